Context: an optimization exercise on an open-source flow, tuned for small area. The choices shown serve that exercise and are no tape-out recipe.
The RTL was checked by simulation tests, not by an equivalence proof against the original design.
Order is by start time. A run may have started before the one above it ended, and the first run may already hold edits.
Some runs may be left out. An edit can pass the tests and still lose a function that they never use.

===== design/flow/run.sh =====
#!/bin/bash
# synth_recipe.tcl (not shown) runs the flow's synth.tcl, then flattens the netlist and writes it again
# the make line also repeats each setting of config.mk as NAME=value (left out here)
make -C /OpenROAD-flow-scripts/flow DESIGN_CONFIG=/design/flow/config.mk WORK_HOME=/design/flow/orfs CLKGATE_MAP_FILE= SYNTH_SCRIPT=/design/flow/synth_recipe.tcl finish

===== design/flow/config.mk =====
export PLATFORM = sky130hd
export DESIGN_NAME = dmd_draw
export DESIGN_NICKNAME = dmd_draw
export VERILOG_FILES = /design/flow/design.v
export SDC_FILE = /design/flow/constraint.sdc
export NUM_CORES = 4
export LEC_CHECK = 0
export CAP_MARGIN = 20
export CORE_MARGIN = 2
export CORE_UTILIZATION = 40
export SLEW_MARGIN = 20

===== design/flow/constraint.sdc =====
create_clock -name core_clock -period 12.0 [get_ports {clk}]
set_input_delay 2.4000 -clock core_clock [delete_from_list [all_inputs] [get_ports {clk}]]
set_output_delay 2.4000 -clock core_clock [all_outputs]
set_load 0.01 [all_outputs]

===== design/flow/design.v =====
module dmd_draw (
    input  wire        clk,
    input  wire        rst,
    input  wire        cmd_valid,
    output wire        cmd_ready,
    input  wire [31:0] cmd_data,
    output wire        busy,
    output wire        ill,
    input  wire [6:0]  rd_addr,
    output wire [7:0]  rd_data
);
    localparam [2:0] S_IDLE = 3'd0;
    localparam [2:0] S_PASS = 3'd1;    
    localparam [2:0] S_WPIX = 3'd2;    
    localparam [2:0] S_LINE = 3'd3;    
    localparam [2:0] S_CPLT = 3'd4;    
    localparam [2:0] S_CS1  = 3'd5;    
    localparam [2:0] S_CS2  = 3'd6;    
    localparam [2:0] S_CS3  = 3'd7;    
    reg  [1023:0] ring;             
    reg  [6:0]    c;                
    wire [7:0]    tin = ring[1023:1016];
    wire [7:0]    tnew;
    wire [6:0] ridx = c + ~rd_addr;
    assign rd_data = ring[{ridx, 3'b000} +: 8];
    always @(posedge clk) begin
        ring <= {ring[1015:0], tnew};
        c    <= rst ? 7'd0 : c + 7'd1;
    end
    reg  [2:0]  st;
    reg  [1:0]  ph;             
    reg         wp;             
    reg  [1:0]  kd;             
    reg         bad;            
    reg         nop;            
    reg         opf, opv;       
    reg         ill_q;
    reg  [15:0] X, Y;           
    reg  [15:0] P, Q;           
    reg  [17:0] F;              
    reg         sxn, syn, xmaj;
    reg  [2:0]  k;              
    assign busy = (st != S_IDLE);
    assign ill  = ill_q;
    wire [7:0]  op0  = cmd_data[31:24];
    wire [2:0]  md0  = cmd_data[18:16];
    wire        mok  = (md0 <= 3'd4);
    wire        multi = (op0 == 8'h01) | (op0[7:2] == 6'b000100);
    wire        lg_clr = ((cmd_data & 32'hFFFFFFFE) == 32'h02000000);
    wire        lg_tst = ((cmd_data & 32'hFFFFFFFC) == 32'h14000000);
    wire        lg_wp  = ((cmd_data & 32'hFFF8FFFE) == 32'h01000000) & mok;
    wire        lg_sh  = ((cmd_data & 32'h00F8FFFF) == 32'h0) & mok;
    wire        lg0    = (op0 == 8'h01) ? lg_wp : lg_sh;
    wire        v0     = (op0 == 8'h01) ? cmd_data[0] : 1'b1;
    wire        circ = st[2];
    wire [15:0] ca = k[2] ? Q : P;
    wire [15:0] cb = k[2] ? P : Q;
    wire [15:0] axo = circ ? ca : 16'd1;
    wire [15:0] ayo = circ ? cb : 16'd1;
    wire        axn = circ ? k[0] : sxn;
    wire        ayn = circ ? k[1] : syn;
    wire [16:0] AX = {X[15], X} + (axn ? ~{1'b0, axo} + 17'd1 : {1'b0, axo});
    wire [16:0] AY = {Y[15], Y} + (ayn ? ~{1'b0, ayo} + 17'd1 : {1'b0, ayo});
    wire [16:0] px = circ ? AX : {X[15], X};
    wire [16:0] py = circ ? AY : {Y[15], Y};
    wire        pon  = (px[16:6] == 11'd0) & (py[16:4] == 13'd0);
    wire        phit = ({py[3:0], px[5:3]} == c);
    wire        c_eq = (P == Q);
    wire        c_lt = (P < Q);
    wire        c_sk = (~c_lt & ~c_eq) | (k[2] & c_eq) |
                       (k[0] & (ca == 16'd0)) | (k[1] & (cb == 16'd0));
    wire        c_go = c_sk | ~pon | phit;
    wire [16:0] ux  = {cmd_data[15], cmd_data[15:0]}  - {X[15], X};
    wire [16:0] uy  = {cmd_data[31], cmd_data[31:16]} - {Y[15], Y};
    wire [15:0] dx  = ux[16] ? (~ux[15:0] + 16'd1) : ux[15:0];
    wire [15:0] dy  = uy[16] ? (~uy[15:0] + 16'd1) : uy[15:0];
    wire        xm  = (dx > dy);
    wire [15:0] lm  = xm ? dy : dx;
    wire [15:0] lM  = xm ? dx : dy;
    wire [15:0] lD  = lM - lm;
    wire        rev = ux[16] | ((ux == 17'd0) & uy[16]);
    wire [17:0] F0  = {2'b00, lm} - {2'b00, lD} - {17'd0, rev};
    wire        l_end = ({Y, X} == cmd_data);
    wire        l_s   = ~F[17];
    wire [3:0]  row = c[6:3];
    wire [2:0]  col = c[2:0];
    function [15:0] xthr;           
        input [15:0] t;
        input [2:0]  cl;
        integer j;
        begin
            for (j = 0; j < 8; j = j + 1) begin
                if (t[15]) begin
                    xthr[8 + j] = 1'b1; xthr[j] = 1'b0;
                end else if (t[14:6] != 9'd0) begin
                    xthr[8 + j] = 1'b0; xthr[j] = 1'b1;
                end else if (cl != t[5:3]) begin
                    xthr[8 + j] = (cl > t[5:3]); xthr[j] = (cl < t[5:3]);
                end else begin
                    xthr[8 + j] = (j >= t[2:0]); xthr[j] = (j <= t[2:0]);
                end
            end
        end
    endfunction
    function [1:0] ythr;            
        input [15:0] t;
        input [3:0]  r;
        begin
            if (t[15])                 ythr = 2'b10;
            else if (t[14:4] != 11'd0) ythr = 2'b01;
            else                       ythr = {r >= t[3:0], r <= t[3:0]};
        end
    endfunction
    wire [15:0] tx1 = xthr(X, col);
    wire [15:0] tx2 = xthr(cmd_data[15:0], col);
    wire [1:0]  ty1 = ythr(Y, row);
    wire [1:0]  ty2 = ythr(cmd_data[31:16], row);
    wire [7:0]  ge1 = tx1[15:8], le1 = tx1[7:0];
    wire [7:0]  ge2 = tx2[15:8], le2 = tx2[7:0];
    wire [7:0]  bR  = (ge1 & le2) | (ge2 & le1);
    wire [7:0]  bE1 = ge1 & le1;
    wire [7:0]  bE2 = ge2 & le2;
    wire [7:0]  bIx = (~le1 & ~ge2) | (~le2 & ~ge1);
    wire        bC  = (ty1[1] & ty2[0]) | (ty2[1] & ty1[0]);
    wire        bF1 = ty1[1] & ty1[0];
    wire        bF2 = ty2[1] & ty2[0];
    wire        bIy = (~ty1[0] & ~ty2[1]) | (~ty2[0] & ~ty1[1]);
    wire [7:0]  bodd = ({8{bF1 ^ bF2}} & bR) ^ ((bE1 ^ bE2) & {8{bC}}) ^ (bIx & {8{bIy & kd[0]}});
    wire [7:0]  bany = ({8{bF1 | bF2}} & bR) | ((bE1 | bE2) & {8{bC}}) | (bIx & {8{bIy & kd[0]}});
    wire [7:0]  bpix = opf ? bodd : bany;
    wire        fsel  = cmd_data[0] ^ (~cmd_data[1] & c[3]);
    wire [7:0]  fbyte = cmd_data[26] ? (fsel ? 8'hAA : 8'h55)
                                     : {8{~cmd_data[0]}};
    wire ill2    = bad | ((kd == 2'd1) & (cmd_data[31:16] != 16'd0));
    wire pass_go = (st == S_PASS) |
                   ((st == S_IDLE) & (c == 7'd0) & cmd_valid &
                    (((ph == 2'd0) & (lg_clr | lg_tst)) | ((ph == 2'd2) & kd[1] & ~ill2)));
    wire pass_fill = (ph == 2'd0);
    wire pw = ((st == S_WPIX) | (st == S_LINE) | ((st == S_CPLT) & ~c_sk)) & pon & phit;
    reg  [7:0] pmask;
    always @(*) begin
        pmask = 8'd0;
        pmask[~px[2:0]] = pw;
    end
    wire [7:0] wmask = pass_go ? (pass_fill ? 8'hFF : {bpix[0], bpix[1], bpix[2], bpix[3],
                                                       bpix[4], bpix[5], bpix[6], bpix[7]})
                               : pmask;
    wire [7:0] wval  = (pass_go & pass_fill) ? fbyte : {8{opv}};
    wire       wflip = ~(pass_go & pass_fill) & opf;
    assign tnew = (tin & ~wmask) | (wmask & (wflip ? ~tin : wval));
    reg rdy;
    always @(*) begin
        rdy = 1'b0;
        case (st)
            S_IDLE: case (ph)
                2'd0:    rdy = ~(lg_clr | lg_tst);
                2'd1:    rdy = 1'b1;
                default: rdy = ill2 | ((kd == 2'd1) & cmd_data[15]);
            endcase
            S_PASS: rdy = (c == 7'd127);
            S_LINE: rdy = l_end & (~pon | phit);
            S_CPLT: rdy = c_go & (k == 3'd7) & ~c_lt;
            default: rdy = 1'b0;
        endcase
    end
    assign cmd_ready = rdy;
    always @(posedge clk) begin
        if (rst) begin
            st    <= S_IDLE;
            ph    <= 2'd0;
            ill_q <= 1'b0;
        end else begin
            case (st)
                S_IDLE: if (cmd_valid) begin
                    case (ph)
                        2'd0: begin
                            if (multi) begin
                                ph  <= 2'd1;
                                wp  <= (op0 == 8'h01);
                                kd  <= op0[1:0];
                                bad <= ~lg0;
                                nop <= (md0 == 3'd3) & ~v0;
                                opf <= (md0 == 3'd2) | ((md0 == 3'd4) & ~v0);
                                opv <= v0 ^ ((md0 == 3'd1) | (md0 == 3'd4));
                            end else if (lg_clr | lg_tst) begin
                                if (c == 7'd0) st <= S_PASS;
                            end else
                                ill_q <= 1'b1;
                        end
                        2'd1: begin
                            X <= cmd_data[15:0];
                            Y <= cmd_data[31:16];
                            if (wp) begin
                                ph <= 2'd0;
                                if (bad)       ill_q <= 1'b1;
                                else if (!nop) st <= S_WPIX;
                            end else
                                ph <= 2'd2;
                        end
                        default: begin
                            if (ill2) begin
                                ill_q <= 1'b1;
                                ph    <= 2'd0;
                            end else case (kd)
                                2'd0: begin
                                    P    <= lm;
                                    Q    <= lD;
                                    F    <= F0;
                                    sxn  <= ux[16];
                                    syn  <= uy[16];
                                    xmaj <= xm;
                                    st   <= S_LINE;
                                end
                                2'd1: begin
                                    if (cmd_data[15])
                                        ph <= 2'd0;
                                    else begin
                                        P  <= 16'd0;
                                        Q  <= cmd_data[15:0];
                                        F  <= 18'd1 - {2'b00, cmd_data[15:0]};
                                        k  <= 3'd0;
                                        st <= S_CPLT;
                                    end
                                end
                                default: if (c == 7'd0) st <= S_PASS;
                            endcase
                        end
                    endcase
                end
                S_PASS: if (c == 7'd127) begin
                    st <= S_IDLE;
                    ph <= 2'd0;
                end
                S_WPIX: if (~pon | phit) st <= S_IDLE;
                S_LINE: if (~pon | phit) begin
                    if (l_end) begin
                        st <= S_IDLE;
                        ph <= 2'd0;
                    end else begin
                        if (xmaj | l_s) X <= AX[15:0];
                        if (~xmaj | l_s) Y <= AY[15:0];
                        F <= F + (l_s ? (~{1'b0, Q, 1'b0} + 18'd1) : {1'b0, P, 1'b0});
                    end
                end
                S_CPLT: if (c_go) begin
                    k <= k + 3'd1;
                    if (k == 3'd7) begin
                        if (c_lt) st <= S_CS1;
                        else begin
                            st <= S_IDLE;
                            ph <= 2'd0;
                        end
                    end
                end
                S_CS1: begin
                    P <= P + 16'd1;
                    if (~F[17]) Q <= Q - 16'd1;
                    st <= S_CS2;
                end
                S_CS2: begin
                    if (~F[17]) F <= F + ~{1'b0, Q, 1'b0} + 18'd1;
                    st <= S_CS3;
                end
                default: begin       
                    F  <= F + {1'b0, P, 1'b1};
                    st <= S_CPLT;
                end
            endcase
        end
    end
endmodule

==> results of run 1 <==
[through the flow]
stage	instances	hold slack, ns	setup slack [ns]
final	5751	0.3113	0.5901
after global routing	5749	0.3248	0.0009557
after CTS	5748	0.3194	0.7951
after detailed placement	5553	0.3315	0.1129
after global placement	5553	0.3265	0.2585
after floorplan	4087	0.3259	1.072
[state kept, by name, indices dropped and copies added, names as in the netlist]
signal  flops
ph          2
k           3
wp          1
F          18
opf         1
sxn         1
P          16
xmaj        1
bad         1
c           7
ring     1024
Y          16
opv         1
nop         1
syn         1
ill_q       1
Q          16
st          3
X          16
kd          2
[area by class of cell]
class	instances	area (sq um)
fillers	10690	64190
flip-flops and latches	1132	23610
multi-input cells	2605	22800
clock buffers	146	3100
well taps	1536	1922
repair buffers	129	1199
clock inverters	49	675.6
inverters	152	573.1
diodes	2	5.005
[layout by cell type (no fill, tap or decap), drive strengths merged, types with 67 or more instances in the layout]
cell,count
dfxtp,1037
nand2,324
mux4,320
o21ai,205
nor2,203
ha,192
a21oi,180
inv,158
clkbuf,146
xnor2,137
edfxtp,95
xor2,91
nand3,82
nor3,80
buf,77
a21o,67
[routing by layer]
layer  routed length [um]  vias to the layer above  track usage, %
met3                 7233                      230           3.359
met2                54890                      933           31.25
met4                 4370                        2           6.747
li1                     -                    15200               -
met5                   10                        -               0
met1                56560                    15980           28.38
[final timing paths]
kind	start	end	slack, ns
min	ring[461]	ring[469]	0.31
min reg2reg	ring[461]	ring[469]	0.31
max reg2reg	X[1]	F[14]	2.33
max	cmd_data[0]	F[14]	0.59
[synth_stat cells, drive strengths merged, types with 13 or more instances]
| master | count |
|---|---|
| a211oi | 28 |
| a21boi | 13 |
| a21o | 67 |
| a21oi | 180 |
| a22o | 16 |
| a22oi | 13 |
| a31oi | 27 |
| and2 | 27 |
| and3 | 26 |
| buf | 46 |
| clkbuf | 152 |
| dfxtp | 1037 |
| edfxtp | 95 |
| ha | 192 |
| inv | 149 |
| mux2 | 22 |
| mux2i | 42 |
| mux4 | 320 |
| nand2 | 324 |
| nand2b | 43 |
| nand3 | 82 |
| nand3b | 13 |
| nand4 | 39 |
| nor2 | 203 |
| nor2b | 30 |
| nor3 | 80 |
| nor3b | 17 |
| nor4 | 40 |
| o211ai | 33 |
| o21a | 24 |
| o21ai | 205 |
| o21bai | 17 |
| o221ai | 13 |
| o22ai | 14 |
| o31ai | 17 |
| or2 | 19 |
| or3 | 27 |
| xnor2 | 137 |
| xor2 | 91 |
[worst max-delay path: cells and delay by family]
| family | cells | cell delay (ns) |
|---|---|---|
| buffers and inverters | 3 | 0.87 |
| and+or+nand+nor | 11 | 3.27 |
| xor gates and xnor gates | 4 | 0.80 |
| AOI/OAI and AO/OA | 11 | 2.83 |
| adders and majority gates | 5 | 1.62 |
[cell families (layout without fill, tap and decap cells)]
| logic type | count (synthesis) | count (layout) | synth area share [%] |
|---|---|---|---|
| flops | 1132 | 1132 | 49.57 |
| buf+inv | 350 | 476 | 2.837 |
| compound gates | 786 | 786 | 10.93 |
| mux | 384 | 384 | 16.55 |
| simple gates | 1002 | 1002 | 10.28 |
| fa+ha+maj | 200 | 200 | 5.379 |
| other cells | 0 | 2 | 0 |
| xor+xnor | 233 | 233 | 4.449 |
==> results.yml, run 1 <==
sta:
  hold_viol: 0
  period_minus_slack_ns: 11.41
  period_share_pct: 95.08
  slew_headroom_pct: 26.96
  finalMaxSlewViolations: 0
  setup_viol: 0
  setup-tns-final_ns: 0
  grt_setup_unrepaired: "false"
  fmax_ghz: 0.08764
  tightest_slew_ns: 1.096
  fin_skew_ns: 0.04485
global_route:
  antenna_found_initial: 4
  grt_first_pass_wirelength_um: 190900
  grt-ovfl-total: 0
  track_usage_pct: 20.10
  grt_pass1_vias: 31890
  grt_max_degree: 90
routing:
  ant_nets: 0
  routed_wl_um: 123100
  drt_iter0_markers: 2802
  vias: 32340
  drc: 0
  dr.pass1.iters: 7
  drt-wirelength-per-cell_um: 21.40
  viasPerCell: 5.623
cts:
  clk_pin_slew_ns: 0.06
  h-tree-depth: 3
  worstSkewPairLatency_ns: 0.69
  clockBufferDepth: 3
  cts.sinks: 1132
  postCtsSetupRepairBufs: 0
  cts_tree: "done"
  cts_resized: 0
  cts_hold_buf: 0
  cts_root_buf: "clkbuf_16"
  tritoncts.num_buffers: 107
place:
  gp_congestion: 0.9461
  place_area_sq_um: 50090
  port_buffers: 52
  hpwl_um: 88460
yosys:
  yosysSeqAreaShare_pct: 49.57
  postSynth.asyncResetShare_pct: 0
  synth_top_area_share_pct: 43.58
  ys_ff_latch: 1132
  ys_top_cells_by_area: "dfxtp_1 44%, mux4_2 15%, edfxtp_1 6.0%, ha_1 5.0%, nand2_1 2.5%"
  syn_nets: 4329
  synth_cell_types: 106
  synth_top_area_cell: "dfxtp_1"
  synthesis.instances: 4087
  avgSynthCellArea_sq_um: 11.66
  synthFlopType: "dfxtp_1"
  synth_edf_count: 95
  syn_area_sq_um: 47640
  yosysWarnings: 1
worst_setup_path:
  required_ns: 12.41
  critPathMaxFanout: 9
  ff2ff_path_depth: 33
  setup.worst_path.start_class: "primary input"
  cp_slowest_stage_delay_ns: 0.66
  cpMaxStageDelayCell: "clkdlybuf4s50_1"
  critPathArrivalTime_ns: 11.82
  cp_common_cell: "ha_1"
  crit_type: "primary input to flop"
  endpoint_kind: "flop"
final_layout:
  fin_util_pct: 45.64
  area_delta_synth_final_pct: 13.13
  num-nets-final: 4369
  drive_gt1_share_pct: 16.05
  final_cell_area_sq_um: 53890
die:
  die_h_um: 349.1
  rows: 126
  coreArea_sq_um: 118100
  die_w_um: 349.1
  dieArea_sq_um: 121900
  ioPinCount: 53
  start_util_pct: 40.34
flow_run:
  drv_cap: 0
worst_hold_path:
  hold_path_depth: 0
  hold_path_class: "flop to flop"
status:
  status: "no timing/DRC/antenna violations"
Power of run 1 is not shown: the default activity estimate is doubtful for this run.
==> inputs of run 2 (changes only) <==
--- a/design/flow/design.v
+++ b/design/flow/design.v
@@ -9,25 +9,43 @@
     input  wire [6:0]  rd_addr,
     output wire [7:0]  rd_data
 );
-    localparam [2:0] S_IDLE = 3'd0;
-    localparam [2:0] S_PASS = 3'd1;    
-    localparam [2:0] S_WPIX = 3'd2;    
-    localparam [2:0] S_LINE = 3'd3;    
-    localparam [2:0] S_CPLT = 3'd4;    
-    localparam [2:0] S_CS1  = 3'd5;    
-    localparam [2:0] S_CS2  = 3'd6;    
-    localparam [2:0] S_CS3  = 3'd7;    
+    localparam [3:0] S_IDLE = 4'd0;
+    localparam [3:0] S_PASS = 4'd1;    
+    localparam [3:0] S_WPIX = 4'd2;    
+    localparam [3:0] S_T1   = 4'd3;    
+    localparam [3:0] S_T2   = 4'd4;    
+    localparam [3:0] S_T3   = 4'd5;    
+    localparam [3:0] S_T4   = 4'd6;    
+    localparam [3:0] S_LA   = 4'd7;    
+    localparam [3:0] S_LB   = 4'd8;    
+    localparam [3:0] S_CI   = 4'd9;    
+    localparam [3:0] S_CPLT = 4'd10;   
+    localparam [3:0] S_CS1  = 4'd11;   
+    localparam [3:0] S_CS0  = 4'd14;   
+    localparam [3:0] S_CS2  = 4'd12;   
+    localparam [3:0] S_CS3  = 4'd13;   
     reg  [1023:0] ring;             
     reg  [6:0]    c;                
     wire [7:0]    tin = ring[1023:1016];
     wire [7:0]    tnew;
     wire [6:0] ridx = c + ~rd_addr;
-    assign rd_data = ring[{ridx, 3'b000} +: 8];
+    reg  [7:0] rd_or, rd_g;
+    integer ri, rj;
+    always @(*) begin
+        rd_or = 8'd0;
+        for (ri = 0; ri < 16; ri = ri + 1) begin
+            rd_g = 8'd0;
+            for (rj = 0; rj < 8; rj = rj + 1)
+                rd_g = rd_g | (ring[64*ri + 8*rj +: 8] & {8{ridx[2:0] == rj[2:0]}});
+            rd_or = rd_or | (rd_g & {8{ridx[6:3] == ri[3:0]}});
+        end
+    end
+    assign rd_data = rd_or;
     always @(posedge clk) begin
         ring <= {ring[1015:0], tnew};
         c    <= rst ? 7'd0 : c + 7'd1;
     end
-    reg  [2:0]  st;
+    reg  [3:0]  st;
     reg  [1:0]  ph;             
     reg         wp;             
     reg  [1:0]  kd;             
@@ -36,9 +54,9 @@
     reg         opf, opv;       
     reg         ill_q;
     reg  [15:0] X, Y;           
-    reg  [15:0] P, Q;           
+    reg  [16:0] P, Q;           
     reg  [17:0] F;              
-    reg         sxn, syn, xmaj;
+    reg         xmaj;
     reg  [2:0]  k;              
     assign busy = (st != S_IDLE);
     assign ill  = ill_q;
@@ -52,34 +70,50 @@
     wire        lg_sh  = ((cmd_data & 32'h00F8FFFF) == 32'h0) & mok;
     wire        lg0    = (op0 == 8'h01) ? lg_wp : lg_sh;
     wire        v0     = (op0 == 8'h01) ? cmd_data[0] : 1'b1;
-    wire        circ = st[2];
-    wire [15:0] ca = k[2] ? Q : P;
-    wire [15:0] cb = k[2] ? P : Q;
-    wire [15:0] axo = circ ? ca : 16'd1;
-    wire [15:0] ayo = circ ? cb : 16'd1;
-    wire        axn = circ ? k[0] : sxn;
-    wire        ayn = circ ? k[1] : syn;
-    wire [16:0] AX = {X[15], X} + (axn ? ~{1'b0, axo} + 17'd1 : {1'b0, axo});
-    wire [16:0] AY = {Y[15], Y} + (ayn ? ~{1'b0, ayo} + 17'd1 : {1'b0, ayo});
-    wire [16:0] px = circ ? AX : {X[15], X};
-    wire [16:0] py = circ ? AY : {Y[15], Y};
+    wire        idle = (st == S_IDLE);
+    wire        cplt = (st == S_CPLT);
+    wire [16:0] ca = k[2] ? Q : P;
+    wire [16:0] cb = k[2] ? P : Q;
+    wire [16:0] axb = cplt ? ca : idle ? {cmd_data[15], cmd_data[15:0]}  : 17'd1;
+    wire [16:0] ayb = cplt ? cb : idle ? {cmd_data[31], cmd_data[31:16]} : 17'd1;
+    wire        axi = cplt ? k[0] : (idle | ~P[16]);
+    wire        ayi = cplt ? k[1] : (idle | ~Q[16]);
+    wire [16:0] AX = {X[15], X} + (axb ^ {17{axi}}) + {16'd0, axi};
+    wire [16:0] AY = {Y[15], Y} + (ayb ^ {17{ayi}}) + {16'd0, ayi};
+    wire [16:0] px = cplt ? AX : {X[15], X};
+    wire [16:0] py = cplt ? AY : {Y[15], Y};
     wire        pon  = (px[16:6] == 11'd0) & (py[16:4] == 13'd0);
     wire        phit = ({py[3:0], px[5:3]} == c);
+    wire        Pz   = (P == 17'd0);
+    wire        Qz   = (Q == 17'd0);
     wire        c_eq = (P == Q);
     wire        c_lt = (P < Q);
     wire        c_sk = (~c_lt & ~c_eq) | (k[2] & c_eq) |
-                       (k[0] & (ca == 16'd0)) | (k[1] & (cb == 16'd0));
+                       (k[0] & (k[2] ? Qz : Pz)) | (k[1] & (k[2] ? Pz : Qz));
     wire        c_go = c_sk | ~pon | phit;
-    wire [16:0] ux  = {cmd_data[15], cmd_data[15:0]}  - {X[15], X};
-    wire [16:0] uy  = {cmd_data[31], cmd_data[31:16]} - {Y[15], Y};
-    wire [15:0] dx  = ux[16] ? (~ux[15:0] + 16'd1) : ux[15:0];
-    wire [15:0] dy  = uy[16] ? (~uy[15:0] + 16'd1) : uy[15:0];
-    wire        xm  = (dx > dy);
-    wire [15:0] lm  = xm ? dy : dx;
-    wire [15:0] lM  = xm ? dx : dy;
-    wire [15:0] lD  = lM - lm;
-    wire        rev = ux[16] | ((ux == 17'd0) & uy[16]);
-    wire [17:0] F0  = {2'b00, lm} - {2'b00, lD} - {17'd0, rev};
+    wire        rev  = (~P[16] & ~Pz) | (Pz & ~Q[16] & ~Qz);
+    wire        xm   = (st == S_T3) ? F[17] : xmaj;
+    reg         f_keep, f_m1, f_q, f_sh, f_b0, f_sub, f_ci;
+    always @(*) begin
+        f_keep = 1'b1; f_m1 = 1'b0; f_q = 1'b0; f_sh = 1'b1; f_b0 = 1'b0; f_sub = 1'b0; f_ci = 1'b0;
+        case (st)
+            S_T1:  begin f_keep = 1'b0; f_q = 1'b1; f_sh = 1'b0; end
+            S_T2:  begin f_sh = 1'b0; f_sub = 1'b1; end
+            S_T3:  begin f_keep = 1'b0; f_m1 = rev; f_q = xm; end
+            S_T4:  begin f_q = ~xm; f_sh = 1'b0; f_sub = 1'b1; end
+            S_LA:  begin f_q = ~xm; f_sub = 1'b1; end
+            S_LB:  begin f_q = xm; end
+            S_CI:  begin f_keep = 1'b0; f_q = 1'b1; f_sh = 1'b0; f_sub = 1'b1; end
+            S_CS2: begin f_q = 1'b1; f_sub = 1'b1; end
+            S_CS1: begin f_keep = 1'b0; f_sh = 1'b0; f_ci = 1'b1; end       
+            S_CS0: begin f_keep = 1'b0; f_m1 = 1'b1; f_q = 1'b1; f_sh = 1'b0; end   
+            default: begin f_b0 = 1'b1; end       
+        endcase
+    end
+    wire [16:0] fbv = f_q ? Q : P;
+    wire [17:0] fb  = f_sh ? {fbv, f_b0} : {fbv[16], fbv};
+    wire        fi  = fbv[16] ^ f_sub;
+    wire [17:0] FS  = (f_keep ? F : {18{f_m1}}) + (fb ^ {18{fi}}) + {17'd0, fi | f_ci};
     wire        l_end = ({Y, X} == cmd_data);
     wire        l_s   = ~F[17];
     wire [3:0]  row = c[6:3];
@@ -133,10 +167,10 @@
                                      : {8{~cmd_data[0]}};
     wire ill2    = bad | ((kd == 2'd1) & (cmd_data[31:16] != 16'd0));
     wire pass_go = (st == S_PASS) |
-                   ((st == S_IDLE) & (c == 7'd0) & cmd_valid &
+                   (idle & (c == 7'd0) & cmd_valid &
                     (((ph == 2'd0) & (lg_clr | lg_tst)) | ((ph == 2'd2) & kd[1] & ~ill2)));
     wire pass_fill = (ph == 2'd0);
-    wire pw = ((st == S_WPIX) | (st == S_LINE) | ((st == S_CPLT) & ~c_sk)) & pon & phit;
+    wire pw = ((st == S_WPIX) | (st == S_LA) | (cplt & ~c_sk)) & pon & phit;
     reg  [7:0] pmask;
     always @(*) begin
         pmask = 8'd0;
@@ -158,7 +192,7 @@
                 default: rdy = ill2 | ((kd == 2'd1) & cmd_data[15]);
             endcase
             S_PASS: rdy = (c == 7'd127);
-            S_LINE: rdy = l_end & (~pon | phit);
+            S_LA:   rdy = l_end & (~pon | phit);
             S_CPLT: rdy = c_go & (k == 3'd7) & ~c_lt;
             default: rdy = 1'b0;
         endcase
@@ -203,23 +237,18 @@
                                 ph    <= 2'd0;
                             end else case (kd)
                                 2'd0: begin
-                                    P    <= lm;
-                                    Q    <= lD;
-                                    F    <= F0;
-                                    sxn  <= ux[16];
-                                    syn  <= uy[16];
-                                    xmaj <= xm;
-                                    st   <= S_LINE;
+                                    P  <= AX;
+                                    Q  <= AY;
+                                    st <= S_T1;
                                 end
                                 2'd1: begin
                                     if (cmd_data[15])
                                         ph <= 2'd0;
                                     else begin
-                                        P  <= 16'd0;
-                                        Q  <= cmd_data[15:0];
-                                        F  <= 18'd1 - {2'b00, cmd_data[15:0]};
+                                        P  <= 17'd0;
+                                        Q  <= {1'b0, cmd_data[15:0]};
                                         k  <= 3'd0;
-                                        st <= S_CPLT;
+                                        st <= S_CI;
                                     end
                                 end
                                 default: if (c == 7'd0) st <= S_PASS;
@@ -232,16 +261,23 @@
                     ph <= 2'd0;
                 end
                 S_WPIX: if (~pon | phit) st <= S_IDLE;
-                S_LINE: if (~pon | phit) begin
+                S_T1: begin F <= FS; st <= S_T2; end
+                S_T2: begin F <= FS; st <= S_T3; end
+                S_T3: begin F <= FS; xmaj <= xm; st <= S_T4; end
+                S_T4: begin F <= FS; st <= S_LA; end
+                S_LA: if (~pon | phit) begin
                     if (l_end) begin
                         st <= S_IDLE;
                         ph <= 2'd0;
                     end else begin
                         if (xmaj | l_s) X <= AX[15:0];
                         if (~xmaj | l_s) Y <= AY[15:0];
-                        F <= F + (l_s ? (~{1'b0, Q, 1'b0} + 18'd1) : {1'b0, P, 1'b0});
+                        if (l_s) F <= FS;
+                        st <= S_LB;
                     end
                 end
+                S_LB: begin F <= FS; st <= S_LA; end
+                S_CI: begin F <= FS; st <= S_CS3; end
                 S_CPLT: if (c_go) begin
                     k <= k + 3'd1;
                     if (k == 3'd7) begin
@@ -253,18 +289,22 @@
                     end
                 end
                 S_CS1: begin
-                    P <= P + 16'd1;
-                    if (~F[17]) Q <= Q - 16'd1;
+                    P  <= FS[16:0];
+                    st <= S_CS0;
+                end
+                S_CS0: begin
+                    if (~F[17]) Q <= FS[16:0];
                     st <= S_CS2;
                 end
                 S_CS2: begin
-                    if (~F[17]) F <= F + ~{1'b0, Q, 1'b0} + 18'd1;
+                    if (~F[17]) F <= FS;
                     st <= S_CS3;
                 end
-                default: begin       
-                    F  <= F + {1'b0, P, 1'b1};
+                S_CS3: begin
+                    F  <= FS;
                     st <= S_CPLT;
                 end
+                default: st <= S_IDLE;
             endcase
         end
     end
==> design/flow/config.mk (replaced) <==
export PLATFORM = sky130hd
export DESIGN_NAME = dmd_draw
export DESIGN_NICKNAME = dmd_draw
export VERILOG_FILES = /design/flow/design.v
export SDC_FILE = /design/flow/constraint.sdc
export NUM_CORES = 4
export LEC_CHECK = 0
export CAP_MARGIN = 0
export CORE_MARGIN = 2
export CORE_UTILIZATION = 60
export CTS_BUF_LIST = sky130_fd_sc_hd__clkbuf_8
export CTS_CLUSTER_SIZE = 25
export PLACE_DENSITY = 0.7
export SLEW_MARGIN = 0
==> run 2 against run 1 <==
Net effect:
- die area is 44% lower
- clock-buffer cell count is 73 higher
- routed wire length is 8.3% lower
- critical path depth is 17 lower
- via count is 8.1% lower
- area after synthesis is 16% lower
- flip-flop and latch count is 1 higher
- non-clock buffer count is 35 lower
- clock skew is 0.010 ns higher
- global-route usage is 13 points higher
- critical endpoint is now cmd_ready
==> results.yml, run 2 <==
status:
  status: "no timing/DRC/antenna violations"
cts:
  cts_tree: "done"
  cts_hold_buf: 0
  cts_resized: 0
  postCtsSetupRepairBufs: 0
  clockBufferDepth: 3
  tritoncts.num_buffers: 167
  worstSkewPairLatency_ns: 0.83
  cts_root_buf: "clkbuf_8"
  clk_pin_slew_ns: 0.06
  cts.sinks: 1133
  h-tree-depth: 4
routing:
  wl_met2_um: 51630
  drt-wirelength-per-cell_um: 24.47
  dr.pass1.iters: 6
  routed_wl_um: 112900
  ant_nets: 0
  wl_met3_um: 8662
  top_layer_used: "met4"
  drc: 0
  m1WireLength_um: 48400
  drt_iter0_markers: 2371
  vias: 29720
  viasPerCell: 6.440
die:
  rows: 94
  ioPinCount: 53
  die_h_um: 261.6
  coreArea_sq_um: 65750
  start_util_pct: 60.57
  dieArea_sq_um: 68450
  die_w_um: 261.6
sta:
  worst_slack_ns: 1.983
  slew_headroom_pct: 11.48
  fin_skew_ns: 0.05516
  grt_setup_unrepaired: "false"
  setup-tns-final_ns: 0
  fmax_ghz: 0.09983
  hold_viol: 0
  period_share_pct: 83.48
  period_minus_slack_ns: 10.02
  tightest_slew_ns: 1.328
  setup_viol: 0
  finalMaxSlewViolations: 0
yosys:
  ys_ff_latch: 1133
  synth_top_area_cell: "dfxtp_1"
  synthesis.instances: 3558
  synth_top_area_share_pct: 52.18
  synthMostInstantiatedCell: "dfxtp_1"
  syn_area_sq_um: 39820
  synth_commonest_cells: "1038 x dfxtp_1, 580 x a22oi_1, 176 x clkbuf_1"
  synthFlopType: "dfxtp_1"
  avgSynthCellArea_sq_um: 11.19
  synth_cell_types: 97
  synth_edf_count: 95
  syn_nets: 3702
  yosysWarnings: 1
  postSynth.asyncResetShare_pct: 0
  ys_top_cells_by_area: "dfxtp_1 52%, a22oi_1 11%, edfxtp_1 7.2%, ha_1 3.0%, nand4_1 2.5%"
  yosysSeqAreaShare_pct: 59.34
global_route:
  grt-ovfl-total: 0
  grt_first_pass_wirelength_um: 173700
  antenna_found_initial: 1
  grt_pass1_vias: 30010
  grt_max_degree: 129
  track_usage_pct: 32.80
final_layout:
  final_common_cell: "dfxtp_1"
  num-nets-final: 3757
  fin_util_pct: 68.39
  final_cell_area_sq_um: 44960
  area_delta_synth_final_pct: 12.90
  largest_register: "ring"
  drive_gt1_share_pct: 10.32
  largest_reg_flops: 1024
  final_cell_mix: "1038 x dfxtp_1, 580 x a22oi_1, 219 x clkbuf_8, 157 x nand2_1, 156 x nand4_1"
  multi_input_area_sq_um: 15250
  reg_top3: "ring x1024, F x18"
  register_area_sq_um: 23630
  fill_cells: 4794
worst_setup_path:
  rrSetupSlack_ns: 4.84
  crit_type: "primary input to output pin"
  critPathMaxFanout: 12
  r2r_start: "st[2]"
  critPathArrivalTime_ns: 7.62
  cpMaxStageDelayCell: "clkdlybuf4s50_1"
  r2r-end: "X[10]"
  cp_slowest_stage_delay_ns: 0.79
  endpoint_kind: "output pin"
  ff2ff_path_depth: 19
  required_ns: 9.60
  setup.worst_path.start_class: "primary input"
  path_cells: "clkdlybuf4s50_1 > inv_1 > a221oi_1 > or2_2 > fa_1 > nor2b_1 > o31ai_1 > a21oi_1 > and4b_1 > nor3_1 > nor4b_1 > and4b_1 > nand4b_2 > o21a_1 > a211oi_1 > o21ai_1 > clkdlybuf4s50_1"
place:
  dp_slack_ns: 2.116
  gp_congestion: 0.9402
  place_area_sq_um: 41140
  port_buffers: 52
  hpwl_um: 70930
worst_hold_path:
  hold_path_class: "flop to flop"
  hold_path_depth: 0
  min_from: "ring[161]"
  holdPathEnd: "ring[169]"
flow_run:
  drv_cap: 0
## run 2: cell count changes after synthesis, moves of 77 or more
cell | before | now
mux4_2 | 320 | 14
nand2_1 | 323 | 157
ha_1 | 192 | 97
a22oi_1 | 13 | 580
nand4_1 | 39 | 156
o21ai_0 | 195 | 110
inv_1 | 147 | 70
## run 2: cell families after synthesis
group,count (synthesis),share of synthesized area (%)
multiplexers,78,2.429
AND/OR/NAND/NOR,742,9.815
buffers and inverters,280,2.674
XOR/XNOR,154,3.497
adder cells (fa/ha/maj),102,3.299
flip-flops,1133,59.34
AO/OA/AOI/OAI,1069,18.95
## run 2: area by class of cell
type / instances / area share (%)
clock buffers: 219 / 6.704
flip-flops and latches: 1133 / 52.56
clock inverters: 87 / 1.787
inverters: 72 / 0.6011
repair buffers: 94 / 2.026
multi-input cells: 2145 / 33.91
diodes: 1 / 0.005566
well taps: 864 / 2.404
## run 2: per-layer routing
metal	GRT usage, %	vias to the layer above
li1	-	13500
met3	6.424	255
met2	51.80	1351
met4	13.49	0
met5	0	-
met1	44.39	14620
## run 2: worst max-delay path by stage
stage                       from   endpoint  slack [ns]  cells past startpoint
floorplan           cmd_data[18]  cmd_ready        3.87                     16
global placement     cmd_data[0]  cmd_ready        2.29                     17
detailed placement   cmd_data[0]  cmd_ready        2.12                     17
CTS                  cmd_data[0]  cmd_ready        2.09                     17
global route         cmd_data[0]  cmd_ready        1.60                     17
finish               cmd_data[0]  cmd_ready        1.98                     17
## run 2: worst max-delay path, delay by kind of cell
kind | cells | cell delay, ns
buffers and inverters | 3 | 1.56
AND/OR/NAND/NOR | 7 | 1.69
adder cells (fa/ha/maj) | 1 | 0.20
AO/OA/AOI/OAI | 6 | 1.76
## run 2: metrics by stage
step	hold slack, ns	std cells
floorplan	0.3311	3558
global placement	0.3332	4308
detailed placement	0.3355	4308
CTS	0.3111	4614
global route	0.3173	4615
finish	0.3171	4615
Power of run 2 is not shown: the default activity estimate is doubtful for this run.
==> inputs of run 3 (changes only) <==
==> design/flow/config.mk (replaced) <==
export PLATFORM = sky130hd
export DESIGN_NAME = dmd_draw
export DESIGN_NICKNAME = dmd_draw
export VERILOG_FILES = /design/flow/design.v
export SDC_FILE = /design/flow/constraint.sdc
export NUM_CORES = 4
export LEC_CHECK = 0
export CAP_MARGIN = 20
export CORE_MARGIN = 2
export CORE_UTILIZATION = 40
export SLEW_MARGIN = 20
==> run 3 against run 2 <==
Net effect:
- flip-flop and latch count is the same
- fmax up 1.4%
- final area grew 0.97%
- critical path depth stayed put
- non-clock buffer count increased by 18
- via count is 3.6% lower
- die area up 49%
- first-iteration DRC count is 7.9% higher
- clock skew shrank 0.022 ns
- largest cell class unchanged
- highest routed layer unchanged
==> results.yml, run 3 <==
global_route:
  grt_pass1_vias: 28440
  grt_util_met2_pct: 31.83
  grt-ovfl-total: 0
  track_usage_pct: 21.18
  grt_first_pass_wirelength_um: 169900
  antenna_found_initial: 1
  grt-busiest-layer: "met2"
  grt_util_met3_pct: 2.926
  grt_use_met1_pct: 31.33
  grt_max_degree: 129
cts:
  clk_pin_slew_ns: 0.06
  cts_hold_buf: 0
  postCtsSetupRepairBufs: 0
  cts_root_buf: "clkbuf_16"
  tritoncts.num_buffers: 108
  cts_tree: "done"
  cts.sinks: 1133
  cts_resized: 0
  h-tree-depth: 3
  worstSkewPairLatency_ns: 0.69
  clockBufferDepth: 3
final_layout:
  num-nets-final: 3716
  register_area_sq_um: 23630
  final_common_cell: "dfxtp_1"
  largest_reg_flops: 1024
  final_cell_mix: "1038 x dfxtp_1, 580 x a22oi_1, 157 x nand2_1, 157 x nor2_1, 156 x nand4_1"
  drive_gt1_share_pct: 8.103
  fill_cells: 8985
  area_delta_synth_final_pct: 13.99
  reg_top3: "ring x1024, F x18"
  final_cell_area_sq_um: 45400
  multi_input_area_sq_um: 15210
  largest_register: "ring"
yosys:
  syn_nets: 3702
  synth_top_area_share_pct: 52.18
  synthFlopType: "dfxtp_1"
  ys_top_cells_by_area: "dfxtp_1 52%, a22oi_1 11%, edfxtp_1 7.2%, ha_1 3.0%, nand4_1 2.5%"
  synthesis.instances: 3558
  yosys.area_share.simple_pct: 9.815
  synth-xor-area-share_pct: 3.497
  synth_cell_types: 97
  synth_top_area_cell: "dfxtp_1"
  ys_ff_latch: 1133
  synth_mux_area_share_pct: 2.429
  synth_edf_count: 95
  synthAdderAreaFrac_pct: 3.299
  postSynth.asyncResetShare_pct: 0
  yosysSeqAreaShare_pct: 59.34
  synth_commonest_cells: "1038 x dfxtp_1, 580 x a22oi_1, 176 x clkbuf_1"
  synth_comb_area_leader: "compound AO/OA/AOI/OAI gates"
  synth_compound_area_share_pct: 18.94
  synthMostInstantiatedCell: "dfxtp_1"
  syn_area_sq_um: 39820
  avgSynthCellArea_sq_um: 11.19
  yosysWarnings: 1
place:
  place_area_sq_um: 41780
  hpwl_um: 68940
  gp_congestion: 0.8923
  port_buffers: 52
die:
  ioPinCount: 53
  rows: 115
  die_h_um: 319.5
  start_util_pct: 40.40
  coreArea_sq_um: 98560
  dieArea_sq_um: 102100
  die_w_um: 319.5
routing:
  ant_nets: 0
  routed_wl_um: 110100
  viasPerCell: 5.801
  drt_iter0_markers: 2558
  drc: 0
  drt-wirelength-per-cell_um: 22.28
  dr.pass1.iters: 7
  vias: 28670
sta:
  tightest_slew_ns: 1.098
  setup-tns-final_ns: 0
  hold_viol: 0
  period_minus_slack_ns: 9.877
  period_share_pct: 82.31
  setup_viol: 0
  slew_headroom_pct: 26.81
  fin_skew_ns: 0.03309
  fmax_ghz: 0.1012
  grt_setup_unrepaired: "false"
  finalMaxSlewViolations: 0
worst_hold_path:
  hold_path_class: "flop to flop"
flow_run:
  drv_cap: 0
worst_setup_path:
  critPathMaxFanout: 12
  critPathArrivalTime_ns: 7.48
  crit_type: "primary input to output pin"
  endpoint_kind: "output pin"
  required_ns: 9.60
  setup.worst_path.start_class: "primary input"
status:
  status: "no timing/DRC/antenna violations"
-- run 3: cell counts after synthesis --
No cell type changed its count.
-- run 3: worst paths after layout --
path,startpoint,endpoint,slack (ns),cells past startpoint
min,ring[316],ring[324],0.33,0
max,cmd_data[0],cmd_ready,2.12,17
max reg2reg,st[1],ring[4],5.23,16
min reg2reg,ring[316],ring[324],0.33,0
-- run 3: worst max-delay path: stages --
cell	delay, ns
clkdlybuf4s50_1	0.79
inv_1	0.22
a221oi_1	0.45
or2_2	0.20
fa_1	0.20
nor2b_1	0.07
o31ai_1	0.34
a21oi_1	0.27
and4b_1	0.25
nor3_1	0.30
nor4b_1	0.34
and4b_1	0.26
nand4b_2	0.20
o21a_1	0.29
a211oi_1	0.20
o21ai_1	0.17
clkdlybuf4s50_1	0.52
-- run 3: cells by family (layout without fill, tap and decap cells) --
| logic type | after synthesis | in the layout |
|---|---|---|
| other | 0 | 1 |
| xor gates and xnor gates | 154 | 154 |
| and+or+nand+nor | 742 | 742 |
| muxes | 78 | 78 |
| buffers and inverters | 280 | 375 |
| AOI/OAI and AO/OA | 1069 | 1069 |
| adders and majority gates | 102 | 102 |
| DFF | 1133 | 1133 |
-- run 3: final cells by class --
class	instances	share of cell area, %
flip-flops and latches	1133	52.06
multi-input cells	2145	33.50
clock buffers	149	6.780
well taps	1287	3.547
repair buffers	112	2.332
clock inverters	42	1.182
inverters	72	0.5953
diodes	1	0.005512
-- run 3: metal layers --
metal  up-vias  share of wire, %
li1      13360                 -
met1     14060                48
met2      1055                43
met3       190               6.6
met4         0               2.9
met5         -                 0
-- run 3: per-stage QoR --
step / instances / util, % / hold WS (ns) / setup slack, ns
2_1_floorplan: 3558 / - / 0.3311 / 3.874
3_3_place_gp: 4749 / 42.39 / 0.3325 / 2.308
3_5_place_dp: 4749 / 42.39 / 0.3355 / 2.213
4_1_cts: 4940 / 46.06 / 0.3185 / 2.200
5_1_grt: 4940 / 46.06 / 0.3391 / 1.803
6_report: 4941 / 46.06 / 0.3275 / 2.123
Power of run 3 is not shown: the default activity estimate is doubtful for this run.
==> inputs of run 4 (changes only) <==
==> design/flow/flow/run.sh (new file) <==
#!/bin/bash
# The standard ORFS layout (standard.sh), except that synthesis maps the
# logic with an area-oriented ABC script (flow/abc_area_map.script) in place
# of ORFS's speed script.  Registers, flattening and renaming are those of
# the standard synthesis; every later step is the standard flow.
set -euo pipefail
here=$(pwd)
rm -rf "$here/scripts_abc"
cp -r "$FLOW_HOME/scripts" "$here/scripts_abc"
cp "$here/flow/abc_area_map.script" "$here/scripts_abc/abc_speed.script"
bash standard.sh SCRIPTS_DIR="$here/scripts_abc" synth > "$here/synth.log" 2>&1
bash standard.sh finish > "$here/layout.log" 2>&1
==> design/flow/flow/abc_area_map.script (new file) <==
strash
&get -n
&st
&dch
&nf -R 1000 -p
&put
mfs2
strash
dch -f
amap
topo
stime -c
buffer -c
dnsize -c
==> design/flow/standard.sh (new file) <==
#!/bin/bash
# synth_recipe.tcl (not shown) runs the flow's synth.tcl, then flattens the netlist and writes it again
# the make line also repeats each setting of config.mk as NAME=value (left out here)
make -C /OpenROAD-flow-scripts/flow DESIGN_CONFIG=/design/flow/config.mk WORK_HOME=/design/flow/orfs CLKGATE_MAP_FILE= SYNTH_SCRIPT=/design/flow/synth_recipe.tcl "${@:-finish}"
removed: design/flow/run.sh
==> run 4 against run 3 <==
Net effect:
- still clean on timing, DRC and antenna
- utilization rose by 0.44 points
- fmax fell by 8.4%
- synthesized cell count decreased by 3.1%
- critical path depth is 11 higher
- final area fell by 4.6%
- setup slack lost 0.91 ns
- via count fell by 2.3%
- area after synthesis fell by 5.7%
- global-route usage increased by 0.78 points
- largest cell class unchanged
- highest routed layer unchanged
==> results.yml, run 4 <==
global_route:
  grt_util_met3_pct: 3.760
  track_usage_pct: 21.95
  grt_max_degree: 129
  grt_first_pass_wirelength_um: 163600
  antenna_found_initial: 0
  grt_pass1_vias: 27280
  grt-busiest-layer: "met2"
  grt_use_met1_pct: 31.37
  grt-ovfl-total: 0
  grt_util_met2_pct: 33.18
worst_hold_path:
  hold_path_depth: 0
  hold_path_class: "flop to flop"
  min_from: "ring[597]"
  holdPathEnd: "ring[605]"
final_layout:
  drive_gt1_share_pct: 7.314
  fin_util_pct: 46.50
  largest_register: "ring"
  final_cell_mix: "1038 x dfxtp_1, 239 x nor2_1, 236 x nand2_1, 218 x inv_1, 183 x a222oi_1"
  final_common_cell: "dfxtp_1"
  num-nets-final: 3634
  reg_top3: "ring x1024, F x18"
  area_delta_synth_final_pct: 15.44
  largest_reg_flops: 1024
worst_setup_path:
  critPathArrivalTime_ns: 8.39
  r2r-end: "ring[7]"
  rrSetupSlack_ns: 3.97
  critPathBufInv: 6
  required_ns: 9.60
  critPathMaxFanout: 6
  cpMaxStageDelayCell: "clkdlybuf4s50_1"
  critPathTopFamily: "compound AO/OA/AOI/OAI gates"
  crit_type: "primary input to output pin"
  cp_common_cell: "nor2_1"
  endpoint_kind: "output pin"
  ff2ff_path_depth: 30
  r2r_start: "k[2]"
  setup.worst_path.start_class: "primary input"
  cp_slowest_stage_delay_ns: 0.60
routing:
  routed_wl_um: 107300
  dr.pass1.iters: 9
  vias: 28000
  drt-wirelength-per-cell_um: 22.18
  ant_nets: 0
  drc: 0
  viasPerCell: 5.790
  drt_iter0_markers: 3642
place:
  port_buffers: 52
  gp_congestion: 0.9686
  hpwl_um: 68170
yosys:
  ys_ff_latch: 1133
  synthMostInstantiatedCell: "dfxtp_1"
  synth_cell_types: 59
  yosysWarnings: 1
  postSynth.asyncResetShare_pct: 0
  synth_top_area_share_pct: 55.36
  ys_top_cells_by_area: "dfxtp_1 55%, edfxtp_1 7.6%, a222oi_1 4.9%, a22oi_1 3.4%, ha_1 3.2%"
  yosysSeqAreaShare_pct: 62.96
  synthesis.instances: 3448
  synth_edf_count: 95
  syn_nets: 3592
  syn_area_sq_um: 37530
  synth_top_area_cell: "dfxtp_1"
  avgSynthCellArea_sq_um: 10.89
  synthFlopType: "dfxtp_1"
  synth_commonest_cells: "1038 x dfxtp_1, 240 x nor2_1, 236 x nand2_1"
die:
  rows: 112
  dieArea_sq_um: 96300
  coreArea_sq_um: 93190
  ioPinCount: 53
  die_h_um: 310.3
  start_util_pct: 40.28
  die_w_um: 310.3
cts:
  clk_pin_slew_ns: 0.06
  cts_root_buf: "clkbuf_16"
  cts.sinks: 1133
  clockBufferDepth: 3
  postCtsSetupRepairBufs: 0
  h-tree-depth: 3
  tritoncts.num_buffers: 108
  worstSkewPairLatency_ns: 0.70
  cts_hold_buf: 0
  cts_tree: "done"
  cts_resized: 0
sta:
  fin_skew_ns: 0.06344
  slew_headroom_pct: 23.70
  grt_setup_unrepaired: "false"
  tightest_slew_ns: 1.116
  period_minus_slack_ns: 10.79
  hold_viol: 0
  fmax_ghz: 0.09272
  finalMaxSlewViolations: 0
  setup_viol: 0
  period_share_pct: 89.88
  setup-tns-final_ns: 0
status:
  status: "no timing/DRC/antenna violations"
flow_run:
  drv_cap: 0
[run 4: changes by cell type after synthesis, moves of 85 or more]
cell / delta
a222oi_1: +183
o22ai_1: +150
xor2_1: -85
a22oi_1: -411
nand4_1: -114
inv_1: +149
[run 4: cell type report]
type	instances	area [sq um]
fillers	8512	49860
flip-flops and latches	1133	23630
multi-input cells	1922	12500
clock buffers	153	3132
well taps	1254	1569
repair buffers	99	980.9
inverters	226	848.3
clock inverters	49	665.6
diodes	1	2.502
[run 4: how the worst max path moves through the flow]
stage,start,end,slack (ns),cells past startpoint
after floorplan,cmd_data[16],cmd_ready,3.51,26
after global placement,cmd_data[16],cmd_ready,1.44,28
after detailed placement,cmd_data[16],cmd_ready,1.37,28
after CTS,cmd_data[16],cmd_ready,1.35,28
after global routing,cmd_data[16],cmd_ready,0.77,28
final,cmd_data[16],cmd_ready,1.21,28
[run 4: cell families (layout without fill, tap and decap cells)]
kind of cell,after synthesis,in the layout,synth area share [%]
fa+ha+maj,102,102,3.500
simple gates,712,712,8.464
xor+xnor,2,2,0.04668
compound gates,1106,1106,21.09
flops,1133,1133,62.96
buf+inv,393,527,3.933
other cells,0,1,0
[run 4: routing by layer]
metal	routed length (um)	share of wire, %	vias up
met4	3342	3.1	0
met3	8295	7.7	171
met2	46030	43	1188
li1	-	-	13130
met5	0	0	-
met1	49620	46	13520
[run 4: per-stage QoR]
| step | hold WS (ns) | setup WS, ns | instance area, sq um | std cells |
|---|---|---|---|---|
| after floorplan | 0.3235 | 3.511 | 37530 | 3448 |
| after CTS | 0.2934 | 1.348 | 43330 | 4836 |
| after global routing | 0.2980 | 0.7744 | 43330 | 4836 |
| final | 0.2964 | 1.214 | 43330 | 4837 |
| after global placement | 0.3254 | 1.440 | 39510 | 4632 |
| after detailed placement | 0.3324 | 1.372 | 39530 | 4634 |
Power of run 4 is not shown: the default activity estimate is doubtful for this run.
==> inputs of run 5 (changes only) <==
==> design/flow/run.sh (new file) <==
#!/bin/bash
# synth_recipe.tcl (not shown) runs the flow's synth.tcl, then flattens the netlist and writes it again
# the make line also repeats each setting of config.mk as NAME=value (left out here)
make -C /OpenROAD-flow-scripts/flow DESIGN_CONFIG=/design/flow/config.mk WORK_HOME=/design/flow/orfs CLKGATE_MAP_FILE= SYNTH_SCRIPT=/design/flow/synth_recipe.tcl finish
--- a/design/flow/config.mk
+++ b/design/flow/config.mk
@@ -8,4 +8,7 @@
 export CAP_MARGIN = 20
 export CORE_MARGIN = 2
 export CORE_UTILIZATION = 40
+export CTS_BUF_LIST = sky130_fd_sc_hd__clkbuf_16
+export CTS_CLUSTER_DIAMETER = 120
+export CTS_CLUSTER_SIZE = 24
 export SLEW_MARGIN = 20
removed: design/flow/flow/run.sh
removed: design/flow/flow/abc_area_map.script
removed: design/flow/standard.sh
==> run 5 against run 4 <==
Net effect:
- critical path depth fell by 11
- sequential share of layout area fell by 0.068 points
- still clean on timing, DRC and antenna
- final area rose by 0.12%
==> results.yml, run 5 <==
worst_setup_path:
  r2r_start: "st[1]"
  critPathArrivalTime_ns: 7.50
  ff2ff_path_depth: 16
  endpoint: "cmd_ready"
  rrSetupSlack_ns: 5.19
  critPathMaxFanout: 12
  endpoint_kind: "output pin"
  crit_start: "cmd_data[0]"
  required_ns: 9.60
  crit_type: "primary input to output pin"
  setup.worst_path.start_class: "primary input"
  r2r-end: "ring[4]"
yosys:
  synth_top_area_cell: "dfxtp_1"
  synth_commonest_cells: "1038 x dfxtp_1, 580 x a22oi_1, 176 x clkbuf_1"
  postSynth.asyncResetShare_pct: 0
  synth_cell_types: 97
  synth_comb_area_leader: "compound AO/OA/AOI/OAI gates"
  synth_edf_count: 95
  yosysSeqAreaShare_pct: 59.34
  synth_compound_area_share_pct: 18.94
  ys_top_cells_by_area: "dfxtp_1 52%, a22oi_1 11%, edfxtp_1 7.2%, ha_1 3.0%, nand4_1 2.5%"
  syn_nets: 3702
  yosysWarnings: 1
  avgSynthCellArea_sq_um: 11.19
  synth_mux_area_share_pct: 2.429
  synthFlopType: "dfxtp_1"
  synth-xor-area-share_pct: 3.497
  synthMostInstantiatedCell: "dfxtp_1"
  synthesis.instances: 3558
  syn_area_sq_um: 39820
  synth_top_area_share_pct: 52.18
  synthAdderAreaFrac_pct: 3.299
  ys_ff_latch: 1133
  yosys.area_share.simple_pct: 9.815
die:
  ioPinCount: 53
  start_util_pct: 40.40
  rows: 115
  dieArea_sq_um: 102100
  die_h_um: 319.5
  die_w_um: 319.5
  coreArea_sq_um: 98560
sta:
  slew_headroom_pct: 25.55
  hold_viol: 0
  period_minus_slack_ns: 9.901
  setup_viol: 0
  fin_skew_ns: 0.05554
  finalMaxSlewViolations: 0
  timing.hold.ws_ns: 0.3236
  setup-tns-final_ns: 0
  tightest_slew_ns: 1.117
  fmax_ghz: 0.1010
  period_share_pct: 82.51
  grt_setup_unrepaired: "false"
cts:
  cts_resized: 0
  cts.sinks: 1133
  clk_pin_slew_ns: 0.09
  postCtsSetupRepairBufs: 0
  cts_root_buf: "clkbuf_16"
  cts_tree: "done"
  h-tree-depth: 2
  clockBufferDepth: 3
  worstSkewPairLatency_ns: 0.71
  cts_hold_buf: 0
  tritoncts.num_buffers: 56
final_layout:
  largest_register: "ring"
  fill_cells: 9162
  reg_top3: "ring x1024, F x18"
  final_cell_mix: "1038 x dfxtp_1, 580 x a22oi_1, 157 x nand2_1, 157 x nor2_1, 156 x nand4_1"
  largest_reg_flops: 1024
  num-nets-final: 3664
  antenna_cells: 0
  fin_cells: 4819
  area_delta_synth_final_pct: 8.942
  drive_gt1_share_pct: 5.521
  final_common_cell: "dfxtp_1"
global_route:
  grt_max_degree: 129
  grt_util_met2_pct: 31.72
  track_usage_pct: 20.79
  grt_pass1_vias: 27730
  antenna_found_initial: 1
  grt_use_met1_pct: 31.01
  grt_util_met3_pct: 2.115
  grt-busiest-layer: "met2"
  grt_first_pass_wirelength_um: 167000
  grt-ovfl-total: 0
flow_run:
  drv_cap: 0
routing:
  routed_wl_um: 108700
  viasPerCell: 5.823
  drc: 0
  ant_nets: 0
  vias: 28060
  drt-wirelength-per-cell_um: 22.56
  drt_iter0_markers: 2449
  dr.pass1.iters: 5
status:
  status: "no timing/DRC/antenna violations"
place:
  hpwl_um: 68940
  port_buffers: 52
  gp_congestion: 0.8923
  place_inst: 4749
worst_hold_path:
  min_from: "ring[909]"
  hold_path_class: "flop to flop"
==> run 5: changes by cell type after synthesis, moves of 55 or more <==
cell	previous run	this run
o22ai_1	177	27
a31oi_1	79	9
nand2_1	236	157
nor2_1	240	163
a222oi_1	183	0
xnor2_1	2	66
nand4_1	42	156
o21ai_0	167	110
xor2_1	0	85
a22oi_1	169	580
inv_1	219	70
mux2i_1	0	55
==> run 5: worst min path at each step <==
| stage | to | slack [ns] | cells past startpoint |
|---|---|---|---|
| after floorplan | ring[1008] | 0.33 | 0 |
| after global placement | ring[507] | 0.33 | 0 |
| after detailed placement | ring[684] | 0.34 | 0 |
| after CTS | ring[245] | 0.33 | 0 |
| after global routing | ring[368] | 0.34 | 0 |
| final | ring[917] | 0.32 | 0 |
==> run 5: final cells by class <==
cell class                 count  area, sq um  area share (%)
timing repair buffer         112         1059           2.440
inverter                      72        270.3          0.6229
sequential                  1133        23630           54.47
clock buffer                  57         1426           3.288
multi-input combinational   2145        15210           35.05
tap                         1287         1610           3.712
clock inverter                13        178.9          0.4124
==> run 5: per-layer routing <==
metal  vias up  share of wire (%)
met4         0                2.6
li1      13200                  -
met3       144                5.6
met5         -                  0
met1     13860                 49
met2       852                 43
==> run 5: critical path, stage by stage <==
cell             delay [ns]
clkdlybuf4s50_1        0.80
inv_1                  0.21
a221oi_1               0.45
or2_2                  0.20
fa_1                   0.20
nor2b_1                0.07
o31ai_1                0.34
a21oi_1                0.27
and4b_1                0.25
nor3_1                 0.30
nor4b_1                0.34
and4b_1                0.26
nand4b_2               0.21
o21a_1                 0.29
a211oi_1               0.19
o21ai_1                0.17
clkdlybuf4s50_1        0.52
==> run 5: cell families (layout without fill, tap and decap cells) <==
kind of cell / Yosys count / in the layout
DFF: 1133 / 1133
AOI/OAI and AO/OA: 1069 / 1069
and+or+nand+nor: 742 / 742
buffers and inverters: 280 / 254
xor gates and xnor gates: 154 / 154
adders and majority gates: 102 / 102
muxes: 78 / 78
==> run 5: through the flow <==
step                cell area, sq um  util [%]  setup WS, ns
finish                         43390     44.02         2.099
global placement               41780     42.39         2.308
floorplan                      39820         -         3.874
global route                   43390     44.02         1.810
CTS                            43390     44.02         2.200
detailed placement             41780     42.39         2.213
Power of run 5 is not shown: the default activity estimate is doubtful for this run.
==> inputs of run 6 (changes only) <==
--- a/design/flow/config.mk
+++ b/design/flow/config.mk
@@ -10,5 +10,5 @@
 export CORE_UTILIZATION = 40
 export CTS_BUF_LIST = sky130_fd_sc_hd__clkbuf_16
 export CTS_CLUSTER_DIAMETER = 120
-export CTS_CLUSTER_SIZE = 24
+export CTS_CLUSTER_SIZE = 30
 export SLEW_MARGIN = 20
==> run 6 against run 5 <==
Net effect:
- global-route usage shrank 0.085 points
- sequential share of layout area rose by 0.25 points
- first-iteration DRC count rose by 1.9%
- cell count down 0.21%
- non-clock buffer count unchanged
- clock skew fell by 0.017 ns
- via count up 0.17%
- synthesized cell count unchanged
- routed wire length down 0.14%
- largest cell class unchanged
==> results.yml, run 6 <==
cts:
  h-tree-depth: 2
  clockBufferDepth: 3
  cts_tree: "done"
  tritoncts.num_buffers: 47
  cts_resized: 0
  cts_hold_buf: 0
  worstSkewPairLatency_ns: 0.66
  clk_pin_slew_ns: 0.11
  cts_root_buf: "clkbuf_16"
  postCtsSetupRepairBufs: 0
  cts.sinks: 1133
sta:
  setup_viol: 0
  fin_skew_ns: 0.03833
  setup-tns-final_ns: 0
  slew_headroom_pct: 24.73
  finalMaxSlewViolations: 0
  tightest_slew_ns: 1.129
  fmax_ghz: 0.1010
  hold_viol: 0
  period_share_pct: 82.53
  period_minus_slack_ns: 9.903
  grt_setup_unrepaired: "false"
worst_hold_path:
  hold_path_depth: 0
  hold_path_class: "flop to flop"
worst_setup_path:
  required_ns: 9.60
  ff2ff_path_depth: 25
  setup.worst_path.start_class: "primary input"
  critPathArrivalTime_ns: 7.50
  endpoint_kind: "output pin"
  crit_type: "primary input to output pin"
  critPathMaxFanout: 12
yosys:
  synth_commonest_cells: "1038 x dfxtp_1, 580 x a22oi_1, 176 x clkbuf_1"
  postSynth.asyncResetShare_pct: 0
  synth_mux_area_share_pct: 2.429
  ys_ff_latch: 1133
  synth_cell_types: 97
  syn_nets: 3702
  yosys.area_share.simple_pct: 9.815
  synthMostInstantiatedCell: "dfxtp_1"
  yosysSeqAreaShare_pct: 59.34
  synth_top_area_cell: "dfxtp_1"
  ys_top_cells_by_area: "dfxtp_1 52%, a22oi_1 11%, edfxtp_1 7.2%, ha_1 3.0%, nand4_1 2.5%"
  synth_compound_area_share_pct: 18.94
  syn_area_sq_um: 39820
  synth_comb_area_leader: "compound AO/OA/AOI/OAI gates"
  synthFlopType: "dfxtp_1"
  synthesis.instances: 3558
  synthAdderAreaFrac_pct: 3.299
  avgSynthCellArea_sq_um: 11.19
  synth_edf_count: 95
  synth_top_area_share_pct: 52.18
  yosysWarnings: 1
  synth-xor-area-share_pct: 3.497
global_route:
  antenna_found_initial: 1
  grt_first_pass_wirelength_um: 166500
  track_usage_pct: 20.71
  grt_max_degree: 129
  grt-ovfl-total: 0
  grt_pass1_vias: 27610
die:
  ioPinCount: 53
  start_util_pct: 40.40
  rows: 115
  die_w_um: 319.5
  die_h_um: 319.5
  coreArea_sq_um: 98560
  dieArea_sq_um: 102100
routing:
  vias: 28110
  ant_nets: 0
  drt_iter0_markers: 2496
  drt-wirelength-per-cell_um: 22.58
  routed_wl_um: 108600
  viasPerCell: 5.845
  drc: 0
  dr.pass1.iters: 6
final_layout:
  antenna_cells: 0
  largest_register: "ring"
  final_cell_mix: "1038 x dfxtp_1, 580 x a22oi_1, 157 x nand2_1, 157 x nor2_1, 156 x nand4_1"
  final_common_cell: "dfxtp_1"
  area_delta_synth_final_pct: 8.448
  num-nets-final: 3655
  reg_top3: "ring x1024, F x18"
  drive_gt1_share_pct: 5.253
  largest_reg_flops: 1024
place:
  gp_congestion: 0.8923
  port_buffers: 52
  hpwl_um: 68940
status:
  status: "no timing/DRC/antenna violations"
flow_run:
  drv_cap: 0
run 6: changes by cell type in the layout (fill, tap and decap cells not counted):
cell       change
bufinv_16      -1
clkbuf_16      -9
clkinv_16      +4
clkinv_4       -1
clkinv_8       -1
inv_12         +1
inv_16         -3
inv_2          -1
inv_8          +1
run 6: path summary, 6_finish.rpt:
check | startpoint | endpoint | slack, ns
min reg2reg | ring[952] | ring[960] | 0.33
max reg2reg | st[2] | P[14] | 5.22
min | ring[952] | ring[960] | 0.33
max | cmd_data[0] | cmd_ready | 2.10
run 6: per-stage QoR:
step / worst slack (ns) / utilization [%] / instances / instance area (sq um) / hold slack, ns
finish: 2.097 / 43.82 / 4809 / 43190 / 0.3342
global route: 1.810 / 43.82 / 4809 / 43190 / 0.3456
CTS: 2.200 / 43.82 / 4809 / 43190 / 0.3342
detailed placement: 2.213 / 42.39 / 4749 / 41780 / 0.3355
global placement: 2.308 / 42.39 / 4749 / 41780 / 0.3325
floorplan: 3.874 / - / 3558 / 39820 / 0.3311
run 6: worst max-delay path, stage by stage:
cell and delay, ns:
clkdlybuf4s50_1 0.81, inv_1 0.22, a221oi_1 0.45, or2_2 0.20
fa_1 0.20, nor2b_1 0.07, o31ai_1 0.35, a21oi_1 0.28
and4b_1 0.25, nor3_1 0.29, nor4b_1 0.32, and4b_1 0.26
nand4b_2 0.21, o21a_1 0.30, a211oi_1 0.21, o21ai_1 0.18
clkdlybuf4s50_1 0.52
run 6: final cells by class:
type                            instances  area (sq um)
Inverter                               72         270.3
Clock inverter                         12         207.7
Fill cell                            9177         55370
Clock buffer                           48          1201
Sequential cell                      1133         23630
Multi-Input combinational cell       2145         15210
Timing Repair Buffer                  112          1059
Tap cell                             1287          1610
run 6: cells by family (layout without fill, tap and decap cells):
group	Yosys count	count (layout)
flip-flops	1133	1133
AND/OR/NAND/NOR	742	742
multiplexers	78	78
XOR/XNOR	154	154
buffers and inverters	280	244
adder cells (fa/ha/maj)	102	102
AO/OA/AOI/OAI	1069	1069
run 6: metal layers:
| layer | vias to the layer above | global-route usage (%) | wire length (um) |
|---|---|---|---|
| li1 | 13170 | - | - |
| met1 | 13850 | 31.07 | 52710 |
| met2 | 952 | 31.57 | 46590 |
| met3 | 138 | 2.280 | 6598 |
| met4 | 0 | 5.377 | 2670 |
| met5 | - | 0 | 0 |
Power of run 6 is not shown: the default activity estimate is doubtful for this run.
==> inputs of run 7 (changes only) <==
--- a/design/flow/design.v
+++ b/design/flow/design.v
@@ -25,10 +25,10 @@
     localparam [3:0] S_CS2  = 4'd12;   
     localparam [3:0] S_CS3  = 4'd13;   
     reg  [1023:0] ring;             
-    reg  [6:0]    c;                
+    reg  [9:0]    c;                
     wire [7:0]    tin = ring[1023:1016];
     wire [7:0]    tnew;
-    wire [6:0] ridx = c + ~rd_addr;
+    wire [6:0] ridx = c[6:0] + ~rd_addr;
     reg  [7:0] rd_or, rd_g;
     integer ri, rj;
     always @(*) begin
@@ -43,7 +43,7 @@
     assign rd_data = rd_or;
     always @(posedge clk) begin
         ring <= {ring[1015:0], tnew};
-        c    <= rst ? 7'd0 : c + 7'd1;
+        c    <= rst ? 10'd0 : c + 10'd1;
     end
     reg  [3:0]  st;
     reg  [1:0]  ph;             
@@ -83,7 +83,7 @@
     wire [16:0] px = cplt ? AX : {X[15], X};
     wire [16:0] py = cplt ? AY : {Y[15], Y};
     wire        pon  = (px[16:6] == 11'd0) & (py[16:4] == 13'd0);
-    wire        phit = ({py[3:0], px[5:3]} == c);
+    wire        phit = ({py[3:0], px[5:3]} == c[6:0]);
     wire        Pz   = (P == 17'd0);
     wire        Qz   = (Q == 17'd0);
     wire        c_eq = (P == Q);
@@ -116,72 +116,59 @@
     wire [17:0] FS  = (f_keep ? F : {18{f_m1}}) + (fb ^ {18{fi}}) + {17'd0, fi | f_ci};
     wire        l_end = ({Y, X} == cmd_data);
     wire        l_s   = ~F[17];
-    wire [3:0]  row = c[6:3];
-    wire [2:0]  col = c[2:0];
-    function [15:0] xthr;           
+    wire [5:0]  sx = {c[2:0], c[9:7]};
+    wire [3:0]  sy = c[6:3];
+    function [1:0] xthr;            
         input [15:0] t;
-        input [2:0]  cl;
-        integer j;
+        input [5:0]  v;
         begin
-            for (j = 0; j < 8; j = j + 1) begin
-                if (t[15]) begin
-                    xthr[8 + j] = 1'b1; xthr[j] = 1'b0;
-                end else if (t[14:6] != 9'd0) begin
-                    xthr[8 + j] = 1'b0; xthr[j] = 1'b1;
-                end else if (cl != t[5:3]) begin
-                    xthr[8 + j] = (cl > t[5:3]); xthr[j] = (cl < t[5:3]);
-                end else begin
-                    xthr[8 + j] = (j >= t[2:0]); xthr[j] = (j <= t[2:0]);
-                end
-            end
+            if (t[15])                 xthr = 2'b10;
+            else if (t[14:6] != 9'd0)  xthr = 2'b01;
+            else                       xthr = {v >= t[5:0], v <= t[5:0]};
         end
     endfunction
     function [1:0] ythr;            
         input [15:0] t;
-        input [3:0]  r;
+        input [3:0]  v;
         begin
             if (t[15])                 ythr = 2'b10;
             else if (t[14:4] != 11'd0) ythr = 2'b01;
-            else                       ythr = {r >= t[3:0], r <= t[3:0]};
+            else                       ythr = {v >= t[3:0], v <= t[3:0]};
         end
     endfunction
-    wire [15:0] tx1 = xthr(X, col);
-    wire [15:0] tx2 = xthr(cmd_data[15:0], col);
-    wire [1:0]  ty1 = ythr(Y, row);
-    wire [1:0]  ty2 = ythr(cmd_data[31:16], row);
-    wire [7:0]  ge1 = tx1[15:8], le1 = tx1[7:0];
-    wire [7:0]  ge2 = tx2[15:8], le2 = tx2[7:0];
-    wire [7:0]  bR  = (ge1 & le2) | (ge2 & le1);
-    wire [7:0]  bE1 = ge1 & le1;
-    wire [7:0]  bE2 = ge2 & le2;
-    wire [7:0]  bIx = (~le1 & ~ge2) | (~le2 & ~ge1);
+    wire [1:0]  tx1 = xthr(X, sx);
+    wire [1:0]  tx2 = xthr(cmd_data[15:0], sx);
+    wire [1:0]  ty1 = ythr(Y, sy);
+    wire [1:0]  ty2 = ythr(cmd_data[31:16], sy);
+    wire        bR  = (tx1[1] & tx2[0]) | (tx2[1] & tx1[0]);
+    wire        bE1 = tx1[1] & tx1[0];
+    wire        bE2 = tx2[1] & tx2[0];
+    wire        bIx = (~tx1[0] & ~tx2[1]) | (~tx2[0] & ~tx1[1]);
     wire        bC  = (ty1[1] & ty2[0]) | (ty2[1] & ty1[0]);
     wire        bF1 = ty1[1] & ty1[0];
     wire        bF2 = ty2[1] & ty2[0];
     wire        bIy = (~ty1[0] & ~ty2[1]) | (~ty2[0] & ~ty1[1]);
-    wire [7:0]  bodd = ({8{bF1 ^ bF2}} & bR) ^ ((bE1 ^ bE2) & {8{bC}}) ^ (bIx & {8{bIy & kd[0]}});
-    wire [7:0]  bany = ({8{bF1 | bF2}} & bR) | ((bE1 | bE2) & {8{bC}}) | (bIx & {8{bIy & kd[0]}});
-    wire [7:0]  bpix = opf ? bodd : bany;
-    wire        fsel  = cmd_data[0] ^ (~cmd_data[1] & c[3]);
-    wire [7:0]  fbyte = cmd_data[26] ? (fsel ? 8'hAA : 8'h55)
-                                     : {8{~cmd_data[0]}};
+    wire        bodd = ((bF1 ^ bF2) & bR) ^ ((bE1 ^ bE2) & bC) ^ (bIx & bIy & kd[0]);
+    wire        bany = ((bF1 | bF2) & bR) | ((bE1 | bE2) & bC) | (bIx & bIy & kd[0]);
+    wire        bpix = opf ? bodd : bany;
+    wire        fval = cmd_data[26] ? (cmd_data[0] ^ c[7] ^ (~cmd_data[1] & c[3]))
+                                    : ~cmd_data[0];
     wire ill2    = bad | ((kd == 2'd1) & (cmd_data[31:16] != 16'd0));
     wire pass_go = (st == S_PASS) |
-                   (idle & (c == 7'd0) & cmd_valid &
+                   (idle & (c == 10'd0) & cmd_valid &
                     (((ph == 2'd0) & (lg_clr | lg_tst)) | ((ph == 2'd2) & kd[1] & ~ill2)));
     wire pass_fill = (ph == 2'd0);
-    wire pw = ((st == S_WPIX) | (st == S_LA) | (cplt & ~c_sk)) & pon & phit;
-    reg  [7:0] pmask;
+    wire       pw    = ((st == S_WPIX) | (st == S_LA) | (cplt & ~c_sk)) & pon & phit;
+    wire       wen   = pass_go ? (pass_fill | bpix) : pw;
+    wire [2:0] wbit  = ~(pass_go ? c[9:7] : px[2:0]);
+    wire       wflip = ~(pass_go & pass_fill) & opf;
+    wire       wv    = (pass_go & pass_fill) ? fval : opv;
+    reg  [7:0] tn;
     always @(*) begin
-        pmask = 8'd0;
-        pmask[~px[2:0]] = pw;
+        tn = tin;
+        if (wen) tn[wbit] = wflip ? ~tin[wbit] : wv;
     end
-    wire [7:0] wmask = pass_go ? (pass_fill ? 8'hFF : {bpix[0], bpix[1], bpix[2], bpix[3],
-                                                       bpix[4], bpix[5], bpix[6], bpix[7]})
-                               : pmask;
-    wire [7:0] wval  = (pass_go & pass_fill) ? fbyte : {8{opv}};
-    wire       wflip = ~(pass_go & pass_fill) & opf;
-    assign tnew = (tin & ~wmask) | (wmask & (wflip ? ~tin : wval));
+    assign tnew = tn;
     reg rdy;
     always @(*) begin
         rdy = 1'b0;
@@ -191,7 +178,7 @@
                 2'd1:    rdy = 1'b1;
                 default: rdy = ill2 | ((kd == 2'd1) & cmd_data[15]);
             endcase
-            S_PASS: rdy = (c == 7'd127);
+            S_PASS: rdy = (c == 10'd1023);
             S_LA:   rdy = l_end & (~pon | phit);
             S_CPLT: rdy = c_go & (k == 3'd7) & ~c_lt;
             default: rdy = 1'b0;
@@ -217,7 +204,7 @@
                                 opf <= (md0 == 3'd2) | ((md0 == 3'd4) & ~v0);
                                 opv <= v0 ^ ((md0 == 3'd1) | (md0 == 3'd4));
                             end else if (lg_clr | lg_tst) begin
-                                if (c == 7'd0) st <= S_PASS;
+                                if (c == 10'd0) st <= S_PASS;
                             end else
                                 ill_q <= 1'b1;
                         end
@@ -251,12 +238,12 @@
                                         st <= S_CI;
                                     end
                                 end
-                                default: if (c == 7'd0) st <= S_PASS;
+                                default: if (c == 10'd0) st <= S_PASS;
                             endcase
                         end
                     endcase
                 end
-                S_PASS: if (c == 7'd127) begin
+                S_PASS: if (c == 10'd1023) begin
                     st <= S_IDLE;
                     ph <= 2'd0;
                 end
==> design/flow/flow/run.sh (new file) <==
#!/bin/bash
# The standard ORFS layout (standard.sh), except that synthesis maps the
# logic with an area-oriented ABC script (flow/abc_area_map.script) in place
# of ORFS's speed script.  Registers, flattening and renaming are those of
# the standard synthesis; every later step is the standard flow.
set -euo pipefail
here=$(pwd)
rm -rf "$here/scripts_abc"
cp -r "$FLOW_HOME/scripts" "$here/scripts_abc"
cp "$here/flow/abc_area_map.script" "$here/scripts_abc/abc_speed.script"
bash standard.sh SCRIPTS_DIR="$here/scripts_abc" synth > "$here/synth.log" 2>&1
bash standard.sh finish > "$here/layout.log" 2>&1
==> design/flow/flow/abc_area_map.script (new file) <==
strash
&get -n
&st
&dch
&nf -R 1000 -p
&put
mfs2
strash
dch -f
amap
topo
stime -c
buffer -c
dnsize -c
==> design/flow/standard.sh (new file) <==
#!/bin/bash
# synth_recipe.tcl (not shown) runs the flow's synth.tcl, then flattens the netlist and writes it again
# the make line also repeats each setting of config.mk as NAME=value (left out here)
make -C /OpenROAD-flow-scripts/flow DESIGN_CONFIG=/design/flow/config.mk WORK_HOME=/design/flow/orfs CLKGATE_MAP_FILE= SYNTH_SCRIPT=/design/flow/synth_recipe.tcl "${@:-finish}"
--- a/design/flow/config.mk
+++ b/design/flow/config.mk
@@ -10,5 +10,5 @@
 export CORE_UTILIZATION = 40
 export CTS_BUF_LIST = sky130_fd_sc_hd__clkbuf_16
 export CTS_CLUSTER_DIAMETER = 120
-export CTS_CLUSTER_SIZE = 30
+export CTS_CLUSTER_SIZE = 24
 export SLEW_MARGIN = 20
removed: design/flow/run.sh
==> run 7 against run 6 <==
Net effect:
- still clean on timing, DRC and antenna
- area after synthesis down 7.1%
- clock-buffer cell count up 8
- fmax down 6.3%
- global-route usage up 0.51 points
- register-to-register slack worse by 1.2 ns
- routed wire length down 4.8%
- synthesized cell count down 6.3%
- sequential share of layout area up 3.7 points
- die area down 7.0%
- critical path depth up 10
- first-iteration DRC count up 25%
- via count down 5.4%
- critical endpoint unchanged
- largest cell class unchanged
==> results.yml, run 7 <==
worst_setup_path:
  setup.worst_path.start_class: "primary input"
  crit_start: "cmd_data[1]"
  cp.depth: 27
  endpoint: "cmd_ready"
  crit_type: "primary input to output pin"
  ff2ff_path_depth: 35
  cpMaxStageDelayCell: "clkdlybuf4s50_1"
  cp_slowest_stage_delay_ns: 0.69
  critPathTopFamily: "compound AO/OA/AOI/OAI gates"
  r2r-end: "X[1]"
  required_ns: 9.60
  endpoint_kind: "output pin"
  critPathBufInv: 6
  critPathMaxFanout: 5
  critPathArrivalTime_ns: 8.17
  rrSetupSlack_ns: 4.02
  r2r_start: "st[3]"
cts:
  clk_pin_slew_ns: 0.09
  cts_hold_buf: 0
  postCtsSetupRepairBufs: 0
  cts_root_buf: "clkbuf_16"
  tritoncts.num_buffers: 55
  cts_tree: "done"
  clockBufferDepth: 3
  cts.sinks: 1136
  worstSkewPairLatency_ns: 0.67
  cts_resized: 0
  h-tree-depth: 2
final_layout:
  largest_register: "ring"
  final_common_cell: "dfxtp_1"
  drive_gt1_share_pct: 4.067
  reg_top3: "ring x1024, F x18"
  final_cell_mix: "1041 x dfxtp_1, 232 x inv_1, 232 x nand2_1, 202 x nor2_1, 192 x o22ai_1"
  num-nets-final: 3478
  largest_reg_flops: 1024
  area_delta_synth_final_pct: 9.596
die:
  die_h_um: 308.1
  die_w_um: 308.1
  coreArea_sq_um: 91660
  rows: 111
  ioPinCount: 53
  dieArea_sq_um: 94930
  start_util_pct: 40.35
flow_run:
  drv_cap: 0
sta:
  period_minus_slack_ns: 10.57
  setup_viol: 0
  period_share_pct: 88.09
  hold_viol: 0
  fin_skew_ns: 0.03829
  finalMaxSlewViolations: 0
  slew_headroom_pct: 20.73
  fmax_ghz: 0.09460
  setup-tns-final_ns: 0
  grt_setup_unrepaired: "false"
  tightest_slew_ns: 1.185
yosys:
  synth_top_area_cell: "dfxtp_1"
  syn_nets: 3479
  postSynth.asyncResetShare_pct: 0
  yosysSeqAreaShare_pct: 64.05
  synth_commonest_cells: "1041 x dfxtp_1, 232 x nand2_1, 230 x inv_1"
  ys_top_cells_by_area: "dfxtp_1 56%, edfxtp_1 7.7%, a222oi_1 4.8%, ha_1 3.3%, o22ai_1 3.2%"
  synthesis.instances: 3334
  synth_top_area_share_pct: 56.34
  yosysWarnings: 1
  synth_cell_types: 56
  synthFlopType: "dfxtp_1"
  syn_area_sq_um: 36990
  synth_edf_count: 95
  avgSynthCellArea_sq_um: 11.09
  ys_ff_latch: 1136
  synthMostInstantiatedCell: "dfxtp_1"
place:
  hpwl_um: 65350
  port_buffers: 52
  gp_congestion: 0.9608
routing:
  vias: 26600
  dr.pass1.iters: 9
  drt-wirelength-per-cell_um: 22.80
  drc: 0
  routed_wl_um: 103300
  drt_iter0_markers: 3132
  ant_nets: 0
  viasPerCell: 5.870
global_route:
  track_usage_pct: 21.22
  grt-ovfl-total: 0
  grt_first_pass_wirelength_um: 155500
  grt_pass1_vias: 25290
  grt_max_degree: 129
  antenna_found_initial: 3
worst_hold_path:
  hold_path_class: "flop to flop"
status:
  status: "no timing/DRC/antenna violations"
==> run 7: cell count changes after synthesis, sizes merged, moves of 47 or more <==
cell,delta
a22oi,-427
clkbuf,-47
xnor2,-65
nand4,-101
o22ai,+165
nand2,+75
mux2i,-55
inv,+162
xor2,-84
a31oi,+70
a222oi,+178
==> run 7: layout make-up <==
cell class,instances,area [sq um]
multi-input cells,1807,11920
repair buffers,98,953.4
fillers,8559,51120
well taps,1186,1484
inverters,235,882.1
clock inverters,12,201.4
flip-flops and latches,1136,23690
clock buffers,56,1401
diodes,2,5.005
==> run 7: per-layer routing <==
metal  global-route usage (%)  wire length (um)
met5                        0                 0
met4                    5.740              2568
met3                    4.425              8991
met2                    31.07             43020
met1                    31.50             48740
==> run 7: worst min-delay path by stage <==
stage                            to  cells after the start  slack (ns)      start
after global placement    ring[251]                      0        0.33  ring[243]
after floorplan           ring[978]                      0        0.32  ring[970]
after global routing      ring[437]                      0        0.34  ring[429]
final                     ring[860]                      0        0.33  ring[852]
after detailed placement  ring[937]                      0        0.33  ring[929]
after CTS                 ring[860]                      0        0.34  ring[852]
==> run 7: stage by stage <==
step	instance area, sq um	util (%)	std cells	setup WS (ns)	hold slack [ns]
floorplan	36990	-	3334	3.750	0.3230
global placement	38930	42.47	4462	1.760	0.3271
detailed placement	38930	42.47	4462	1.625	0.3280
CTS	40540	44.22	4530	1.626	0.3352
global route	40540	44.23	4532	1.023	0.3415
finish	40540	44.23	4532	1.429	0.3274
==> run 7: cell families (layout without fill, tap and decap cells) <==
kind of cell / count (synthesis) / count (layout) / synth area share (%)
other cells: 0 / 2 / 0
buf+inv: 391 / 401 / 3.971
flops: 1136 / 1136 / 64.05
fa+ha+maj: 103 / 103 / 3.585
xor+xnor: 2 / 2 / 0.04736
compound gates: 1041 / 1041 / 20.35
simple gates: 661 / 661 / 8.000
Power of run 7 is not shown: the default activity estimate is doubtful for this run.
==> inputs of run 8 (changes only) <==
--- a/design/flow/config.mk
+++ b/design/flow/config.mk
@@ -10,5 +10,5 @@
 export CORE_UTILIZATION = 40
 export CTS_BUF_LIST = sky130_fd_sc_hd__clkbuf_16
 export CTS_CLUSTER_DIAMETER = 120
-export CTS_CLUSTER_SIZE = 24
+export CTS_CLUSTER_SIZE = 28
 export SLEW_MARGIN = 20
==> run 8 against run 7 <==
Net effect:
- global-route usage barely moved
- clock-buffer cell count fell by 7
- flip-flop and latch count did not move
- still clean
- cell count fell by 0.15%
- worst hold slack improved by 0.012 ns
- clock skew rose by 0.0026 ns
- non-clock buffer count did not move
- critical path depth did not move
- fmax rose by 0.17%
- area after synthesis did not move
- synthesized cell count did not move
- routed wire length fell by 0.19%
==> results.yml, run 8 <==
cts:
  clockBufferDepth: 3
  worstSkewPairLatency_ns: 0.67
  cts.sinks: 1136
  cts_root_buf: "clkbuf_16"
  h-tree-depth: 2
  cts_hold_buf: 0
  tritoncts.num_buffers: 49
  cts_tree: "done"
  postCtsSetupRepairBufs: 0
  cts_resized: 0
  clk_pin_slew_ns: 0.11
place:
  hpwl_um: 65350
  port_buffers: 52
  gp_congestion: 0.9608
final_layout:
  num-nets-final: 3472
  drive_gt1_share_pct: 3.896
  register_area_sq_um: 23690
  largest_reg_flops: 1024
  multi_input_area_sq_um: 11920
  final_common_cell: "dfxtp_1"
  reg_top3: "ring x1024, F x18"
  area_delta_synth_final_pct: 9.055
  final_cell_mix: "1041 x dfxtp_1, 232 x nand2_1, 231 x inv_1, 202 x nor2_1, 192 x o22ai_1"
  largest_register: "ring"
  fill_cells: 8587
global_route:
  antenna_found_initial: 3
  grt_pass1_vias: 25290
  track_usage_pct: 21.19
  grt_max_degree: 129
  grt_first_pass_wirelength_um: 155600
  grt-ovfl-total: 0
flow_run:
  drv_cap: 0
sta:
  setup_viol: 0
  period_share_pct: 87.94
  grt_setup_unrepaired: "false"
  fmax_ghz: 0.09476
  setup-tns-final_ns: 0
  hold_viol: 0
  finalMaxSlewViolations: 0
  period_minus_slack_ns: 10.55
  slew_headroom_pct: 22.33
  fin_skew_ns: 0.04088
  tightest_slew_ns: 1.159
yosys:
  yosysWarnings: 1
  synthesis.instances: 3334
  synth_cell_types: 56
  ys_top_cells_by_area: "dfxtp_1 56%, edfxtp_1 7.7%, a222oi_1 4.8%, ha_1 3.3%, o22ai_1 3.2%"
  synthMostInstantiatedCell: "dfxtp_1"
  synth_commonest_cells: "1041 x dfxtp_1, 232 x nand2_1, 230 x inv_1"
  ys_ff_latch: 1136
  synth_edf_count: 95
  synth_top_area_share_pct: 56.34
  syn_nets: 3479
  syn_area_sq_um: 36990
  postSynth.asyncResetShare_pct: 0
  synthFlopType: "dfxtp_1"
  yosysSeqAreaShare_pct: 64.05
  avgSynthCellArea_sq_um: 11.09
  synth_top_area_cell: "dfxtp_1"
die:
  coreArea_sq_um: 91660
  die_h_um: 308.1
  start_util_pct: 40.35
  dieArea_sq_um: 94930
  die_w_um: 308.1
  rows: 111
  ioPinCount: 53
worst_setup_path:
  setup.worst_path.start_class: "primary input"
  required_ns: 9.60
  crit_type: "primary input to output pin"
  critPathArrivalTime_ns: 8.15
  endpoint_kind: "output pin"
  critPathMaxFanout: 5
routing:
  ant_nets: 0
  vias: 26560
  viasPerCell: 5.870
  drc: 0
  drt-wirelength-per-cell_um: 22.79
  routed_wl_um: 103100
  dr.pass1.iters: 7
  drt_iter0_markers: 3243
status:
  status: "no timing/DRC/antenna violations"
worst_hold_path:
  hold_path_class: "flop to flop"
-- run 8: worst paths after layout --
kind         cells after the start         to  slack, ns   startpoint
max reg2reg                     35       X[0]       3.96        st[2]
max                             27  cmd_ready       1.45  cmd_data[1]
min reg2reg                      0  ring[860]       0.34    ring[852]
min                              0  ring[860]       0.34    ring[852]
-- run 8: layout make-up --
type	instances	area share [%]
timing repair buffer	98	2.363
antenna	2	0.01241
tap	1186	3.679
inverter	235	2.187
clock buffer	49	3.040
clock inverter	12	0.4373
multi-input combinational	1807	29.55
sequential	1136	58.73
-- run 8: worst max-delay path, cell delays in order --
cell and delay [ns]:
clkdlybuf4s50_1 0.70, inv_1 0.19, o22ai_1 0.23, nor2_1 0.06
a21oi_1 0.22, inv_1 0.07, ha_1 0.18, a21o_1 0.17
a31oi_1 0.18, inv_1 0.08, a31oi_1 0.33, o211ai_1 0.15
o21ai_0 0.13, inv_1 0.10, a311oi_1 0.36, nand2_1 0.08
o21ai_0 0.19, nand4_1 0.22, nor3_1 0.23, nand4_1 0.12
nand4b_1 0.29, o21ai_0 0.23, nand2b_1 0.21, o21a_1 0.15
nor3_1 0.11, o21ai_0 0.21, clkdlybuf4s50_1 0.54
-- run 8: logic make-up (layout without fill, tap and decap cells) --
| logic type | after synthesis | count (layout) | synth area share (%) |
|---|---|---|---|
| buffers and inverters | 391 | 394 | 3.971 |
| adders and majority gates | 103 | 103 | 3.585 |
| and+or+nand+nor | 661 | 661 | 8.000 |
| AOI/OAI and AO/OA | 1041 | 1041 | 20.35 |
| DFF | 1136 | 1136 | 64.05 |
| other | 0 | 2 | 0 |
| xor gates and xnor gates | 2 | 2 | 0.04736 |
-- run 8: metal layers --
metal / vias up / wire length, um / global-route usage [%]
li1: 12520 / - / -
met1: 12850 / 49170 / 31.77
met2: 1061 / 43440 / 31.31
met3: 132 / 8348 / 3.889
met4: 0 / 2163 / 5.218
met5: - / 0 / 0
-- run 8: stage by stage --
step           hold WS (ns)  std cells  utilization (%)  cell area (sq um)  worst slack, ns
2_1_floorplan        0.3230       3334                -              36990            3.750
3_3_place_gp         0.3271       4462            42.47              38930            1.760
3_5_place_dp         0.3280       4462            42.47              38930            1.625
4_1_cts              0.3383       4523            44.00              40330            1.626
5_1_grt              0.3336       4525            44.01              40340            1.012
6_report             0.3398       4525            44.01              40340            1.447
Power of run 8 is not shown: the default activity estimate is doubtful for this run.
==> inputs of run 9 (changes only) <==
--- a/design/flow/config.mk
+++ b/design/flow/config.mk
@@ -8,7 +8,7 @@
 export CAP_MARGIN = 20
 export CORE_MARGIN = 2
 export CORE_UTILIZATION = 40
-export CTS_BUF_LIST = sky130_fd_sc_hd__clkbuf_16
-export CTS_CLUSTER_DIAMETER = 120
-export CTS_CLUSTER_SIZE = 28
+export CTS_BUF_LIST = sky130_fd_sc_hd__clkbuf_4
+export CTS_CLUSTER_DIAMETER = 60
+export CTS_CLUSTER_SIZE = 8
 export SLEW_MARGIN = 20
==> run 9 against run 8 <==
Net effect:
- flip-flop and latch count did not move
- fmax down 0.88%
- worst hold slack got worse by 0.057 ns
- clock-buffer cell count is 124 higher
- register-to-register slack is essentially flat
- via count up 2.6%
- global-route usage grew 0.65 points
- setup slack got worse by 0.094 ns
==> results.yml, run 9 <==
yosys:
  ys_ff_latch: 1136
  avgSynthCellArea_sq_um: 11.09
  synth_edf_count: 95
  synthFlopType: "dfxtp_1"
  syn_area_sq_um: 36990
  yosysWarnings: 1
  synth_top_area_share_pct: 56.34
  synth_top_area_cell: "dfxtp_1"
  synthesis.instances: 3334
  yosysSeqAreaShare_pct: 64.05
  ys_top_cells_by_area: "dfxtp_1 56%, edfxtp_1 7.7%, a222oi_1 4.8%, ha_1 3.3%, o22ai_1 3.2%"
  postSynth.asyncResetShare_pct: 0
  synth_cell_types: 56
  syn_nets: 3479
  synthMostInstantiatedCell: "dfxtp_1"
  synth_commonest_cells: "1041 x dfxtp_1, 232 x nand2_1, 230 x inv_1"
routing:
  drt_iter0_markers: 3154
  dr.pass1.iters: 6
  vias: 27250
  drt-wirelength-per-cell_um: 22.54
  drc: 0
  routed_wl_um: 105100
  viasPerCell: 5.847
  ant_nets: 0
sta:
  hold_viol: 0
  period_minus_slack_ns: 10.65
  fin_skew_ns: 0.1031
  tightest_slew_ns: 1.147
  finalMaxSlewViolations: 0
  setup_viol: 0
  grt_setup_unrepaired: "false"
  period_share_pct: 88.72
  fmax_ghz: 0.09393
  slew_headroom_pct: 23.11
  timing.hold.ws_ns: 0.2830
  setup-tns-final_ns: 0
worst_setup_path:
  required_ns: 9.60
  critPathTopFamily: "compound AO/OA/AOI/OAI gates"
  endpoint_kind: "output pin"
  rrSetupSlack_ns: 3.97
  cp_slowest_stage_delay_ns: 0.71
  crit_type: "flop to output pin"
  critPathMaxFanout: 28
  cpMaxStageDelayCell: "clkinv_1"
  critPathArrivalTime_ns: 8.25
  setup.worst_path.start_class: "flop"
  critPathBufInv: 6
  ff2ff_path_depth: 35
  cp.depth: 29
die:
  dieArea_sq_um: 94930
  die_w_um: 308.1
  coreArea_sq_um: 91660
  rows: 111
  die_h_um: 308.1
  start_util_pct: 40.35
  ioPinCount: 53
global_route:
  grt_first_pass_wirelength_um: 158900
  grt_max_degree: 129
  grt-ovfl-total: 0
  antenna_found_initial: 5
  track_usage_pct: 21.84
  grt_pass1_vias: 26420
cts:
  h-tree-depth: 4
  postCtsSetupRepairBufs: 0
  cts.sinks: 1136
  clk_pin_slew_ns: 0.10
  tritoncts.num_buffers: 163
  worstSkewPairLatency_ns: 1.09
  cts_tree: "done"
  cts_resized: 0
  clockBufferDepth: 3
  cts_root_buf: "clkbuf_4"
  cts_hold_buf: 0
final_layout:
  drive_gt1_share_pct: 7.439
  final_common_cell: "dfxtp_1"
  largest_reg_flops: 1024
  area_delta_synth_final_pct: 9.437
  fin_cells: 4660
  num-nets-final: 3586
  final_cell_mix: "1041 x dfxtp_1, 232 x nand2_1, 230 x inv_1, 202 x nor2_1, 192 x o22ai_1"
  fin_util_pct: 44.16
  largest_register: "ring"
  reg_top3: "ring x1024, F x18"
flow_run:
  drv_cap: 0
worst_hold_path:
  hold_path_class: "flop to flop"
  hold_path_depth: 0
place:
  gp_congestion: 0.9608
  port_buffers: 52
  hpwl_um: 65350
  place_inst: 4462
status:
  status: "no timing/DRC/antenna violations"
## run 9: cell types whose count changed in the layout (fill, tap and decap cells not counted), moves of 3 or more
cell / previous run / this run
clkinvlp_4: 0 / 3
clkbuf_16: 49 / 0
bufinv_16: 0 / 5
clkbuf_4: 0 / 173
diode_2: 2 / 6
clkinv_1: 3 / 7
## run 9: area by class of cell
type / count / area, sq um
fill: 8639 / 51180
sequential: 1136 / 23690
multi-input combinational: 1807 / 11920
tap: 1186 / 1484
clock buffer: 173 / 1299
timing repair buffer: 98 / 953.4
inverter: 235 / 882.1
clock inverter: 19 / 235.2
antenna: 6 / 15.01
## run 9: metrics by stage
step	instance area, sq um	worst slack (ns)
floorplan	36990	3.750
global placement	38930	1.760
detailed placement	38930	1.625
CTS	40470	1.434
global route	40470	0.6183
finish	40480	1.353
## run 9: kinds of logic (layout without fill, tap and decap cells)
family,count (synthesis),count (layout),synth area share [%]
compound gates,1041,1041,20.35
xor+xnor,2,2,0.04736
fa+ha+maj,103,103,3.585
buf+inv,391,525,3.971
flops,1136,1136,64.05
other cells,0,6,0
simple gates,661,661,8.000
## run 9: worst register-to-register path: cells and delay by family (launching register included)
kind / cells / cell delay, ns
buf+inv: 4 / 1.11
simple gates: 20 / 3.74
compound gates: 10 / 2.27
fa+ha+maj: 1 / 0.23
flops: 1 / 0.31
## run 9: layer usage
metal,up-vias,track usage (%),wire length (um)
met2,1164,31.24,43540
met4,0,7.862,2939
met3,213,5.820,9314
met5,-,0,0
li1,12810,-,-
met1,13060,31.47,49260
## run 9: worst paths after layout
kind	start	to
worst min register to register	ring[210]	ring[218]
worst max register to register	st[2]	X[0]
worst min-delay path	ring[210]	ring[218]
worst max-delay path	st[2]	cmd_ready
Power of run 9 is not shown: the default activity estimate is doubtful for this run.
==> inputs of run 10 (changes only) <==
--- a/design/flow/config.mk
+++ b/design/flow/config.mk
@@ -8,7 +8,7 @@
 export CAP_MARGIN = 20
 export CORE_MARGIN = 2
 export CORE_UTILIZATION = 40
-export CTS_BUF_LIST = sky130_fd_sc_hd__clkbuf_4
-export CTS_CLUSTER_DIAMETER = 60
-export CTS_CLUSTER_SIZE = 8
+export CTS_BUF_LIST = sky130_fd_sc_hd__clkbuf_8
+export CTS_CLUSTER_DIAMETER = 100
+export CTS_CLUSTER_SIZE = 14
 export SLEW_MARGIN = 20
==> run 10 against run 9 <==
Net effect:
- still clean on timing, DRC and antenna
- area after synthesis did not move
- via count fell by 1.7%
- clock skew fell by 0.027 ns
- first-iteration DRC count fell by 2.3%
- synthesized cell count did not move
- largest cell class unchanged
==> results.yml, run 10 <==
status:
  status: "no timing/DRC/antenna violations"
place:
  dp_slack_ns: 1.625
  hpwl_um: 65350
  port_buffers: 52
  gp_congestion: 0.9608
worst_setup_path:
  required_ns: 9.60
  crit_type: "primary input to output pin"
  cp.depth: 27
  critPathBufInv: 6
  cpMaxStageDelayCell: "clkdlybuf4s50_1"
  critPathTopFamily: "compound AO/OA/AOI/OAI gates"
  ff2ff_path_depth: 35
  critPathArrivalTime_ns: 8.14
  setup.worst_path.start_class: "primary input"
  critPathMaxFanout: 5
  endpoint_kind: "output pin"
  cp_slowest_stage_delay_ns: 0.70
routing:
  drt-wirelength-per-cell_um: 22.72
  vias: 26780
  ant_nets: 0
  routed_wl_um: 104000
  viasPerCell: 5.851
  drc: 0
  dr.pass1.iters: 7
  drt_iter0_markers: 3080
die:
  die_h_um: 308.1
  die_w_um: 308.1
  dieArea_sq_um: 94930
  ioPinCount: 53
  rows: 111
  start_util_pct: 40.35
  coreArea_sq_um: 91660
final_layout:
  final_cell_mix: "1041 x dfxtp_1, 237 x inv_1, 232 x nand2_1, 202 x nor2_1, 192 x o22ai_1"
  area_delta_synth_final_pct: 9.123
  fin_util_pct: 44.04
  largest_reg_flops: 1024
  fill_cells: 8598
  reg_top3: "ring x1024, F x18"
  register_area_sq_um: 23690
  num-nets-final: 3515
  largest_register: "ring"
  drive_gt1_share_pct: 5.137
  final_common_cell: "dfxtp_1"
  multi_input_area_sq_um: 11920
yosys:
  avgSynthCellArea_sq_um: 11.09
  synth_top_area_cell: "dfxtp_1"
  syn_nets: 3479
  ys_ff_latch: 1136
  postSynth.asyncResetShare_pct: 0
  synth_commonest_cells: "1041 x dfxtp_1, 232 x nand2_1, 230 x inv_1"
  synthMostInstantiatedCell: "dfxtp_1"
  synth_edf_count: 95
  syn_area_sq_um: 36990
  synthFlopType: "dfxtp_1"
  synth_cell_types: 56
  synth_top_area_share_pct: 56.34
  ys_top_cells_by_area: "dfxtp_1 56%, edfxtp_1 7.7%, a222oi_1 4.8%, ha_1 3.3%, o22ai_1 3.2%"
  yosysSeqAreaShare_pct: 64.05
  yosysWarnings: 1
  synthesis.instances: 3334
sta:
  hold_viol: 0
  fmax_ghz: 0.09485
  period_minus_slack_ns: 10.54
  period_share_pct: 87.85
  worst_slack_ns: 1.458
  slew_headroom_pct: 21.44
  tightest_slew_ns: 1.175
  finalMaxSlewViolations: 0
  grt_setup_unrepaired: "false"
  setup_viol: 0
  setup-tns-final_ns: 0
  fin_skew_ns: 0.07611
  timing.hold.ws_ns: 0.3025
global_route:
  grt_first_pass_wirelength_um: 156900
  antenna_found_initial: 6
  grt_pass1_vias: 25830
  grt-ovfl-total: 0
  grt_max_degree: 129
  track_usage_pct: 21.44
cts:
  cts_root_buf: "clkbuf_8"
  cts_tree: "done"
  tritoncts.num_buffers: 92
  clk_pin_slew_ns: 0.08
  cts.sinks: 1136
  cts_resized: 0
  worstSkewPairLatency_ns: 0.76
  h-tree-depth: 3
  cts_hold_buf: 0
  clockBufferDepth: 3
  postCtsSetupRepairBufs: 0
worst_hold_path:
  hold_path_class: "flop to flop"
  hold_path_depth: 0
flow_run:
  drv_cap: 0
run 10: routing by layer:
| layer | track usage [%] | wire length (um) |
|---|---|---|
| met5 | 0 | 0 |
| met1 | 31.44 | 48580 |
| met2 | 31.33 | 43370 |
| met4 | 6.319 | 2502 |
| met3 | 4.851 | 9516 |
run 10: cell type report:
cell class / count / area share [%]
diodes: 4 / 0.02480
clock buffers: 93 / 3.171
clock inverters: 18 / 0.3534
inverters: 235 / 2.185
multi-input cells: 1807 / 29.53
flip-flops and latches: 1136 / 58.70
well taps: 1186 / 3.676
repair buffers: 98 / 2.362
run 10: cell families after synthesis:
family,count (synthesis),share of synthesized area (%)
buffers and inverters,391,3.971
adders and majority gates,103,3.585
xor gates and xnor gates,2,0.04736
AOI/OAI and AO/OA,1041,20.35
DFF,1136,64.05
and+or+nand+nor,661,8.000
run 10: metrics by stage:
step	instances	instance area, sq um
3_3_place_gp	4462	38930
2_1_floorplan	3334	36990
3_5_place_dp	4462	38930
4_1_cts	4573	40360
6_report	4577	40370
5_1_grt	4576	40360
run 10: path summary, 6_finish.rpt:
check                            endpoint        start  slack (ns)
worst max register to register       X[2]        st[2]        3.99
worst min register to register  ring[290]    ring[282]        0.30
worst min-delay path            ring[290]    ring[282]        0.30
worst max-delay path            cmd_ready  cmd_data[1]        1.46
Power of run 10 is not shown: the default activity estimate is doubtful for this run.
==> inputs of run 11 (changes only) <==
--- a/design/flow/config.mk
+++ b/design/flow/config.mk
@@ -11,4 +11,5 @@
 export CTS_BUF_LIST = sky130_fd_sc_hd__clkbuf_8
 export CTS_CLUSTER_DIAMETER = 100
 export CTS_CLUSTER_SIZE = 14
+export GPL_TIMING_DRIVEN = 0
 export SLEW_MARGIN = 20
==> run 11 against run 10 <==
Net effect:
- flip-flop and latch count is the same
- cell count rose by 3.0%
- critical path depth increased by 3
- critical endpoint unchanged
- worst hold slack improved by 0.0050 ns
- highest routed layer unchanged
- die area is the same
- final area up 1.2%
- area after synthesis is the same
- largest cell class unchanged
==> results.yml, run 11 <==
cts:
  cts_resized: 0
  cts_root_buf: "clkbuf_8"
  worstSkewPairLatency_ns: 0.79
  cts.sinks: 1136
  tritoncts.num_buffers: 91
  cts_tree: "done"
  cts_hold_buf: 0
  clk_pin_slew_ns: 0.10
  h-tree-depth: 3
  postCtsSetupRepairBufs: 0
  clockBufferDepth: 3
flow_run:
  drv_cap: 0
sta:
  fmax_ghz: 0.09207
  fin_skew_ns: 0.07044
  slew_headroom_pct: 8.835
  setup-tns-final_ns: 0
  tightest_slew_ns: 1.367
  grt_setup_unrepaired: "false"
  period_share_pct: 90.51
  timing.hold.ws_ns: 0.3075
  hold_viol: 0
  worst_slack_ns: 1.139
  setup_viol: 0
  period_minus_slack_ns: 10.86
  finalMaxSlewViolations: 0
routing:
  drt-wirelength-per-cell_um: 29.91
  ant_nets: 0
  routed_wl_um: 141000
  drt_iter0_markers: 4670
  drc: 0
  dr.pass1.iters: 7
  vias: 29450
  viasPerCell: 6.247
worst_hold_path:
  hold_path_depth: 0
  min_from: "ring[997]"
  holdPathEnd: "ring[1005]"
  hold_path_class: "flop to flop"
worst_setup_path:
  cp_common_cell: "nor2_1"
  critPathMaxFanout: 7
  r2r-end: "F[13]"
  endpoint_kind: "output pin"
  ff2ff_path_depth: 29
  setup.worst_path.start_class: "primary input"
  r2r_start: "st[0]"
  crit_type: "primary input to output pin"
  crit_start: "cmd_data[18]"
  cp_slowest_stage_delay_ns: 0.67
  required_ns: 9.60
  rrSetupSlack_ns: 3.78
  cpMaxStageDelayCell: "clkdlybuf4s50_1"
  critPathArrivalTime_ns: 8.46
die:
  dieArea_sq_um: 94930
  start_util_pct: 40.35
  coreArea_sq_um: 91660
  ioPinCount: 53
  rows: 111
  die_h_um: 308.1
  die_w_um: 308.1
place:
  gp_congestion: 0.9618
  port_buffers: 52
  place_inst: 4595
  dp_slack_ns: 1.240
  hpwl_um: 97540
yosys:
  ys_top_cells_by_area: "dfxtp_1 56%, edfxtp_1 7.7%, a222oi_1 4.8%, ha_1 3.3%, o22ai_1 3.2%"
  synthFlopType: "dfxtp_1"
  synthMostInstantiatedCell: "dfxtp_1"
  synth_commonest_cells: "1041 x dfxtp_1, 232 x nand2_1, 230 x inv_1"
  avgSynthCellArea_sq_um: 11.09
  syn_area_sq_um: 36990
  yosysSeqAreaShare_pct: 64.05
  synth_top_area_share_pct: 56.34
  ys_ff_latch: 1136
  postSynth.asyncResetShare_pct: 0
  syn_nets: 3479
  synth_top_area_cell: "dfxtp_1"
  synth_cell_types: 56
  yosysWarnings: 1
  synthesis.instances: 3334
  synth_edf_count: 95
global_route:
  antenna_found_initial: 15
  grt_max_degree: 17
  grt-ovfl-total: 0
  track_usage_pct: 29.07
  grt_first_pass_wirelength_um: 197200
  grt_pass1_vias: 27320
final_layout:
  register_area_sq_um: 23690
  drive_gt1_share_pct: 5.571
  area_delta_synth_final_pct: 10.38
  final_cell_mix: "1041 x dfxtp_1, 238 x inv_1, 232 x nand2_1, 203 x nor2_1, 192 x o22ai_1"
  multi_input_area_sq_um: 11890
  reg_top3: "ring x1024, F x18"
  fin_cells: 4714
  largest_register: "ring"
  fill_cells: 8731
  final_common_cell: "dfxtp_1"
  num-nets-final: 3648
  largest_reg_flops: 1024
status:
  status: "no timing/DRC/antenna violations"
[run 11: cell counts after synthesis]
Identical to the previous run, type by type.
[run 11: worst max path at each step]
stage,end,slack (ns)
6_report,cmd_ready,1.14
5_1_grt,cmd_ready,0.62
4_1_cts,cmd_ready,1.22
3_5_place_dp,cmd_ready,1.24
3_3_place_gp,rd_data[0],0.94
2_1_floorplan,cmd_ready,3.75
[run 11: worst max-delay path: cells and delay by family]
kind,cells,cell delay (ns)
compound gates,12,2.73
buf+inv,3,1.44
fa+ha+maj,1,0.35
simple gates,14,1.55
[run 11: logic make-up after synthesis]
family	count (synthesis)	share of synthesized area [%]
DFF	1136	64.05
AOI/OAI and AO/OA	1041	20.35
buffers and inverters	391	3.971
xor gates and xnor gates	2	0.04736
and+or+nand+nor	661	8.000
adders and majority gates	103	3.585
[run 11: through the flow]
stage | cell area, sq um | utilization, %
after floorplan | 36990 | -
after global placement | 38990 | 42.54
after detailed placement | 39400 | 42.98
after CTS | 40790 | 44.50
after global routing | 40820 | 44.54
final | 40830 | 44.55
[run 11: cell type report]
cell class	instances	share of cell area, %
Tap cell	1186	3.634
Clock buffer	92	3.101
Multi-Input combinational cell	1807	29.13
Inverter	235	2.160
Sequential cell	1136	58.03
Clock inverter	16	0.3095
Timing Repair Buffer	76	1.980
Antenna cell	10	0.06129
Buffer	156	1.603
[run 11: per-layer routing]
layer | global-route usage, % | vias up | share of wire [%]
met1 | 41.71 | 14350 | 42
met3 | 7.840 | 294 | 13
li1 | - | 12870 | -
met2 | 41.18 | 1937 | 41
met4 | 11.63 | 0 | 4.2
met5 | 0 | - | 0
Power of run 11 is not shown: the default activity estimate is doubtful for this run.
==> inputs of run 12 (changes only) <==
--- a/design/flow/config.mk
+++ b/design/flow/config.mk
@@ -7,9 +7,9 @@
 export LEC_CHECK = 0
 export CAP_MARGIN = 20
 export CORE_MARGIN = 2
-export CORE_UTILIZATION = 40
+export CORE_UTILIZATION = 65
 export CTS_BUF_LIST = sky130_fd_sc_hd__clkbuf_8
 export CTS_CLUSTER_DIAMETER = 100
 export CTS_CLUSTER_SIZE = 14
-export GPL_TIMING_DRIVEN = 0
+export PLACE_DENSITY = 0.75
 export SLEW_MARGIN = 20
==> run 12 against run 11 <==
Net effect:
- still clean
- via count decreased by 5.5%
- clock-buffer cell count increased by 1
- synthesized cell count unchanged
- critical path type unchanged
- largest cell class unchanged
- highest routed layer unchanged
==> results.yml, run 12 <==
yosys:
  synth_commonest_cells: "1041 x dfxtp_1, 232 x nand2_1, 230 x inv_1"
  synthFlopType: "dfxtp_1"
  synthesis.instances: 3334
  syn_nets: 3479
  synthMostInstantiatedCell: "dfxtp_1"
  syn_area_sq_um: 36990
  synth_top_area_cell: "dfxtp_1"
  ys_ff_latch: 1136
  yosysSeqAreaShare_pct: 64.05
  synth_top_area_share_pct: 56.34
  synth_cell_types: 56
  avgSynthCellArea_sq_um: 11.09
  postSynth.asyncResetShare_pct: 0
  ys_top_cells_by_area: "dfxtp_1 56%, edfxtp_1 7.7%, a222oi_1 4.8%, ha_1 3.3%, o22ai_1 3.2%"
  synth_edf_count: 95
  yosysWarnings: 1
cts:
  worstSkewPairLatency_ns: 0.72
  cts_tree: "done"
  cts_hold_buf: 0
  clk_pin_slew_ns: 0.09
  h-tree-depth: 3
  tritoncts.num_buffers: 91
  postCtsSetupRepairBufs: 0
  clockBufferDepth: 3
  cts_root_buf: "clkbuf_8"
  cts.sinks: 1136
  cts_resized: 0
final_layout:
  largest_register: "ring"
  final_common_cell: "dfxtp_1"
  area_delta_synth_final_pct: 7.783
  largest_reg_flops: 1024
  drive_gt1_share_pct: 5.159
  reg_top3: "ring x1024, F x18"
  final_cell_mix: "1041 x dfxtp_1, 240 x inv_1, 232 x nand2_1, 202 x nor2_1, 192 x o22ai_1"
  multi_input_area_sq_um: 11900
  num-nets-final: 3518
  register_area_sq_um: 23690
  fill_cells: 4110
sta:
  period_share_pct: 89.58
  grt_setup_unrepaired: "false"
  finalMaxSlewViolations: 0
  setup_viol: 0
  tightest_slew_ns: 1.119
  hold_viol: 0
  slew_headroom_pct: 23.44
  setup-tns-final_ns: 0
  period_minus_slack_ns: 10.75
  fin_skew_ns: 0.04362
  fmax_ghz: 0.09303
die:
  die_h_um: 242.6
  die_w_um: 242.6
  rows: 87
  ioPinCount: 53
  dieArea_sq_um: 58830
  coreArea_sq_um: 56280
  start_util_pct: 65.73
global_route:
  grt-ovfl-total: 0
  grt_max_degree: 129
  antenna_found_initial: 0
  track_usage_pct: 35.81
  grt_first_pass_wirelength_um: 164500
  grt_pass1_vias: 27770
worst_setup_path:
  critPathArrivalTime_ns: 8.35
  required_ns: 9.60
  ff2ff_path_depth: 35
  critPathMaxFanout: 5
  rrSetupSlack_ns: 3.76
  crit_start: "cmd_data[1]"
  crit_type: "primary input to output pin"
  r2r_start: "st[2]"
  endpoint: "cmd_ready"
  setup.worst_path.start_class: "primary input"
  cpMaxStageDelayCell: "clkdlybuf4s50_1"
  endpoint_kind: "output pin"
  cp_slowest_stage_delay_ns: 0.63
  r2r-end: "X[12]"
place:
  port_buffers: 52
  gp_congestion: 1.005
  hpwl_um: 70760
routing:
  ant_nets: 0
  drt-wirelength-per-cell_um: 25.77
  vias: 27840
  drc: 0
  viasPerCell: 6.709
  drt_iter0_markers: 3612
  dr.pass1.iters: 9
  routed_wl_um: 106900
flow_run:
  drv_cap: 0
worst_hold_path:
  hold_path_class: "flop to flop"
status:
  status: "no timing/DRC/antenna violations"
-- run 12: cell counts after synthesis --
No cell type changed its count.
-- run 12: how the worst min path moves through the flow --
stage / startpoint / endpoint / cells past startpoint
final: ring[99] / ring[107] / 0
after global routing: ring[99] / ring[107] / 0
after floorplan: ring[970] / ring[978] / 0
after detailed placement: ring[986] / ring[994] / 0
after global placement: ring[418] / ring[426] / 0
after CTS: ring[99] / ring[107] / 0
-- run 12: kinds of logic (layout without fill, tap and decap cells) --
logic type / Yosys count / after routing / share of synthesized area, %
flops: 1136 / 1136 / 64.05
simple gates: 661 / 661 / 8.000
other cells: 0 / 1 / 0
compound gates: 1041 / 1041 / 20.35
fa+ha+maj: 103 / 103 / 3.585
xor+xnor: 2 / 2 / 0.04736
buf+inv: 391 / 449 / 3.971
-- run 12: layer usage --
layer | part of all wire, % | GRT usage, % | vias up
met5 | 0 | 0 | -
met3 | 8.8 | 5.550 | 311
li1 | - | - | 12590
met1 | 41 | 48.51 | 13450
met2 | 45 | 56.18 | 1478
met4 | 5.4 | 18.17 | 0
-- run 12: final cells by class --
type | count | area share [%]
flip-flops and latches | 1136 | 59.43
multi-input cells | 1807 | 29.85
clock buffers | 93 | 3.210
repair buffers | 102 | 2.435
well taps | 756 | 2.373
inverters | 235 | 2.212
clock inverters | 19 | 0.4864
diodes | 1 | 0.006276
-- run 12: metrics by stage --
step                      setup slack, ns  cells  hold slack (ns)  util, %  instance area, sq um
after floorplan                     3.750   3334           0.3230        -                 36990
after global placement              1.587   4036           0.3295    68.22                 38390
after detailed placement            1.520   4036           0.3308    68.22                 38390
after CTS                           1.493   4148           0.3200    70.84                 39870
after global routing               0.9003   4148           0.3231    70.84                 39870
final                               1.250   4149           0.3192    70.84                 39870
-- run 12: worst max-delay path: cells and delay by family --
family / cells / cell delay [ns]
compound gates: 12 / 2.66
buf+inv: 6 / 1.67
simple gates: 8 / 1.41
fa+ha+maj: 1 / 0.18
Power of run 12 is not shown: the default activity estimate is doubtful for this run.
==> inputs of run 13 (changes only) <==
--- a/design/flow/config.mk
+++ b/design/flow/config.mk
@@ -7,9 +7,8 @@
 export LEC_CHECK = 0
 export CAP_MARGIN = 20
 export CORE_MARGIN = 2
-export CORE_UTILIZATION = 65
+export CORE_UTILIZATION = 40
 export CTS_BUF_LIST = sky130_fd_sc_hd__clkbuf_8
 export CTS_CLUSTER_DIAMETER = 100
-export CTS_CLUSTER_SIZE = 14
-export PLACE_DENSITY = 0.75
+export CTS_CLUSTER_SIZE = 17
 export SLEW_MARGIN = 20
==> run 13 against run 12 <==
Net effect:
- non-clock buffer count fell by 4
- register-to-register slack improved by 0.22 ns
- setup slack improved by 0.20 ns
- routed wire length fell by 3.1%
- still clean on timing, DRC and antenna
- cell count rose by 9.9%
- final area rose by 0.81%
- clock-buffer cell count fell by 14
- worst hold slack got worse by 0.040 ns
- synthesized cell count did not move
- critical endpoint unchanged
- first-iteration DRC count fell by 11%
- sequential share of layout area fell by 0.48 points
==> results.yml, run 13 <==
final_layout:
  largest_register: "ring"
  num-nets-final: 3502
  drive_gt1_share_pct: 4.806
  fill_cells: 8628
  largest_reg_flops: 1024
  area_delta_synth_final_pct: 8.652
  final_cell_area_sq_um: 40190
  final_common_cell: "dfxtp_1"
  multi_input_area_sq_um: 11920
  register_area_sq_um: 23690
  fin_cells: 4561
  fin_util_pct: 43.85
  final_cell_mix: "1041 x dfxtp_1, 233 x inv_1, 232 x nand2_1, 202 x nor2_1, 192 x o22ai_1"
  reg_top3: "ring x1024, F x18"
yosys:
  syn_area_sq_um: 36990
  yosysSeqAreaShare_pct: 64.05
  ys_top_cells_by_area: "dfxtp_1 56%, edfxtp_1 7.7%, a222oi_1 4.8%, ha_1 3.3%, o22ai_1 3.2%"
  avgSynthCellArea_sq_um: 11.09
  synth_top_area_share_pct: 56.34
  synthMostInstantiatedCell: "dfxtp_1"
  synthesis.instances: 3334
  synth_top_area_cell: "dfxtp_1"
  syn_nets: 3479
  synth_edf_count: 95
  synth_cell_types: 56
  synthFlopType: "dfxtp_1"
  yosysWarnings: 1
  synth_commonest_cells: "1041 x dfxtp_1, 232 x nand2_1, 230 x inv_1"
  postSynth.asyncResetShare_pct: 0
  ys_ff_latch: 1136
routing:
  dr.pass1.iters: 8
  ant_nets: 0
  routed_wl_um: 103600
  drt-wirelength-per-cell_um: 22.72
  drc: 0
  vias: 26730
  drt_iter0_markers: 3228
  viasPerCell: 5.861
sta:
  tightest_slew_ns: 1.170
  finalMaxSlewViolations: 0
  hold_viol: 0
  grt_setup_unrepaired: "false"
  period_share_pct: 87.93
  setup_viol: 0
  slew_headroom_pct: 21.75
  fmax_ghz: 0.09477
  setup-tns-final_ns: 0
  fin_skew_ns: 0.08786
  period_minus_slack_ns: 10.55
cts:
  worstSkewPairLatency_ns: 0.78
  cts_resized: 0
  clockBufferDepth: 3
  clk_pin_slew_ns: 0.10
  tritoncts.num_buffers: 79
  postCtsSetupRepairBufs: 0
  cts.sinks: 1136
  cts_tree: "done"
  cts_hold_buf: 0
  h-tree-depth: 3
  cts_root_buf: "clkbuf_8"
place:
  hpwl_um: 65350
  place_inst: 4462
  port_buffers: 52
  gp_congestion: 0.9608
  place_area_sq_um: 38930
worst_setup_path:
  required_ns: 9.60
  critPathMaxFanout: 5
  critPathArrivalTime_ns: 8.15
  endpoint_kind: "output pin"
  crit_type: "primary input to output pin"
  rrSetupSlack_ns: 3.98
  setup.worst_path.start_class: "primary input"
die:
  die_w_um: 308.1
  die_h_um: 308.1
  start_util_pct: 40.35
  coreArea_sq_um: 91660
  rows: 111
  dieArea_sq_um: 94930
  ioPinCount: 53
global_route:
  track_usage_pct: 21.36
  grt_pass1_vias: 25560
  grt-ovfl-total: 0
  antenna_found_initial: 6
  grt_max_degree: 129
  grt_first_pass_wirelength_um: 156100
status:
  status: "no timing/DRC/antenna violations"
worst_hold_path:
  hold_path_class: "flop to flop"
flow_run:
  drv_cap: 0
run 13: cell counts after synthesis:
No cell type changed its count.
run 13: kinds of logic (layout without fill, tap and decap cells):
group | Yosys count | count (layout) | synth area share (%)
DFF | 1136 | 1136 | 64.05
adders and majority gates | 103 | 103 | 3.585
AOI/OAI and AO/OA | 1041 | 1041 | 20.35
other | 0 | 4 | 0
and+or+nand+nor | 661 | 661 | 8.000
buffers and inverters | 391 | 428 | 3.971
xor gates and xnor gates | 2 | 2 | 0.04736
run 13: layout make-up:
type | count | area share [%]
sequential | 1136 | 58.95
multi-input combinational | 1807 | 29.66
tap | 1186 | 3.692
clock buffer | 79 | 2.705
timing repair buffer | 98 | 2.372
inverter | 235 | 2.195
clock inverter | 16 | 0.4016
antenna | 4 | 0.02491
run 13: worst paths after layout:
check | startpoint | to | cells past startpoint
hold / removal | ring[210] | ring[218] | 0
setup reg to reg | st[3] | X[11] | 35
setup / recovery | cmd_data[1] | cmd_ready | 27
hold reg to reg | ring[210] | ring[218] | 0
run 13: worst max-delay path, stage by stage:
cell	delay, ns
clkdlybuf4s50_1	0.69
inv_1	0.19
o22ai_1	0.23
nor2_1	0.06
a21oi_1	0.22
inv_1	0.07
ha_1	0.19
a21o_1	0.17
a31oi_1	0.19
inv_1	0.09
a31oi_1	0.33
o211ai_1	0.15
o21ai_0	0.13
inv_1	0.10
a311oi_1	0.36
nand2_1	0.08
o21ai_0	0.19
nand4_1	0.22
nor3_1	0.21
nand4_1	0.11
nand4b_1	0.29
o21ai_0	0.23
nand2b_1	0.22
o21a_1	0.15
nor3_1	0.11
o21ai_0	0.21
clkdlybuf4s50_1	0.54
run 13: per-layer routing:
| layer | part of all wire, % | global-route usage [%] | wire length [um] |
|---|---|---|---|
| met1 | 47 | 31.64 | 48960 |
| met2 | 42 | 31.03 | 43090 |
| met3 | 8.8 | 4.618 | 9144 |
| met4 | 2.4 | 6.205 | 2438 |
| met5 | 0 | 0 | 0 |
run 13: per-stage QoR:
step	setup slack [ns]	hold slack (ns)
final	1.448	0.2793
after detailed placement	1.625	0.3280
after CTS	1.626	0.2764
after global placement	1.760	0.3271
after global routing	0.9317	0.2909
after floorplan	3.750	0.3230
Power of run 13 is not shown: the default activity estimate is doubtful for this run.
==> inputs of run 14 (changes only) <==
==> design/flow/flow/abc_area_map.script (replaced) <==
strash
&get -n
&st
&dch
&nf -R 1000 -p
&put
mfs2
strash
dc2
dch -f
amap
topo
stime -c
buffer -c
dnsize -c
--- a/design/flow/config.mk
+++ b/design/flow/config.mk
@@ -10,5 +10,5 @@
 export CORE_UTILIZATION = 40
 export CTS_BUF_LIST = sky130_fd_sc_hd__clkbuf_8
 export CTS_CLUSTER_DIAMETER = 100
-export CTS_CLUSTER_SIZE = 17
+export CTS_CLUSTER_SIZE = 14
 export SLEW_MARGIN = 20
==> run 14 against run 13 <==
Net effect:
- still clean on timing, DRC and antenna
- final area rose by 0.35%
- via count rose by 0.52%
- cell count fell by 1.1%
- setup slack got worse by 0.71 ns
- clock-buffer cell count rose by 14
- register-to-register slack barely moved
- non-clock buffer count rose by 13
- synthesized cell count fell by 2.1%
- die area fell by 0.54%
- utilization rose by 0.29 points
- first-iteration DRC count rose by 9.4%
- fmax fell by 6.3%
- critical path type unchanged
- largest cell class unchanged
==> results.yml, run 14 <==
worst_setup_path:
  endpoint_kind: "output pin"
  setup.worst_path.start_class: "primary input"
  cpMaxStageDelayCell: "clkdlybuf4s50_1"
  crit_start: "cmd_data[17]"
  r2r_start: "st[3]"
  crit_type: "primary input to output pin"
  critPathArrivalTime_ns: 8.86
  cp_common_cell: "nor2_1"
  ff2ff_path_depth: 36
  r2r-end: "F[17]"
  critPathBufInv: 5
  rrSetupSlack_ns: 3.97
  critPathMaxFanout: 6
  required_ns: 9.60
  critPathTopFamily: "simple AND/OR/NAND/NOR gates"
  cp_slowest_stage_delay_ns: 0.58
yosys:
  avgSynthCellArea_sq_um: 11.27
  postSynth.asyncResetShare_pct: 0
  yosysSeqAreaShare_pct: 64.40
  ys_ff_latch: 1136
  synth_top_area_cell: "dfxtp_1"
  synthMostInstantiatedCell: "dfxtp_1"
  synth_cell_types: 56
  synth_top_area_share_pct: 56.65
  yosysWarnings: 1
  synth_commonest_cells: "1041 x dfxtp_1, 233 x nor2_1, 217 x a222oi_1"
  synthFlopType: "dfxtp_1"
  syn_area_sq_um: 36790
  synthesis.instances: 3263
  ys_top_cells_by_area: "dfxtp_1 57%, edfxtp_1 7.8%, a222oi_1 5.9%, ha_1 3.3%, a22oi_1 2.7%"
  syn_nets: 3408
  synth_edf_count: 95
sta:
  setup-tns-final_ns: 0
  setup_viol: 0
  fin_skew_ns: 0.06162
  grt_setup_unrepaired: "false"
  period_share_pct: 93.83
  tightest_slew_ns: 1.034
  worst_slack_ns: 0.7405
  hold_viol: 0
  fmax_ghz: 0.08881
  period_minus_slack_ns: 11.26
  slew_headroom_pct: 30.87
  finalMaxSlewViolations: 0
cts:
  tritoncts.num_buffers: 92
  cts_root_buf: "clkbuf_8"
  clockBufferDepth: 3
  cts.sinks: 1136
  clk_pin_slew_ns: 0.09
  cts_resized: 0
  cts_hold_buf: 0
  h-tree-depth: 3
  postCtsSetupRepairBufs: 0
  cts_tree: "done"
  worstSkewPairLatency_ns: 0.79
final_layout:
  final_cell_mix: "1041 x dfxtp_1, 232 x nor2_1, 217 x a222oi_1, 209 x nand2_1, 193 x inv_1"
  num-nets-final: 3450
  largest_register: "ring"
  drive_gt1_share_pct: 5.748
  reg_top3: "ring x1024, F x18"
  final_common_cell: "dfxtp_1"
  area_delta_synth_final_pct: 9.632
  largest_reg_flops: 1024
global_route:
  track_usage_pct: 21.99
  grt_pass1_vias: 25680
  antenna_found_initial: 2
  grt_max_degree: 127
  grt-ovfl-total: 0
  grt_first_pass_wirelength_um: 160900
routing:
  dr.pass1.iters: 8
  drt_iter0_markers: 3530
  drt-wirelength-per-cell_um: 23.61
  wl_met3_um: 8955
  routed_wl_um: 106500
  viasPerCell: 5.955
  wl_met2_um: 46000
  drc: 0
  m1WireLength_um: 48630
  ant_nets: 0
  vias: 26870
  top_layer_used: "met5"
worst_hold_path:
  hold_path_class: "flop to flop"
  hold_path_depth: 0
  min_from: "ring[292]"
  holdPathEnd: "ring[300]"
status:
  status: "no timing/DRC/antenna violations"
place:
  dp_slack_ns: 0.8834
  hpwl_um: 68780
  gp_congestion: 0.9760
  port_buffers: 52
die:
  rows: 111
  ioPinCount: 53
  dieArea_sq_um: 94410
  start_util_pct: 40.26
  die_w_um: 307.3
  coreArea_sq_um: 91390
  die_h_um: 307.3
flow_run:
  drv_cap: 0
run 14: per-layer routing:
| metal | track usage, % | vias up |
|---|---|---|
| met5 | 0 | - |
| met4 | 6.897 | 2 |
| met3 | 3.489 | 199 |
| met2 | 33.24 | 1215 |
| met1 | 32.13 | 13030 |
| li1 | - | 12430 |
run 14: final cells by class:
type                    count  area [sq um]
diodes                      4         10.01
clock buffers              93          1280
clock inverters            19         205.2
fillers                  8547         51050
inverters                 198         743.2
multi-input cells        1766         11830
flip-flops and latches   1136         23690
well taps                1186          1484
repair buffers            111          1092
run 14: worst max-delay path by stage:
stage | endpoint | cells after the start
after floorplan | cmd_ready | 33
after global placement | cmd_ready | 37
after detailed placement | cmd_ready | 37
after CTS | cmd_ready | 37
after global routing | cmd_ready | 37
final | cmd_ready | 37
run 14: kinds of logic after synthesis:
kind of cell    share of synthesized area, %
compound gates                         20.44
simple gates                           7.850
buf+inv                                3.683
fa+ha+maj                              3.605
flops                                  64.40
xor+xnor                             0.02381
run 14: metrics by stage:
step / util [%] / hold WS [ns] / area [sq um] / instances
global route: 44.13 / 0.3211 / 40330 / 4513
finish: 44.13 / 0.3090 / 40330 / 4513
CTS: 44.12 / 0.3064 / 40310 / 4508
global placement: 42.47 / 0.3319 / 38810 / 4394
detailed placement: 42.49 / 0.3348 / 38830 / 4396
floorplan: - / 0.3298 / 36790 / 3263
Power of run 14 is not shown: the default activity estimate is doubtful for this run.
==> inputs of run 15 (changes only) <==
--- a/design/flow/design.v
+++ b/design/flow/design.v
@@ -9,21 +9,26 @@
     input  wire [6:0]  rd_addr,
     output wire [7:0]  rd_data
 );
-    localparam [3:0] S_IDLE = 4'd0;
-    localparam [3:0] S_PASS = 4'd1;    
-    localparam [3:0] S_WPIX = 4'd2;    
-    localparam [3:0] S_T1   = 4'd3;    
-    localparam [3:0] S_T2   = 4'd4;    
-    localparam [3:0] S_T3   = 4'd5;    
-    localparam [3:0] S_T4   = 4'd6;    
-    localparam [3:0] S_LA   = 4'd7;    
-    localparam [3:0] S_LB   = 4'd8;    
-    localparam [3:0] S_CI   = 4'd9;    
-    localparam [3:0] S_CPLT = 4'd10;   
-    localparam [3:0] S_CS1  = 4'd11;   
-    localparam [3:0] S_CS0  = 4'd14;   
-    localparam [3:0] S_CS2  = 4'd12;   
-    localparam [3:0] S_CS3  = 4'd13;   
+    localparam [4:0] S_IDLE = 5'd0;    
+    localparam [4:0] S_PASS = 5'd1;    
+    localparam [4:0] S_WPIX = 5'd2;    
+    localparam [4:0] S_L1   = 5'd3;    
+    localparam [4:0] S_T1   = 5'd4;    
+    localparam [4:0] S_T2   = 5'd5;    
+    localparam [4:0] S_T3   = 5'd6;    
+    localparam [4:0] S_T4   = 5'd7;    
+    localparam [4:0] S_LA   = 5'd8;    
+    localparam [4:0] S_LX   = 5'd9;    
+    localparam [4:0] S_LY   = 5'd10;   
+    localparam [4:0] S_LF1  = 5'd11;   
+    localparam [4:0] S_LF2  = 5'd12;   
+    localparam [4:0] S_CI   = 5'd13;   
+    localparam [4:0] S_CPA  = 5'd14;   
+    localparam [4:0] S_CPB  = 5'd15;   
+    localparam [4:0] S_CS1  = 5'd16;   
+    localparam [4:0] S_CS0  = 5'd17;   
+    localparam [4:0] S_CS2  = 5'd18;   
+    localparam [4:0] S_CS3  = 5'd19;   
     reg  [1023:0] ring;             
     reg  [9:0]    c;                
     wire [7:0]    tin = ring[1023:1016];
@@ -45,7 +50,7 @@
         ring <= {ring[1015:0], tnew};
         c    <= rst ? 10'd0 : c + 10'd1;
     end
-    reg  [3:0]  st;
+    reg  [4:0]  st;
     reg  [1:0]  ph;             
     reg         wp;             
     reg  [1:0]  kd;             
@@ -58,6 +63,8 @@
     reg  [17:0] F;              
     reg         xmaj;
     reg  [2:0]  k;              
+    reg  [5:0]  xl;             
+    reg         xon;            
     assign busy = (st != S_IDLE);
     assign ill  = ill_q;
     wire [7:0]  op0  = cmd_data[31:24];
@@ -71,51 +78,74 @@
     wire        lg0    = (op0 == 8'h01) ? lg_wp : lg_sh;
     wire        v0     = (op0 == 8'h01) ? cmd_data[0] : 1'b1;
     wire        idle = (st == S_IDLE);
-    wire        cplt = (st == S_CPLT);
-    wire [16:0] ca = k[2] ? Q : P;
-    wire [16:0] cb = k[2] ? P : Q;
-    wire [16:0] axb = cplt ? ca : idle ? {cmd_data[15], cmd_data[15:0]}  : 17'd1;
-    wire [16:0] ayb = cplt ? cb : idle ? {cmd_data[31], cmd_data[31:16]} : 17'd1;
-    wire        axi = cplt ? k[0] : (idle | ~P[16]);
-    wire        ayi = cplt ? k[1] : (idle | ~Q[16]);
-    wire [16:0] AX = {X[15], X} + (axb ^ {17{axi}}) + {16'd0, axi};
-    wire [16:0] AY = {Y[15], Y} + (ayb ^ {17{ayi}}) + {16'd0, ayi};
-    wire [16:0] px = cplt ? AX : {X[15], X};
-    wire [16:0] py = cplt ? AY : {Y[15], Y};
-    wire        pon  = (px[16:6] == 11'd0) & (py[16:4] == 13'd0);
-    wire        phit = ({py[3:0], px[5:3]} == c[6:0]);
+    wire        cpb  = (st == S_CPB);
     wire        Pz   = (P == 17'd0);
     wire        Qz   = (Q == 17'd0);
     wire        c_eq = (P == Q);
     wire        c_lt = (P < Q);
     wire        c_sk = (~c_lt & ~c_eq) | (k[2] & c_eq) |
                        (k[0] & (k[2] ? Qz : Pz)) | (k[1] & (k[2] ? Pz : Qz));
-    wire        c_go = c_sk | ~pon | phit;
     wire        rev  = (~P[16] & ~Pz) | (Pz & ~Q[16] & ~Qz);
     wire        xm   = (st == S_T3) ? F[17] : xmaj;
-    reg         f_keep, f_m1, f_q, f_sh, f_b0, f_sub, f_ci;
+    wire        l_s  = ~F[17];                   
+    reg  [1:0]  a_sel;          
+    reg         a_m1;
+    reg  [2:0]  b_sel;          
+    reg         b_sh, b_0, b_sub, b_ci;
     always @(*) begin
-        f_keep = 1'b1; f_m1 = 1'b0; f_q = 1'b0; f_sh = 1'b1; f_b0 = 1'b0; f_sub = 1'b0; f_ci = 1'b0;
+        a_sel = 2'd2; a_m1 = 1'b0;
+        b_sel = 3'd0; b_sh = 1'b0; b_0 = 1'b0; b_sub = 1'b0; b_ci = 1'b0;
         case (st)
-            S_T1:  begin f_keep = 1'b0; f_q = 1'b1; f_sh = 1'b0; end
-            S_T2:  begin f_sh = 1'b0; f_sub = 1'b1; end
-            S_T3:  begin f_keep = 1'b0; f_m1 = rev; f_q = xm; end
-            S_T4:  begin f_q = ~xm; f_sh = 1'b0; f_sub = 1'b1; end
-            S_LA:  begin f_q = ~xm; f_sub = 1'b1; end
-            S_LB:  begin f_q = xm; end
-            S_CI:  begin f_keep = 1'b0; f_q = 1'b1; f_sh = 1'b0; f_sub = 1'b1; end
-            S_CS2: begin f_q = 1'b1; f_sub = 1'b1; end
-            S_CS1: begin f_keep = 1'b0; f_sh = 1'b0; f_ci = 1'b1; end       
-            S_CS0: begin f_keep = 1'b0; f_m1 = 1'b1; f_q = 1'b1; f_sh = 1'b0; end   
-            default: begin f_b0 = 1'b1; end       
+            S_IDLE: begin a_sel = 2'd0; b_sel = 3'd2; b_sub = 1'b1; end
+            S_L1:   begin a_sel = 2'd1; b_sel = 3'd3; b_sub = 1'b1; end
+            S_T1:   begin a_sel = 2'd3; b_sel = 3'd1; end
+            S_T2:   begin b_sel = 3'd0; b_sub = 1'b1; end
+            S_T3:   begin a_sel = 2'd3; a_m1 = rev; b_sel = {2'd0, xm}; b_sh = 1'b1; end
+            S_T4:   begin b_sel = {2'd0, ~xm}; b_sub = 1'b1; end
+            S_LX:   begin a_sel = 2'd0; b_sel = 3'd4; b_sub = ~P[16]; end
+            S_LY:   begin a_sel = 2'd1; b_sel = 3'd4; b_sub = ~Q[16]; end
+            S_LF1:  begin b_sel = {2'd0, ~xm}; b_sh = 1'b1; b_sub = 1'b1; end
+            S_LF2:  begin b_sel = {2'd0, xm}; b_sh = 1'b1; end
+            S_CI:   begin a_sel = 2'd3; b_sel = 3'd1; b_sub = 1'b1; end
+            S_CPA:  begin a_sel = 2'd0; b_sel = {2'd0, k[2]}; b_sub = k[0]; end
+            S_CPB:  begin a_sel = 2'd1; b_sel = {2'd0, ~k[2]}; b_sub = k[1]; end
+            S_CS1:  begin a_sel = 2'd3; b_sel = 3'd0; b_ci = 1'b1; end
+            S_CS0:  begin a_sel = 2'd3; a_m1 = 1'b1; b_sel = 3'd1; end
+            S_CS2:  begin b_sel = 3'd1; b_sh = 1'b1; b_sub = 1'b1; end
+            S_CS3:  begin b_sel = 3'd0; b_sh = 1'b1; b_0 = 1'b1; end
+            default: ;
         endcase
     end
-    wire [16:0] fbv = f_q ? Q : P;
-    wire [17:0] fb  = f_sh ? {fbv, f_b0} : {fbv[16], fbv};
-    wire        fi  = fbv[16] ^ f_sub;
-    wire [17:0] FS  = (f_keep ? F : {18{f_m1}}) + (fb ^ {18{fi}}) + {17'd0, fi | f_ci};
+    reg  [17:0] aop;
+    always @(*) begin
+        case (a_sel)
+            2'd0:    aop = {{2{X[15]}}, X};
+            2'd1:    aop = {{2{Y[15]}}, Y};
+            2'd2:    aop = F;
+            default: aop = {18{a_m1}};
+        endcase
+    end
+    reg  [16:0] bv;
+    always @(*) begin
+        case (b_sel)
+            3'd0:    bv = P;
+            3'd1:    bv = Q;
+            3'd2:    bv = {cmd_data[15], cmd_data[15:0]};
+            3'd3:    bv = {cmd_data[31], cmd_data[31:16]};
+            default: bv = 17'd1;
+        endcase
+    end
+    wire        binv = (b_sel[2:1] == 2'd0) ? (bv[16] ^ b_sub) : b_sub;
+    wire [17:0] bop  = b_sh ? {bv, b_0} : {bv[16], bv};
+    wire [17:0] S    = aop + (bop ^ {18{binv}}) + {17'd0, binv | b_ci};
+    wire        pxon = cpb ? xon : (X[15:6] == 10'd0);
+    wire [5:0]  pxl  = cpb ? xl  : X[5:0];
+    wire        pyon = cpb ? (S[17:4] == 14'd0) : (Y[15:4] == 12'd0);
+    wire [3:0]  pyl  = cpb ? S[3:0] : Y[3:0];
+    wire        pon  = pxon & pyon;
+    wire        phit = ({pyl, pxl[5:3]} == c[6:0]);
+    wire        c_go = ~pon | phit;
     wire        l_end = ({Y, X} == cmd_data);
-    wire        l_s   = ~F[17];
     wire [5:0]  sx = {c[2:0], c[9:7]};
     wire [3:0]  sy = c[6:3];
     function [1:0] xthr;            
@@ -158,9 +188,12 @@
                    (idle & (c == 10'd0) & cmd_valid &
                     (((ph == 2'd0) & (lg_clr | lg_tst)) | ((ph == 2'd2) & kd[1] & ~ill2)));
     wire pass_fill = (ph == 2'd0);
-    wire       pw    = ((st == S_WPIX) | (st == S_LA) | (cplt & ~c_sk)) & pon & phit;
+    wire c_next = ((st == S_CPA) & (c_sk | ~S[17] & (S[16:6] != 11'd0) | S[17])) |
+                  (cpb & c_go);
+    wire c_done = c_next & (k == 3'd7) & ~c_lt;
+    wire       pw    = ((st == S_WPIX) | (st == S_LA) | cpb) & pon & phit;
     wire       wen   = pass_go ? (pass_fill | bpix) : pw;
-    wire [2:0] wbit  = ~(pass_go ? c[9:7] : px[2:0]);
+    wire [2:0] wbit  = ~(pass_go ? c[9:7] : pxl[2:0]);
     wire       wflip = ~(pass_go & pass_fill) & opf;
     wire       wv    = (pass_go & pass_fill) ? fval : opv;
     reg  [7:0] tn;
@@ -179,8 +212,8 @@
                 default: rdy = ill2 | ((kd == 2'd1) & cmd_data[15]);
             endcase
             S_PASS: rdy = (c == 10'd1023);
-            S_LA:   rdy = l_end & (~pon | phit);
-            S_CPLT: rdy = c_go & (k == 3'd7) & ~c_lt;
+            S_LA:   rdy = l_end & c_go;
+            S_CPA, S_CPB: rdy = c_done;
             default: rdy = 1'b0;
         endcase
     end
@@ -224,9 +257,8 @@
                                 ph    <= 2'd0;
                             end else case (kd)
                                 2'd0: begin
-                                    P  <= AX;
-                                    Q  <= AY;
-                                    st <= S_T1;
+                                    P  <= S[16:0];
+                                    st <= S_L1;
                                 end
                                 2'd1: begin
                                     if (cmd_data[15])
@@ -247,52 +279,61 @@
                     st <= S_IDLE;
                     ph <= 2'd0;
                 end
-                S_WPIX: if (~pon | phit) st <= S_IDLE;
-                S_T1: begin F <= FS; st <= S_T2; end
-                S_T2: begin F <= FS; st <= S_T3; end
-                S_T3: begin F <= FS; xmaj <= xm; st <= S_T4; end
-                S_T4: begin F <= FS; st <= S_LA; end
-                S_LA: if (~pon | phit) begin
+                S_WPIX: if (c_go) st <= S_IDLE;
+                S_L1: begin Q <= S[16:0]; st <= S_T1; end
+                S_T1: begin F <= S; st <= S_T2; end
+                S_T2: begin F <= S; st <= S_T3; end
+                S_T3: begin F <= S; xmaj <= xm; st <= S_T4; end
+                S_T4: begin F <= S; st <= S_LA; end
+                S_LA: if (c_go) begin
                     if (l_end) begin
                         st <= S_IDLE;
                         ph <= 2'd0;
-                    end else begin
-                        if (xmaj | l_s) X <= AX[15:0];
-                        if (~xmaj | l_s) Y <= AY[15:0];
-                        if (l_s) F <= FS;
-                        st <= S_LB;
-                    end
+                    end else
+                        st <= S_LX;
                 end
-                S_LB: begin F <= FS; st <= S_LA; end
-                S_CI: begin F <= FS; st <= S_CS3; end
-                S_CPLT: if (c_go) begin
-                    k <= k + 3'd1;
-                    if (k == 3'd7) begin
-                        if (c_lt) st <= S_CS1;
-                        else begin
-                            st <= S_IDLE;
-                            ph <= 2'd0;
-                        end
-                    end
+                S_LX: begin
+                    if (xmaj | l_s) X <= S[15:0];
+                    st <= S_LY;
+                end
+                S_LY: begin
+                    if (~xmaj | l_s) Y <= S[15:0];
+                    st <= S_LF1;
                 end
-                S_CS1: begin
-                    P  <= FS[16:0];
-                    st <= S_CS0;
+                S_LF1: begin
+                    if (l_s) F <= S;
+                    st <= S_LF2;
                 end
+                S_LF2: begin F <= S; st <= S_LA; end
+                S_CI: begin F <= S; st <= S_CS3; end
+                S_CPA: begin
+                    xl  <= S[5:0];
+                    xon <= (S[17:6] == 12'd0);
+                    if (!c_next) st <= S_CPB;
+                end
+                S_CS1: begin P <= S[16:0]; st <= S_CS0; end
                 S_CS0: begin
-                    if (~F[17]) Q <= FS[16:0];
+                    if (~F[17]) Q <= S[16:0];
                     st <= S_CS2;
                 end
                 S_CS2: begin
-                    if (~F[17]) F <= FS;
+                    if (~F[17]) F <= S;
                     st <= S_CS3;
                 end
-                S_CS3: begin
-                    F  <= FS;
-                    st <= S_CPLT;
-                end
-                default: st <= S_IDLE;
+                S_CS3: begin F <= S; st <= S_CPA; end
+                default: ;
             endcase
+            if (c_next) begin
+                k <= k + 3'd1;
+                if (k == 3'd7) begin
+                    if (c_lt) st <= S_CS1;
+                    else begin
+                        st <= S_IDLE;
+                        ph <= 2'd0;
+                    end
+                end else
+                    st <= S_CPA;
+            end
         end
     end
 endmodule
==> design/flow/flow/abc_area_map.script (replaced) <==
strash
&get -n
&st
&dch
&nf -R 1000 -p
&put
mfs2
strash
dch -f
amap
topo
stime -c
buffer -c
dnsize -c
==> run 15 against run 14 <==
Net effect:
- still clean on timing, DRC and antenna
- flip-flop and latch count up 8
- synthesized cell count decreased by 6.8%
- utilization up 0.33 points
- largest cell class unchanged
- highest routed layer unchanged
==> results.yml, run 15 <==
yosys:
  synthMostInstantiatedCell: "dfxtp_1"
  synthesis.instances: 3041
  synth_edf_count: 102
  syn_nets: 3154
  synth_commonest_cells: "1042 x dfxtp_1, 240 x nor2_1, 196 x inv_1"
  synthFlopType: "dfxtp_1"
  synth_cell_types: 52
  synth_top_area_cell: "dfxtp_1"
  ys_ff_latch: 1144
  syn_area_sq_um: 35560
  synth_top_area_share_pct: 58.67
  yosysWarnings: 1
  postSynth.asyncResetShare_pct: 0
  ys_top_cells_by_area: "dfxtp_1 59%, edfxtp_1 8.6%, a222oi_1 5.2%, a22oi_1 3.6%, nor2_1 2.5%"
  yosysSeqAreaShare_pct: 67.28
  avgSynthCellArea_sq_um: 11.69
final_layout:
  largest_reg_flops: 1024
  largest_register: "ring"
  final_cell_mix: "1039 x dfxtp_1, 237 x nor2_1, 204 x inv_1, 183 x a222oi_1, 171 x a22oi_1"
  drive_gt1_share_pct: 7.116
  area_delta_synth_final_pct: 10.35
  fin_cells: 4304
  final_common_cell: "dfxtp_1"
  reg_top3: "ring x1024, F x18"
  num-nets-final: 3231
  fin_util_pct: 44.46
die:
  dieArea_sq_um: 91290
  coreArea_sq_um: 88240
  ioPinCount: 53
  start_util_pct: 40.30
  die_w_um: 302.1
  rows: 109
  die_h_um: 302.1
place:
  place_inst: 4189
  hpwl_um: 64560
  port_buffers: 52
  gp_congestion: 0.9899
routing:
  drc: 0
  drt_iter0_markers: 3241
  routed_wl_um: 102100
  vias: 25400
  dr.pass1.iters: 9
  viasPerCell: 5.900
  ant_nets: 0
  drt-wirelength-per-cell_um: 23.72
sta:
  slew_headroom_pct: 24.55
  fmax_ghz: 0.08999
  setup-tns-final_ns: 0
  setup_viol: 0
  period_share_pct: 92.61
  tightest_slew_ns: 1.128
  grt_setup_unrepaired: "false"
  hold_viol: 0
  finalMaxSlewViolations: 0
  period_minus_slack_ns: 11.11
  fin_skew_ns: 0.04216
cts:
  cts_hold_buf: 0
  cts_tree: "done"
  cts_root_buf: "clkbuf_8"
  worstSkewPairLatency_ns: 0.75
  tritoncts.num_buffers: 92
  cts.sinks: 1144
  h-tree-depth: 3
  clockBufferDepth: 3
  clk_pin_slew_ns: 0.10
worst_setup_path:
  crit_type: "flop to output pin"
  cp_slowest_stage_delay_ns: 0.59
  cpMaxStageDelayCell: "or4_1"
  cp_common_cell: "nor2_1"
  required_ns: 9.60
  critPathArrivalTime_ns: 8.71
  endpoint_kind: "output pin"
  setup.worst_path.start_class: "flop"
  critPathMaxFanout: 24
global_route:
  grt-ovfl-total: 0
  grt_pass1_vias: 24830
  track_usage_pct: 21.97
  grt_first_pass_wirelength_um: 153800
  antenna_found_initial: 5
  grt_max_degree: 129
flow_run:
  drv_cap: 0
worst_hold_path:
  hold_path_class: "flop to flop"
status:
  status: "no timing/DRC/antenna violations"
-- run 15: cell types whose count changed after synthesis, moves of 16 or more --
cell and change:
o21a_1 -21, o32ai_1 -23, a22oi_1 +41, a21oi_1 -16
clkbuf_1 -26, a21o_1 -23, ha_1 -30, o22ai_1 -19
nand2_1 -75, a222oi_1 -34, a31oi_1 +20, o21ai_0 -84
-- run 15: per-stage QoR --
step	worst slack, ns	hold slack [ns]	cell area [sq um]
after floorplan	1.999	0.3235	35560
after global placement	0.3303	0.3255	37710
after detailed placement	0.2773	0.3295	37720
after CTS	0.01071	0.3268	39150
after global routing	0.2497	0.3320	39240
final	0.8871	0.3199	39240
-- run 15: per-layer routing --
layer / up-vias / wire (um) / GRT usage [%]
li1: 11620 / - / -
met1: 12480 / 46040 / 31.22
met2: 1087 / 44390 / 33.44
met3: 204 / 8260 / 4.381
met4: 2 / 3335 / 7.143
met5: - / 64 / 0.8282
-- run 15: worst paths after layout --
path         cells after the start  startpoint        end  slack, ns
max                             39       st[4]  cmd_ready       0.89
min                              0   ring[745]  ring[753]       0.32
max reg2reg                     41       st[4]    ring[4]       3.03
min reg2reg                      0   ring[745]  ring[753]       0.32
-- run 15: logic make-up (layout without fill, tap and decap cells) --
logic type | after synthesis | count (layout) | synth area share (%)
flip-flops | 1144 | 1144 | 67.28
AO/OA/AOI/OAI | 886 | 886 | 18.90
AND/OR/NAND/NOR | 597 | 597 | 7.636
other | 0 | 5 | 0
adder cells (fa/ha/maj) | 71 | 71 | 2.562
buffers and inverters | 343 | 436 | 3.621
-- run 15: worst max-delay path: cells and delay by family (launching register included) --
family                   cells  cell delay (ns)
flip-flops                   1             0.43
AND/OR/NAND/NOR             16             2.84
buffers and inverters        5             0.93
adder cells (fa/ha/maj)      1             0.37
AO/OA/AOI/OAI               17             3.39
-- run 15: what timing repair did --
item                       4_1_cts  5_1_grt
setup endpoints to repair        0        1
setup buffers                    0        0
resized for setup                0       13
-- run 15: layout make-up --
type                       instances  area, sq um
clock buffer                      96         1321
timing repair buffer             124         1151
inverter                         202        758.2
antenna                            5        12.51
clock inverter                    14        105.1
sequential                      1144        23930
tap                             1165         1458
multi-input combinational       1554        10500
fill                            8219        49000
Power of run 15 is not shown: the default activity estimate is doubtful for this run.
==> inputs of run 16 (changes only) <==
--- a/design/flow/design.v
+++ b/design/flow/design.v
@@ -102,6 +102,7 @@
             S_T2:   begin b_sel = 3'd0; b_sub = 1'b1; end
             S_T3:   begin a_sel = 2'd3; a_m1 = rev; b_sel = {2'd0, xm}; b_sh = 1'b1; end
             S_T4:   begin b_sel = {2'd0, ~xm}; b_sub = 1'b1; end
+            S_LA:   begin a_sel = {1'b0, ~xmaj}; b_sel = {2'd1, ~xmaj}; b_sub = 1'b1; end
             S_LX:   begin a_sel = 2'd0; b_sel = 3'd4; b_sub = ~P[16]; end
             S_LY:   begin a_sel = 2'd1; b_sel = 3'd4; b_sub = ~Q[16]; end
             S_LF1:  begin b_sel = {2'd0, ~xm}; b_sh = 1'b1; b_sub = 1'b1; end
@@ -145,7 +146,7 @@
     wire        pon  = pxon & pyon;
     wire        phit = ({pyl, pxl[5:3]} == c[6:0]);
     wire        c_go = ~pon | phit;
-    wire        l_end = ({Y, X} == cmd_data);
+    wire        l_end = (S == 18'd0);
     wire [5:0]  sx = {c[2:0], c[9:7]};
     wire [3:0]  sy = c[6:3];
     function [1:0] xthr;            
==> run 16 against run 15 <==
Net effect:
- fmax shrank 0.72%
- clock skew rose by 0.030 ns
- worst hold slack worse by 0.0065 ns
- critical path type unchanged
==> results.yml, run 16 <==
cts:
  clockBufferDepth: 3
  cts.sinks: 1144
  clk_pin_slew_ns: 0.11
  cts_hold_buf: 0
  h-tree-depth: 3
  tritoncts.num_buffers: 92
  cts_tree: "done"
  cts_root_buf: "clkbuf_8"
  worstSkewPairLatency_ns: 0.75
place:
  gp_congestion: 0.9789
  hpwl_um: 60950
  port_buffers: 52
worst_hold_path:
  hold_path_depth: 0
  hold_path_class: "flop to flop"
  holdPathEnd: "ring[440]"
  min_from: "ring[432]"
status:
  status: "no timing/DRC/antenna violations"
yosys:
  synthFlopType: "dfxtp_1"
  synth_top_area_share_pct: 59.14
  yosysWarnings: 1
  synth_edf_count: 102
  yosysSeqAreaShare_pct: 67.83
  synth_cell_types: 51
  avgSynthCellArea_sq_um: 11.76
  synthMostInstantiatedCell: "dfxtp_1"
  synth_commonest_cells: "1042 x dfxtp_1, 235 x nor2_1, 182 x a222oi_1"
  ys_ff_latch: 1144
  syn_nets: 3111
  syn_area_sq_um: 35270
  postSynth.asyncResetShare_pct: 0
  synth_top_area_cell: "dfxtp_1"
  synthesis.instances: 2998
  ys_top_cells_by_area: "dfxtp_1 59%, edfxtp_1 8.7%, a222oi_1 5.2%, a22oi_1 3.4%, nor2_1 2.5%"
die:
  die_w_um: 300.9
  dieArea_sq_um: 90570
  start_util_pct: 40.53
  rows: 108
  coreArea_sq_um: 87020
  die_h_um: 300.9
  ioPinCount: 53
sta:
  grt_setup_unrepaired: "false"
  finalMaxSlewViolations: 0
  setup_viol: 0
  fin_skew_ns: 0.07230
  slew_headroom_pct: 22.61
  period_share_pct: 93.28
  period_minus_slack_ns: 11.19
  tightest_slew_ns: 1.149
  setup-tns-final_ns: 0
  hold_viol: 0
  fmax_ghz: 0.08933
global_route:
  grt_first_pass_wirelength_um: 147900
  grt-ovfl-total: 0
  antenna_found_initial: 2
  track_usage_pct: 21.07
  grt_pass1_vias: 24440
  grt_max_degree: 126
worst_setup_path:
  setup.worst_path.start_class: "flop"
  cpMaxStageDelayCell: "fa_1"
  endpoint_kind: "output pin"
  critPathBufInv: 9
  ff2ff_path_depth: 47
  critPathTopFamily: "compound AO/OA/AOI/OAI gates"
  critPathMaxFanout: 30
  required_ns: 9.60
  cp_common_cell: "nor2_1"
  cp_slowest_stage_delay_ns: 0.49
  r2r_start: "st[1]"
  rrSetupSlack_ns: 3.46
  r2r-end: "st[3]"
  crit_type: "flop to output pin"
  critPathArrivalTime_ns: 8.79
routing:
  drt-wirelength-per-cell_um: 22.77
  routed_wl_um: 96900
  dr.pass1.iters: 6
  drc: 0
  drt_iter0_markers: 2945
  ant_nets: 0
  vias: 24630
  viasPerCell: 5.789
final_layout:
  fill_cells: 8143
  final_cell_mix: "1041 x dfxtp_1, 230 x nor2_1, 182 x a222oi_1, 172 x inv_1, 161 x a22oi_1"
  reg_top3: "ring x1024, F x18"
  final_common_cell: "dfxtp_1"
  num-nets-final: 3194
  largest_register: "ring"
  multi_input_area_sq_um: 10350
  largest_reg_flops: 1024
  drive_gt1_share_pct: 7.069
  register_area_sq_um: 23920
  area_delta_synth_final_pct: 10.43
flow_run:
  drv_cap: 0
-- run 16: cell count changes after synthesis, sizes merged, moves of 7 or more --
cell    change
or4         +9
buf        -10
o22ai      -27
a22oi      -10
a31oi      -14
inv        -30
nor4        -7
a41oi       +8
nand2      +24
a221oi      -8
o21ai      +17
-- run 16: layout make-up --
type	count	share of cell area, %
flip-flops and latches	1144	61.42
multi-input cells	1545	26.57
well taps	1155	3.710
clock buffers	94	3.322
repair buffers	123	2.955
inverters	175	1.686
clock inverters	17	0.3180
diodes	2	0.01285
-- run 16: routing by layer --
layer | GRT usage [%] | vias to the layer above | wire (um)
met4 | 8.162 | 0 | 3335
met2 | 32.64 | 1025 | 42700
met1 | 29.74 | 12000 | 43970
met3 | 3.045 | 172 | 6890
met5 | 0 | - | 0
li1 | - | 11440 | -
-- run 16: cell families after synthesis --
family,synth area share (%)
compound gates,18.30
fa+ha+maj,2.583
buf+inv,3.289
simple gates,8.003
flops,67.83
-- run 16: worst max path at each step --
stage | start | to | slack [ns] | depth (start not counted)
global route | st[1] | cmd_ready | 0.14 | 45
CTS | st[1] | cmd_ready | 0.02 | 46
finish | st[1] | cmd_ready | 0.81 | 45
detailed placement | cmd_data[0] | cmd_ready | 0.36 | 35
global placement | cmd_data[0] | cmd_ready | 0.40 | 35
floorplan | cmd_data[0] | cmd_ready | 2.09 | 32
-- run 16: what timing repair did --
item,CTS,global route
setup endpoints to repair,1,1
gates resized for setup,1,17
pin swaps,0,2
setup buffers,0,5
-- run 16: per-stage QoR --
step / utilization [%] / worst slack, ns / area, sq um / hold slack (ns) / cells
CTS: 44.64 / 0.01776 / 38840 / 0.2897 / 4248
global placement: 42.97 / 0.3993 / 37390 / 0.3258 / 4136
detailed placement: 43.00 / 0.3587 / 37420 / 0.3302 / 4137
finish: 44.76 / 0.8061 / 38950 / 0.3134 / 4255
floorplan: - / 2.089 / 35270 / 0.3230 / 2998
global route: 44.76 / 0.1400 / 38950 / 0.3014 / 4255
Power of run 16 is not shown: the default activity estimate is doubtful for this run.
==> inputs of run 17 (changes only) <==
--- a/design/flow/design.v
+++ b/design/flow/design.v
@@ -29,6 +29,8 @@
     localparam [4:0] S_CS0  = 5'd17;   
     localparam [4:0] S_CS2  = 5'd18;   
     localparam [4:0] S_CS3  = 5'd19;   
+    localparam [4:0] S_C0   = 5'd20;   
+    localparam [4:0] S_C1   = 5'd21;   
     reg  [1023:0] ring;             
     reg  [9:0]    c;                
     wire [7:0]    tin = ring[1023:1016];
@@ -62,6 +64,7 @@
     reg  [16:0] P, Q;           
     reg  [17:0] F;              
     reg         xmaj;
+    reg         lx;             
     reg  [2:0]  k;              
     reg  [5:0]  xl;             
     reg         xon;            
@@ -96,7 +99,13 @@
         a_sel = 2'd2; a_m1 = 1'b0;
         b_sel = 3'd0; b_sh = 1'b0; b_0 = 1'b0; b_sub = 1'b0; b_ci = 1'b0;
         case (st)
-            S_IDLE: begin a_sel = 2'd0; b_sel = 3'd2; b_sub = 1'b1; end
+            S_IDLE: if (ph == 2'd1) begin     
+                        a_sel = 2'd3; b_sel = {2'd1, lx};
+                    end else begin             
+                        a_sel = 2'd0; b_sel = 3'd2; b_sub = 1'b1;
+                    end
+            S_C0:   begin a_sel = 2'd3; a_m1 = 1'b1; b_sel = 3'd4; end
+            S_C1:   begin a_sel = 2'd3; b_sel = 3'd2; end
             S_L1:   begin a_sel = 2'd1; b_sel = 3'd3; b_sub = 1'b1; end
             S_T1:   begin a_sel = 2'd3; b_sel = 3'd1; end
             S_T2:   begin b_sel = 3'd0; b_sub = 1'b1; end
@@ -209,7 +218,7 @@
         case (st)
             S_IDLE: case (ph)
                 2'd0:    rdy = ~(lg_clr | lg_tst);
-                2'd1:    rdy = 1'b1;
+                2'd1:    rdy = lx;
                 default: rdy = ill2 | ((kd == 2'd1) & cmd_data[15]);
             endcase
             S_PASS: rdy = (c == 10'd1023);
@@ -224,6 +233,7 @@
             st    <= S_IDLE;
             ph    <= 2'd0;
             ill_q <= 1'b0;
+            lx    <= 1'b0;
         end else begin
             case (st)
                 S_IDLE: if (cmd_valid) begin
@@ -242,9 +252,12 @@
                             end else
                                 ill_q <= 1'b1;
                         end
-                        2'd1: begin
-                            X <= cmd_data[15:0];
-                            Y <= cmd_data[31:16];
+                        2'd1: if (!lx) begin
+                            X  <= S[15:0];
+                            lx <= 1'b1;
+                        end else begin
+                            Y  <= S[15:0];
+                            lx <= 1'b0;
                             if (wp) begin
                                 ph <= 2'd0;
                                 if (bad)       ill_q <= 1'b1;
@@ -265,10 +278,8 @@
                                     if (cmd_data[15])
                                         ph <= 2'd0;
                                     else begin
-                                        P  <= 17'd0;
-                                        Q  <= {1'b0, cmd_data[15:0]};
                                         k  <= 3'd0;
-                                        st <= S_CI;
+                                        st <= S_C0;
                                     end
                                 end
                                 default: if (c == 10'd0) st <= S_PASS;
@@ -306,6 +317,8 @@
                     st <= S_LF2;
                 end
                 S_LF2: begin F <= S; st <= S_LA; end
+                S_C0: begin P <= S[16:0]; st <= S_C1; end
+                S_C1: begin Q <= S[16:0]; st <= S_CI; end
                 S_CI: begin F <= S; st <= S_CS3; end
                 S_CPA: begin
                     xl  <= S[5:0];
==> run 17 against run 16 <==
Net effect:
- synthesized cell count fell by 2.3%
- critical path type unchanged
- setup slack got worse by 0.11 ns
- flip-flop and latch count rose by 1
- cell count fell by 1.7%
- die area fell by 0.77%
- clock skew fell by 0.023 ns
- global-route usage rose by 0.78 points
- highest routed layer unchanged
- routed wire length rose by 4.0%
==> results.yml, run 17 <==
sta:
  fin_skew_ns: 0.04971
  tightest_slew_ns: 1.146
  finalMaxSlewViolations: 0
  period_share_pct: 94.21
  setup-tns-final_ns: 0
  period_minus_slack_ns: 11.31
  grt_setup_unrepaired: "false"
  slew_headroom_pct: 23.40
  hold_viol: 0
  setup_viol: 0
  fmax_ghz: 0.08845
yosys:
  syn_nets: 3041
  ys_top_cells_by_area: "dfxtp_1 60%, edfxtp_1 8.8%, a222oi_1 5.1%, a22oi_1 3.4%, ha_1 2.4%"
  synth-xor-area-share_pct: 0
  synth_comb_area_leader: "compound AO/OA/AOI/OAI gates"
  synth_edf_count: 102
  synth_mux_area_share_pct: 0
  synthAdderAreaFrac_pct: 2.603
  synth_top_area_share_pct: 59.66
  syn_area_sq_um: 35000
  avgSynthCellArea_sq_um: 11.95
  synth_commonest_cells: "1043 x dfxtp_1, 180 x inv_1, 177 x a222oi_1"
  ys_ff_latch: 1145
  synth_cell_types: 52
  synth_compound_area_share_pct: 18.26
  synthFlopType: "dfxtp_1"
  postSynth.asyncResetShare_pct: 0
  yosys.area_share.simple_pct: 7.336
  yosysSeqAreaShare_pct: 68.42
  synthesis.instances: 2928
  synth_top_area_cell: "dfxtp_1"
  synthMostInstantiatedCell: "dfxtp_1"
  yosysWarnings: 1
cts:
  h-tree-depth: 3
  worstSkewPairLatency_ns: 0.75
  clk_pin_slew_ns: 0.10
  cts.sinks: 1145
  tritoncts.num_buffers: 93
  cts_root_buf: "clkbuf_8"
  cts_tree: "done"
  clockBufferDepth: 3
routing:
  drc: 0
  drt_iter0_markers: 2625
  drt-wirelength-per-cell_um: 24.11
  routed_wl_um: 100800
  dr.pass1.iters: 8
  viasPerCell: 5.815
  ant_nets: 0
  vias: 24310
worst_setup_path:
  critPathMaxFanout: 13
  critPathArrivalTime_ns: 8.91
  setup.worst_path.start_class: "flop"
  cp_common_cell: "inv_1"
  required_ns: 9.60
  crit_type: "flop to output pin"
  cpMaxStageDelayCell: "clkdlybuf4s50_1"
  endpoint_kind: "output pin"
  cp_slowest_stage_delay_ns: 0.60
final_layout:
  final_cell_mix: "1043 x dfxtp_1, 188 x inv_1, 177 x a222oi_1, 168 x nor2_1"
  largest_reg_flops: 1024
  drive_gt1_share_pct: 7.079
  reg_top3: "ring x1024, F x18"
  num-nets-final: 3117
  area_delta_synth_final_pct: 10.40
  largest_register: "ring"
  final_common_cell: "dfxtp_1"
die:
  die_h_um: 299.8
  coreArea_sq_um: 86750
  dieArea_sq_um: 89870
  rows: 108
  start_util_pct: 40.34
  die_w_um: 299.8
  ioPinCount: 53
global_route:
  grt_pass1_vias: 24960
  grt-ovfl-total: 0
  grt_max_degree: 105
  grt_first_pass_wirelength_um: 152700
  track_usage_pct: 21.85
  antenna_found_initial: 2
worst_hold_path:
  hold_path_class: "flop to flop"
place:
  hpwl_um: 64800
  gp_congestion: 0.9068
  port_buffers: 52
status:
  status: "no timing/DRC/antenna violations"
flow_run:
  drv_cap: 0
-- run 17: cell count changes in the layout (fill, tap and decap cells not counted), moves of 10 or more --
cell and delta:
nor2_1 -62, o22ai_1 -38, a21oi_1 +16, inv_1 +16, nor4_1 -11, o21ai_0 +11, nor2b_1 +10, o221ai_1 +10
-- run 17: cell families (layout without fill, tap and decap cells) --
family                   Yosys count  after routing
AND/OR/NAND/NOR                  552            552
flip-flops                      1145           1145
other                              0              3
AO/OA/AOI/OAI                    844            844
adder cells (fa/ha/maj)           71             71
buffers and inverters            316            411
-- run 17: critical path, delay by kind of cell (launching register included) --
family / cells / cell delay [ns]
compound gates: 16 / 3.24
fa+ha+maj: 1 / 0.35
buf+inv: 10 / 1.75
simple gates: 20 / 2.52
flops: 1 / 0.30
-- run 17: through the flow --
stage               hold slack, ns  cells  utilization [%]  worst slack (ns)  cell area [sq um]
floorplan                   0.3235   2928                -             2.585              35000
global placement            0.3269   4063            42.71            0.8618              37050
detailed placement          0.3289   4063            42.71            0.7182              37050
CTS                         0.3101   4177            44.41          0.005524              38530
global route                0.3111   4181            44.53           0.06785              38630
finish                      0.3119   4181            44.53            0.6947              38630
-- run 17: repair_timing --
action	in CTS	in global routing
setup endpoints to repair	1	1
hold buffers	0	0
cloned	0	0
resized for setup	1	19
hold endpoints to repair	0	0
setup buffers	0	0
-- run 17: worst paths after layout --
path / startpoint / end / slack [ns] / cells past startpoint
worst min-delay path: ring[982] / ring[990] / 0.31 / 0
worst max register to register: st[3] / st[3] / 3.42 / 48
worst min register to register: ring[982] / ring[990] / 0.31 / 0
worst max-delay path: st[3] / cmd_ready / 0.69 / 47
-- run 17: layout make-up --
type                       count  area, sq um
clock buffer                  93         1280
sequential                  1145        23940
tap                         1155         1445
timing repair buffer         116         1042
multi-input combinational   1467        10050
fill                        7907        48120
clock inverter                21        191.4
inverter                     181        679.4
antenna                        3        7.507
-- run 17: layer usage --
layer	wire length [um]	vias to the layer above	track usage (%)
met5	0	-	0
met4	2518	0	6.964
met3	6749	152	3.179
met2	46680	941	35.55
met1	44860	12060	30.01
li1	-	11160	-
Power of run 17 is not shown: the default activity estimate is doubtful for this run.
==> inputs of run 18 (changes only) <==
==> design/flow/flow/abc_area_map.script (replaced) <==
strash
&get -n
&st
&dch
&nf -R 1000 -p
&put
mfs2
strash
dc2
dch -f
amap
topo
stime -c
buffer -c
dnsize -c
==> run 18 against run 17 <==
Net effect:
- global-route usage hardly changed
- synthesized cell count shrank 0.61%
- final area rose by 0.60%
- via count grew 0.60%
- register-to-register slack worse by 0.60 ns
- setup slack got worse by 0.21 ns
- clock-buffer cell count shrank 1
- non-clock buffer count increased by 31
- flip-flop and latch count is the same
- routed wire length decreased by 0.42%
- clock skew grew 0.014 ns
- worst hold slack got worse by 0.0090 ns
==> results.yml, run 18 <==
worst_setup_path:
  critPathArrivalTime_ns: 9.11
  ff2ff_path_depth: 51
  r2r-end: "ring[0]"
  crit_type: "primary input to output pin"
  endpoint_kind: "output pin"
  critPathMaxFanout: 3
  cpMaxStageDelayCell: "or4_1"
  cp.depth: 42
  rrSetupSlack_ns: 2.82
  cp_common_cell: "nor2_1"
  required_ns: 9.60
  r2r_start: "st[2]"
  critPathTopFamily: "simple AND/OR/NAND/NOR gates"
  setup.worst_path.start_class: "primary input"
  cp_slowest_stage_delay_ns: 0.49
  critPathBufInv: 5
place:
  port_buffers: 52
  hpwl_um: 64400
  place_area_sq_um: 37270
  dp_slack_ns: 0.04194
  gp_congestion: 0.8995
final_layout:
  final_cell_mix: "1038 x dfxtp_1, 202 x a222oi_1, 191 x inv_1, 160 x nor2_1, 144 x a22oi_1"
  final_cell_area_sq_um: 38860
  final_common_cell: "dfxtp_1"
  num-nets-final: 3117
  drive_gt1_share_pct: 9.070
  multi_input_area_sq_um: 10020
  largest_register: "ring"
  fin_util_pct: 44.80
  reg_top3: "ring x1024, F x18"
  area_delta_synth_final_pct: 11.07
  fill_cells: 7852
  register_area_sq_um: 23960
  largest_reg_flops: 1024
die:
  ioPinCount: 53
  die_h_um: 299.8
  rows: 108
  start_util_pct: 40.33
  coreArea_sq_um: 86750
  dieArea_sq_um: 89860
  die_w_um: 299.8
cts:
  clockBufferDepth: 3
  cts_hold_buf: 0
  cts.sinks: 1145
  cts_root_buf: "clkbuf_8"
  h-tree-depth: 3
  cts_tree: "done"
  tritoncts.num_buffers: 92
  clk_pin_slew_ns: 0.09
  worstSkewPairLatency_ns: 0.75
global_route:
  grt_max_degree: 129
  grt_pass1_vias: 25220
  grt_first_pass_wirelength_um: 152600
  grt-ovfl-total: 0
  antenna_found_initial: 3
  track_usage_pct: 21.84
yosys:
  syn_nets: 3023
  synthFlopType: "dfxtp_1"
  synth_edf_count: 102
  yosysWarnings: 1
  yosysSeqAreaShare_pct: 68.43
  ys_ff_latch: 1145
  avgSynthCellArea_sq_um: 12.02
  synth_top_area_share_pct: 59.67
  postSynth.asyncResetShare_pct: 0
  synthesis.instances: 2910
  syn_area_sq_um: 34990
  synth_top_area_cell: "dfxtp_1"
  synth_commonest_cells: "1043 x dfxtp_1, 202 x a222oi_1, 186 x inv_1"
  synthMostInstantiatedCell: "dfxtp_1"
  synth_cell_types: 57
  ys_top_cells_by_area: "dfxtp_1 60%, edfxtp_1 8.8%, a222oi_1 5.8%, a22oi_1 3.1%, ha_1 2.4%"
sta:
  period_minus_slack_ns: 11.51
  setup-tns-final_ns: 0
  finalMaxSlewViolations: 0
  period_share_pct: 95.94
  setup_viol: 0
  fmax_ghz: 0.08686
  fin_skew_ns: 0.06394
  worst_slack_ns: 0.4872
  hold_viol: 0
  tightest_slew_ns: 1.135
  slew_headroom_pct: 24.31
worst_hold_path:
  holdPathEnd: "ring[11]"
  hold_path_depth: 0
  min_from: "ring[3]"
  hold_path_class: "flop to flop"
routing:
  drt-wirelength-per-cell_um: 24.02
  routed_wl_um: 100400
  drt_iter0_markers: 2651
  viasPerCell: 5.853
  dr.pass1.iters: 7
  drc: 0
  vias: 24460
  ant_nets: 0
flow_run:
  drv_cap: 0
status:
  status: "no timing/DRC/antenna violations"
run 18: cell types whose count changed after synthesis, moves of 14 or more:
cell,before,now
nand2_1,159,144
a2111oi_0,33,18
clkbuf_1,115,129
a311oi_1,3,17
a222oi_1,177,202
a31oi_1,86,64
run 18: cell type report:
type                    instances  share of cell area, %
well taps                    1155                  3.718
repair buffers                147                  3.396
flip-flops and latches       1145                  61.65
diodes                          3                0.01932
clock buffers                  92                  3.258
multi-input cells            1432                  25.77
inverters                     186                  1.806
clock inverters                19                 0.3734
run 18: repair_timing:
item | CTS | global route
pin swaps | 1 | 4
gates resized for setup | 14 | 42
setup endpoints to repair | 1 | 1
setup buffers | 1 | 4
run 18: metal layers:
layer	wire length [um]	track usage, %
met1	43770	29.25
met2	47250	36.18
met3	6565	3.375
met4	2803	7.179
met5	0	0
run 18: logic make-up (layout without fill, tap and decap cells):
kind of cell / after synthesis / count (layout) / synth area share [%]
flops: 1145 / 1145 / 68.43
compound gates: 837 / 837 / 18.48
simple gates: 524 / 524 / 6.912
buf+inv: 333 / 444 / 3.572
fa+ha+maj: 71 / 71 / 2.603
other cells: 0 / 3 / 0
run 18: worst max path at each step:
stage / to / from
after floorplan: cmd_ready / st[0]
after global placement: cmd_ready / cmd_data[16]
after detailed placement: cmd_ready / cmd_data[16]
after CTS: cmd_ready / st[1]
after global routing: cmd_ready / st[2]
final: cmd_ready / cmd_data[16]
run 18: stage by stage:
| stage | instances | hold WS (ns) |
|---|---|---|
| after global routing | 4179 | 0.2952 |
| final | 4179 | 0.3029 |
| after CTS | 4172 | 0.2904 |
| after detailed placement | 4060 | 0.3348 |
| after floorplan | 2910 | 0.3298 |
| after global placement | 4060 | 0.3320 |
Power of run 18 is not shown: the default activity estimate is doubtful for this run.
==> inputs of run 19 (changes only) <==
==> design/flow/flow/abc_area_map.script (replaced) <==
strash
&get -n
&st
&dch
&nf -R 1000 -p
&put
mfs2
strash
dch -f
amap
topo
stime -c
dnsize -c
==> run 19 against run 18 <==
Net effect:
- routed wire length shrank 0.56%
- clock-buffer cell count increased by 1
- critical endpoint unchanged
- cell count decreased by 0.24%
- die area fell by 1.4%
- largest cell class unchanged
- clock skew decreased by 0.0055 ns
- synthesized cell count is 4.0% lower
- utilization is 0.53 points higher
==> results.yml, run 19 <==
yosys:
  synth_top_area_share_pct: 60.54
  syn_nets: 2906
  synth_edf_count: 102
  synthesis.instances: 2793
  synth-xor-area-share_pct: 0
  synth_commonest_cells: "1043 x dfxtp_1, 181 x clkinv_1, 177 x a222oi_1"
  synth_mux_area_share_pct: 0
  synthAdderAreaFrac_pct: 2.641
  synth_comb_area_leader: "compound AO/OA/AOI/OAI gates"
  yosysWarnings: 1
  avgSynthCellArea_sq_um: 12.35
  postSynth.asyncResetShare_pct: 0
  ys_ff_latch: 1145
  ys_top_cells_by_area: "dfxtp_1 61%, edfxtp_1 8.9%, a222oi_1 5.1%, a22oi_1 3.4%, ha_1 2.5%"
  yosysSeqAreaShare_pct: 69.42
  synth_top_area_cell: "dfxtp_1"
  syn_area_sq_um: 34490
  synthFlopType: "dfxtp_1"
  synthMostInstantiatedCell: "dfxtp_1"
  synth_compound_area_share_pct: 18.52
  yosys.area_share.simple_pct: 7.444
  synth_cell_types: 48
routing:
  routed_wl_um: 99840
  viasPerCell: 5.878
  drt_iter0_markers: 2761
  dr.pass1.iters: 6
  ant_nets: 0
  vias: 24510
  drt-wirelength-per-cell_um: 23.95
  drc: 0
sta:
  hold_viol: 0
  setup-tns-final_ns: 0
  period_share_pct: 94.45
  finalMaxSlewViolations: 0
  period_minus_slack_ns: 11.33
  tightest_slew_ns: 1.065
  grt_setup_unrepaired: "false"
  fmax_ghz: 0.08823
  fin_skew_ns: 0.05846
  slew_headroom_pct: 27.13
  setup_viol: 0
  worst_slack_ns: 0.6657
worst_hold_path:
  min_from: "ring[848]"
  hold_path_class: "flop to flop"
place:
  gp_congestion: 0.9408
  dp_slack_ns: 0.4263
  place_inst: 4058
  hpwl_um: 66310
  port_buffers: 52
die:
  die_w_um: 297.6
  dieArea_sq_um: 88590
  start_util_pct: 40.44
  ioPinCount: 53
  rows: 107
  die_h_um: 297.6
  coreArea_sq_um: 85280
cts:
  clockBufferDepth: 3
  h-tree-depth: 3
  cts.sinks: 1145
  cts_root_buf: "clkbuf_8"
  clk_pin_slew_ns: 0.10
  cts_tree: "done"
  tritoncts.num_buffers: 91
  worstSkewPairLatency_ns: 0.75
final_layout:
  largest_reg_flops: 1024
  largest_register: "ring"
  final_common_cell: "dfxtp_1"
  area_delta_synth_final_pct: 12.08
  drive_gt1_share_pct: 6.911
  reg_top3: "ring x1024, F x18"
  final_cell_mix: "1043 x dfxtp_1, 177 x clkinv_1, 177 x a222oi_1, 167 x nor2_1, 158 x nand2_1"
  multi_input_area_sq_um: 10120
  fin_cells: 4169
  fill_cells: 7716
  register_area_sq_um: 23940
  num-nets-final: 3121
global_route:
  grt_pass1_vias: 25050
  track_usage_pct: 22.02
  antenna_found_initial: 3
  grt_first_pass_wirelength_um: 152900
  grt-ovfl-total: 0
  grt_max_degree: 93
worst_setup_path:
  cpMaxStageDelayCell: "clkdlybuf4s50_1"
  setup.worst_path.start_class: "flop"
  critPathBufInv: 7
  cp_common_cell: "nor2_1"
  required_ns: 9.60
  endpoint_kind: "output pin"
  cp_slowest_stage_delay_ns: 0.59
  critPathTopFamily: "simple AND/OR/NAND/NOR gates"
  crit_start: "st[1]"
  crit_type: "flop to output pin"
  critPathArrivalTime_ns: 8.93
  critPathMaxFanout: 7
  rrSetupSlack_ns: 3.34
  r2r_start: "st[1]"
status:
  status: "no timing/DRC/antenna violations"
flow_run:
  drv_cap: 0
## run 19: changes by cell type after synthesis, sizes merged, moves of 12 or more
| cell | previous run | this run |
|---|---|---|
| inv | 186 | 0 |
| clkinv | 0 | 181 |
| clkbuf | 129 | 0 |
| a222oi | 202 | 177 |
| a31oi | 64 | 86 |
| buf | 18 | 0 |
| a2111oi | 18 | 33 |
| nand2 | 144 | 159 |
| a311oi | 17 | 3 |
| a21oi | 72 | 85 |
| a22o | 17 | 30 |
| a22oi | 144 | 157 |
| a211oi | 24 | 12 |
## run 19: stage by stage
step / hold slack, ns / cell area [sq um] / util (%)
CTS: 0.2942 / 38560 / 45.21
global route: 0.3327 / 38650 / 45.33
finish: 0.3172 / 38650 / 45.33
floorplan: 0.3235 / 34530 / -
global placement: 0.3286 / 37130 / 43.54
detailed placement: 0.3348 / 37140 / 43.55
## run 19: logic make-up after synthesis
kind of cell,Yosys count
buffers and inverters,181
DFF,1145
AOI/OAI and AO/OA,844
adders and majority gates,71
and+or+nand+nor,552
## run 19: layout make-up
cell class                      instances  area share, %
Sequential cell                      1145          61.94
Multi-Input combinational cell       1467          26.19
Tap cell                             1144          3.703
Clock buffer                           93          3.311
Timing Repair Buffer                  122          2.771
Inverter                              181          1.767
Clock inverter                         16         0.3140
Antenna cell                            1       0.006474
## run 19: metal layers
metal  track usage, %  share of wire, %  wire, um
met1            30.15                44     44210
met3            2.673               5.7      5705
met5                0                 0         0
met2            36.42                47     47150
met4            6.710               2.8      2773
## run 19: what timing repair did
item                                    CTS  global route
hold buffers                              0             0
setup buffers                             0             1
pin swaps                                 0             2
endpoints found under the setup margin    1             1
gates resized for setup                   4            25
endpoints found under the hold margin     0             0
## run 19: path summary, 6_finish.rpt
check	endpoint	cells past startpoint
worst max-delay path	cmd_ready	42
worst min-delay path	ring[856]	0
worst max register to register	st[3]	43
worst min register to register	ring[856]	0
## run 19: worst register-to-register path: cells and delay by family (launching register included)
family	cells	cell delay [ns]
DFF	1	0.51
AOI/OAI and AO/OA	14	2.48
and+or+nand+nor	20	3.86
adders and majority gates	1	0.21
buffers and inverters	8	1.49
Power of run 19 is not shown: the default activity estimate is doubtful for this run.
==> inputs of run 20 (changes only) <==
==> design/flow/flow/abc_area_map.script (replaced) <==
strash
&get -n
&st
&dch
&nf -R 1000 -p
&put
mfs2
strash
dch -f
amap
topo
stime -c
buffer -c
dnsize -c
--- a/design/flow/config.mk
+++ b/design/flow/config.mk
@@ -5,10 +5,10 @@
 export SDC_FILE = /design/flow/constraint.sdc
 export NUM_CORES = 4
 export LEC_CHECK = 0
-export CAP_MARGIN = 20
+export CAP_MARGIN = 0
 export CORE_MARGIN = 2
 export CORE_UTILIZATION = 40
 export CTS_BUF_LIST = sky130_fd_sc_hd__clkbuf_8
 export CTS_CLUSTER_DIAMETER = 100
 export CTS_CLUSTER_SIZE = 14
-export SLEW_MARGIN = 20
+export SLEW_MARGIN = 0
==> run 20 against run 19 <==
Net effect:
- utilization down 0.81 points
- critical path depth up 5
- cell count up 0.26%
- register-to-register slack better by 0.12 ns
- largest cell class unchanged
- worst hold slack worse by 0.0059 ns
- final area about the same
- area after synthesis up 1.5%
- flip-flop and latch count unchanged
- synthesized cell count up 4.8%
- global-route usage down 0.17 points
==> results.yml, run 20 <==
status:
  status: "no timing/DRC/antenna violations"
flow_run:
  drv_cap: 0
worst_setup_path:
  setup.worst_path.start_class: "flop"
  rrSetupSlack_ns: 3.46
  ff2ff_path_depth: 48
  endpoint_kind: "output pin"
  cpMaxStageDelayCell: "clkdlybuf4s50_1"
  crit_start: "st[3]"
  r2r-end: "st[3]"
  critPathArrivalTime_ns: 8.88
  cp_slowest_stage_delay_ns: 0.60
  r2r_start: "st[3]"
  cp_common_cell: "inv_1"
  critPathMaxFanout: 13
  crit_type: "flop to output pin"
  required_ns: 9.60
place:
  place_inst: 4063
  place_area_sq_um: 37050
  hpwl_um: 64800
  gp_congestion: 0.9068
  port_buffers: 52
final_layout:
  final_cell_area_sq_um: 38620
  fill_cells: 7907
  final_cell_mix: "1043 x dfxtp_1, 188 x inv_1, 177 x a222oi_1, 168 x nor2_1"
  register_area_sq_um: 23940
  drive_gt1_share_pct: 7.048
  num-nets-final: 3116
  final_common_cell: "dfxtp_1"
  area_delta_synth_final_pct: 10.36
  largest_reg_flops: 1024
  fin_cells: 4180
  reg_top3: "ring x1024, F x18"
  multi_input_area_sq_um: 10050
  largest_register: "ring"
sta:
  period_share_pct: 94.04
  slew_headroom_pct: 23.81
  finalMaxSlewViolations: 0
  fmax_ghz: 0.08861
  timing.hold.ws_ns: 0.3113
  tightest_slew_ns: 1.139
  fin_skew_ns: 0.05155
  period_minus_slack_ns: 11.28
  hold_viol: 0
  grt_setup_unrepaired: "false"
  setup_viol: 0
  setup-tns-final_ns: 0
routing:
  vias: 24440
  drt_iter0_markers: 2745
  drt-wirelength-per-cell_um: 24.14
  viasPerCell: 5.846
  ant_nets: 0
  routed_wl_um: 100900
  dr.pass1.iters: 9
  drc: 0
yosys:
  synthAdderAreaFrac_pct: 2.603
  synth_commonest_cells: "1043 x dfxtp_1, 180 x inv_1, 177 x a222oi_1"
  synth_comb_area_leader: "compound AO/OA/AOI/OAI gates"
  ys_ff_latch: 1145
  synth_mux_area_share_pct: 0
  synth_top_area_share_pct: 59.66
  ys_top_cells_by_area: "dfxtp_1 60%, edfxtp_1 8.8%, a222oi_1 5.1%, a22oi_1 3.4%, ha_1 2.4%"
  syn_area_sq_um: 35000
  yosysWarnings: 1
  yosys.area_share.simple_pct: 7.336
  synth_top_area_cell: "dfxtp_1"
  syn_nets: 3041
  synthFlopType: "dfxtp_1"
  postSynth.asyncResetShare_pct: 0
  avgSynthCellArea_sq_um: 11.95
  synthesis.instances: 2928
  synth-xor-area-share_pct: 0
  synthMostInstantiatedCell: "dfxtp_1"
  yosysSeqAreaShare_pct: 68.42
  synth_cell_types: 52
  synth_edf_count: 102
  synth_compound_area_share_pct: 18.26
cts:
  cts_hold_buf: 0
  cts_resized: 1
  worstSkewPairLatency_ns: 0.75
  cts_root_buf: "clkbuf_8"
  h-tree-depth: 3
  clockBufferDepth: 3
  cts.sinks: 1145
  postCtsSetupRepairBufs: 0
  cts_tree: "done"
  clk_pin_slew_ns: 0.10
  tritoncts.num_buffers: 93
worst_hold_path:
  hold_path_class: "flop to flop"
  hold_path_depth: 0
  holdPathEnd: "ring[990]"
  min_from: "ring[982]"
die:
  dieArea_sq_um: 89870
  rows: 108
  die_h_um: 299.8
  ioPinCount: 53
  start_util_pct: 40.34
  coreArea_sq_um: 86750
  die_w_um: 299.8
global_route:
  grt_max_degree: 105
  grt-ovfl-total: 0
  track_usage_pct: 21.85
  grt_first_pass_wirelength_um: 152700
  grt_pass1_vias: 24960
  antenna_found_initial: 2
-- run 20: stage by stage --
stage,setup WS (ns),utilization (%)
floorplan,2.585,-
global placement,0.8618,42.71
detailed placement,0.7182,42.71
CTS,0.005524,44.41
global route,0.06785,44.52
finish,0.7151,44.52
-- run 20: final cells by class --
class,instances,share of cell area [%]
diodes,3,0.01944
clock inverters,21,0.4956
clock buffers,93,3.314
well taps,1155,3.742
inverters,181,1.759
flip-flops and latches,1145,61.99
multi-input cells,1467,26.01
repair buffers,115,2.669
-- run 20: worst max-delay path by stage --
stage | to | depth (start not counted)
floorplan | cmd_ready | 38
global placement | cmd_ready | 34
detailed placement | cmd_ready | 33
CTS | cmd_ready | 47
global route | cmd_ready | 39
finish | cmd_ready | 47
-- run 20: metal layers --
| layer | track usage (%) | wire [um] | vias to the layer above | share of wire [%] |
|---|---|---|---|---|
| met5 | 0 | 0 | - | 0 |
| met4 | 6.964 | 2473 | 0 | 2.5 |
| met3 | 3.179 | 6732 | 151 | 6.7 |
| met2 | 35.55 | 46880 | 1001 | 46 |
| met1 | 30.01 | 44820 | 12130 | 44 |
| li1 | - | - | 11160 | - |
-- run 20: logic make-up after synthesis --
group | Yosys count
AND/OR/NAND/NOR | 552
flip-flops | 1145
AO/OA/AOI/OAI | 844
buffers and inverters | 316
adder cells (fa/ha/maj) | 71
-- run 20: critical path: cells and delay by family (launching register included) --
family | cells | cell delay, ns
adders and majority gates | 1 | 0.35
AOI/OAI and AO/OA | 16 | 3.22
buffers and inverters | 10 | 1.75
DFF | 1 | 0.30
and+or+nand+nor | 20 | 2.50
Power of run 20 is not shown: the default activity estimate is doubtful for this run.
==> inputs of run 21 (changes only) <==
==> design/flow/config.mk (replaced) <==
export PLATFORM = sky130hd
export DESIGN_NAME = dmd_draw
export DESIGN_NICKNAME = dmd_draw
export VERILOG_FILES = /design/flow/design.v
export SDC_FILE = /design/flow/constraint.sdc
export NUM_CORES = 4
export LEC_CHECK = 0
export CAP_MARGIN = 10
export CORE_MARGIN = 2
export CORE_UTILIZATION = 50
export CTS_BUF_LIST = sky130_fd_sc_hd__clkbuf_8
export CTS_CLUSTER_DIAMETER = 100
export CTS_CLUSTER_SIZE = 14
export PLACE_DENSITY = 0.62
export SLEW_MARGIN = 10
==> run 21 against run 20 <==
Net effect:
- non-clock buffer count is 7 lower
- final area is 0.95% lower
- fmax is 0.15% lower
- first-iteration DRC count is 0.77% higher
- cell count is 5.4% lower
- clock skew is 0.016 ns lower
- worst hold slack better by 0.013 ns
- highest routed layer is now met5
- utilization is 10 points higher
- global-route usage is 4.4 points higher
- critical path depth is 5 lower
==> results.yml, run 21 <==
global_route:
  grt_pass1_vias: 24290
  grt_max_degree: 101
  grt_first_pass_wirelength_um: 144800
  grt-ovfl-total: 0
  antenna_found_initial: 4
  track_usage_pct: 26.28
cts:
  cts_tree: "done"
  clk_pin_slew_ns: 0.09
  clockBufferDepth: 3
  cts.sinks: 1145
  h-tree-depth: 3
  tritoncts.num_buffers: 92
  cts_hold_buf: 0
  cts_root_buf: "clkbuf_8"
  worstSkewPairLatency_ns: 0.72
place:
  place_area_sq_um: 36770
  port_buffers: 52
  hpwl_um: 61600
  gp_congestion: 0.9136
routing:
  drc: 0
  drt_iter0_markers: 2766
  viasPerCell: 6.171
  top_layer_used: "met5"
  m1WireLength_um: 42220
  ant_nets: 0
  drt-wirelength-per-cell_um: 24.34
  wl_met2_um: 43680
  vias: 24400
  dr.pass1.iters: 7
  routed_wl_um: 96230
  wl_met3_um: 6986
yosys:
  avgSynthCellArea_sq_um: 11.95
  synth_edf_count: 102
  synth_top_area_cell: "dfxtp_1"
  yosysWarnings: 1
  synth_mux_area_share_pct: 0
  synth_commonest_cells: "1043 x dfxtp_1, 180 x inv_1, 177 x a222oi_1"
  synth_top_area_share_pct: 59.66
  synthFlopType: "dfxtp_1"
  yosys.area_share.simple_pct: 7.336
  synth-xor-area-share_pct: 0
  synth_cell_types: 52
  synthesis.instances: 2928
  synth_comb_area_leader: "compound AO/OA/AOI/OAI gates"
  syn_area_sq_um: 35000
  ys_top_cells_by_area: "dfxtp_1 60%, edfxtp_1 8.8%, a222oi_1 5.1%, a22oi_1 3.4%, ha_1 2.4%"
  ys_ff_latch: 1145
  synthMostInstantiatedCell: "dfxtp_1"
  postSynth.asyncResetShare_pct: 0
  syn_nets: 3041
  yosysSeqAreaShare_pct: 68.42
  synthAdderAreaFrac_pct: 2.603
  synth_compound_area_share_pct: 18.26
final_layout:
  final_cell_area_sq_um: 38260
  final_cell_mix: "1043 x dfxtp_1, 190 x inv_1, 177 x a222oi_1, 168 x nor2_1, 158 x nand2_1"
  final_common_cell: "dfxtp_1"
  fin_util_pct: 54.91
  fill_cells: 5932
  num-nets-final: 3108
  largest_reg_flops: 1024
  area_delta_synth_final_pct: 9.313
  reg_top3: "ring x1024, F x18"
  drive_gt1_share_pct: 6.509
  largest_register: "ring"
sta:
  period_minus_slack_ns: 11.30
  setup_viol: 0
  fmax_ghz: 0.08848
  fin_skew_ns: 0.03584
  slew_headroom_pct: 21.58
  tightest_slew_ns: 1.173
  period_share_pct: 94.18
  finalMaxSlewViolations: 0
  hold_viol: 0
worst_setup_path:
  cp_common_cell: "inv_1"
  endpoint_kind: "output pin"
  cpMaxStageDelayCell: "clkdlybuf4s50_1"
  crit_type: "flop to output pin"
  critPathMaxFanout: 13
  cp_slowest_stage_delay_ns: 0.52
  setup.worst_path.start_class: "flop"
  critPathArrivalTime_ns: 8.90
  required_ns: 9.60
  rrSetupSlack_ns: 3.50
die:
  die_h_um: 268.6
  start_util_pct: 50.24
  rows: 97
  dieArea_sq_um: 72120
  coreArea_sq_um: 69660
  die_w_um: 268.6
  ioPinCount: 53
status:
  status: "no timing/DRC/antenna violations"
worst_hold_path:
  hold_path_class: "flop to flop"
flow_run:
  drv_cap: 0
[run 21: cell counts after synthesis]
No cell type changed its count.
[run 21: cells by family (layout without fill, tap and decap cells)]
logic type	after synthesis	count (layout)
flops	1145	1145
compound gates	844	844
simple gates	552	552
buf+inv	316	399
fa+ha+maj	71	71
other cells	0	2
[run 21: what timing repair did]
action,4_1_cts,5_1_grt
resized for setup,0,14
setup endpoints to repair,0,1
hold endpoints to repair,0,0
setup buffers,0,1
[run 21: final timing paths]
path	end	start	depth (start not counted)
hold / removal	ring[694]	ring[686]	0
hold reg to reg	ring[694]	ring[686]	0
setup / recovery	cmd_ready	st[3]	42
setup reg to reg	st[1]	st[3]	44
[run 21: layout make-up]
type	instances	area, sq um	share of cell area (%)
Inverter	181	679.4	1.776
Multi-Input combinational cell	1467	10020	26.19
Timing Repair Buffer	108	1016	2.656
Antenna cell	2	5.005	0.01308
Clock buffer	92	1266	3.310
Sequential cell	1145	23940	62.59
Tap cell	940	1176	3.074
Clock inverter	18	151.4	0.3957
[run 21: critical path: cells and delay by family, from the launching register on]
kind,cells,cell delay [ns]
buffers and inverters,10,1.63
adder cells (fa/ha/maj),2,0.92
flip-flops,1,0.39
AO/OA/AOI/OAI,16,3.14
AND/OR/NAND/NOR,14,2.11
[run 21: through the flow]
step	setup TNS (ns)	hold WS (ns)	worst slack (ns)	std cells
floorplan	0	0.3235	2.585	2928
global placement	0	0.3293	0.9036	3840
detailed placement	0	0.3302	0.7581	3840
CTS	0	0.3327	0.03834	3950
global route	-0.07408	0.3380	-0.07408	3952
finish	0	0.3247	0.6982	3953
[run 21: routing by layer]
metal	track usage (%)	up-vias
met1	35.38	12070
met4	9.985	4
met2	42.00	996
li1	-	11120
met3	5.187	202
met5	0	-
Power of run 21 is not shown: the default activity estimate is doubtful for this run.

==> separate check: timing with driven ports <==
Ports are ideal in the flow. The routed layouts listed here were re-timed in OpenROAD.
Step 1: set_driving_cell puts a clkbuf_16 on clk and a buf_2 on each other input, an assumption about the parent block.
Step 2 adds t to the input delays and takes it off the output delays; t is the mean of the earliest and latest rising clock arrival at the registers after step 1. Input paths then give back, and output paths get back, about the clock's delay inside the block.
Three values: ideal, step 1, step 2; two values: the first two.
run | shift t [ns] | setup slack, ns | clock arrival spread, ns | worst data-port slew with drivers (ns)
run 1 | 0.737 | 0.590 / 0.635 / -0.102 | 0.050 / 0.050 | 0.16
run 2 | 0.870 | 1.982 / 1.957 / 1.957 | 0.059 / 0.058 | 0.04
run 3 | 0.752 | 2.123 / 2.100 / 2.100 | 0.053 / 0.053 | 0.06
run 4 | 0.740 | 1.214 / 1.192 / 1.192 | 0.067 / 0.067 | 0.04
run 5 | 0.747 | 2.099 / 2.077 / 2.077 | 0.071 / 0.070 | 0.05
run 6 | 0.709 | 2.097 / 2.074 / 2.074 | 0.043 / 0.043 | 0.05
run 7 | 0.722 | 1.429 / 1.405 / 1.405 | 0.041 / 0.041 | 0.08
run 8 | 0.719 | 1.447 / 1.423 / 1.423 | 0.041 / 0.040 | 0.08
run 9 | 1.091 | 1.353 / 1.292 / 1.415 | 0.113 / 0.112 | 0.08
run 10 | 0.781 | 1.458 / 1.433 / 1.433 | 0.080 / 0.081 | 0.09
run 11 | 0.816 | 1.139 / 1.078 / 1.078 | 0.092 / 0.093 | 0.08
run 12 | 0.774 | 1.250 / 1.217 / 1.217 | 0.067 / 0.067 | 0.11
run 13 | 0.783 | 1.448 / 1.424 / 1.424 | 0.118 / 0.118 | 0.08
run 14 | 0.817 | 0.741 / 0.713 / 0.713 | 0.069 / 0.069 | 0.07
run 15 | 0.779 | 0.887 / 0.826 / 0.902 | 0.062 / 0.062 | 0.09
run 16 | 0.777 | 0.806 / 0.742 / 0.899 | 0.075 / 0.075 | 0.04
run 17 | 0.789 | 0.695 / 0.635 / 0.923 | 0.058 / 0.057 | 0.06
run 18 | 0.776 | 0.487 / 0.465 / 0.465 | 0.069 / 0.070 | 0.05
run 19 | 0.781 | 0.666 / 0.603 / 0.776 | 0.067 / 0.068 | 0.07
run 20 | 0.790 | 0.715 / 0.655 / 0.912 | 0.058 / 0.058 | 0.06
run 21 | 0.757 | 0.698 / 0.641 / 0.787 | 0.036 / 0.036 | 0.05
Met with ideal ports but missed after step 2: setup timing in run 1. For run 1, which loses most, drivers alone change the setup slack by +0.045 ns; drivers and shift together by -0.692 ns.
